From an optimization exercise on the open Yosys and OpenROAD flow, aimed at small area, a short achievable clock period and few clock cycles; shortcuts taken in it are not production practice. RTL that was checked went through simulation tests only; none was proved equivalent to the original. The runs stand in the order in which they began. Some may have run side by side, so a run need not build on the results above it, and the first need not be the original design. Some runs may be left out. An edit can pass the tests and still lose a function that they never use. Only the layout flow was run in runs 16 to 18; the RTL was not checked for function there.

## flow/config.mk

```make
export PLATFORM = sky130hd
export DESIGN_NAME = sram_march
export DESIGN_NICKNAME = sram_march
export VERILOG_FILES = /design/flow/design.v
export SDC_FILE = /design/flow/constraint.sdc
export NUM_CORES = 4
export LEC_CHECK = 0
export CAP_MARGIN = 20
export CORE_MARGIN = 2
export CORE_UTILIZATION = 40
export PLACE_DENSITY = 0.6
export SLEW_MARGIN = 20
```

## flow/constraint.sdc

```tcl
create_clock -name core_clock -period 42.0 [get_ports {clk}]
set_input_delay 8.4000 -clock core_clock [delete_from_list [all_inputs] [get_ports {clk}]]
set_output_delay 8.4000 -clock core_clock [all_outputs]
set_load 0.01 [all_outputs]
```

## flow/design.v

```verilog
module sram_march (
    input  wire        clk,
    input  wire        rst,             
    input  wire [16:0] cfg_size,
    input  wire [7:0]  cfg_sections,
    input  wire [6:0]  cfg_overlap,
    input  wire        cfg_intraword,
    input  wire        step_valid,
    output wire        step_ready,
    output wire        sram_req,
    output reg         sram_we,
    output reg  [15:0] sram_addr,
    output reg  [7:0]  sram_wdata,
    input  wire        sram_gnt,
    input  wire        sram_rvalid,
    input  wire [7:0]  sram_rdata,
    output reg         done,
    output reg         done_bad,
    output reg  [7:0]  cursor,
    output reg         sram_fault
);
    localparam [2:0] S_IDLE   = 3'd0,
                     S_GEOM   = 3'd1,
                     S_SECT   = 3'd2,
                     S_REQ    = 3'd3,
                     S_WAIT   = 3'd4,
                     S_FINISH = 3'd5,
                     S_GEOM2  = 3'd6;
    localparam [2:0] P_SAVE    = 3'd0,
                     P_M1      = 3'd1,    
                     P_M2      = 3'd2,    
                     P_M3      = 3'd3,    
                     P_M4      = 3'd4,    
                     P_IW      = 3'd5,    
                     P_RESTORE = 3'd6;
    reg  [2:0]  state;
    reg  [2:0]  phase;
    reg  [3:0]  u;           
    reg  [15:0] j;           
    reg         bad;
    reg  [7:0]  cap;         
    reg  [15:0] geo_b;
    reg  [15:0] geo_o;
    reg  [7:0]  geo_r;
    reg  [8:0]  geo_t;
    reg  [15:0] sec_base;
    reg  [15:0] sec_len;
    wire [16:0] b_full = cfg_size / {9'd0, cfg_sections};
    wire [22:0] bp     = geo_b * cfg_overlap;
    wire [22:0] o_full = bp / 23'd100;
    wire [23:0] nb     = cfg_sections * geo_b;
    wire [16:0] r_full = cfg_size - nb[16:0];
    wire [23:0] kb     = cursor * geo_b;
    wire [15:0] elem     = (phase == P_M3) ? (sec_len - 16'd1 - j) : j;
    wire [15:0] sec_addr = sec_base + elem;
    reg  [7:0]  pattern;
    reg         acc_we;
    reg  [15:0] acc_addr;
    reg  [7:0]  acc_data;    
    reg         acc_chk;     
    reg  [3:0]  last_u;
    always @* begin
        case (u[3:1])
            3'd0: pattern = 8'h55;
            3'd1: pattern = 8'hAA;
            3'd2: pattern = 8'h33;
            3'd3: pattern = 8'hCC;
            3'd4: pattern = 8'hF0;
            default: pattern = 8'h0F;
        endcase
        acc_we   = 1'b0;
        acc_addr = sec_addr;
        acc_data = 8'h00;
        acc_chk  = 1'b0;
        last_u   = 4'd1;
        case (phase)
            P_SAVE: begin
                acc_we   = (u == 4'd1);
                acc_addr = (u == 4'd1) ? j : sec_addr;
                acc_data = cap;
            end
            P_M1: begin
                acc_we   = 1'b1;
                acc_data = 8'h00;
                last_u   = 4'd0;
            end
            P_M2: begin
                acc_we   = (u == 4'd1);
                acc_data = (u == 4'd1) ? 8'hFF : 8'h00;
                acc_chk  = (u == 4'd0);
            end
            P_M3: begin
                acc_we   = (u == 4'd1);
                acc_data = (u == 4'd1) ? 8'h00 : 8'hFF;
                acc_chk  = (u == 4'd0);
            end
            P_M4: begin
                acc_data = 8'h00;
                acc_chk  = 1'b1;
                last_u   = 4'd0;
            end
            P_IW: begin
                acc_we   = !u[0];
                acc_data = pattern;
                acc_chk  = u[0];
                last_u   = 4'd11;
            end
            default: begin  
                acc_we   = (u == 4'd1);
                acc_addr = (u == 4'd1) ? sec_addr : j;
                acc_data = cap;
            end
        endcase
    end
    assign sram_req   = (state == S_REQ);
    assign step_ready = (state == S_IDLE);
    always @* begin
        sram_we    = acc_we;
        sram_addr  = acc_addr;
        sram_wdata = acc_we ? acc_data : 8'h00;
    end
    reg [2:0] next_phase;
    reg       step_end;
    always @* begin
        next_phase = phase + 3'd1;
        step_end   = 1'b0;
        case (phase)
            P_M4: begin
                if (cfg_intraword)       next_phase = P_IW;
                else if (cursor != 8'd0) next_phase = P_RESTORE;
                else                     step_end   = 1'b1;
            end
            P_IW: begin
                if (cursor != 8'd0) next_phase = P_RESTORE;
                else                step_end   = 1'b1;
            end
            P_RESTORE: step_end = 1'b1;
            default: ;
        endcase
    end
    reg  [2:0]  adv_state;
    reg  [2:0]  adv_phase;
    reg  [3:0]  adv_u;
    reg  [15:0] adv_j;
    always @* begin
        adv_state = S_REQ;
        adv_phase = phase;
        adv_u     = u + 4'd1;
        adv_j     = j;
        if (u == last_u) begin
            adv_u = 4'd0;
            if (j != sec_len - 16'd1) begin
                adv_j = j + 16'd1;
            end else begin
                adv_j = 16'd0;
                if (step_end) adv_state = S_FINISH;
                else          adv_phase = next_phase;
            end
        end
    end
    always @(posedge clk) begin
        if (rst) begin
            state      <= S_IDLE;
            cursor     <= 8'd0;
            done       <= 1'b0;
            done_bad   <= 1'b0;
            sram_fault <= 1'b0;
        end else begin
            done <= 1'b0;
            case (state)
                S_IDLE: begin
                    if (step_valid)
                        state <= S_GEOM;
                end
                S_GEOM: begin
                    geo_b <= b_full[15:0];
                    state <= S_GEOM2;
                end
                S_GEOM2: begin
                    geo_o <= o_full[15:0];
                    geo_r <= r_full[7:0];
                    geo_t <= {1'b0, cfg_sections} + ((r_full != 17'd0) ? 9'd1 : 9'd0);
                    state <= S_SECT;
                end
                S_SECT: begin
                    if (cursor == 8'd0) begin
                        sec_base <= 16'd0;
                        sec_len  <= geo_b + geo_o;
                    end else if (cursor == 8'd1) begin
                        sec_base <= geo_b + geo_o;
                        sec_len  <= geo_b - geo_o;
                    end else if ({1'b0, cursor} < {1'b0, cfg_sections}) begin
                        sec_base <= kb[15:0] - geo_o;
                        sec_len  <= geo_b + geo_o;
                    end else begin
                        sec_base <= kb[15:0] - geo_o;
                        sec_len  <= {8'd0, geo_r} + geo_o;
                    end
                    bad   <= 1'b0;
                    u     <= 4'd0;
                    j     <= 16'd0;
                    phase <= (cursor == 8'd0) ? P_M1 : P_SAVE;
                    state <= S_REQ;
                end
                S_REQ: begin
                    if (sram_gnt) begin
                        if (acc_we) begin
                            state <= adv_state;
                            phase <= adv_phase;
                            u     <= adv_u;
                            j     <= adv_j;
                        end else begin
                            state <= S_WAIT;
                        end
                    end
                end
                S_WAIT: begin
                    if (sram_rvalid) begin
                        cap <= sram_rdata;
                        if (acc_chk && (sram_rdata != acc_data))
                            bad <= 1'b1;
                        state <= adv_state;
                        phase <= adv_phase;
                        u     <= adv_u;
                        j     <= adv_j;
                    end
                end
                S_FINISH: begin
                    done       <= 1'b1;
                    done_bad   <= bad;
                    cursor     <= ({1'b0, cursor} + 9'd1 == geo_t) ? 8'd0 : cursor + 8'd1;
                    if (bad) sram_fault <= 1'b1;
                    state      <= S_IDLE;
                end
                default: state <= S_IDLE;
            endcase
        end
    end
endmodule
```

## flow/run.sh

```bash
#!/bin/bash
# synth_recipe.tcl (not shown) runs the flow's synth.tcl, then flattens the netlist and writes it again
# the make line also repeats each setting of config.mk as NAME=value (left out here)
make -C /OpenROAD-flow-scripts/flow DESIGN_CONFIG=/design/flow/config.mk WORK_HOME=/design/flow/orfs CLKGATE_MAP_FILE= SYNTH_SCRIPT=/design/flow/synth_recipe.tcl finish
```

==> summary.txt, run 1 <==
status finished clean; Worst Hold End done_bad; area of the multi-input gates about 23,000 µm²; DRC Markers 0; R2R cell count 47; first-pass GRT wire length approximately 120,000 µm; Data required, critical path approximately 42 ns; Hold Startpoint done_bad; clock root buffer clkbuf_16; Max clock buf depth 2; critical path class input pin to flip-flop; setup ws final between 1.5 and 2 ns; final slew viol count 0; commonest cells after routing, fill and taps aside nand2_1, nor2_1, inv_1, ha_1, fa_1; layout net count approximately 4,000; Post-synth EDFFs approximately 110; Max stage delay cell, worst path or4_4; initial antenna violation count 3; Synth async-reset ratio 0%; clock sink count 127; Post-Layout Cell Count approximately 4,500; Register Area 3670 µm²; synthesized cell area about 29,000 µm²; RePlAce Congestion 0.900; R2R Path End geo_o[0]; Reg2Reg Setup Slack 26.03 ns; Via density 5.51; CTS tree done; share of cells above drive strength 1 slightly above 8%; Net Count, Synth 4,084; GRT Overall Usage 20.3%; Worst Hold Class flip-flop to flip-flop; htree depth 4; Die ar. 73,400 µm²; Top cell by count, worst path o21a_1; CORE AREA ~70,000 µm²; Fmax achieved 0.0249 GHz; critical path fanouts, max 12; Yosys cell types between 100 and 150; DP Worst Slack -0.518 ns; HPWL Detailed between 50,000 and 60,000 µm; Worst setup startpoint cfg_sections[4]; final worst path period share 95.7%; Max Cap Violations 0; area delta synth->final 10.1%; Clock Skew around 0.014 ns; CP arrival between 40 and 50 ns; remaining global-route overflow 0; Clk Latency, worst-skew pair about 0.45 ns; port bufs a little over 80; DP Cell Count 4,439; flops & latches, synth between 100 and 150; FILL cells about 7,000; CTS Buf Count 17; top_reg_cell synth edfxtp_1; synthesized instance count approximately 3,500; Final Hold Viols 0; drt wl/cell 16.7 µm; Final Util between 40% and 50%; Detailed Route WL approximately 75,000 µm; Starting Density roughly two fifths; vias in the first global route 23,904; Finished Cell Area 31,400 µm²; most common cell after layout, fill and taps aside nand2_1; Antenna Nets Post-Route 0; crit path time final between 40 and 50 ns; RR Startpoint geo_b[4]; DIE WIDTH roughly 270 µm; Worst-path clk slew about 0.060 ns; initial drt markers about 1,500; slew margin rel. between 20% and 30%; DR pass1 iterations 5; I/O pins between 80 and 90; # rows between 90 and 100; CP Launch Type input pin; CTS Hold Bufs 0; CP max stage delay between 0.5 and 0.6 ns; largest net degree at the start of global routing 44; die height approximately 270 µm; Post-DP Area approximately 30,000 µm²; vias roughly 25,000; Syn. warnings 1; Worst Hold Depth 2; Worst-Margin Slew 1.12 ns; syn avg cell area 8.13 µm²; CP endpoint kind flip-flop; final setup fails 0; post-synthesis sequential area ratio between 10% and 20%
## worst max-delay path by stage
stage                    end  cells after the start
floorplan           geo_b[0]                    178
global placement    geo_b[0]                    172
detailed placement  geo_b[0]                    171
CTS                 geo_b[0]                    171
global route        geo_b[0]                    177
finish              geo_b[0]                    173
## sequential cells by signal (all words and copies together) (netlist names)
register    cells
bad             1
sec_len        16
u               4
cursor          8
j              16
cap             8
geo_b          16
geo_r           8
done_bad        1
phase           3
done            1
state           3
sram_fault      1
sec_base       16
geo_t           9
geo_o          16
## stage by stage
step | hold WS [ns] | setup TNS, ns
detailed placement | 0.456 | -0.518
floorplan | 0.476 | 0
global placement | 0.450 | 0
CTS | 0.466 | 0
global route | 0.493 | -0.285
finish | 0.465 | 0
## routing by layer
layer / share of wire [%] / routed length [µm] / up-vias / track usage [%]
met5: 0 / 0 / - / 0
met4: 1.4 / 1060 / 0 / 3.58
met3: 4.0 / 2970 / 54 / 2.20
met2: 45 / 33800 / 479 / 33.0
met1: 50 / 37200 / 11925 / 29.2
li1: - / - / 12305 / -
## cell type report
type                       count  area share, %
tap                          940           3.75
inverter                     309           3.70
sequential                   127           11.7
multi-input combinational   2905           73.9
clock inverter                15          0.518
antenna                        3         0.0239
clock buffer                  17           1.36
timing repair buffer         182           5.09
## cells by family after synthesis
| kind of cell | share of synthesized area [%] |
|---|---|
| compound gates | 19.7 |
| buf+inv | 6.52 |
| fa+ha+maj | 29.4 |
| mux | 2.41 |
| xor+xnor | 7.80 |
| simple gates | 21.2 |
| flops | 12.9 |
## Yosys cell counts, types with 31 or more instances
cell type	number	area share, %
a21o_1	69	1.8
a211oi_1	33	0.87
o31ai_1	38	1.0
nand2b_1	32	0.70
o21a_1	96	2.5
xor2_1	75	2.3
a21oi_1	180	3.2
nor2b_1	32	0.70
and2_1	194	4.3
ha_1	302	13
mux2_2	41	1.6
nor2_1	310	4.1
o21ai_0	147	2.6
inv_1	303	4.0
nor3_1	117	2.1
nand4_1	37	0.81
o22ai_1	31	0.68
fa_1	229	16
xnor2_1	167	5.1
clkbuf_1	129	1.7
nand2_1	325	4.3
nand3_1	70	1.2
edfxtp_1	113	12
## critical path, delay by kind of cell
family	cells	cell delay, ns
adders and majority gates	16	4.76
AOI/OAI and AO/OA	105	18.24
and+or+nand+nor	35	5.43
muxes	4	1.15
buffers and inverters	13	2.31
## timing repair
action                     in CTS  in global routing
pin swaps                       0                 21
setup endpoints to repair       1                  2
hold endpoints to repair        0                  0
setup buffers                   0                 24
gates resized for setup         2                 54
Testbench counts, summed over its fixed seeds: cycles 500,882.
Power of run 1 is not shown: default switching activity piles up to over one toggle a cycle in this logic, so the estimate is an artifact.
==> run 2, diff against run 1 <==
==> flow/design.v (replaced) <==
module sram_march (
    input  wire        clk,
    input  wire        rst,             
    input  wire [16:0] cfg_size,
    input  wire [7:0]  cfg_sections,
    input  wire [6:0]  cfg_overlap,
    input  wire        cfg_intraword,
    input  wire        step_valid,
    output reg         step_ready,
    output reg         sram_req,
    output reg         sram_we,
    output reg  [15:0] sram_addr,
    output reg  [7:0]  sram_wdata,
    input  wire        sram_gnt,
    input  wire        sram_rvalid,
    input  wire [7:0]  sram_rdata,
    output reg         done,
    output reg         done_bad,
    output reg  [7:0]  cursor,
    output reg         sram_fault
);
    localparam [2:0] S_DIV   = 3'd0,    
                     S_MUL   = 3'd1,    
                     S_D100  = 3'd2,    
                     S_IDLE  = 3'd3,
                     S_SET1  = 3'd4,    
                     S_SET2  = 3'd5,    
                     S_RUN   = 3'd6,
                     S_DRAIN = 3'd7;    
    localparam [2:0] P_SAVE    = 3'd0,
                     P_M1      = 3'd1,
                     P_M2      = 3'd2,
                     P_M3      = 3'd3,
                     P_M4      = 3'd4,
                     P_IW      = 3'd5,
                     P_RESTORE = 3'd6;
    reg  [2:0]  state;
    reg  [2:0]  phase;
    reg  [3:0]  u;           
    reg  [15:0] J;           
    reg  [15:0] base;        
    reg  [16:0] endx;        
    reg  [15:0] B;
    reg  [14:0] O;           
    reg  [7:0]  nsec;        
    reg  [7:0]  rem;
    reg         rnz;         
    reg         fl;          
    reg         bad;
    reg  [1:0]  ocnt;        
    reg  [3:0]  tag;         
    reg  [7:0]  expv;
    always @* begin
        case (tag[2:0])
            3'd0: expv = 8'h00;
            3'd1: expv = 8'hFF;
            3'd2: expv = 8'h55;
            3'd3: expv = 8'hAA;
            3'd4: expv = 8'h33;
            3'd5: expv = 8'hCC;
            3'd6: expv = 8'hF0;
            default: expv = 8'h0F;
        endcase
    end
    wire        rd_acc  = sram_req & sram_gnt & ~sram_we;
    wire [1:0]  ocnt_nx = ocnt + {1'b0, rd_acc} - {1'b0, sram_rvalid};
    wire        bad_nx  = bad | (sram_rvalid & tag[3] & (sram_rdata != expv));
    wire [15:0] a_inc = sram_addr + 16'd1;
    wire [15:0] a_dec = sram_addr - 16'd1;
    wire        at_end  = ({1'b0, sram_addr} + 17'd1 == endx);
    wire        at_base = (sram_addr == base);
    wire        sec0    = (cursor == 8'd0);
    reg  [2:0]  n_phase;
    reg  [3:0]  n_u;
    reg  [1:0]  n_asel;      
    reg         n_abase;     
    reg         n_azero;     
    reg         n_jswap;     
    reg         n_we;
    reg         n_copy;      
    reg  [7:0]  n_wd;
    reg  [3:0]  n_tag;
    reg         n_fin;       
    function [7:0] pat;
        input [2:0] v;
        case (v)
            3'd0: pat = 8'h55;
            3'd1: pat = 8'hAA;
            3'd2: pat = 8'h33;
            3'd3: pat = 8'hCC;
            3'd4: pat = 8'hF0;
            default: pat = 8'h0F;
        endcase
    endfunction
    reg         m4_iw;
    always @* m4_iw = cfg_intraword;
    always @* begin
        n_phase = phase;
        n_u     = u;
        n_asel  = 2'd0;
        n_abase = 1'b0;
        n_azero = 1'b0;
        n_jswap = 1'b0;
        n_we    = 1'b0;
        n_copy  = 1'b0;
        n_wd    = 8'h00;
        n_tag   = 4'b1000;
        n_fin   = 1'b0;
        case (phase)
            P_SAVE: begin
                if (u == 4'd0) begin
                    n_u = 4'd1; n_asel = 2'd3; n_jswap = 1'b1;
                    n_we = 1'b1; n_copy = 1'b1;
                end else if (!fl) begin
                    n_u = 4'd0; n_asel = 2'd3; n_jswap = 1'b1;
                    n_tag = 4'b0000;
                end else begin
                    n_phase = P_M1; n_u = 4'd0; n_abase = 1'b1;
                    n_we = 1'b1; n_wd = 8'h00;
                end
            end
            P_M1: begin
                if (!at_end) begin
                    n_asel = 2'd1; n_we = 1'b1; n_wd = 8'h00;
                end else begin
                    n_phase = P_M2; n_abase = 1'b1; n_tag = 4'b1000;
                end
            end
            P_M2: begin
                if (u == 4'd0) begin
                    n_u = 4'd1; n_we = 1'b1; n_wd = 8'hFF;
                end else if (!at_end) begin
                    n_u = 4'd0; n_asel = 2'd1; n_tag = 4'b1000;
                end else begin
                    n_phase = P_M3; n_u = 4'd0; n_tag = 4'b1001;
                end
            end
            P_M3: begin
                if (u == 4'd0) begin
                    n_u = 4'd1; n_we = 1'b1; n_wd = 8'h00;
                end else if (!at_base) begin
                    n_u = 4'd0; n_asel = 2'd2; n_tag = 4'b1001;
                end else begin
                    n_phase = P_M4; n_u = 4'd0; n_tag = 4'b1000;
                end
            end
            P_M4: begin
                if (!at_end) begin
                    n_asel = 2'd1; n_tag = 4'b1000;
                end else if (m4_iw) begin
                    n_phase = P_IW; n_u = 4'd0; n_abase = 1'b1;
                    n_we = 1'b1; n_wd = 8'h55;
                end else if (!sec0) begin
                    n_phase = P_RESTORE; n_u = 4'd0; n_azero = 1'b1;
                    n_tag = 4'b0000;
                end else begin
                    n_fin = 1'b1;
                end
            end
            P_IW: begin
                if (!u[0]) begin
                    n_u = u + 4'd1; n_tag = {1'b1, 3'd2 + u[3:1]};
                end else if (u != 4'd11) begin
                    n_u = u + 4'd1; n_we = 1'b1; n_wd = pat(u[3:1] + 3'd1);
                end else if (!at_end) begin
                    n_u = 4'd0; n_asel = 2'd1; n_we = 1'b1; n_wd = 8'h55;
                end else if (!sec0) begin
                    n_phase = P_RESTORE; n_u = 4'd0; n_azero = 1'b1;
                    n_tag = 4'b0000;
                end else begin
                    n_fin = 1'b1;
                end
            end
            default: begin  
                if (u == 4'd0) begin
                    n_u = 4'd1; n_asel = 2'd3; n_jswap = 1'b1;
                    n_we = 1'b1; n_copy = 1'b1;
                end else if (!at_end) begin
                    n_u = 4'd0; n_asel = 2'd3; n_jswap = 1'b1;
                    n_tag = 4'b0000;
                end else begin
                    n_fin = 1'b1;
                end
            end
        endcase
    end
    wire slot = ~sram_req | sram_gnt;
    reg  can;
    always @* begin
        if (n_fin)
            can = 1'b1;
        else if (n_we)
            can = !n_copy || (ocnt_nx == 2'd0);
        else
            can = (ocnt_nx == 2'd0) || ((ocnt_nx == 2'd1) && (n_tag == tag));
    end
    wire [9:0]  dv_sub  = {1'b0, rem, B[15]} - {2'b0, nsec};
    wire [22:0] mu_sum  = {rem[5:0], J, 1'b0} + (O[6] ? {7'd0, B} : 23'd0);
    wire [8:0]  dh_sub  = {rem, J[15]} - 9'd100;
    wire [16:0] g_sum;
    reg  [16:0] g_x, g_y;
    reg         g_c;
    assign g_sum = g_x + g_y + {16'd0, g_c};
    wire        is_lastn = ({1'b0, cursor} == {1'b0, nsec});           
    wire        is_nm1   = ({1'b0, cursor} + 9'd1 == {1'b0, nsec});    
    always @* begin
        g_x = endx;
        g_y = {1'b0, B};
        g_c = 1'b0;
        if (state == S_SET1) begin
            g_x = endx; g_y = ~{2'b0, O}; g_c = 1'b1;
        end else begin
            if (cursor == 8'd0) begin
                g_x = {1'b0, B}; g_y = {2'b0, O};
            end else if (cursor == 8'd1) begin
                g_x = {1'b0, B}; g_y = {1'b0, B};
            end
        end
    end
    always @(posedge clk) begin
        if (rst) begin
            state      <= S_DIV;
            u          <= 4'd0;
            cursor     <= 8'd0;
            done       <= 1'b0;
            done_bad   <= 1'b0;
            sram_fault <= 1'b0;
            sram_req   <= 1'b0;
            step_ready <= 1'b0;
            ocnt       <= 2'd0;
            nsec       <= cfg_sections;
            B          <= cfg_size[15:0];
            rem        <= {7'd0, cfg_size[16]};
            O          <= {8'd0, cfg_overlap};
            J          <= 16'd0;
        end else begin
            done <= 1'b0;
            ocnt <= ocnt_nx;
            bad  <= bad_nx;
            if (sram_rvalid && !tag[3])
                sram_wdata <= sram_rdata;
            case (state)
                S_DIV: begin
                    u <= u + 4'd1;
                    if (!dv_sub[9]) begin
                        rem <= dv_sub[7:0];
                        B   <= {B[14:0], 1'b1};
                    end else begin
                        rem <= {rem[6:0], B[15]};
                        B   <= {B[14:0], 1'b0};
                    end
                    if (u == 4'd15) begin
                        state <= S_MUL;
                        u     <= 4'd9;
                    end
                end
                S_MUL: begin
                    if (u == 4'd9) begin
                        rnz <= (rem != 8'd0);
                        rem <= 8'd0;
                        J   <= 16'd0;
                        u   <= 4'd0;
                    end else begin
                        {rem[6:0], J} <= mu_sum;
                        O[6:0] <= {O[5:0], 1'b0};
                        u <= u + 4'd1;
                        if (u == 4'd6) begin
                            state <= S_D100;
                            u     <= 4'd0;
                        end
                    end
                end
                S_D100: begin
                    u <= u + 4'd1;
                    if (!dh_sub[8]) begin
                        rem <= dh_sub[7:0];
                        J   <= {J[14:0], 1'b1};
                    end else begin
                        rem <= {rem[6:0], J[15]};
                        J   <= {J[14:0], 1'b0};
                    end
                    if (u == 4'd15) begin
                        O          <= {J[13:0], ~dh_sub[8]};
                        state      <= S_IDLE;
                        step_ready <= 1'b1;
                    end
                end
                S_IDLE: begin
                    if (step_valid) begin
                        step_ready <= 1'b0;
                        state      <= S_SET1;
                    end
                end
                S_SET1: begin
                    if (cursor == 8'd0)      base <= 16'd0;
                    else if (cursor == 8'd1) base <= endx[15:0];
                    else                     base <= g_sum[15:0];
                    state <= S_SET2;
                end
                S_SET2: begin
                    if (is_lastn && cursor != 8'd0) endx <= cfg_size;
                    else                            endx <= g_sum;
                    sram_addr <= base;
                    J         <= 16'd0;
                    sram_req  <= 1'b1;
                    bad       <= 1'b0;
                    u         <= 4'd0;
                    fl        <= 1'b0;
                    if (sec0) begin
                        phase      <= P_M1;
                        sram_we    <= 1'b1;
                        sram_wdata <= 8'h00;
                    end else begin
                        phase      <= P_SAVE;
                        sram_we    <= 1'b0;
                        tag        <= 4'b0000;
                    end
                    state <= S_RUN;
                end
                S_RUN: begin
                    if (slot) begin
                        if (phase == P_SAVE && u == 4'd0)
                            fl <= at_end;
                        if (!can) begin
                            sram_req <= 1'b0;
                        end else if (n_fin) begin
                            sram_req <= 1'b0;
                            state    <= S_DRAIN;
                        end else begin
                            sram_req <= 1'b1;
                            sram_we  <= n_we;
                            phase    <= n_phase;
                            u        <= n_u;
                            if (n_we && !n_copy)
                                sram_wdata <= n_wd;
                            if (!n_we)
                                tag <= n_tag;
                            if (n_abase)
                                sram_addr <= base;
                            else if (n_azero)
                                sram_addr <= 16'd0;
                            else case (n_asel)
                                2'd0: sram_addr <= sram_addr;
                                2'd1: sram_addr <= a_inc;
                                2'd2: sram_addr <= a_dec;
                                default: sram_addr <= J;
                            endcase
                            if (n_azero)      J <= base;
                            else if (n_jswap) J <= a_inc;
                        end
                    end
                end
                default: begin  
                    if (ocnt_nx == 2'd0) begin
                        done       <= 1'b1;
                        done_bad   <= bad_nx;
                        if (bad_nx) sram_fault <= 1'b1;
                        cursor     <= ((is_nm1 && !rnz) || is_lastn) ? 8'd0 : cursor + 8'd1;
                        state      <= S_IDLE;
                        step_ready <= 1'b1;
                    end
                end
            endcase
        end
    end
endmodule
==> summary.txt, run 2 <==
status finished clean; Worst-Margin Slew 1.05 ns (-0.0756 ns); post-synthesis sequential area ratio 30.7% (+18 points); Via density 6.02 (+9.3%); HPWL Detailed 31,200 µm (-47%); unrepaired setup endpoints after global routing false; GRT Overall Usage 24.8% (+4.5 points); Synth async-reset ratio 0% (unchanged); vias 12,255 (-51%); initial drt markers 1,121 (-25%); largest reg by FF count endx; Clk Latency, worst-skew pair 0.45 ns (about the same); share of the synthesized area in the top cell type 22.7% (+6.6 points); final slew viol count 0 (unchanged); largest net degree at the start of global routing 52 (+18%); Post-CTS Resized 0 (-2); Worst-path clk slew 0.07 ns (about the same); most instantiated library cell after synthesis nand2_1; Worst Hold End done_bad; area delta synth->final 12.8%; Area contributors post-synth edfxtp_1, dfxtp_1, ha_1; Die ar. 34,600 µm² (-53%); Post-synth EDFFs 100 (-12%); Yosys cell types 86 (-25%); Reg2Reg Setup Slack 35.82 ns (+9.79 ns); R2R Path End sram_addr[15]; Finished Cell Area 14,900 µm² (-52%); remaining global-route overflow 0 (unchanged); htree depth 4 (unchanged); Final Hold Viols 0 (unchanged); setup TNS 0 ns (unchanged); DIE WIDTH 186 µm (-31%); synthesized cell area 13,200 µm² (-54%); CP Cell Sequence clkdlybuf4s50_1 -> nand3b_1 -> ha_1 -> inv_1 -> ha_1 -> xor2_1 -> xnor2_1 -> nor2b_1 -> o21bai_1 -> a311oi_4 -> a21o_1 -> a211oi_1; Top cell by count, worst path ha_1; I/O pins 84 (unchanged); Net Count, Synth 1,682 (-59%); final setup fails 0 (unchanged); clock root buffer clkbuf_16; RePlAce Congestion 0.952 (+5.8%); RR Startpoint sram_addr[3]; synthesized instance count 1,571 (-55%); Starting Density 40.7% (+0.11 points); slew margin rel. 29.8% (+5.3 points); R2R cell count 14 (-70%); Post-Layout Cell Count 2,037 (-55%); # rows 66 (-32%); initial antenna violation count 0 (-3); DR pass1 iterations 6 (+1); vias in the first global route 11,365 (-52%); Detailed Route WL 42,600 µm (-43%); critical path class input pin to flip-flop; CP Launch Type input pin; CP arrival 11.90 ns (-28.49 ns); most common cell after layout, fill and taps aside nand2_1; top_reg_cell synth edfxtp_1; Worst Hold Depth 2 (unchanged); critical path fanouts, max 17 (+5); drt wl/cell 20.9 µm (+25%); max FFs per register 17; layout net count 1,693 (-59%); clock sink count 153 (+20%); postcts setup bufs 0 (unchanged); first-pass GRT wire length 66,200 µm (-46%); CP max stage delay 0.77 ns (+0.22 ns); die height 186 µm (-31%); setup ws final 30.40 ns (+28.59 ns); crit path time final 11.60 ns (-28.59 ns); Antenna Nets Post-Route 0 (unchanged); DRC Markers 0 (unchanged); Post-DP Area 14,300 µm² (-53%); port bufs 83 (unchanged); Synth top cells by count nand2_1, a21oi_1, nor2_1; Max stage delay cell, worst path a311oi_4; Max clock buf depth 2 (unchanged); DP Cell Count 2,005 (-55%); CTS Buf Count 17 (unchanged); commonest cells after routing, fill and taps aside nand2_1, a21oi_1, nor2_1, edfxtp_1, o21ai_0; most area-hungry cell type in the Yosys netlist edfxtp_1; Hold Startpoint done_bad; syn avg cell area 8.42 µm² (+3.6%); CTS tree done; CORE AREA 32,500 µm² (-54%); final worst path period share 27.6% (-68 points); share of cells above drive strength 1 9.09% (+1.0 points); Fmax achieved 0.0862 GHz (+250%); DP Worst Slack 29.97 ns (+30.49 ns); FILL cells 3,218 (-54%); Worst Hold Class flip-flop to flip-flop; CP endpoint kind flip-flop; Data required, critical path 42.29 ns (+0.10 ns); flops & latches, synth 153 (+20%); Max Cap Violations 0 (unchanged); CTS Hold Bufs 0 (unchanged); Syn. warnings 1 (unchanged); Clock Skew 0.0181 ns (+0.00460 ns); Inserted Diodes 0 (-3)
run 2: cell count changes in the layout (fill, tap and decap cells not counted), sizes merged, moves of 85 or more:
cell / before / now
and2: 196 / 24
buf: 99 / 14
fa: 229 / 4
ha: 302 / 61
inv: 317 / 66
nand2: 328 / 178
nor2: 311 / 114
o21a: 96 / 9
xnor2: 168 / 60
run 2: area by class of cell:
| type | count | area (µm²) | area share (%) |
|---|---|---|---|
| clock buffers | 24 | 547 | 3.66 |
| well taps | 442 | 553 | 3.70 |
| multi-input cells | 1249 | 8520 | 57.0 |
| clock inverters | 8 | 77.6 | 0.520 |
| repair buffers | 96 | 926 | 6.20 |
| flip-flops and latches | 153 | 4060 | 27.2 |
| inverters | 65 | 244 | 1.63 |
run 2: worst max-delay path, delay by kind of cell:
kind	cells	cell delay [ns]
compound gates	4	1.90
buf+inv	2	0.53
simple gates	2	0.28
fa+ha+maj	2	0.46
xor+xnor	2	0.33
run 2: cell families (layout without fill, tap and decap cells):
group                      count (synthesis)  count (layout)  share of synthesized area (%)
muxes                                     87              87                           7.07
xor gates and xnor gates                 109             109                           7.48
DFF                                      153             153                           30.7
AOI/OAI and AO/OA                        450             450                           22.7
and+or+nand+nor                          538             538                           20.5
adders and majority gates                 65              65                           6.37
buffers and inverters                    169             193                           5.10
run 2: how the worst max path moves through the flow:
stage               startpoint            end  slack (ns)
CTS                   sram_gnt           J[2]       30.41
floorplan             sram_gnt   sram_addr[0]       30.34
global placement      sram_gnt  sram_addr[11]       29.80
global route          sram_gnt         tag[3]       30.22
detailed placement    sram_gnt  sram_addr[12]       29.97
finish                sram_gnt           J[2]       30.40
run 2: layer usage:
| layer | part of all wire (%) | routed length [µm] | GRT usage (%) | vias to the layer above |
|---|---|---|---|---|
| li1 | - | - | - | 5810 |
| met1 | 47 | 20000 | 36.1 | 5889 |
| met2 | 44 | 18900 | 38.3 | 513 |
| met3 | 7.3 | 3120 | 3.85 | 43 |
| met4 | 1.5 | 620 | 5.98 | 0 |
| met5 | 0 | 0 | 0 | - |
run 2: stage by stage:
stage	hold slack, ns	utilization, %
2_1_floorplan	0.442	-
3_3_place_gp	0.454	43.9
3_5_place_dp	0.451	44.0
4_1_cts	0.462	45.9
5_1_grt	0.489	45.9
6_report	0.461	45.9
Testbench counts for the RTL of run 2, summed over its fixed seeds: cycles 373,981.
Power of run 2 is not shown: the default activity estimate is doubtful for this run.
==> run 3, diff against run 2 <==
==> flow/design.v (replaced) <==
module sram_march (
    input  wire        clk,
    input  wire        rst,             
    input  wire [16:0] cfg_size,
    input  wire [7:0]  cfg_sections,
    input  wire [6:0]  cfg_overlap,
    input  wire        cfg_intraword,
    input  wire        step_valid,
    output reg         step_ready,
    output reg         sram_req,
    output reg         sram_we,
    output reg  [15:0] sram_addr,
    output reg  [7:0]  sram_wdata,
    input  wire        sram_gnt,
    input  wire        sram_rvalid,
    input  wire [7:0]  sram_rdata,
    output reg         done,
    output reg         done_bad,
    output reg  [7:0]  cursor,
    output reg         sram_fault
);
    localparam [2:0] S_DIV  = 3'd0,    
                     S_MUL  = 3'd1,    
                     S_IDLE = 3'd3,
                     S_SET1 = 3'd4,    
                     S_SET2 = 3'd5,    
                     S_RUN  = 3'd6;
    localparam [2:0] P_SAVE    = 3'd0,
                     P_M1      = 3'd1,
                     P_M2      = 3'd2,
                     P_M3      = 3'd3,
                     P_M4      = 3'd4,
                     P_IW      = 3'd5,
                     P_RESTORE = 3'd6;
    reg  [2:0]  state;
    reg  [2:0]  phase;
    reg  [3:0]  u;           
    reg  [15:0] J;           
    reg  [15:0] base;        
    reg  [16:0] endx;        
    reg  [15:0] B;
    reg  [14:0] O;           
    reg         iw;          
    reg         rnz;         
    reg         lastn;       
    reg         fl;          
    reg         bad;
    reg  [1:0]  occ;         
    reg  [3:0]  tag;         
    function [17:0] radd;
        input [16:0] a;
        input [16:0] b;
        input        ci;
        integer i;
        reg c;
        begin
            c = ci;
            for (i = 0; i < 17; i = i + 1) begin
                radd[i] = a[i] ^ b[i] ^ c;
                c = (a[i] & b[i]) | (c & (a[i] ^ b[i]));
            end
            radd[17] = c;
        end
    endfunction
    function [16:0] rinc;
        input [15:0] a;
        input        dn;
        integer i;
        reg c;
        begin
            c = 1'b1;
            for (i = 0; i < 16; i = i + 1) begin
                rinc[i] = a[i] ^ c;
                c = c & (a[i] ^ dn);
            end
            rinc[16] = c;
        end
    endfunction
    reg  [7:0]  expv;
    always @* begin
        case (tag[2:0])
            3'd0: expv = 8'h00;
            3'd1: expv = 8'hFF;
            3'd2: expv = 8'h55;
            3'd3: expv = 8'hAA;
            3'd4: expv = 8'h33;
            3'd5: expv = 8'hCC;
            3'd6: expv = 8'hF0;
            default: expv = 8'h0F;
        endcase
    end
    wire        bad_nx = bad | (sram_rvalid & tag[3] & (sram_rdata != expv));
    wire [16:0] a_id    = rinc(sram_addr, phase == P_M3);   
    wire        at_end  = (a_id == endx);
    wire        at_base = (sram_addr == base);
    wire        sec0    = (cursor == 8'd0);
    reg  [2:0]  n_phase;
    reg  [3:0]  n_u;
    reg  [1:0]  n_asel;      
    reg         n_azero;     
    reg         n_jswap;     
    reg         n_we;
    reg         n_copy;      
    reg  [7:0]  n_wd;
    reg  [3:0]  n_tag;
    reg         n_fin;       
    function [7:0] pat;
        input [2:0] v;
        case (v)
            3'd0: pat = 8'h55;
            3'd1: pat = 8'hAA;
            3'd2: pat = 8'h33;
            3'd3: pat = 8'hCC;
            3'd4: pat = 8'hF0;
            default: pat = 8'h0F;
        endcase
    endfunction
    always @* begin
        n_phase = phase;
        n_u     = 4'd0;
        n_asel  = 2'd0;
        n_azero = 1'b0;
        n_jswap = 1'b0;
        n_we    = 1'b0;
        n_copy  = 1'b0;
        n_wd    = 8'h00;
        n_tag   = 4'b1000;
        n_fin   = 1'b0;
        case (phase)
            P_SAVE: begin
                if (!u[0]) begin
                    n_u = 4'd1; n_asel = 2'd3; n_jswap = 1'b1;
                    n_we = 1'b1; n_copy = 1'b1;
                end else if (!fl) begin
                    n_asel = 2'd3; n_jswap = 1'b1; n_tag = 4'b0000;
                end else begin
                    n_phase = P_M1; n_asel = 2'd2; n_we = 1'b1;
                end
            end
            P_M1: begin
                if (!at_end) begin
                    n_asel = 2'd1; n_we = 1'b1;
                end else begin
                    n_phase = P_M2; n_asel = 2'd2;
                end
            end
            P_M2: begin
                if (!u[0]) begin
                    n_u = 4'd1; n_we = 1'b1; n_wd = 8'hFF;
                end else if (!at_end) begin
                    n_asel = 2'd1;
                end else begin
                    n_phase = P_M3; n_tag = 4'b1001;
                end
            end
            P_M3: begin
                if (!u[0]) begin
                    n_u = 4'd1; n_we = 1'b1;
                end else if (!at_base) begin
                    n_asel = 2'd1; n_tag = 4'b1001;
                end else begin
                    n_phase = P_M4;
                end
            end
            P_M4: begin
                if (!at_end) begin
                    n_asel = 2'd1;
                end else if (iw) begin
                    n_phase = P_IW; n_asel = 2'd2; n_we = 1'b1; n_wd = 8'h55;
                end else if (!sec0) begin
                    n_phase = P_RESTORE; n_azero = 1'b1; n_tag = 4'b0000;
                end else begin
                    n_fin = 1'b1;
                end
            end
            P_IW: begin
                if (!u[0]) begin
                    n_u = {u[3:1], 1'b1}; n_tag = {1'b1, 3'd2 + u[3:1]};
                end else if (u != 4'd11) begin
                    n_u = {u[3:1] + 3'd1, 1'b0}; n_we = 1'b1; n_wd = pat(u[3:1] + 3'd1);
                end else if (!at_end) begin
                    n_asel = 2'd1; n_we = 1'b1; n_wd = 8'h55;
                end else if (!sec0) begin
                    n_phase = P_RESTORE; n_azero = 1'b1; n_tag = 4'b0000;
                end else begin
                    n_fin = 1'b1;
                end
            end
            default: begin  
                if (!u[0]) begin
                    n_u = 4'd1; n_asel = 2'd3; n_jswap = 1'b1;
                    n_we = 1'b1; n_copy = 1'b1;
                end else if (!at_end) begin
                    n_asel = 2'd3; n_jswap = 1'b1; n_tag = 4'b0000;
                end else begin
                    n_fin = 1'b1;
                end
            end
        endcase
    end
    wire same = (n_tag == tag);
    reg  can0, can1;
    always @* begin
        if (n_fin || (n_we && n_copy)) begin
            can0 = (occ == 2'd0);
            can1 = (occ == 2'd1);
        end else if (n_we) begin
            can0 = 1'b1;
            can1 = 1'b1;
        end else begin
            can0 = (occ == 2'd0) || ((occ == 2'd1) && same);
            can1 = (occ == 2'd1) || ((occ == 2'd2) && same);
        end
    end
    wire run  = (state == S_RUN);
    wire load = run & (~sram_req | sram_gnt) & (sram_rvalid ? can1 : can0);
    wire lrd  = load & ~n_fin & ~n_we;
    wire        ge100 = (endx[16:7] != 10'd0) | (endx[6:0] >= 7'd100);
    wire [16:0] p_dec = rinc({9'd0, O[6:0]}, 1'b1);
    reg  [16:0] g_y;
    reg         g_c;
    always @* begin
        case (state)
            S_DIV:   begin g_y = ~{9'd0, J[7:0]}; g_c = 1'b1; end    
            S_MUL:   begin g_y = ge100 ? ~17'd100 : {1'b0, B}; g_c = ge100; end
            S_SET1:  begin g_y = ~{2'd0, O};      g_c = 1'b1; end    
            default: begin g_y = {1'b0, B};       g_c = 1'b0; end    
        endcase
    end
    wire [17:0] g_s  = radd(endx, g_y, g_c);
    wire        g_ge = g_s[17];                  
    wire [16:0] cur_inc = rinc({8'd0, cursor}, 1'b0);
    wire        is_nm1  = (cur_inc[7:0] == cfg_sections);    
    wire        wrap    = (is_nm1 & ~rnz) | lastn;
    always @(posedge clk) begin
        if (rst) begin
            state      <= S_DIV;
            cursor     <= 8'd0;
            lastn      <= 1'b0;
            done       <= 1'b0;
            sram_fault <= 1'b0;
            sram_req   <= 1'b0;
            step_ready <= 1'b1;
            occ        <= 2'd0;
            endx       <= cfg_size;
            J          <= {8'd0, cfg_sections};
            O          <= {8'd0, cfg_overlap};
            iw         <= cfg_intraword;
            sram_addr  <= 16'd0;
            phase      <= P_SAVE;
        end else begin
            done <= 1'b0;
            bad  <= bad_nx;
            occ  <= occ + {1'b0, lrd} - {1'b0, sram_rvalid};
            if (step_ready && step_valid)
                step_ready <= 1'b0;
            if (sram_rvalid && !tag[3])
                sram_wdata <= sram_rdata;
            case (state)
                S_DIV: begin
                    if (g_ge) begin
                        endx      <= g_s[16:0];
                        sram_addr <= a_id[15:0];
                    end else begin
                        B         <= sram_addr;
                        rnz       <= (endx[7:0] != 8'd0);
                        endx      <= 17'd0;
                        sram_addr <= 16'd0;
                        state     <= S_MUL;
                    end
                end
                S_MUL: begin
                    if (ge100) begin
                        endx      <= g_s[16:0];
                        sram_addr <= a_id[15:0];
                    end else if (O[6:0] != 7'd0) begin
                        endx      <= g_s[16:0];
                        O[6:0]    <= p_dec[6:0];
                    end else begin
                        O         <= sram_addr[14:0];
                        state     <= S_IDLE;
                    end
                end
                S_IDLE: begin
                    if (!step_ready || step_valid)
                        state <= S_SET1;
                end
                S_SET1: begin
                    if (sec0) begin
                        base <= 16'd0;
                        endx <= {2'd0, O};
                    end else if (cursor == 8'd1) begin
                        base <= endx[15:0];
                        endx <= g_s[16:0];
                    end else begin
                        base <= g_s[15:0];
                    end
                    state <= S_SET2;
                end
                S_SET2: begin
                    if (lastn) endx <= cfg_size;
                    else       endx <= g_s[16:0];
                    sram_addr <= base;
                    J         <= 16'd0;
                    sram_req  <= 1'b1;
                    bad       <= 1'b0;
                    u         <= 4'd0;
                    fl        <= 1'b0;
                    if (sec0) begin
                        phase      <= P_M1;
                        sram_we    <= 1'b1;
                        sram_wdata <= 8'h00;
                    end else begin
                        phase      <= P_SAVE;
                        sram_we    <= 1'b0;
                        tag        <= 4'b0000;
                        occ        <= 2'd1;
                    end
                    state <= S_RUN;
                end
                default: begin  
                    if (phase == P_SAVE && !u[0])
                        fl <= at_end;
                    if (~sram_req | sram_gnt)
                        sram_req <= 1'b0;
                    if (load) begin
                        if (n_fin) begin
                            done       <= 1'b1;
                            done_bad   <= bad_nx;
                            if (bad_nx) sram_fault <= 1'b1;
                            cursor     <= wrap ? 8'd0 : cur_inc[7:0];
                            lastn      <= is_nm1 & rnz;
                            step_ready <= 1'b1;
                            state      <= S_IDLE;
                        end else begin
                            sram_req <= 1'b1;
                            sram_we  <= n_we;
                            phase    <= n_phase;
                            u        <= n_u;
                            if (n_we && !n_copy)
                                sram_wdata <= n_wd;
                            if (!n_we)
                                tag <= n_tag;
                            if (n_azero)
                                sram_addr <= 16'd0;
                            else case (n_asel)
                                2'd0: sram_addr <= sram_addr;
                                2'd1: sram_addr <= a_id[15:0];
                                2'd2: sram_addr <= base;
                                default: sram_addr <= J;
                            endcase
                            if (n_azero)      J <= base;
                            else if (n_jswap) J <= a_id[15:0];
                        end
                    end
                end
            endcase
        end
    end
endmodule
==> summary.txt, run 3 <==
status finished clean; Worst setup startpoint endx[13]; Clock Skew 0.0116 ns (-0.00648 ns); met3 Use GR 3.66% (-0.20 points); Detailed Route WL 32,600 µm (-23%); postcts setup bufs 0 (unchanged); setup TNS 0 ns (unchanged); RR Startpoint endx[13]; CP max stage delay 0.58 ns (-0.19 ns); synthesized cell area 10,200 µm² (-23%); Hold Startpoint sram_fault; crit path time final 11.17 ns (-0.430 ns); DR pass1 iterations 6 (unchanged); FILL cells 2,491 (-23%); largest reg by FF count endx; Worst-Margin Slew 1.14 ns (+0.0898 ns); most common cell after layout, fill and taps aside nand2_1; die height 164 µm (-12%); htree depth 4 (unchanged); Fmax achieved 0.0895 GHz (+3.8%); Max stage delay cell, worst path nor4_1; DIE WIDTH 164 µm (-12%); largest net degree at the start of global routing 49 (-5.8%); Inserted Diodes 0 (unchanged); Max Cap Violations 0 (unchanged); Post-CTS Resized 0 (unchanged); port bufs 83 (unchanged); Final Util 47.3% (+1.4 points); top_reg_cell synth edfxtp_1; Reg2Reg Setup Slack 30.83 ns (-4.99 ns); HPWL Detailed 23,300 µm (-25%); Worst Hold Class flip-flop to flip-flop; remaining global-route overflow 0 (unchanged); initial drt markers 975 (-13%); crit-path leading delay family adder cells; GRT Overall Usage 24.7% (-0.15 points); critical path fanouts, max 17 (unchanged); Yosys cell types 81 (-5.8%); Synth async-reset ratio 0% (unchanged); met1 GRT Util 33.4% (-2.7 points); DRC Markers 0 (unchanged); layout net count 1,290 (-24%); Die ar. 26,800 µm² (-22%); unrepaired setup endpoints after global routing false; most instantiated library cell after synthesis nand2_1; critical path class flip-flop to flip-flop; flops & latches, synth 139 (-9.2%); # rows 58 (-12%); post-synthesis sequential area ratio 35.7% (+5.0 points); Antenna Nets Post-Route 0 (unchanged); synthesized instance count 1,167 (-26%); Register Area 3640 µm² (-10%); Top Usage Layer GRT met2; Max clock buf depth 2 (unchanged); Final Hold Viols 0 (unchanged); Top cell by count, worst path fa_1; Via density 6.03 (+0.29%); drt wl/cell 21.1 µm (+0.98%); CORE AREA 25,100 µm² (-23%); Synth top cells by count nand2_1, a21oi_1, nor2_1; slew margin rel. 24.1% (-5.7 points); Worst-path clk slew 0.06 ns (about the same); CTS tree done; CTS Hold Bufs 0 (unchanged); most area-hungry cell type in the Yosys netlist edfxtp_1; Data required, critical path 42.16 ns (-0.13 ns); first-pass GRT wire length 51,300 µm (-23%); share of the synthesized area in the top cell type 25.3% (+2.6 points); commonest cells after routing, fill and taps aside nand2_1, a21oi_1, nor2_1, edfxtp_1, clkdlybuf4s50_1; Starting Density 40.6% (-0.054 points); vias 9,316 (-24%); Clk Latency, worst-skew pair 0.43 ns (-0.02 ns); final slew viol count 0 (unchanged); CTS Buf Count 17 (unchanged); Net Count, Synth 1,256 (-25%); area delta synth->final 16.5%; vias in the first global route 9,013 (-21%); clock sink count 139 (-9.2%); final worst path period share 26.6% (-1.0 points); Post-synth EDFFs 86 (-14%); I/O pins 84 (unchanged); CP arrival 11.33 ns (-0.57 ns); CP Launch Type flip-flop; clock root buffer clkbuf_16; CP endpoint kind flip-flop; area of the multi-input gates 6050 µm² (-29%); met2 Use GR 41.2% (+2.8 points); RePlAce Congestion 0.931 (-2.2%); initial antenna violation count 0 (unchanged); Critical path buffers and inverters 2 (unchanged); max FFs per register 17 (unchanged); syn avg cell area 8.74 µm² (+3.8%); final setup fails 0 (unchanged); minimum hold slack 0.469 ns (+0.00867 ns); Area contributors post-synth edfxtp_1, dfxtp_1, mux2i_1; Syn. warnings 1 (unchanged); share of cells above drive strength 1 6.75% (-2.3 points)
==> run 3: changes by cell type after synthesis, sizes merged, moves of 28 or more <==
cell / before / now
a211oi: 51 / 11
nand2: 178 / 119
inv: 65 / 37
xor2: 47 / 12
ha: 61 / 26
mux2: 52 / 4
==> run 3: kinds of logic after synthesis <==
kind of cell / count (synthesis) / synth area share (%)
AOI/OAI and AO/OA: 323 / 20.6
xor gates and xnor gates: 68 / 6.54
muxes: 52 / 5.19
buffers and inverters: 128 / 5.09
DFF: 139 / 35.7
adders and majority gates: 43 / 6.53
and+or+nand+nor: 414 / 20.4
==> run 3: layout make-up <==
cell class                 count  area share [%]
clock buffer                  22            4.45
clock inverter                10           0.842
inverter                      38            1.20
multi-input combinational    900            51.0
sequential                   139            30.7
tap                          330            3.48
timing repair buffer         105            8.40
==> run 3: metrics by stage <==
stage | setup slack (ns) | area, µm² | std cells
2_1_floorplan | 31.55 | 10200 | 1167
3_3_place_gp | 30.66 | 11200 | 1511
3_5_place_dp | 30.63 | 11200 | 1511
4_1_cts | 30.86 | 11900 | 1543
5_1_grt | 30.44 | 11900 | 1544
6_report | 30.83 | 11900 | 1544
==> run 3: layer usage <==
metal,vias to the layer above,part of all wire (%)
li1,4404,-
met1,4495,44
met2,378,47
met3,39,7.4
met4,0,1.4
met5,-,0
==> run 3: worst register-to-register path, delay by kind of cell, from the launching register on <==
| family | cells | cell delay [ns] |
|---|---|---|
| adders and majority gates | 17 | 7.48 |
| DFF | 1 | 0.50 |
| AOI/OAI and AO/OA | 4 | 0.52 |
| buffers and inverters | 2 | 0.37 |
| and+or+nand+nor | 5 | 2.05 |
==> run 3: worst paths after layout <==
check	end	depth (start not counted)
setup / recovery	endx[2]	28
hold / removal	sram_fault	2
setup reg to reg	endx[2]	28
hold reg to reg	sram_fault	2
Testbench counts for the RTL of run 3, summed over its fixed seeds: cycles 374,742.
Power of run 3 is not shown: the default activity estimate is doubtful for this run.
==> run 4, diff against run 3 <==
==> flow/flow/run.sh (new file) <==
#!/bin/bash
# Standard layout, with faster port buffers and timing repair aimed at a
# tighter setup margin. Each tool's output goes to a log of its own here.
set -euo pipefail
export BUFFER_PORTS_ARGS="-buffer_cell sky130_fd_sc_hd__buf_2"
export SETUP_SLACK_MARGIN=33
bash standard.sh > standard.log 2>&1
==> flow/standard.sh (new file) <==
#!/bin/bash
# synth_recipe.tcl (not shown) runs the flow's synth.tcl, then flattens the netlist and writes it again
# the make line also repeats each setting of config.mk as NAME=value (left out here)
make -C /OpenROAD-flow-scripts/flow DESIGN_CONFIG=/design/flow/config.mk WORK_HOME=/design/flow/orfs CLKGATE_MAP_FILE= SYNTH_SCRIPT=/design/flow/synth_recipe.tcl "${@:-finish}"
removed: flow/run.sh
==> summary.txt, run 4 <==
Clk Latency, worst-skew pair 0.44 ns (about the same); clock root buffer clkbuf_16; most common cell after layout, fill and taps aside nand2_1; Syn. warnings 1 (unchanged); CP arrival 10.37 ns (-0.96 ns); vias in the first global route 9,669 (+7.3%); Worst-Margin Slew 1.12 ns (-0.0163 ns); synthesized cell area 10,200 µm² (unchanged); synthesized instance count 1,167 (unchanged); Worst Hold Class flip-flop to flip-flop; CP Cell Sequence buf_6 -> o211ai_1 -> nor2b_2 -> a22o_1 -> a21oi_2 -> o221ai_4 -> buf_4 -> nor3_4 -> buf_4 -> buf_6 -> buf_12 -> or3_1 -> a21oi_1; # rows 58 (unchanged); DR pass1 iterations 6 (unchanged); Detailed Route WL 37,000 µm (+13%); Antenna Nets Post-Route 0 (unchanged); drt wl/cell 22.7 µm (+7.3%); layout net count 1,377 (+6.7%); setup TNS 0 ns (unchanged); Max stage delay cell, worst path o211ai_1; flops & latches, synth 139 (unchanged); DRC Markers 0 (unchanged); CTS Buf Count 17 (unchanged); unrepaired setup endpoints after global routing true; CTS tree done; CORE AREA 25,100 µm² (unchanged); RePlAce Congestion 0.897 (-3.6%); slew margin rel. 25.2% (+1.1 points); largest reg by FF count endx; Net Count, Synth 1,256 (unchanged); Synth top cells by count nand2_1, a21oi_1, nor2_1; Synth async-reset ratio 0% (unchanged); Register Area 3710 µm² (+1.9%); max FFs per register 17 (unchanged); port bufs 83 (unchanged); GRT Overall Usage 27.7% (+3.1 points); die height 164 µm (unchanged); I/O pins 84 (unchanged); Fmax achieved 0.0994 GHz (+11%); Inserted Diodes 0 (unchanged); final slew viol count 0 (unchanged); remaining global-route overflow 0 (unchanged); Die ar. 26,800 µm² (unchanged); critical path class input pin to flip-flop; crit path time final 10.06 ns (-1.11 ns); syn avg cell area 8.74 µm² (unchanged); Critical path buffers and inverters 5 (+3); crit-path leading delay family compound AO/OA/AOI/OAI gates; DIE WIDTH 164 µm (unchanged); Area contributors post-synth edfxtp_1, dfxtp_1, mux2i_1; final setup fails 0 (unchanged); vias 10,019 (+7.5%); Via density 6.14 (+1.8%); share of cells above drive strength 1 28.1% (+21 points); initial antenna violation count 0 (unchanged); minimum hold slack 0.486 ns (+0.0171 ns); post-synthesis sequential area ratio 35.7% (unchanged); initial drt markers 1,188 (+22%); CP max stage delay 0.26 ns (-0.32 ns); clock sink count 139 (unchanged); critical path fanouts, max 8 (-9); Data required, critical path 42.31 ns (+0.15 ns); Clock Skew 0.00899 ns (-0.00264 ns); commonest cells after routing, fill and taps aside nand2_1, edfxtp_1, nor2_1, a21oi_1, buf_4; CP endpoint kind flip-flop; share of the synthesized area in the top cell type 25.3% (unchanged); first-pass GRT wire length 56,300 µm (+9.8%); top_reg_cell synth edfxtp_1; HPWL Detailed 23,200 µm (-0.22%); largest net degree at the start of global routing 50 (+2.0%); Post-synth EDFFs 86 (unchanged); most area-hungry cell type in the Yosys netlist edfxtp_1; final worst path period share 24.0% (-2.7 points); Starting Density 40.6% (unchanged); Yosys cell types 81 (unchanged); htree depth 4 (unchanged); CP Launch Type input pin; area of the multi-input gates 6600 µm² (+8.9%); Max clock buf depth 2 (unchanged); FILL cells 2,334 (-6.3%); CTS Hold Bufs 0 (unchanged); area delta synth->final 29.5%; Max Cap Violations 0 (unchanged); Worst-path clk slew 0.07 ns (about the same); status finished clean; Final Hold Viols 0 (unchanged); most instantiated library cell after synthesis nand2_1
==> run 4: cell counts after synthesis <==
Identical to the previous run, type by type.
==> run 4: cell families (layout without fill, tap and decap cells) <==
kind of cell / Yosys count / in the layout / share of synthesized area, %
mux: 52 / 52 / 5.19
buf+inv: 128 / 261 / 5.09
flops: 139 / 139 / 35.7
compound gates: 323 / 323 / 20.6
fa+ha+maj: 43 / 43 / 6.53
xor+xnor: 68 / 68 / 6.54
simple gates: 414 / 415 / 20.4
==> run 4: metal layers <==
metal	global-route usage [%]	up-vias	routed length, µm
met3	5.59	91	3120
met5	0	-	0
met2	45.3	494	17400
li1	-	4570	-
met1	36.4	4864	15300
met4	10.0	0	1120
==> run 4: worst paths after layout <==
check	from	endpoint	slack, ns	cells past startpoint
worst max-delay path	sram_gnt	sram_addr[1]	31.94	13
worst min-delay path	J[9]	J[9]	0.49	2
worst max register to register	endx[4]	sram_addr[3]	33.04	30
worst min register to register	J[9]	J[9]	0.49	2
==> run 4: worst min-delay path: stages (launching register included) <==
cell,delay [ns]
dfxtp_1,0.31
inv_1,0.07
o21ai_2,0.06
==> run 4: repair_timing <==
action	CTS	global route
cloned	10	0
resized for setup	153	37
setup buffers	68	14
endpoints found under the setup margin	211	152
pin swaps	67	38
==> run 4: metrics by stage <==
step / setup slack [ns] / instance area, µm² / cells / util (%)
final: 31.94 / 13200 / 1631 / 52.6
after detailed placement: 31.25 / 11000 / 1507 / 43.7
after global routing: 31.84 / 13200 / 1631 / 52.6
after floorplan: 31.76 / 10600 / 1167 / -
after global placement: 31.29 / 11000 / 1507 / 43.7
after CTS: 32.00 / 13000 / 1617 / 51.7
==> run 4: final cells by class <==
type                            count  share of cell area, %
Multi-Input combinational cell    901                   49.9
Tap cell                          330                   3.13
Clock buffer                       18                   3.25
Timing Repair Buffer              190                   13.2
Inverter                           38                   1.12
Clock inverter                     14                   1.23
Sequential cell                   139                   28.1
Timing Repair inverter              1                 0.0569
Power of run 4 is not shown: the default activity estimate is doubtful for this run.
==> run 5, diff against run 4 <==
==> flow/flow/run.sh (replaced) <==
#!/bin/bash
# Standard layout, with faster port buffers. Each tool's output goes to a log
# of its own here.
set -euo pipefail
export BUFFER_PORTS_ARGS="-buffer_cell sky130_fd_sc_hd__buf_2"
bash standard.sh > standard.log 2>&1
==> summary.txt, run 5 <==
Worst setup startpoint endx[9]; Final Hold Viols 0 (unchanged); crit path time final 10.91 ns (+0.844 ns); Top cell by count, worst path fa_1; CTS Buf Count 17 (unchanged); # rows 58 (unchanged); FILL cells 2,532 (+8.5%); Fmax achieved 0.0917 GHz (-7.7%); Starting Density 40.6% (unchanged); DRC Markers 0 (unchanged); vias in the first global route 9,049 (-6.4%); I/O pins 84 (unchanged); final worst path period share 26.0% (+2.0 points); RePlAce Congestion 0.927 (+3.4%); Synth top cells by count nand2_1, a21oi_1, nor2_1; remaining global-route overflow 0 (unchanged); Detailed Route WL 33,300 µm (-9.9%); HPWL Detailed 23,700 µm (+2.0%); htree depth 4 (unchanged); flops & latches, synth 139 (unchanged); CTS Hold Bufs 0 (unchanged); most common cell after layout, fill and taps aside nand2_1; critical path class flip-flop to flip-flop; layout net count 1,289 (-6.4%); die height 164 µm (unchanged); CORE AREA 25,100 µm² (unchanged); clock sink count 139 (unchanged); Die ar. 26,800 µm² (unchanged); initial drt markers 1,217 (+2.4%); Worst-Margin Slew 1.08 ns (-0.0408 ns); Hold Startpoint sram_fault; initial antenna violation count 1 (+1); Via density 6.13 (-0.29%); Critical path buffers and inverters 2 (-3); synthesized cell area 10,200 µm² (unchanged); top_reg_cell synth edfxtp_1; final setup fails 0 (unchanged); final slew viol count 0 (unchanged); postcts setup bufs 0 (-100%); setup TNS 0 ns (unchanged); Antenna Nets Post-Route 0 (unchanged); Max Cap Violations 0 (unchanged); vias 9,451 (-5.7%); Data required, critical path 42.13 ns (-0.18 ns); commonest cells after routing, fill and taps aside nand2_1, a21oi_1, nor2_1, edfxtp_1, buf_2; Post-synth EDFFs 86 (unchanged); CP arrival 11.04 ns (+0.67 ns); CP max stage delay 0.66 ns (+0.40 ns); Inserted Diodes 0 (unchanged); Synth async-reset ratio 0% (unchanged); largest net degree at the start of global routing 54 (+8.0%); Levels on crit path 25 (+12); max FFs per register 17 (unchanged); worst setup path endpoint B[8]; share of the synthesized area in the top cell type 25.3% (unchanged); DIE WIDTH 164 µm (unchanged); Max stage delay cell, worst path nor3_2; Post-CTS Resized 0 (-100%); Clock Skew 0.0128 ns (+0.00383 ns); Worst-path clk slew 0.06 ns (about the same); syn avg cell area 8.74 µm² (unchanged); RR Startpoint endx[9]; most area-hungry cell type in the Yosys netlist edfxtp_1; CTS tree done; Yosys cell types 81 (unchanged); clock root buffer clkbuf_16; Net Count, Synth 1,256 (unchanged); Worst Hold Class flip-flop to flip-flop; DR pass1 iterations 7 (+1); area delta synth->final 12.3%; post-synthesis sequential area ratio 35.7% (unchanged); slew margin rel. 27.9% (+2.7 points); CP endpoint kind flip-flop; Clk Latency, worst-skew pair 0.44 ns (about the same); status finished clean; R2R cell count 25 (-17%); most instantiated library cell after synthesis nand2_1; first-pass GRT wire length 52,200 µm (-7.3%); critical path fanouts, max 10 (+2); Area contributors post-synth edfxtp_1, dfxtp_1, mux2i_1; share of cells above drive strength 1 13.7% (-14 points); port bufs 83 (unchanged); drt wl/cell 21.6 µm (-4.8%); GRT Overall Usage 25.4% (-2.4 points); synthesized instance count 1,167 (unchanged); Max clock buf depth 2 (unchanged); largest reg by FF count endx; crit-path leading delay family adder cells; unrepaired setup endpoints after global routing false; Syn. warnings 1 (unchanged); R2R Path End B[8]; Reg2Reg Setup Slack 31.10 ns (-1.95 ns); CP Launch Type flip-flop
[run 5: cell counts after synthesis]
No cell type changed its count.
[run 5: kinds of logic (layout without fill, tap and decap cells)]
| kind of cell | count (synthesis) | in the layout | synth area share, % |
|---|---|---|---|
| adder cells (fa/ha/maj) | 43 | 43 | 6.53 |
| AND/OR/NAND/NOR | 414 | 414 | 20.4 |
| multiplexers | 52 | 52 | 5.19 |
| AO/OA/AOI/OAI | 323 | 323 | 20.6 |
| buffers and inverters | 128 | 174 | 5.09 |
| flip-flops | 139 | 139 | 35.7 |
| XOR/XNOR | 68 | 68 | 6.54 |
[run 5: routing by layer]
layer  global-route usage [%]  routed length (µm)
met5                        0                  13
met4                     8.05                 591
met2                     40.7               15500
met3                     4.70                2800
met1                     34.6               14400
[run 5: worst min-delay path: cells and delay by family, from the launching register on]
family / cells / cell delay, ns
AOI/OAI and AO/OA: 1 / 0.04
and+or+nand+nor: 1 / 0.07
DFF: 1 / 0.32
[run 5: how the worst min path moves through the flow]
| stage | endpoint | cells past startpoint |
|---|---|---|
| after floorplan | J[9] | 2 |
| after global placement | sram_fault | 2 |
| after detailed placement | J[9] | 2 |
| after CTS | J[9] | 2 |
| after global routing | J[9] | 2 |
| final | sram_fault | 2 |
[run 5: per-stage QoR]
step / cell area [µm²] / setup WS (ns) / instances / utilization (%) / hold WS [ns]
2_1_floorplan: 10200 / 31.55 / 1167 / - / 0.435
3_3_place_gp: 10800 / 30.91 / 1510 / 43.1 / 0.446
3_5_place_dp: 10800 / 31.09 / 1511 / 43.2 / 0.453
4_1_cts: 11400 / 31.13 / 1543 / 45.6 / 0.465
5_1_grt: 11500 / 30.72 / 1543 / 45.6 / 0.480
6_report: 11500 / 31.10 / 1543 / 45.6 / 0.466
[run 5: area by class of cell]
type	instances	area, µm²	share of cell area, %
Timing Repair Buffer	104	581	5.07
Tap cell	330	413	3.61
Clock inverter	13	168	1.46
Clock buffer	19	443	3.87
Sequential cell	139	3640	31.8
Multi-Input combinational cell	900	6060	52.9
Inverter	38	143	1.25
Power of run 5 is not shown: the default activity estimate is doubtful for this run.
==> run 6, diff against run 5 <==
--- a/flow/design.v
+++ b/flow/design.v
@@ -31,7 +31,8 @@
                      P_M3      = 3'd3,
                      P_M4      = 3'd4,
                      P_IW      = 3'd5,
-                     P_RESTORE = 3'd6;
+                     P_RESTORE = 3'd6,
+                     P_FIN     = 3'd7;    
     reg  [2:0]  state;
     reg  [2:0]  phase;
     reg  [3:0]  u;           
@@ -46,6 +47,8 @@
     reg         fl;          
     reg         bad;
     reg  [1:0]  occ;         
+    reg         pend;        
+    reg         msub;        
     reg  [3:0]  tag;         
     function [17:0] radd;
         input [16:0] a;
@@ -62,6 +65,18 @@
             radd[17] = c;
         end
     endfunction
+    function [17:0] csadd;
+        input [16:0] a;
+        input [16:0] b;
+        input        ci;
+        reg [17:0] lo, h0, h1;
+        begin
+            lo = radd({8'd0, a[8:0]}, {8'd0, b[8:0]}, ci);
+            h0 = radd({9'd0, a[16:9]}, {9'd0, b[16:9]}, 1'b0);
+            h1 = radd({9'd0, a[16:9]}, {9'd0, b[16:9]}, 1'b1);
+            csadd = {lo[9] ? h1[8:0] : h0[8:0], lo[8:0]};
+        end
+    endfunction
     function [16:0] rinc;
         input [15:0] a;
         input        dn;
@@ -102,8 +117,16 @@
     reg         n_we;
     reg         n_copy;      
     reg  [7:0]  n_wd;
-    reg  [3:0]  n_tag;
-    reg         n_fin;       
+    function [3:0] tag_of;
+        input [2:0] ph;
+        input [3:0] uu;
+        case (ph)
+            P_M2, P_M4: tag_of = 4'b1000;
+            P_M3:       tag_of = 4'b1001;
+            P_IW:       tag_of = {1'b1, 3'd2 + uu[3:1]};
+            default:    tag_of = 4'b0000;    
+        endcase
+    endfunction
     function [7:0] pat;
         input [2:0] v;
         case (v)
@@ -124,15 +147,13 @@
         n_we    = 1'b0;
         n_copy  = 1'b0;
         n_wd    = 8'h00;
-        n_tag   = 4'b1000;
-        n_fin   = 1'b0;
         case (phase)
             P_SAVE: begin
                 if (!u[0]) begin
                     n_u = 4'd1; n_asel = 2'd3; n_jswap = 1'b1;
                     n_we = 1'b1; n_copy = 1'b1;
                 end else if (!fl) begin
-                    n_asel = 2'd3; n_jswap = 1'b1; n_tag = 4'b0000;
+                    n_asel = 2'd3; n_jswap = 1'b1;
                 end else begin
                     n_phase = P_M1; n_asel = 2'd2; n_we = 1'b1;
                 end
@@ -150,14 +171,14 @@
                 end else if (!at_end) begin
                     n_asel = 2'd1;
                 end else begin
-                    n_phase = P_M3; n_tag = 4'b1001;
+                    n_phase = P_M3;
                 end
             end
             P_M3: begin
                 if (!u[0]) begin
                     n_u = 4'd1; n_we = 1'b1;
                 end else if (!at_base) begin
-                    n_asel = 2'd1; n_tag = 4'b1001;
+                    n_asel = 2'd1;
                 end else begin
                     n_phase = P_M4;
                 end
@@ -168,22 +189,22 @@
                 end else if (iw) begin
                     n_phase = P_IW; n_asel = 2'd2; n_we = 1'b1; n_wd = 8'h55;
                 end else if (!sec0) begin
-                    n_phase = P_RESTORE; n_azero = 1'b1; n_tag = 4'b0000;
+                    n_phase = P_RESTORE; n_azero = 1'b1;
                 end else begin
-                    n_fin = 1'b1;
+                    n_phase = P_FIN;
                 end
             end
             P_IW: begin
                 if (!u[0]) begin
-                    n_u = {u[3:1], 1'b1}; n_tag = {1'b1, 3'd2 + u[3:1]};
+                    n_u = {u[3:1], 1'b1};
                 end else if (u != 4'd11) begin
                     n_u = {u[3:1] + 3'd1, 1'b0}; n_we = 1'b1; n_wd = pat(u[3:1] + 3'd1);
                 end else if (!at_end) begin
                     n_asel = 2'd1; n_we = 1'b1; n_wd = 8'h55;
                 end else if (!sec0) begin
-                    n_phase = P_RESTORE; n_azero = 1'b1; n_tag = 4'b0000;
+                    n_phase = P_RESTORE; n_azero = 1'b1;
                 end else begin
-                    n_fin = 1'b1;
+                    n_phase = P_FIN;
                 end
             end
             default: begin  
@@ -191,43 +212,51 @@
                     n_u = 4'd1; n_asel = 2'd3; n_jswap = 1'b1;
                     n_we = 1'b1; n_copy = 1'b1;
                 end else if (!at_end) begin
-                    n_asel = 2'd3; n_jswap = 1'b1; n_tag = 4'b0000;
+                    n_asel = 2'd3; n_jswap = 1'b1;
                 end else begin
-                    n_fin = 1'b1;
+                    n_phase = P_FIN;
                 end
             end
         endcase
     end
-    wire same = (n_tag == tag);
-    reg  can0, can1;
-    always @* begin
-        if (n_fin || (n_we && n_copy)) begin
-            can0 = (occ == 2'd0);
-            can1 = (occ == 2'd1);
-        end else if (n_we) begin
-            can0 = 1'b1;
-            can1 = 1'b1;
-        end else begin
-            can0 = (occ == 2'd0) || ((occ == 2'd1) && same);
-            can1 = (occ == 2'd1) || ((occ == 2'd2) && same);
+    function may_go;
+        input [2:0] ph;
+        input [3:0] uu;
+        input       w;
+        input [1:0] o;
+        begin
+            if (ph == P_FIN || (w && (ph == P_SAVE || ph == P_RESTORE)))
+                may_go = (o == 2'd0);
+            else if (w)
+                may_go = 1'b1;
+            else
+                may_go = (o == 2'd0) || ((o == 2'd1) && (tag_of(ph, uu) == tag));
         end
-    end
-    wire run  = (state == S_RUN);
-    wire load = run & (~sram_req | sram_gnt) & (sram_rvalid ? can1 : can0);
-    wire lrd  = load & ~n_fin & ~n_we;
-    wire        ge100 = (endx[16:7] != 10'd0) | (endx[6:0] >= 7'd100);
+    endfunction
+    wire       run  = (state == S_RUN);
+    wire       acc  = sram_req & sram_gnt;           
+    wire [1:0] occ_a = occ + {1'b0, ~sram_we};       
+    wire [1:0] occ_am = occ_a - 2'd1;
+    wire [1:0] occ_m  = occ - 2'd1;
+    wire       nx0  = may_go(n_phase, n_u, n_we, occ_a);
+    wire       nx1  = may_go(n_phase, n_u, n_we, occ_am);
+    wire       cu0  = may_go(phase, u, sram_we, occ);
+    wire       cu1  = may_go(phase, u, sram_we, occ_m);
+    wire       go   = acc ? (sram_rvalid ? nx1 : nx0) : (sram_rvalid ? cu1 : cu0);
+    wire       fin  = acc ? (n_phase == P_FIN) : (phase == P_FIN);
+    wire       step_end = run & (acc | pend) & fin & go;
     wire [16:0] p_dec = rinc({9'd0, O[6:0]}, 1'b1);
     reg  [16:0] g_y;
     reg         g_c;
     always @* begin
         case (state)
             S_DIV:   begin g_y = ~{9'd0, J[7:0]}; g_c = 1'b1; end    
-            S_MUL:   begin g_y = ge100 ? ~17'd100 : {1'b0, B}; g_c = ge100; end
+            S_MUL:   begin g_y = msub ? ~17'd100 : {1'b0, B}; g_c = msub; end
             S_SET1:  begin g_y = ~{2'd0, O};      g_c = 1'b1; end    
             default: begin g_y = {1'b0, B};       g_c = 1'b0; end    
         endcase
     end
-    wire [17:0] g_s  = radd(endx, g_y, g_c);
+    wire [17:0] g_s  = csadd(endx, g_y, g_c);
     wire        g_ge = g_s[17];                  
     wire [16:0] cur_inc = rinc({8'd0, cursor}, 1'b0);
     wire        is_nm1  = (cur_inc[7:0] == cfg_sections);    
@@ -251,7 +280,7 @@
         end else begin
             done <= 1'b0;
             bad  <= bad_nx;
-            occ  <= occ + {1'b0, lrd} - {1'b0, sram_rvalid};
+            occ  <= occ + {1'b0, acc & ~sram_we} - {1'b0, sram_rvalid};
             if (step_ready && step_valid)
                 step_ready <= 1'b0;
             if (sram_rvalid && !tag[3])
@@ -266,19 +295,25 @@
                         rnz       <= (endx[7:0] != 8'd0);
                         endx      <= 17'd0;
                         sram_addr <= 16'd0;
+                        msub      <= 1'b0;
                         state     <= S_MUL;
                     end
                 end
                 S_MUL: begin
-                    if (ge100) begin
-                        endx      <= g_s[16:0];
-                        sram_addr <= a_id[15:0];
+                    if (msub) begin
+                        if (g_ge) begin
+                            endx      <= g_s[16:0];
+                            sram_addr <= a_id[15:0];
+                        end else begin
+                            msub      <= 1'b0;
+                        end
                     end else if (O[6:0] != 7'd0) begin
-                        endx      <= g_s[16:0];
-                        O[6:0]    <= p_dec[6:0];
+                        endx   <= g_s[16:0];
+                        O[6:0] <= p_dec[6:0];
+                        msub   <= 1'b1;
                     end else begin
-                        O         <= sram_addr[14:0];
-                        state     <= S_IDLE;
+                        O     <= sram_addr[14:0];
+                        state <= S_IDLE;
                     end
                 end
                 S_IDLE: begin
@@ -314,44 +349,49 @@
                         phase      <= P_SAVE;
                         sram_we    <= 1'b0;
                         tag        <= 4'b0000;
-                        occ        <= 2'd1;
                     end
+                    pend  <= 1'b0;
                     state <= S_RUN;
                 end
                 default: begin  
                     if (phase == P_SAVE && !u[0])
                         fl <= at_end;
-                    if (~sram_req | sram_gnt)
-                        sram_req <= 1'b0;
-                    if (load) begin
-                        if (n_fin) begin
-                            done       <= 1'b1;
-                            done_bad   <= bad_nx;
-                            if (bad_nx) sram_fault <= 1'b1;
-                            cursor     <= wrap ? 8'd0 : cur_inc[7:0];
-                            lastn      <= is_nm1 & rnz;
-                            step_ready <= 1'b1;
-                            state      <= S_IDLE;
-                        end else begin
-                            sram_req <= 1'b1;
-                            sram_we  <= n_we;
-                            phase    <= n_phase;
-                            u        <= n_u;
-                            if (n_we && !n_copy)
-                                sram_wdata <= n_wd;
-                            if (!n_we)
-                                tag <= n_tag;
-                            if (n_azero)
-                                sram_addr <= 16'd0;
-                            else case (n_asel)
-                                2'd0: sram_addr <= sram_addr;
-                                2'd1: sram_addr <= a_id[15:0];
-                                2'd2: sram_addr <= base;
-                                default: sram_addr <= J;
-                            endcase
-                            if (n_azero)      J <= base;
-                            else if (n_jswap) J <= a_id[15:0];
-                        end
+                    if (acc) begin
+                        phase <= n_phase;
+                        u     <= n_u;
+                        sram_we <= n_we;
+                        if (n_we && !n_copy)
+                            sram_wdata <= n_wd;
+                        if (n_azero)
+                            sram_addr <= 16'd0;
+                        else case (n_asel)
+                            2'd0: sram_addr <= sram_addr;
+                            2'd1: sram_addr <= a_id[15:0];
+                            2'd2: sram_addr <= base;
+                            default: sram_addr <= J;
+                        endcase
+                        if (n_azero)      J <= base;
+                        else if (n_jswap) J <= a_id[15:0];
+                        sram_req <= go & (n_phase != P_FIN);
+                        pend     <= ~go;
+                        if (go && !n_we)
+                            tag <= tag_of(n_phase, n_u);
+                    end else if (pend && go) begin
+                        sram_req <= (phase != P_FIN);
+                        pend     <= 1'b0;
+                        if (!sram_we)
+                            tag <= tag_of(phase, u);
+                    end
+                    if (step_end) begin
+                        done       <= 1'b1;
+                        done_bad   <= bad_nx;
+                        if (bad_nx) sram_fault <= 1'b1;
+                        cursor     <= wrap ? 8'd0 : cur_inc[7:0];
+                        lastn      <= is_nm1 & rnz;
+                        step_ready <= 1'b1;
+                        sram_req   <= 1'b0;
+                        pend       <= 1'b0;
+                        state      <= S_IDLE;
                     end
                 end
             endcase
==> summary.txt, run 6 <==
clock sink count 141 (+1.4%); status finished clean; CP Launch Type input pin; Max Cap Violations 0 (unchanged); first-pass GRT wire length 53,700 µm (+2.9%); Syn. warnings 1 (unchanged); Clock Skew 0.0165 ns (+0.00369 ns); Starting Density 41.0% (+0.34 points); postcts setup bufs 0 (unchanged); Fmax achieved 0.0934 GHz (+1.9%); CTS tree done; remaining global-route overflow 0 (unchanged); vias in the first global route 9,580 (+5.9%); Post-CTS Resized 0 (unchanged); Die ar. 28,200 µm² (+5.1%); drt wl/cell 20.8 µm (-3.7%); die height 168 µm (+2.5%); HPWL Detailed 25,000 µm (+5.5%); Worst-path clk slew 0.07 ns (about the same); area delta synth->final 11.1%; critical path fanouts, max 13 (+3); synthesized instance count 1,271 (+8.9%); Max stage delay cell, worst path or4b_2; port bufs 83 (unchanged); Final Hold Viols 0 (unchanged); Synth top cells by count nand2_1, nor2_1, edfxtp_1; clock root buffer clkbuf_16; Critical path buffers and inverters 1 (-1); top_reg_cell synth edfxtp_1; post-synthesis sequential area ratio 34.5% (-1.2 points); CP max stage delay 0.67 ns (about the same); Detailed Route WL 34,200 µm (+2.7%); crit-path leading delay family simple AND/OR/NAND/NOR gates; crit path time final 10.70 ns (-0.203 ns); Max clock buf depth 2 (unchanged); share of the synthesized area in the top cell type 24.6% (-0.70 points); unrepaired setup endpoints after global routing false; Clk Latency, worst-skew pair 0.44 ns (about the same); CTS Buf Count 17 (unchanged); DIE WIDTH 168 µm (+2.5%); Inserted Diodes 0 (unchanged); CP endpoint kind flip-flop; CP arrival 11.06 ns (+0.02 ns); I/O pins 84 (unchanged); final slew viol count 0 (unchanged); Data required, critical path 42.36 ns (+0.23 ns); slew margin rel. 19.9% (-8.0 points); GRT Overall Usage 24.4% (-1.0 points); DRC Markers 0 (unchanged); Top cell by count, worst path nor2_1; htree depth 4 (unchanged); initial drt markers 1,119 (-8.1%); Worst Hold Class flip-flop to flip-flop; layout net count 1,390 (+7.8%); RePlAce Congestion 0.890 (-4.0%); DR pass1 iterations 5 (-2); Post-synth EDFFs 88 (+2.3%); Worst-Margin Slew 1.18 ns (+0.104 ns); Area contributors post-synth edfxtp_1, dfxtp_1, nand2_1; initial antenna violation count 0 (-1); Antenna Nets Post-Route 0 (unchanged); final setup fails 0 (unchanged); Via density 6.03 (-1.6%); critical path class input pin to flip-flop; Net Count, Synth 1,362 (+8.4%); largest reg by FF count endx; CORE AREA 26,200 µm² (+4.4%); CP Cell Sequence buf_2 -> nand2_1 -> nand3_1 -> or4b_2 -> nor2_1 -> nor2_1 -> a211oi_1 -> a21oi_1 -> nor2_1; final worst path period share 25.5% (-0.48 points); largest net degree at the start of global routing 87 (+61%); setup TNS 0 ns (unchanged); most area-hungry cell type in the Yosys netlist edfxtp_1; max FFs per register 17 (unchanged); flops & latches, synth 141 (+1.4%); CTS Hold Bufs 0 (unchanged); FILL cells 2,571 (+1.5%); Yosys cell types 86 (+6.2%); commonest cells after routing, fill and taps aside nor2_1, nand2_1, edfxtp_1, a21oi_1, buf_2; share of cells above drive strength 1 12.7% (-1.0 points); vias 9,925 (+5.0%); Synth async-reset ratio 0% (unchanged); synthesized cell area 10,700 µm² (+5.3%); syn avg cell area 8.45 µm² (-3.4%); # rows 59 (+1.7%)
run 6: through the flow:
stage	utilization [%]	std cells	hold WS (ns)	instance area (µm²)	setup WS, ns
after detailed placement	43.2	1615	0.447	11300	30.90
final	45.5	1647	0.456	11900	31.30
after CTS	45.5	1647	0.456	11900	31.29
after floorplan	-	1271	0.426	10700	31.02
after global placement	43.2	1614	0.439	11300	30.94
after global routing	45.5	1647	0.481	11900	31.01
run 6: cell families after synthesis:
logic type	share of synthesized area, %
AOI/OAI and AO/OA	21.2
xor gates and xnor gates	6.88
adders and majority gates	6.36
buffers and inverters	5.63
DFF	34.5
muxes	4.32
and+or+nand+nor	21.1
run 6: tightest hold or removal path: stages (launching register included):
cell and delay (ns):
dfxtp_1 0.32, inv_1 0.05, a21oi_1 0.05
run 6: path summary, 6_finish.rpt:
kind                                  from            to  slack [ns]  cells past startpoint
worst min register to register  sram_fault    sram_fault        0.46                      2
worst max-delay path              sram_gnt      state[0]       31.30                      9
worst max register to register    state[0]  sram_addr[5]       32.64                     28
worst min-delay path            sram_fault    sram_fault        0.46                      2
run 6: area by class of cell:
cell class	count	area [µm²]	share of cell area [%]
timing repair buffer	104	573	4.80
multi-input combinational	986	6450	54.1
sequential	141	3700	31.0
inverter	49	184	1.54
clock buffer	23	533	4.47
tap	335	419	3.51
clock inverter	9	65.1	0.545
run 6: metal layers:
metal	routed length, µm	share of wire [%]	global-route usage (%)
met1	14100	41	30.6
met2	16600	49	41.2
met3	2040	6.0	3.48
met4	1490	4.4	12.1
met5	0	0	0
Testbench counts for the RTL of run 6, summed over its fixed seeds: cycles 375,031.
Power of run 6 is not shown: the default activity estimate is doubtful for this run.
==> run 7, diff against run 6 <==
--- a/flow/design.v
+++ b/flow/design.v
@@ -21,6 +21,7 @@
 );
     localparam [2:0] S_DIV  = 3'd0,    
                      S_MUL  = 3'd1,    
+                     S_LOAD = 3'd2,    
                      S_IDLE = 3'd3,
                      S_SET1 = 3'd4,    
                      S_SET2 = 3'd5,    
@@ -224,13 +225,14 @@
         input [3:0] uu;
         input       w;
         input [1:0] o;
+        input [3:0] tg;
         begin
             if (ph == P_FIN || (w && (ph == P_SAVE || ph == P_RESTORE)))
                 may_go = (o == 2'd0);
             else if (w)
                 may_go = 1'b1;
             else
-                may_go = (o == 2'd0) || ((o == 2'd1) && (tag_of(ph, uu) == tag));
+                may_go = (o == 2'd0) || ((o == 2'd1) && (tag_of(ph, uu) == tg));
         end
     endfunction
     wire       run  = (state == S_RUN);
@@ -238,13 +240,15 @@
     wire [1:0] occ_a = occ + {1'b0, ~sram_we};       
     wire [1:0] occ_am = occ_a - 2'd1;
     wire [1:0] occ_m  = occ - 2'd1;
-    wire       nx0  = may_go(n_phase, n_u, n_we, occ_a);
-    wire       nx1  = may_go(n_phase, n_u, n_we, occ_am);
-    wire       cu0  = may_go(phase, u, sram_we, occ);
-    wire       cu1  = may_go(phase, u, sram_we, occ_m);
-    wire       go   = acc ? (sram_rvalid ? nx1 : nx0) : (sram_rvalid ? cu1 : cu0);
-    wire       fin  = acc ? (n_phase == P_FIN) : (phase == P_FIN);
-    wire       step_end = run & (acc | pend) & fin & go;
+    wire [3:0] etag = sram_we ? tag : tag_of(phase, u);
+    wire       nx0  = may_go(n_phase, n_u, n_we, occ_a, etag);
+    wire       nx1  = may_go(n_phase, n_u, n_we, occ_am, etag);
+    wire       cu0  = may_go(phase, u, sram_we, occ, tag);
+    wire       cu1  = may_go(phase, u, sram_we, occ_m, tag);
+    wire       go_n = sram_rvalid ? nx1 : nx0;      
+    wire       go_c = sram_rvalid ? cu1 : cu0;      
+    wire       step_end = run & pend & (phase == P_FIN) &
+                          (sram_rvalid ? (occ == 2'd1) : (occ == 2'd0));
     wire [16:0] p_dec = rinc({9'd0, O[6:0]}, 1'b1);
     reg  [16:0] g_y;
     reg         g_c;
@@ -262,22 +266,7 @@
     wire        is_nm1  = (cur_inc[7:0] == cfg_sections);    
     wire        wrap    = (is_nm1 & ~rnz) | lastn;
     always @(posedge clk) begin
-        if (rst) begin
-            state      <= S_DIV;
-            cursor     <= 8'd0;
-            lastn      <= 1'b0;
-            done       <= 1'b0;
-            sram_fault <= 1'b0;
-            sram_req   <= 1'b0;
-            step_ready <= 1'b1;
-            occ        <= 2'd0;
-            endx       <= cfg_size;
-            J          <= {8'd0, cfg_sections};
-            O          <= {8'd0, cfg_overlap};
-            iw         <= cfg_intraword;
-            sram_addr  <= 16'd0;
-            phase      <= P_SAVE;
-        end else begin
+        begin
             done <= 1'b0;
             bad  <= bad_nx;
             occ  <= occ + {1'b0, acc & ~sram_we} - {1'b0, sram_rvalid};
@@ -285,7 +274,18 @@
                 step_ready <= 1'b0;
             if (sram_rvalid && !tag[3])
                 sram_wdata <= sram_rdata;
+            if (acc && !sram_we)
+                tag <= tag_of(phase, u);
             case (state)
+                S_LOAD: begin
+                    endx      <= cfg_size;
+                    J         <= {8'd0, cfg_sections};
+                    O         <= {8'd0, cfg_overlap};
+                    iw        <= cfg_intraword;
+                    sram_addr <= 16'd0;
+                    phase     <= P_SAVE;
+                    state     <= S_DIV;
+                end
                 S_DIV: begin
                     if (g_ge) begin
                         endx      <= g_s[16:0];
@@ -348,7 +348,6 @@
                     end else begin
                         phase      <= P_SAVE;
                         sram_we    <= 1'b0;
-                        tag        <= 4'b0000;
                     end
                     pend  <= 1'b0;
                     state <= S_RUN;
@@ -356,31 +355,9 @@
                 default: begin  
                     if (phase == P_SAVE && !u[0])
                         fl <= at_end;
-                    if (acc) begin
-                        phase <= n_phase;
-                        u     <= n_u;
-                        sram_we <= n_we;
-                        if (n_we && !n_copy)
-                            sram_wdata <= n_wd;
-                        if (n_azero)
-                            sram_addr <= 16'd0;
-                        else case (n_asel)
-                            2'd0: sram_addr <= sram_addr;
-                            2'd1: sram_addr <= a_id[15:0];
-                            2'd2: sram_addr <= base;
-                            default: sram_addr <= J;
-                        endcase
-                        if (n_azero)      J <= base;
-                        else if (n_jswap) J <= a_id[15:0];
-                        sram_req <= go & (n_phase != P_FIN);
-                        pend     <= ~go;
-                        if (go && !n_we)
-                            tag <= tag_of(n_phase, n_u);
-                    end else if (pend && go) begin
-                        sram_req <= (phase != P_FIN);
+                    if (!acc && pend && phase != P_FIN && go_c) begin
+                        sram_req <= 1'b1;
                         pend     <= 1'b0;
-                        if (!sram_we)
-                            tag <= tag_of(phase, u);
                     end
                     if (step_end) begin
                         done       <= 1'b1;
@@ -389,12 +366,41 @@
                         cursor     <= wrap ? 8'd0 : cur_inc[7:0];
                         lastn      <= is_nm1 & rnz;
                         step_ready <= 1'b1;
-                        sram_req   <= 1'b0;
                         pend       <= 1'b0;
                         state      <= S_IDLE;
                     end
                 end
             endcase
+            if (acc) begin
+                phase   <= n_phase;
+                u       <= n_u;
+                sram_we <= n_we;
+                if (n_we && !n_copy)
+                    sram_wdata <= n_wd;
+                if (n_azero)
+                    sram_addr <= 16'd0;
+                else case (n_asel)
+                    2'd0: sram_addr <= sram_addr;
+                    2'd1: sram_addr <= a_id[15:0];
+                    2'd2: sram_addr <= base;
+                    default: sram_addr <= J;
+                endcase
+                if (n_azero)      J <= base;
+                else if (n_jswap) J <= a_id[15:0];
+                sram_req <= go_n & (n_phase != P_FIN);
+                pend     <= ~go_n | (n_phase == P_FIN);
+            end
+            if (rst) begin
+                state      <= S_LOAD;
+                cursor     <= 8'd0;
+                lastn      <= 1'b0;
+                done       <= 1'b0;
+                sram_fault <= 1'b0;
+                sram_req   <= 1'b0;
+                pend       <= 1'b0;
+                step_ready <= 1'b1;
+                occ        <= 2'd0;
+            end
         end
     end
 endmodule
==> summary.txt, run 7 <==
Top cell by count, worst path fa_1; minimum hold slack 0.474 ns (+0.0185 ns); Via density 6.12 (+1.5%); final worst path period share 24.7% (-0.80 points); CP Launch Type flip-flop; Compound-Gate Fraction of Synth Area 21.5% (+0.23 points); vias in the first global route 8,616 (-10%); syn avg cell area 9.10 µm² (+7.7%); CTS tree done; Detailed Route WL 32,900 µm (-3.7%); post-synthesis sequential area ratio 37.0% (+2.5 points); DR pass1 iterations 6 (+1); Fmax achieved 0.0965 GHz (+3.2%); setup TNS 0 ns (unchanged); die height 164 µm (-2.2%); most instantiated library cell after synthesis nand2_1; clock sink count 141 (unchanged); Max Cap Violations 0 (unchanged); Worst Hold Class flip-flop to flip-flop; critical path class flip-flop to flip-flop; Final Util 45.5% (about the same); initial antenna violation count 0 (unchanged); crit path time final 10.37 ns (-0.336 ns); remaining global-route overflow 0 (unchanged); DRC Markers 0 (unchanged); Starting Density 40.7% (-0.25 points); Syn. warnings 1 (unchanged); Yosys cell types 82 (-4.7%); R2R Path End endx[3]; CP max stage delay 0.59 ns (-0.08 ns); initial drt markers 1,360 (+22%); clock root buffer clkbuf_16; RePlAce Congestion 0.891 (+0.12%); Post-CTS Resized 0 (unchanged); Net Count, Synth 1,219 (-10%); max FFs per register 17 (unchanged); area delta synth->final 11.8%; CP endpoint kind flip-flop; Hold Startpoint J[14]; Post-synth EDFFs 97 (+10%); port bufs 83 (unchanged); Antenna Nets Post-Route 0 (unchanged); Area contributors post-synth edfxtp_1, dfxtp_1, xnor2_1; HPWL Detailed 23,500 µm (-6.2%); RR Startpoint state[1]; Worst Hold End J[14]; Die ar. 26,900 µm² (-4.4%); Worst Hold Depth 2 (unchanged); drt wl/cell 21.9 µm (+5.3%); # rows 58 (-1.7%); postcts setup bufs 0 (unchanged); simple-gate share of the synthesized area 18.0% (-3.0 points); most area-hungry cell type in the Yosys netlist edfxtp_1; Max stage delay cell, worst path dfxtp_1; most common cell after layout, fill and taps aside nand2_1; status finished clean; final setup fails 0 (unchanged); largest reg by FF count endx; top_reg_cell synth edfxtp_1; Clk Latency, worst-skew pair 0.44 ns (about the same); slew margin rel. 27.8% (+7.9 points); CTS Hold Bufs 0 (unchanged); post-synthesis adder-cell area fraction 6.88% (+0.52 points); first-pass GRT wire length 51,000 µm (-5.1%); Max clock buf depth 2 (unchanged); layout net count 1,256 (-9.6%); I/O pins 84 (unchanged); final slew viol count 0 (unchanged); CORE AREA 25,200 µm² (-3.9%); GRT Overall Usage 25.1% (+0.74 points); unrepaired setup endpoints after global routing false; critical path fanouts, max 17 (+4); commonest cells after routing, fill and taps aside nand2_1, edfxtp_1, nor2_1, buf_2, o21ai_0; xor/xnor share of the synthesized area 7.03% (+0.15 points); share of cells above drive strength 1 13.6% (+0.94 points); CTS Buf Count 17 (unchanged); synthesized cell area 10,300 µm² (-4.5%); CP arrival 10.55 ns (-0.51 ns); FILL cells 2,483 (-3.4%); synthesized instance count 1,127 (-11%); Worst-path clk slew 0.07 ns (about the same); htree depth 4 (unchanged); Data required, critical path 42.19 ns (-0.17 ns); flops & latches, synth 141 (unchanged); Synth async-reset ratio 0% (unchanged); Inserted Diodes 0 (unchanged); Final Hold Viols 0 (unchanged); Reg2Reg Setup Slack 31.63 ns (-1.01 ns); share of the synthesized area in the top cell type 28.4% (+3.8 points); vias 9,221 (-7.1%); DIE WIDTH 164 µm (-2.2%); Worst-Margin Slew 1.08 ns (-0.106 ns); R2R cell count 32 (+14%); Synth top cells by count nand2_1, edfxtp_1, nor2_1; Clock Skew 0.00990 ns (-0.00661 ns); multiplexer area fraction after synthesis 4.19% (-0.14 points); combinational family with the most area after synthesis compound AO/OA/AOI/OAI gates; largest net degree at the start of global routing 33 (-62%)
-- run 7: cell types whose count changed after synthesis, sizes merged, moves of 16 or more --
cell | before | now
o22ai | 9 | 37
clkbuf | 71 | 46
nand3 | 50 | 28
a21oi | 87 | 49
nand2 | 141 | 106
nor2 | 140 | 99
a211oi | 28 | 12
-- run 7: worst max path at each step --
stage | from | endpoint | cells past startpoint
after floorplan | sram_rvalid | cursor[7] | 8
after global placement | sram_rvalid | cursor[7] | 9
after detailed placement | sram_rvalid | cursor[7] | 9
after CTS | sram_rvalid | cursor[7] | 9
after global routing | state[1] | endx[12] | 32
final | state[1] | endx[3] | 32
-- run 7: cell type report --
type / instances / area, µm² / share of cell area [%]
clock buffer: 19 / 433 / 3.78
clock inverter: 13 / 139 / 1.21
inverter: 61 / 229 / 2.00
multi-input combinational: 850 / 5960 / 52.0
sequential: 141 / 3790 / 33.1
tap: 330 / 413 / 3.60
timing repair buffer: 93 / 490 / 4.28
-- run 7: cells by family (layout without fill, tap and decap cells) --
kind of cell               after synthesis  in the layout
DFF                                    141            141
buffers and inverters                  136            186
AOI/OAI and AO/OA                      319            319
xor gates and xnor gates                76             76
and+or+nand+nor                        366            366
muxes                                   42             42
adders and majority gates               47             47
-- run 7: stage by stage --
stage               cell area, µm²  setup WS [ns]  cells
floorplan                    10300          31.50   1127
global placement             10900          30.96   1475
detailed placement           10900          31.21   1475
CTS                          11400          31.63   1507
global route                 11500          31.05   1507
finish                       11500          31.63   1507
-- run 7: critical path: cells and delay by family, from the launching register on --
family / cells / cell delay [ns]
AND/OR/NAND/NOR: 6 / 1.29
AO/OA/AOI/OAI: 4 / 1.04
flip-flops: 1 / 0.59
buffers and inverters: 6 / 0.82
adder cells (fa/ha/maj): 16 / 6.33
-- run 7: layer usage --
layer / global-route usage [%] / share of wire (%)
met5: 0 / 0
met4: 7.30 / 2.5
met3: 4.92 / 9.4
met2: 37.3 / 43
met1: 36.9 / 45
Testbench counts for the RTL of run 7, summed over its fixed seeds: cycles 375,356.
Power of run 7 is not shown: the default activity estimate is doubtful for this run.
==> run 8, diff against run 7 <==
--- a/flow/flow/run.sh
+++ b/flow/flow/run.sh
@@ -3,4 +3,5 @@
 # of its own here.
 set -euo pipefail
 export BUFFER_PORTS_ARGS="-buffer_cell sky130_fd_sc_hd__buf_2"
+export SETUP_SLACK_MARGIN=32.3
 bash standard.sh > standard.log 2>&1
==> summary.txt, run 8 <==
status finished clean; die height 164 µm (unchanged); Die ar. 26,900 µm² (unchanged); DP Cell Count 1,478 (+0.20%); Post-synth EDFFs 97 (unchanged); share of cells above drive strength 1 17.6% (+4.0 points); clock root buffer clkbuf_16; CP max stage delay 0.39 ns (-0.20 ns); vias 9,289 (+0.74%); clock sink count 141 (unchanged); # rows 58 (unchanged); layout net count 1,293 (+2.9%); share of the synthesized area in the top cell type 28.4% (unchanged); vias in the first global route 8,666 (+0.58%); R2R Path End msub; initial antenna violation count 0 (unchanged); Detailed Route WL 33,600 µm (+1.9%); Register Area 3800 µm² (+0.13%); final worst path period share 23.2% (-1.5 points); RePlAce Congestion 0.947 (+6.2%); DRC Markers 0 (unchanged); Worst-path clk slew 0.06 ns (about the same); post-synthesis sequential area ratio 37.0% (unchanged); unrepaired setup endpoints after global routing true; Worst setup startpoint sram_rvalid; most instantiated library cell after synthesis nand2_1; final setup fails 0 (unchanged); commonest cells after routing, fill and taps aside nand2_1, edfxtp_1, nor2_1, buf_2, o21ai_0; GRT Overall Usage 25.1% (-0.032 points); xor/xnor share of the synthesized area 7.03% (unchanged); I/O pins 84 (unchanged); Reg2Reg Setup Slack 32.63 ns (+1.00 ns); port bufs 83 (unchanged); drt wl/cell 21.7 µm (-0.57%); Antenna Nets Post-Route 0 (unchanged); CP Launch Type input pin; top_reg_cell synth edfxtp_1; critical path fanouts, max 4 (-13); FILL cells 2,425 (-2.3%); post-synthesis adder-cell area fraction 6.88% (unchanged); most area-hungry cell type in the Yosys netlist edfxtp_1; Top cell by count, worst path nor4_4; Compound-Gate Fraction of Synth Area 21.5% (unchanged); syn avg cell area 9.10 µm² (unchanged); CTS Buf Count 17 (unchanged); DR pass1 iterations 6 (unchanged); synthesized instance count 1,127 (unchanged); Worst Hold Class flip-flop to flip-flop; setup TNS 0 ns (unchanged); critical path class input pin to flip-flop; final slew viol count 0 (unchanged); CP arrival 10.11 ns (-0.44 ns); largest net degree at the start of global routing 33 (unchanged); area of the multi-input gates 6050 µm² (+1.4%); combinational family with the most area after synthesis compound AO/OA/AOI/OAI gates; slew margin rel. 25.5% (-2.2 points); Worst-Margin Slew 1.11 ns (+0.0347 ns); most common cell after layout, fill and taps aside nand2_1; Syn. warnings 1 (unchanged); Clk Latency, worst-skew pair 0.43 ns (about the same); Worst Hold End J[12]; Synth async-reset ratio 0% (unchanged); Max Cap Violations 0 (unchanged); Fmax achieved 0.103 GHz (+6.4%); Hold Startpoint J[12]; Final Hold Viols 0 (unchanged); HPWL Detailed 24,200 µm (+3.2%); largest reg by FF count endx; Via density 6.02 (-1.7%); multiplexer area fraction after synthesis 4.19% (unchanged); Synth top cells by count nand2_1, edfxtp_1, nor2_1; htree depth 4 (unchanged); initial drt markers 999 (-27%); Net Count, Synth 1,219 (unchanged); area delta synth->final 15.7%; simple-gate share of the synthesized area 18.0% (unchanged); Worst Hold Depth 2 (unchanged); first-pass GRT wire length 51,100 µm (+0.15%); crit path time final 9.75 ns (-0.621 ns); Inserted Diodes 0 (unchanged); DIE WIDTH 164 µm (unchanged); CP endpoint kind flip-flop; Post-Layout Cell Count 1,544 (+2.5%); max FFs per register 17 (unchanged); Data required, critical path 42.36 ns (+0.17 ns); CP Cell Sequence buf_12 -> nor2b_4 -> or3_4 -> nor4_4 -> nand3_2 -> nor4_4 -> buf_4 -> nand2_2 -> o21ai_1; CORE AREA 25,200 µm² (unchanged); Clock Skew 0.00949 ns (-0.000406 ns); synthesized cell area 10,300 µm² (unchanged); flops & latches, synth 141 (unchanged); RR Startpoint state[1]; Yosys cell types 82 (unchanged); Area contributors post-synth edfxtp_1, dfxtp_1, xnor2_1; Max clock buf depth 2 (unchanged); CTS tree done; remaining global-route overflow 0 (unchanged); Max stage delay cell, worst path or3_4; Starting Density 40.7% (unchanged); R2R cell count 30 (-6.3%)
==> run 8: cell counts after synthesis <==
Identical to the previous run, type by type.
==> run 8: metrics by stage <==
step | setup slack, ns | hold WS (ns) | utilization (%) | instance area [µm²]
after floorplan | 31.93 | 0.434 | - | 10300
after global placement | 31.59 | 0.452 | 43.4 | 10900
after detailed placement | 31.53 | 0.457 | 43.4 | 10900
after CTS | 32.31 | 0.469 | 46.2 | 11600
after global routing | 32.16 | 0.486 | 47.1 | 11900
final | 32.25 | 0.469 | 47.1 | 11900
==> run 8: what timing repair did <==
item,in CTS,in global routing
resized for setup,7,20
pin swaps,1,14
setup buffers,16,18
hold buffers,0,0
setup endpoints to repair,54,64
==> run 8: critical path, delay by kind of cell <==
family                 cells  cell delay (ns)
AO/OA/AOI/OAI              1             0.11
buffers and inverters      2             0.29
AND/OR/NAND/NOR            6             1.30
==> run 8: worst max-delay path by stage <==
| stage | endpoint | slack, ns |
|---|---|---|
| floorplan | cursor[7] | 31.93 |
| global placement | cursor[7] | 31.59 |
| detailed placement | cursor[7] | 31.53 |
| CTS | cursor[7] | 32.31 |
| global route | cursor[7] | 32.16 |
| finish | cursor[7] | 32.25 |
==> run 8: layer usage <==
metal,global-route usage [%],routed length [µm],share of wire (%)
met5,0,0,0
met3,3.36,2900,8.6
met1,37.2,15000,45
met2,37.0,14600,44
met4,9.25,994,3.0
==> run 8: layout make-up <==
cell class	count	area share, %
Sequential cell	141	32.0
Multi-Input combinational cell	850	51.0
Clock buffer	20	3.68
Timing Repair Buffer	130	6.71
Inverter	61	1.99
Tap cell	330	3.48
Clock inverter	12	1.14
==> run 8: kinds of logic after synthesis <==
| kind of cell | after synthesis |
|---|---|
| simple gates | 366 |
| compound gates | 319 |
| flops | 141 |
| buf+inv | 136 |
| xor+xnor | 76 |
| fa+ha+maj | 47 |
| mux | 42 |
Power of run 8 is not shown: the default activity estimate is doubtful for this run.
==> run 9, diff against run 8 <==
==> flow/flow/run.sh (replaced) <==
#!/bin/bash
# Standard layout, with faster port buffers. Each tool's output goes to a log
# of its own here.
set -euo pipefail
export BUFFER_PORTS_ARGS="-buffer_cell sky130_fd_sc_hd__buf_2"
export SETUP_SLACK_MARGIN=32.8
bash standard.sh > standard.log 2>&1
==> summary.txt, run 9 <==
status finished clean; final worst path period share 23.0% (-0.23 points); I/O pins 84 (unchanged); remaining global-route overflow 0 (unchanged); vias in the first global route 8,896 (+2.7%); Fmax achieved 0.104 GHz (+1.0%); Inserted Diodes 0 (unchanged); commonest cells after routing, fill and taps aside nand2_1, edfxtp_1, nor2_1, buf_4, o21ai_0; synthesized instance count 1,127 (unchanged); largest net degree at the start of global routing 33 (unchanged); Final Hold Viols 0 (unchanged); Synth top cells by count nand2_1, edfxtp_1, nor2_1; area delta synth->final 21.2%; htree depth 4 (unchanged); first-pass GRT wire length 52,300 µm (+2.4%); critical path fanouts, max 4 (unchanged); final slew viol count 0 (unchanged); Area contributors post-synth edfxtp_1, dfxtp_1, xnor2_1; Net Count, Synth 1,219 (unchanged); CP Cell Sequence buf_12 -> nor2b_4 -> or3_4 -> nor4_4 -> nand3_2 -> nor4_4 -> buf_4 -> buf_6 -> a22o_1; Worst-path clk slew 0.06 ns (about the same); unrepaired setup endpoints after global routing true; die height 164 µm (unchanged); port bufs 83 (unchanged); Synth async-reset ratio 0% (unchanged); share of cells above drive strength 1 23.1% (+5.4 points); minimum hold slack 0.477 ns (+0.00798 ns); CP Launch Type input pin; simple-gate share of the synthesized area 18.0% (unchanged); Post-synth EDFFs 97 (unchanged); DRC Markers 0 (unchanged); most common cell after layout, fill and taps aside nand2_1; initial drt markers 1,250 (+25%); combinational family with the most area after synthesis compound AO/OA/AOI/OAI gates; most area-hungry cell type in the Yosys netlist edfxtp_1; drt wl/cell 22.3 µm (+2.6%); Data required, critical path 42.37 ns (about the same); Antenna Nets Post-Route 0 (unchanged); slew margin rel. 18.1% (-7.5 points); # rows 58 (unchanged); Max stage delay cell, worst path or3_4; Top cell by count, worst path nor4_4; CP endpoint kind flip-flop; layout net count 1,324 (+2.4%); CTS tree done; Detailed Route WL 35,100 µm (+4.6%); top_reg_cell synth edfxtp_1; Syn. warnings 1 (unchanged); GRT Overall Usage 25.9% (+0.84 points); final setup fails 0 (unchanged); crit path time final 9.65 ns (-0.0973 ns); Max clock buf depth 2 (unchanged); syn avg cell area 9.10 µm² (unchanged); Critical path buffers and inverters 3 (+1); Clk Latency, worst-skew pair 0.44 ns (about the same); DR pass1 iterations 8 (+2); Worst Hold Class flip-flop to flip-flop; Via density 6.06 (+0.67%); crit-path leading delay family simple AND/OR/NAND/NOR gates; HPWL Detailed 23,700 µm (-2.2%); Worst-Margin Slew 1.22 ns (+0.103 ns); Starting Density 40.7% (unchanged); CTS Hold Bufs 0 (unchanged); post-synthesis adder-cell area fraction 6.88% (unchanged); Compound-Gate Fraction of Synth Area 21.5% (unchanged); most instantiated library cell after synthesis nand2_1; CTS Buf Count 17 (unchanged); Die ar. 26,900 µm² (unchanged); Clock Skew 0.0134 ns (+0.00391 ns); share of the synthesized area in the top cell type 28.4% (unchanged); vias 9,539 (+2.7%); multiplexer area fraction after synthesis 4.19% (unchanged); CP arrival 10.02 ns (-0.09 ns); post-synthesis sequential area ratio 37.0% (unchanged); DIE WIDTH 164 µm (unchanged); CP max stage delay 0.38 ns (about the same); Yosys cell types 82 (unchanged); clock root buffer clkbuf_16; largest reg by FF count endx; initial antenna violation count 3 (+3); Max Cap Violations 0 (unchanged); clock sink count 141 (unchanged); RePlAce Congestion 0.910 (-3.9%); synthesized cell area 10,300 µm² (unchanged); setup TNS 0 ns (unchanged); flops & latches, synth 141 (unchanged); xor/xnor share of the synthesized area 7.03% (unchanged); CORE AREA 25,200 µm² (unchanged); max FFs per register 17 (unchanged); critical path class input pin to flip-flop
-- run 9: path summary, 6_finish.rpt --
check	startpoint	endpoint	slack, ns	cells past startpoint
setup / recovery	sram_rvalid	cursor[6]	32.35	9
hold / removal	J[11]	J[11]	0.48	2
setup reg to reg	state[1]	endx[5]	33.11	33
hold reg to reg	J[11]	J[11]	0.48	2
-- run 9: per-layer routing --
layer	vias to the layer above	GRT usage, %	routed length (µm)
li1	4393	-	-
met2	412	39.0	15800
met1	4656	35.4	15100
met5	-	0	27
met3	74	6.64	3170
met4	4	10.6	1040
-- run 9: stage by stage --
step	util [%]	instances	setup WS, ns	instance area [µm²]
after global routing	49.3	1575	32.29	12400
after floorplan	-	1127	31.93	10400
after CTS	48.3	1554	32.47	12200
final	49.3	1575	32.35	12400
after global placement	43.6	1476	31.60	11000
after detailed placement	43.6	1476	31.54	11000
-- run 9: timing repair --
item,4_1_cts,5_1_grt
endpoints found under the setup margin,152,111
pin swaps,19,11
gates resized for setup,82,26
cloned,1,1
setup buffers,45,19
-- run 9: cells by family (layout without fill, tap and decap cells) --
logic type               Yosys count  after routing
XOR/XNOR                          76             76
buffers and inverters            136            254
adder cells (fa/ha/maj)           47             47
flip-flops                       141            141
AND/OR/NAND/NOR                  366            366
multiplexers                      42             42
AO/OA/AOI/OAI                    319            319
-- run 9: final cells by class --
| class | instances | area (µm²) |
|---|---|---|
| clock buffer | 25 | 477 |
| clock inverter | 7 | 42.5 |
| fill | 2346 | 12800 |
| inverter | 61 | 236 |
| multi-input combinational | 850 | 6180 |
| sequential | 141 | 3830 |
| tap | 330 | 413 |
| timing repair buffer | 161 | 1240 |
-- run 9: worst min-delay path: cells and delay by family (launching register included) --
family,cells,cell delay [ns]
compound gates,1,0.05
flops,1,0.32
simple gates,1,0.06
Power of run 9 is not shown: the default activity estimate is doubtful for this run.
==> run 10, diff against run 9 <==
--- a/flow/design.v
+++ b/flow/design.v
@@ -66,18 +66,6 @@
             radd[17] = c;
         end
     endfunction
-    function [17:0] csadd;
-        input [16:0] a;
-        input [16:0] b;
-        input        ci;
-        reg [17:0] lo, h0, h1;
-        begin
-            lo = radd({8'd0, a[8:0]}, {8'd0, b[8:0]}, ci);
-            h0 = radd({9'd0, a[16:9]}, {9'd0, b[16:9]}, 1'b0);
-            h1 = radd({9'd0, a[16:9]}, {9'd0, b[16:9]}, 1'b1);
-            csadd = {lo[9] ? h1[8:0] : h0[8:0], lo[8:0]};
-        end
-    endfunction
     function [16:0] rinc;
         input [15:0] a;
         input        dn;
@@ -260,15 +248,16 @@
             default: begin g_y = {1'b0, B};       g_c = 1'b0; end    
         endcase
     end
-    wire [17:0] g_s  = csadd(endx, g_y, g_c);
+    wire [17:0] g_s  = radd(endx, g_y, g_c);
     wire        g_ge = g_s[17];                  
     wire [16:0] cur_inc = rinc({8'd0, cursor}, 1'b0);
-    wire        is_nm1  = (cur_inc[7:0] == cfg_sections);    
+    reg         is_nm1;      
     wire        wrap    = (is_nm1 & ~rnz) | lastn;
     always @(posedge clk) begin
         begin
-            done <= 1'b0;
-            bad  <= bad_nx;
+            done   <= 1'b0;
+            bad    <= bad_nx;
+            is_nm1 <= (cur_inc[7:0] == cfg_sections);
             occ  <= occ + {1'b0, acc & ~sram_we} - {1'b0, sram_rvalid};
             if (step_ready && step_valid)
                 step_ready <= 1'b0;
==> flow/flow/run.sh (replaced) <==
#!/bin/bash
# Standard layout, with faster port buffers. Each tool's output goes to a log
# of its own here.
set -euo pipefail
export BUFFER_PORTS_ARGS="-buffer_cell sky130_fd_sc_hd__buf_2"
export SETUP_SLACK_MARGIN=32.3
bash standard.sh > standard.log 2>&1
==> summary.txt, run 10 <==
drt wl/cell 21.1 µm (-5.5%); synthesized cell area 9800 µm² (-4.4%); Data required, critical path 42.33 ns (-0.04 ns); synthesized instance count 1,079 (-4.3%); final setup fails 0 (unchanged); Detailed Route WL 31,400 µm (-11%); RePlAce Congestion 0.860 (-5.5%); final slew viol count 0 (unchanged); Net Count, Synth 1,170 (-4.0%); Reg2Reg Setup Slack 32.70 ns (-0.41 ns); status finished clean; Final Hold Viols 0 (unchanged); Clk Latency, worst-skew pair 0.43 ns (about the same); Worst-Margin Slew 1.14 ns (-0.0784 ns); R2R Path End endx[1]; CP Cell Sequence buf_12 -> inv_12 -> o21ai_2 -> o21ai_2 -> a21oi_2 -> o211ai_1 -> a31o_2 -> o32a_1 -> nor2_1 -> and4_1 -> or4b_4 -> and3_4; commonest cells after routing, fill and taps aside nand2_1, edfxtp_1, buf_2, a21oi_1, o21ai_0; # rows 57 (-1.7%); slew margin rel. 23.8% (+5.7 points); die height 161 µm (-2.2%); Synth async-reset ratio 0% (unchanged); crit path time final 9.80 ns (+0.153 ns); most area-hungry cell type in the Yosys netlist edfxtp_1; HPWL Detailed 21,500 µm (-9.0%); unrepaired setup endpoints after global routing true; vias in the first global route 8,533 (-4.1%); layout net count 1,246 (-5.9%); initial antenna violation count 0 (-3); final worst path period share 23.3% (+0.36 points); Post-Layout Cell Count 1,492 (-5.3%); Starting Density 40.5% (-0.17 points); Die ar. 25,800 µm² (-4.3%); Top cell by count, worst path o21ai_2; CTS Buf Count 17 (unchanged); Worst Hold Class flip-flop to flip-flop; Worst Hold End J[10]; vias 8,939 (-6.3%); share of the synthesized area in the top cell type 29.7% (+1.3 points); Syn. warnings 1 (unchanged); Via density 5.99 (-1.1%); remaining global-route overflow 0 (unchanged); max FFs per register 17 (unchanged); clock root buffer clkbuf_16; Post-synth EDFFs 97 (unchanged); Worst Hold Depth 2 (unchanged); Yosys cell types 69 (-16%); Max clock buf depth 2 (unchanged); CP arrival 10.13 ns (+0.11 ns); initial drt markers 1,128 (-9.8%); RR Startpoint state[2]; flops & latches, synth 142 (+0.71%); Inserted Diodes 0 (unchanged); DIE WIDTH 161 µm (-2.2%); CP Launch Type input pin; CTS tree done; Area contributors post-synth edfxtp_1, dfxtp_1, nand2_1; syn avg cell area 9.08 µm² (-0.14%); Antenna Nets Post-Route 0 (unchanged); GRT Overall Usage 24.3% (-1.6 points); critical path class input pin to flip-flop; Hold Startpoint J[10]; Worst-path clk slew 0.07 ns (about the same); post-synthesis sequential area ratio 38.9% (+1.9 points); I/O pins 84 (unchanged); DP Cell Count 1,418 (-3.9%); most common cell after layout, fill and taps aside nand2_1; Fmax achieved 0.102 GHz (-1.6%); setup TNS 0 ns (unchanged); port bufs 83 (unchanged); CP endpoint kind flip-flop; Clock Skew 0.0153 ns (+0.00188 ns); largest reg by FF count endx; Max Cap Violations 0 (unchanged); top_reg_cell synth edfxtp_1; Synth top cells by count nand2_1, edfxtp_1, a21oi_1; largest net degree at the start of global routing 35 (+6.1%); CORE AREA 24,200 µm² (-4.0%); DRC Markers 0 (unchanged); Max stage delay cell, worst path or4b_4; R2R cell count 28 (-15%); clock sink count 142 (+0.71%); CP max stage delay 0.53 ns (+0.15 ns); htree depth 4 (unchanged); most instantiated library cell after synthesis nand2_1; Worst setup startpoint sram_rvalid; critical path fanouts, max 3 (-1); DR pass1 iterations 6 (-2); first-pass GRT wire length 49,000 µm (-6.3%); share of cells above drive strength 1 18.8% (-4.3 points); CTS Hold Bufs 0 (unchanged); area delta synth->final 17.7%
[run 10: cell types whose count changed after synthesis, sizes merged, moves of 10 or more]
cell,change
a21oi,+29
mux2i,-17
buf,-12
nand2,+15
nor2,-43
clkbuf,+15
inv,-14
o31ai,-10
[run 10: worst max path at each step]
stage | cells past startpoint | endpoint
global placement | 8 | cursor[7]
detailed placement | 8 | cursor[7]
floorplan | 8 | cursor[7]
global route | 12 | sram_req
finish | 12 | sram_req
CTS | 12 | sram_req
[run 10: timing repair]
| item | in CTS | in global routing |
|---|---|---|
| resized for setup | 25 | 17 |
| setup buffers | 20 | 21 |
| endpoints found under the setup margin | 115 | 67 |
| gates cloned | 0 | 1 |
| pin swaps | 18 | 8 |
[run 10: cell families (layout without fill, tap and decap cells)]
| logic type | Yosys count | count (layout) | synth area share [%] |
|---|---|---|---|
| AO/OA/AOI/OAI | 320 | 321 | 20.9 |
| multiplexers | 26 | 26 | 2.72 |
| adder cells (fa/ha/maj) | 45 | 45 | 7.05 |
| XOR/XNOR | 74 | 74 | 7.47 |
| AND/OR/NAND/NOR | 345 | 345 | 17.8 |
| flip-flops | 142 | 142 | 38.9 |
| buffers and inverters | 127 | 215 | 5.14 |
[run 10: layout make-up]
| type | count | area (µm²) |
|---|---|---|
| inverter | 49 | 196 |
| sequential | 142 | 3820 |
| multi-input combinational | 811 | 5710 |
| clock inverter | 15 | 151 |
| tap | 324 | 405 |
| fill | 2274 | 12600 |
| clock buffer | 17 | 425 |
| timing repair buffer | 134 | 831 |
[run 10: per-layer routing]
layer / GRT usage (%) / wire length [µm]
met1: 32.6 / 13500
met2: 39.3 / 14700
met3: 5.37 / 2520
met4: 7.66 / 654
met5: 0 / 0
[run 10: through the flow]
| step | utilization, % | hold slack, ns | instance area [µm²] | setup WS [ns] |
|---|---|---|---|---|
| global placement | 43.3 | 0.442 | 10500 | 31.39 |
| CTS | 46.7 | 0.468 | 11300 | 32.18 |
| global route | 47.7 | 0.511 | 11500 | 32.14 |
| floorplan | - | 0.420 | 9920 | 31.88 |
| detailed placement | 43.3 | 0.449 | 10500 | 31.34 |
| finish | 47.7 | 0.472 | 11500 | 32.20 |
[run 10: worst max-delay path, delay by kind of cell]
| family | cells | cell delay, ns |
|---|---|---|
| compound gates | 6 | 0.63 |
| buf+inv | 2 | 0.16 |
| simple gates | 4 | 0.94 |
Testbench counts for the RTL of run 10, summed over its fixed seeds: cycles 375,356.
Power of run 10 is not shown: the default activity estimate is doubtful for this run.
==> run 11, diff against run 10 <==
==> flow/flow/run.sh (replaced) <==
#!/bin/bash
# Standard layout, with faster port buffers. Each tool's output goes to a log
# of its own here.
set -euo pipefail
export BUFFER_PORTS_ARGS="-buffer_cell sky130_fd_sc_hd__buf_2"
export SETUP_SLACK_MARGIN=32.0
bash standard.sh > standard.log 2>&1
==> summary.txt, run 11 <==
status finished clean; Worst-Margin Slew 0.994 ns (-0.145 ns); most instantiated library cell after synthesis nand2_1; Yosys cell types 69 (unchanged); Via density 5.94 (-0.83%); remaining global-route overflow 0 (unchanged); vias 8,645 (-3.3%); I/O pins 84 (unchanged); unrepaired setup endpoints after global routing false; crit-path leading delay family flip-flops; Critical path buffers and inverters 1 (-1); share of the synthesized area in the top cell type 29.7% (unchanged); Levels on crit path 1 (-11); Max clock buf depth 2 (unchanged); synthesized cell area 9800 µm² (unchanged); critical path class flip-flop to output pin; die height 161 µm (unchanged); Starting Density 40.5% (unchanged); CTS Buf Count 17 (unchanged); Synth async-reset ratio 0% (unchanged); share of cells above drive strength 1 14.7% (-4.1 points); drt wl/cell 20.8 µm (-1.1%); setup TNS 0 ns (unchanged); R2R cell count 29 (+3.6%); final setup fails 0 (unchanged); Fmax achieved 0.101 GHz (-1.1%); Final Hold Viols 0 (unchanged); R2R Path End endx[3]; commonest cells after routing, fill and taps aside nand2_1, edfxtp_1, buf_2, a21oi_1, o21ai_0; final worst path period share 23.6% (+0.26 points); largest reg by FF count endx; Area contributors post-synth edfxtp_1, dfxtp_1, nand2_1; Worst Hold End J[10]; Antenna Nets Post-Route 0 (unchanged); max FFs per register 17 (unchanged); CTS tree done; vias in the first global route 8,046 (-5.7%); Worst Hold Class flip-flop to flip-flop; Clock Skew 0.0127 ns (-0.00263 ns); Die ar. 25,800 µm² (unchanged); DIE WIDTH 161 µm (unchanged); final slew viol count 0 (unchanged); Reg2Reg Setup Slack 32.48 ns (-0.22 ns); Data required, critical path 33.60 ns (-8.73 ns); CP arrival 1.51 ns (-8.62 ns); Detailed Route WL 30,300 µm (-3.5%); largest net degree at the start of global routing 33 (-5.7%); RePlAce Congestion 0.878 (+2.0%); area delta synth->final 13.9%; most common cell after layout, fill and taps aside nand2_1; layout net count 1,209 (-3.0%); syn avg cell area 9.08 µm² (unchanged); Worst-path clk slew 0.06 ns (about the same); clock root buffer clkbuf_16; Post-synth EDFFs 97 (unchanged); Hold Startpoint J[10]; GRT Overall Usage 23.4% (-0.87 points); slew margin rel. 33.1% (+9.3 points); clock sink count 142 (unchanged); port bufs 83 (unchanged); post-synthesis sequential area ratio 38.9% (unchanged); CP Launch Type flip-flop; Synth top cells by count nand2_1, edfxtp_1, a21oi_1; DR pass1 iterations 6 (unchanged); top_reg_cell synth edfxtp_1; CORE AREA 24,200 µm² (unchanged); # rows 57 (unchanged); synthesized instance count 1,079 (unchanged); HPWL Detailed 22,100 µm (+2.8%); first-pass GRT wire length 46,800 µm (-4.6%); DRC Markers 0 (unchanged); area of the multi-input gates 5590 µm² (-2.0%); CP Cell Sequence buf_2; most area-hungry cell type in the Yosys netlist edfxtp_1; crit path time final 9.91 ns (+0.108 ns); Max stage delay cell, worst path edfxtp_1; CP endpoint kind output pin; flops & latches, synth 142 (unchanged); Net Count, Synth 1,170 (unchanged); initial drt markers 1,430 (+27%); CP max stage delay 0.81 ns (+0.28 ns); Syn. warnings 1 (unchanged); Clk Latency, worst-skew pair 0.44 ns (about the same); FILL cells 2,352 (+3.4%); critical path fanouts, max 14 (+11); RR Startpoint state[1]; Worst Hold Depth 2 (unchanged); Register Area 3820 µm² (about the same); Max Cap Violations 0 (unchanged); htree depth 4 (unchanged); initial antenna violation count 0 (unchanged); Inserted Diodes 0 (unchanged)
==> run 11: kinds of logic after synthesis <==
logic type	count (synthesis)	share of synthesized area, %
compound gates	320	20.9
xor+xnor	74	7.47
fa+ha+maj	45	7.05
buf+inv	127	5.14
flops	142	38.9
mux	26	2.72
simple gates	345	17.8
==> run 11: layout make-up <==
class | count | share of cell area, %
Tap cell | 324 | 3.63
Clock inverter | 9 | 0.818
Sequential cell | 142 | 34.2
Timing Repair Buffer | 98 | 4.79
Inverter | 49 | 1.67
Clock buffer | 23 | 4.78
Multi-Input combinational cell | 810 | 50.1
==> run 11: how the worst max path moves through the flow <==
stage | from | end | slack [ns]
2_1_floorplan | sram_rvalid | cursor[7] | 31.87
5_1_grt | state[1] | endx[4] | 32.00
3_3_place_gp | sram_rvalid | cursor[7] | 31.52
6_report | sram_addr[1] | sram_addr[1] | 32.09
3_5_place_dp | sram_rvalid | cursor[7] | 31.48
4_1_cts | state[2] | endx[3] | 32.01
==> run 11: per-stage QoR <==
stage	cell area, µm²	hold slack [ns]	utilization [%]	worst slack (ns)	std cells
3_3_place_gp	10400	0.447	43.2	31.52	1419
2_1_floorplan	9850	0.420	-	31.87	1079
6_report	11200	0.467	46.2	32.09	1455
4_1_cts	11100	0.471	45.8	32.01	1451
3_5_place_dp	10400	0.453	43.2	31.48	1419
5_1_grt	11200	0.490	46.2	32.00	1455
==> run 11: timing repair <==
item | 4_1_cts | 5_1_grt
hold buffers | 0 | 0
pin swaps | 1 | 2
setup buffers | 0 | 4
gates resized for setup | 5 | 16
gates cloned | 0 | 0
setup endpoints to repair | 39 | 54
==> run 11: metal layers <==
metal / GRT usage, % / up-vias / part of all wire (%)
met3: 4.62 / 29 / 9.4
met1: 35.8 / 4097 / 46
li1: - / 4069 / -
met4: 6.02 / 0 / 1.3
met2: 33.7 / 450 / 43
met5: 0 / - / 0
Power of run 11 is not shown: the default activity estimate is doubtful for this run.
==> run 12, diff against run 11 <==
--- a/flow/config.mk
+++ b/flow/config.mk
@@ -7,6 +7,6 @@
 export LEC_CHECK = 0
 export CAP_MARGIN = 20
 export CORE_MARGIN = 2
-export CORE_UTILIZATION = 40
-export PLACE_DENSITY = 0.6
+export CORE_UTILIZATION = 70
+export PLACE_DENSITY = 0.75
 export SLEW_MARGIN = 20
==> summary.txt, run 12 <==
DP Cell Count 1,273 (-10%); Critical path buffers and inverters 2 (+1); layout net count 1,207 (-0.17%); final worst path period share 23.6% (about the same); area delta synth->final 11.6%; final slew viol count 0 (unchanged); share of the synthesized area in the top cell type 29.7% (unchanged); share of cells above drive strength 1 14.7% (+0.026 points); Max stage delay cell, worst path or4b_4; Top cell by count, worst path o21ai_1; critical path class input pin to flip-flop; Max clock buf depth 2 (unchanged); DRC Markers 0 (unchanged); Synth top cells by count nand2_1, edfxtp_1, a21oi_1; most instantiated library cell after synthesis nand2_1; status finished clean; DR pass1 iterations 6 (unchanged); Starting Density 71.2% (+31 points); CTS Buf Count 17 (unchanged); flops & latches, synth 142 (unchanged); setup TNS 0 ns (unchanged); FILL cells 969 (-59%); synthesized cell area 9800 µm² (unchanged); HPWL Detailed 20,000 µm (-9.7%); Post-Layout Cell Count 1,309 (-10%); Data required, critical path 42.33 ns (+8.73 ns); post-synthesis sequential area ratio 38.9% (unchanged); first-pass GRT wire length 45,100 µm (-3.6%); commonest cells after routing, fill and taps aside nand2_1, edfxtp_1, buf_2, a21oi_1, o21ai_0; most area-hungry cell type in the Yosys netlist edfxtp_1; GRT Overall Usage 39.5% (+16 points); Max Cap Violations 0 (unchanged); CP endpoint kind flip-flop; Levels on crit path 12 (+11); die height 122 µm (-24%); RePlAce Congestion 0.957 (+9.0%); crit path time final 9.91 ns (+0.00310 ns); Via density 6.92 (+17%); Area contributors post-synth edfxtp_1, dfxtp_1, nand2_1; max FFs per register 17 (unchanged); Worst-Margin Slew 1.08 ns (+0.0828 ns); Inserted Diodes 0 (unchanged); Worst Hold Depth 2 (unchanged); vias in the first global route 8,338 (+3.6%); remaining global-route overflow 0 (unchanged); Worst Hold Class flip-flop to flip-flop; CP arrival 10.24 ns (+8.73 ns); Final Hold Viols 0 (unchanged); Fmax achieved 0.101 GHz (about the same); Die ar. 15,000 µm² (-42%); synthesized instance count 1,079 (unchanged); CP Cell Sequence buf_4 -> inv_4 -> o21ai_1 -> o21ai_1 -> a21oi_1 -> o211ai_1 -> a31o_2 -> o32a_1 -> nor4b_2 -> a21boi_2 -> or4b_4 -> and3_4; htree depth 4 (unchanged); Yosys cell types 69 (unchanged); Detailed Route WL 29,000 µm (-4.2%); clock root buffer clkbuf_16; largest net degree at the start of global routing 33 (unchanged); top_reg_cell synth edfxtp_1; DIE WIDTH 122 µm (-24%); port bufs 83 (unchanged); most common cell after layout, fill and taps aside nand2_1; vias 9,063 (+4.8%); clock sink count 142 (unchanged); CORE AREA 13,800 µm² (-43%); Worst-path clk slew 0.06 ns (about the same); final setup fails 0 (unchanged); Clock Skew 0.00957 ns (-0.00308 ns); largest reg by FF count endx; # rows 43 (-25%); Syn. warnings 1 (unchanged); CTS tree done; Synth async-reset ratio 0% (unchanged); unrepaired setup endpoints after global routing true; initial antenna violation count 0 (unchanged); drt wl/cell 22.2 µm (+6.4%); syn avg cell area 9.08 µm² (unchanged); Net Count, Synth 1,170 (unchanged); I/O pins 84 (unchanged); initial drt markers 1,569 (+9.7%); crit-path leading delay family compound AO/OA/AOI/OAI gates; CP max stage delay 0.56 ns (-0.25 ns); CTS Hold Bufs 0 (unchanged); Antenna Nets Post-Route 0 (unchanged); Post-synth EDFFs 97 (unchanged); CP Launch Type input pin; Clk Latency, worst-skew pair 0.43 ns (about the same); slew margin rel. 27.9% (-5.2 points); R2R cell count 29 (unchanged); critical path fanouts, max 5 (-9)
[run 12: final timing paths]
kind                                  start  endpoint  slack (ns)
worst max-delay path            sram_rvalid  sram_req       32.09
worst min-delay path                  J[11]     J[11]        0.45
worst max register to register     state[2]      msub       32.35
worst min register to register        J[11]     J[11]        0.45
[run 12: cells by family after synthesis]
logic type / synth area share (%)
simple gates: 17.8
flops: 38.9
xor+xnor: 7.47
compound gates: 20.9
buf+inv: 5.14
mux: 2.72
fa+ha+maj: 7.05
[run 12: layout make-up]
class | instances | area (µm²) | area share [%]
Clock buffer | 19 | 475 | 4.35
Clock inverter | 13 | 100 | 0.915
Inverter | 49 | 186 | 1.71
Multi-Input combinational cell | 810 | 5590 | 51.2
Sequential cell | 142 | 3820 | 34.9
Tap cell | 180 | 225 | 2.06
Timing Repair Buffer | 96 | 536 | 4.90
[run 12: repair_timing]
item,4_1_cts,5_1_grt
pin swaps,1,8
cloned,0,0
setup endpoints to repair,34,66
setup buffers,0,3
gates resized for setup,4,16
[run 12: tightest hold or removal path, stage by stage, from the launching register on]
cell,delay (ns)
dfxtp_1,0.32
nand2_1,0.04
o21ai_0,0.06
[run 12: through the flow]
stage	instance area [µm²]	worst slack (ns)	utilization [%]	hold WS, ns
final	10900	32.09	79.4	0.452
after global placement	10200	31.55	74.4	0.438
after floorplan	9850	31.87	-	0.420
after CTS	10800	32.05	78.7	0.453
after detailed placement	10200	31.51	74.4	0.439
after global routing	10900	31.97	79.4	0.499
[run 12: routing by layer]
metal	GRT usage (%)	part of all wire, %	vias to the layer above
met5	0	0	-
met4	14.4	3.0	0
met3	8.78	12	89
met2	61.4	47	648
met1	54.4	39	4252
li1	-	-	4074
Power of run 12 is not shown: the default activity estimate is doubtful for this run.
==> run 13, diff against run 12 <==
==> flow/flow/run.sh (replaced) <==
#!/bin/bash
# Standard layout, with faster port buffers. Each tool's output goes to a log
# of its own here.
set -euo pipefail
export BUFFER_PORTS_ARGS="-buffer_cell sky130_fd_sc_hd__buf_2"
export SETUP_SLACK_MARGIN=31.5
bash standard.sh > standard.log 2>&1
--- a/flow/config.mk
+++ b/flow/config.mk
@@ -7,6 +7,6 @@
 export LEC_CHECK = 0
 export CAP_MARGIN = 20
 export CORE_MARGIN = 2
-export CORE_UTILIZATION = 70
-export PLACE_DENSITY = 0.75
+export CORE_UTILIZATION = 40
+export PLACE_DENSITY = 0.6
 export SLEW_MARGIN = 20
==> summary.txt, run 13 <==
status finished clean; RePlAce Congestion 0.876 (-8.5%); htree depth 4 (unchanged); critical path fanouts, max 9 (+4); Reg2Reg Setup Slack 32.00 ns (-0.35 ns); # rows 57 (+33%); Worst-path clk slew 0.07 ns (about the same); vias 8,562 (-5.5%); setup TNS 0 ns (unchanged); most instantiated library cell after synthesis nand2_1; Worst Hold Depth 2 (unchanged); most area-hungry cell type in the Yosys netlist edfxtp_1; Die ar. 25,800 µm² (+72%); Max Cap Violations 0 (unchanged); share of the synthesized area in the top cell type 29.7% (unchanged); slew margin rel. 34.0% (+6.1 points); Post-CTS Resized 0 (-4); flops & latches, synth 142 (unchanged); R2R cell count 28 (-3.4%); Synth top cells by count nand2_1, edfxtp_1, a21oi_1; Clock Skew 0.0132 ns (+0.00362 ns); max FFs per register 17 (unchanged); top_reg_cell synth edfxtp_1; final setup fails 0 (unchanged); share of cells above drive strength 1 13.3% (-1.4 points); DIE WIDTH 161 µm (+31%); postcts setup bufs 0 (unchanged); Antenna Nets Post-Route 0 (unchanged); Final Hold Viols 0 (unchanged); drt wl/cell 20.3 µm (-8.7%); CTS Hold Bufs 0 (unchanged); minimum hold slack 0.464 ns (+0.0126 ns); crit path time final 10.29 ns (+0.377 ns); remaining global-route overflow 0 (unchanged); synthesized cell area 9800 µm² (unchanged); Via density 5.90 (-15%); Worst Hold Class flip-flop to flip-flop; DRC Markers 0 (unchanged); largest reg by FF count endx; port bufs 83 (unchanged); commonest cells after routing, fill and taps aside nand2_1, edfxtp_1, buf_2, a21oi_1, o21ai_0; DR pass1 iterations 5 (-1); area delta synth->final 12.1%; Worst Hold End J[14]; Clk Latency, worst-skew pair 0.44 ns (about the same); Inserted Diodes 0 (unchanged); Yosys cell types 69 (unchanged); die height 161 µm (+31%); post-synthesis sequential area ratio 38.9% (unchanged); Synth async-reset ratio 0% (unchanged); initial antenna violation count 0 (unchanged); first-pass GRT wire length 46,000 µm (+1.9%); R2R Path End endx[0]; CP endpoint kind flip-flop; Data required, critical path 42.38 ns (+0.05 ns); Fmax achieved 0.0972 GHz (-3.7%); I/O pins 84 (unchanged); most common cell after layout, fill and taps aside nand2_1; Net Count, Synth 1,170 (unchanged); clock root buffer clkbuf_16; CTS Buf Count 17 (unchanged); Max clock buf depth 2 (unchanged); CTS tree done; initial drt markers 747 (-52%); Post-synth EDFFs 97 (unchanged); RR Startpoint state[1]; CP arrival 10.66 ns (+0.42 ns); HPWL Detailed 21,000 µm (+5.3%); vias in the first global route 8,103 (-2.8%); Area contributors post-synth edfxtp_1, dfxtp_1, nand2_1; GRT Overall Usage 23.0% (-16 points); critical path class input pin to flip-flop; Hold Startpoint J[14]; CP Launch Type input pin; Starting Density 40.5% (-31 points); syn avg cell area 9.08 µm² (unchanged); final worst path period share 24.5% (+0.90 points); unrepaired setup endpoints after global routing false; synthesized instance count 1,079 (unchanged); largest net degree at the start of global routing 35 (+6.1%); layout net count 1,205 (-0.17%); Detailed Route WL 29,400 µm (+1.2%); CORE AREA 24,200 µm² (+76%); Syn. warnings 1 (unchanged); final slew viol count 0 (unchanged); clock sink count 142 (unchanged); Worst-Margin Slew 0.986 ns (-0.0912 ns)
-- run 13: worst max-delay path by stage --
stage / start / cells after the start / slack (ns) / endpoint
6_report: sram_rvalid / 9 / 31.71 / cursor[7]
5_1_grt: state[1] / 28 / 31.54 / endx[6]
4_1_cts: sram_rvalid / 9 / 31.51 / cursor[7]
3_5_place_dp: sram_rvalid / 9 / 31.06 / cursor[7]
3_3_place_gp: sram_rvalid / 9 / 31.10 / cursor[7]
2_1_floorplan: sram_rvalid / 8 / 31.54 / cursor[7]
-- run 13: cells by family after synthesis --
kind of cell	share of synthesized area, %
buffers and inverters	5.14
flip-flops	38.9
adder cells (fa/ha/maj)	7.05
XOR/XNOR	7.47
multiplexers	2.72
AO/OA/AOI/OAI	20.9
AND/OR/NAND/NOR	17.8
-- run 13: worst max-delay path, cell delays in order --
cell	delay [ns]
buf_2	0.14
inv_1	0.10
nor2_1	0.08
or3_1	0.36
or4_1	0.66
a2111oi_4	0.57
nor2b_1	0.19
o21ai_0	0.07
o21ai_0	0.09
-- run 13: stage by stage --
step / cells / setup WS, ns / util (%) / area, µm²
finish: 1451 / 31.71 / 45.4 / 11000
global route: 1451 / 31.54 / 45.4 / 11000
CTS: 1450 / 31.51 / 45.3 / 11000
detailed placement: 1418 / 31.06 / 43.0 / 10400
global placement: 1418 / 31.10 / 43.0 / 10400
floorplan: 1079 / 31.54 / - / 9810
-- run 13: layer usage --
layer	global-route usage, %	share of wire [%]
met5	0	0
met4	6.51	1.7
met3	4.55	7.8
met2	37.8	47
met1	30.9	44
-- run 13: area by class of cell --
type / count / area (µm²)
fillers: 2359 / 13200
multi-input cells: 810 / 5530
flip-flops and latches: 142 / 3810
repair buffers: 94 / 498
clock buffers: 17 / 425
well taps: 324 / 405
inverters: 49 / 184
clock inverters: 15 / 128
Power of run 13 is not shown: the default activity estimate is doubtful for this run.
==> run 14, diff against run 13 <==
==> flow/flow/run.sh (replaced) <==
#!/bin/bash
# Standard layout, with faster port buffers. Each tool's output goes to a log
# of its own here.
set -euo pipefail
export BUFFER_PORTS_ARGS="-buffer_cell sky130_fd_sc_hd__buf_2"
export SETUP_SLACK_MARGIN=32.0
bash standard.sh > standard.log 2>&1
--- a/flow/config.mk
+++ b/flow/config.mk
@@ -8,5 +8,7 @@
 export CAP_MARGIN = 20
 export CORE_MARGIN = 2
 export CORE_UTILIZATION = 40
+export CTS_BUF_LIST = sky130_fd_sc_hd__clkbuf_4 sky130_fd_sc_hd__clkbuf_8
+export CTS_CLUSTER_SIZE = 30
 export PLACE_DENSITY = 0.6
 export SLEW_MARGIN = 20
==> summary.txt, run 14 <==
status finished clean; Synth top cells by count nand2_1, edfxtp_1, a21oi_1; Worst Hold Depth 2 (unchanged); post-synthesis sequential area ratio 38.9% (unchanged); GRT Overall Usage 23.3% (+0.35 points); share of the synthesized area in the top cell type 29.7% (unchanged); drt wl/cell 20.7 µm (+2.2%); CP arrival 1.50 ns (-9.16 ns); initial antenna violation count 0 (unchanged); Max clock buf depth 2 (unchanged); clock sink count 142 (unchanged); Clock Skew 0.0170 ns (+0.00379 ns); crit path time final 9.90 ns (-0.391 ns); final setup fails 0 (unchanged); first-pass GRT wire length 46,500 µm (+1.1%); port bufs 83 (unchanged); Levels on crit path 1 (-8); htree depth 4 (unchanged); DIE WIDTH 161 µm (unchanged); HPWL Detailed 22,100 µm (+5.2%); CP Cell Sequence buf_2; Post-synth EDFFs 97 (unchanged); critical path class flip-flop to output pin; CTS Buf Count 17 (unchanged); slew margin rel. 34.9% (+0.82 points); Net Count, Synth 1,170 (unchanged); Reg2Reg Setup Slack 32.48 ns (+0.48 ns); share of cells above drive strength 1 15.0% (+1.7 points); DR pass1 iterations 6 (+1); Max Cap Violations 0 (unchanged); final worst path period share 23.6% (-0.93 points); Yosys cell types 69 (unchanged); CTS tree done; Area contributors post-synth edfxtp_1, dfxtp_1, nand2_1; Detailed Route WL 30,200 µm (+2.8%); I/O pins 84 (unchanged); largest net degree at the start of global routing 33 (-5.7%); synthesized instance count 1,079 (unchanged); Antenna Nets Post-Route 0 (unchanged); Inserted Diodes 0 (unchanged); vias 8,700 (+1.6%); most area-hungry cell type in the Yosys netlist edfxtp_1; Critical path buffers and inverters 1 (-1); flops & latches, synth 142 (unchanged); Data required, critical path 33.60 ns (-8.78 ns); critical path fanouts, max 14 (+5); final slew viol count 0 (unchanged); RePlAce Congestion 0.878 (+0.27%); vias in the first global route 7,995 (-1.3%); layout net count 1,214 (+0.75%); # rows 57 (unchanged); Worst Hold Class flip-flop to flip-flop; Clk Latency, worst-skew pair 0.47 ns (+0.03 ns); DRC Markers 0 (unchanged); Syn. warnings 1 (unchanged); Max stage delay cell, worst path edfxtp_1; most instantiated library cell after synthesis nand2_1; CP endpoint kind output pin; CP Launch Type flip-flop; CORE AREA 24,200 µm² (unchanged); clock root buffer clkbuf_8; unrepaired setup endpoints after global routing false; die height 161 µm (unchanged); Fmax achieved 0.101 GHz (+3.9%); Final Hold Viols 0 (unchanged); area delta synth->final 12.4%; R2R cell count 29 (+3.6%); top_reg_cell synth edfxtp_1; setup TNS 0 ns (unchanged); Synth async-reset ratio 0% (unchanged); initial drt markers 1,431 (+92%); max FFs per register 17 (unchanged); largest reg by FF count endx; crit-path leading delay family flip-flops; remaining global-route overflow 0 (unchanged); most common cell after layout, fill and taps aside nand2_1; commonest cells after routing, fill and taps aside nand2_1, edfxtp_1, buf_2, a21oi_1, o21ai_0; synthesized cell area 9800 µm² (unchanged); Worst-path clk slew 0.09 ns (+0.02 ns); Via density 5.96 (+0.99%); CP max stage delay 0.77 ns (+0.11 ns); syn avg cell area 9.08 µm² (unchanged); Starting Density 40.5% (unchanged); Worst-Margin Slew 0.968 ns (-0.0176 ns); Die ar. 25,800 µm² (unchanged)
## run 14: cell types whose count changed in the layout (fill, tap and decap cells not counted), sizes merged
cell,before,now
clkbuf,17,20
buf,94,102
clkinv,7,5
clkinvlp,2,1
inv,55,51
bufinv,0,5
## run 14: cells by family (layout without fill, tap and decap cells)
group	count (synthesis)	count (layout)	share of synthesized area, %
AOI/OAI and AO/OA	320	320	20.9
xor gates and xnor gates	74	74	7.47
adders and majority gates	45	45	7.05
buffers and inverters	127	184	5.14
DFF	142	142	38.9
muxes	26	26	2.72
and+or+nand+nor	345	345	17.8
## run 14: layout make-up
class	instances	area [µm²]
Fill cell	2376	13200
Multi-Input combinational cell	810	5570
Sequential cell	142	3820
Timing Repair Buffer	103	572
Tap cell	324	405
Clock buffer	19	249
Clock inverter	13	211
Inverter	49	186
## run 14: metal layers
layer | GRT usage, % | share of wire (%) | vias to the layer above | wire, µm
met5 | 0 | 0 | - | 0
met4 | 6.39 | 1.7 | 0 | 518
met3 | 5.42 | 9.6 | 37 | 2900
li1 | - | - | 4079 | -
met2 | 32.9 | 42 | 459 | 12800
met1 | 35.6 | 46 | 4125 | 14000
## run 14: stage by stage
step	area, µm²	worst slack (ns)	util, %	hold slack, ns	std cells
after global routing	11000	32.02	45.6	0.497	1460
after CTS	10900	32.03	45.1	0.479	1451
final	11000	32.10	45.6	0.473	1460
after global placement	10400	31.52	43.2	0.447	1419
after floorplan	9850	31.87	-	0.420	1079
after detailed placement	10400	31.48	43.2	0.453	1419
## run 14: final timing paths
| kind | startpoint | endpoint |
|---|---|---|
| max | sram_addr[4] | sram_addr[4] |
| min | J[10] | J[10] |
| max reg2reg | state[2] | endx[3] |
| min reg2reg | J[10] | J[10] |
## run 14: repair_timing
item / in CTS / in global routing
pin swaps: 1 / 1
setup buffers: 0 / 8
setup endpoints to repair: 31 / 54
hold buffers: 0 / 0
gates resized for setup: 3 / 13
hold endpoints to repair: 0 / 0
Power of run 14 is not shown: the default activity estimate is doubtful for this run.
==> run 15, diff against run 14 <==
==> flow/flow/run.sh (replaced) <==
#!/bin/bash
# The standard layout (standard.sh), with two changes: the ports are
# buffered with buf_2 cells, and timing repair aims for 32 ns of setup slack
# at the design's clock. standard.sh's full output goes to standard.log here.
set -euo pipefail
export BUFFER_PORTS_ARGS="-buffer_cell sky130_fd_sc_hd__buf_2"
export SETUP_SLACK_MARGIN=32.0
bash standard.sh > standard.log 2>&1
--- a/flow/config.mk
+++ b/flow/config.mk
@@ -7,8 +7,8 @@
 export LEC_CHECK = 0
 export CAP_MARGIN = 20
 export CORE_MARGIN = 2
-export CORE_UTILIZATION = 40
+export CORE_UTILIZATION = 70
 export CTS_BUF_LIST = sky130_fd_sc_hd__clkbuf_4 sky130_fd_sc_hd__clkbuf_8
 export CTS_CLUSTER_SIZE = 30
-export PLACE_DENSITY = 0.6
+export PLACE_DENSITY = 0.75
 export SLEW_MARGIN = 20
==> summary.txt, run 15 <==
HPWL Detailed 20,000 µm (-9.7%); Fmax achieved 0.101 GHz (-0.23%); syn avg cell area 9.08 µm² (unchanged); R2R Path End msub; CP arrival 1.52 ns (+0.02 ns); synthesized cell area 9800 µm² (unchanged); Worst setup startpoint sram_addr[1]; share of cells above drive strength 1 14.3% (-0.69 points); Worst Hold Depth 2 (unchanged); Via density 6.95 (+17%); Antenna Nets Post-Route 0 (unchanged); CP endpoint kind output pin; critical path fanouts, max 14 (unchanged); vias 9,086 (+4.4%); initial drt markers 1,513 (+5.7%); Worst Hold End J[11]; Max stage delay cell, worst path edfxtp_1; htree depth 4 (unchanged); Max Cap Violations 0 (unchanged); CP Launch Type flip-flop; most common cell after layout, fill and taps aside nand2_1; CP max stage delay 0.79 ns (+0.02 ns); I/O pins 84 (unchanged); max FFs per register 17 (unchanged); port bufs 83 (unchanged); Worst-Margin Slew 1.19 ns (+0.219 ns); Net Count, Synth 1,170 (unchanged); clock sink count 142 (unchanged); final setup fails 0 (unchanged); synthesized instance count 1,079 (unchanged); RePlAce Congestion 0.957 (+9.0%); Inserted Diodes 0 (unchanged); CTS Buf Count 17 (unchanged); CORE AREA 13,800 µm² (-43%); # rows 43 (-25%); Data required, critical path 33.60 ns (about the same); Critical path buffers and inverters 1 (unchanged); Synth async-reset ratio 0% (unchanged); DP Cell Count 1,273 (-10%); drt wl/cell 22.2 µm (+7.1%); CP Cell Sequence buf_2; DIE WIDTH 122 µm (-24%); unrepaired setup endpoints after global routing false; Starting Density 71.2% (+31 points); layout net count 1,206 (-0.66%); Area contributors post-synth edfxtp_1, dfxtp_1, nand2_1; Hold Startpoint J[11]; DR pass1 iterations 6 (unchanged); Synth top cells by count nand2_1, edfxtp_1, a21oi_1; initial antenna violation count 0 (unchanged); status finished clean; vias in the first global route 8,296 (+3.8%); largest reg by FF count endx; share of the synthesized area in the top cell type 29.7% (unchanged); setup TNS 0 ns (unchanged); Reg2Reg Setup Slack 32.35 ns (-0.13 ns); final slew viol count 0 (unchanged); Worst Hold Class flip-flop to flip-flop; remaining global-route overflow 0 (unchanged); post-synthesis sequential area ratio 38.9% (unchanged); top_reg_cell synth edfxtp_1; clock root buffer clkbuf_8; Post-synth EDFFs 97 (unchanged); Post-Layout Cell Count 1,308 (-10%); final worst path period share 23.6% (+0.053 points); most instantiated library cell after synthesis nand2_1; CTS Hold Bufs 0 (unchanged); CTS tree done; Clock Skew 0.0165 ns (-0.000486 ns); GRT Overall Usage 39.1% (+16 points); Detailed Route WL 29,000 µm (-4.0%); area delta synth->final 9.37%; crit-path leading delay family flip-flops; Final Hold Viols 0 (unchanged); critical path class flip-flop to output pin; RR Startpoint state[2]; die height 122 µm (-24%); Clk Latency, worst-skew pair 0.48 ns (about the same); Die ar. 15,000 µm² (-42%); Yosys cell types 69 (unchanged); first-pass GRT wire length 44,500 µm (-4.2%); commonest cells after routing, fill and taps aside nand2_1, edfxtp_1, buf_2, a21oi_1, o21ai_0; Syn. warnings 1 (unchanged); most area-hungry cell type in the Yosys netlist edfxtp_1; crit path time final 9.92 ns (+0.0224 ns); R2R cell count 29 (unchanged); flops & latches, synth 142 (unchanged); largest net degree at the start of global routing 33 (unchanged); slew margin rel. 20.9% (-14 points); Worst-path clk slew 0.09 ns (about the same); Max clock buf depth 2 (unchanged); DRC Markers 0 (unchanged)
[run 15: changes by cell type in the layout (fill, tap and decap cells not counted), sizes merged]
cell | before | now
clkbuf | 20 | 17
clkinv | 5 | 9
inv | 51 | 53
buf | 102 | 95
clkinvlp | 1 | 0
bufinv | 5 | 2
[run 15: worst max-delay path by stage]
| stage | to | cells after the start |
|---|---|---|
| floorplan | cursor[7] | 8 |
| global placement | cursor[7] | 8 |
| detailed placement | cursor[7] | 8 |
| CTS | cursor[7] | 8 |
| global route | sram_req | 12 |
| finish | sram_addr[1] | 1 |
[run 15: logic make-up after synthesis]
family | share of synthesized area [%]
buf+inv | 5.14
flops | 38.9
simple gates | 17.8
compound gates | 20.9
fa+ha+maj | 7.05
mux | 2.72
xor+xnor | 7.47
[run 15: cell type report]
cell class / instances / area [µm²]
Clock buffer: 17 / 234
Clock inverter: 15 / 160
Fill cell: 1012 / 3050
Inverter: 49 / 186
Multi-Input combinational cell: 810 / 5580
Sequential cell: 142 / 3820
Tap cell: 180 / 225
Timing Repair Buffer: 95 / 518
[run 15: per-layer routing]
metal	wire length (µm)	vias up	track usage [%]
li1	-	4068	-
met1	11300	4262	53.5
met2	13500	668	60.7
met3	3340	88	9.29
met4	837	0	14.9
met5	0	-	0
[run 15: metrics by stage]
step,utilization [%],hold slack [ns],instance area [µm²],setup WS [ns]
floorplan,-,0.420,9850,31.87
global placement,74.4,0.438,10200,31.55
detailed placement,74.4,0.439,10200,31.51
CTS,77.3,0.458,10600,32.01
global route,77.8,0.503,10700,32.01
finish,77.8,0.456,10700,32.08
[run 15: what timing repair did]
item	CTS	global route
setup buffers	0	3
cloned	0	0
resized for setup	3	10
setup endpoints to repair	17	68
pin swaps	0	5
Power of run 15 is not shown: the default activity estimate is doubtful for this run.
==> run 16, diff against run 15 <==
--- a/flow/design.v
+++ b/flow/design.v
@@ -38,7 +38,6 @@
     reg  [2:0]  phase;
     reg  [3:0]  u;           
     reg  [15:0] J;           
-    reg  [15:0] base;        
     reg  [16:0] endx;        
     reg  [15:0] B;
     reg  [14:0] O;           
@@ -96,7 +95,7 @@
     wire        bad_nx = bad | (sram_rvalid & tag[3] & (sram_rdata != expv));
     wire [16:0] a_id    = rinc(sram_addr, phase == P_M3);   
     wire        at_end  = (a_id == endx);
-    wire        at_base = (sram_addr == base);
+    wire        at_base = (sram_addr == J);
     wire        sec0    = (cursor == 8'd0);
     reg  [2:0]  n_phase;
     reg  [3:0]  n_u;
@@ -151,7 +150,7 @@
                 if (!at_end) begin
                     n_asel = 2'd1; n_we = 1'b1;
                 end else begin
-                    n_phase = P_M2; n_asel = 2'd2;
+                    n_phase = P_M2; n_asel = 2'd3;
                 end
             end
             P_M2: begin
@@ -176,7 +175,7 @@
                 if (!at_end) begin
                     n_asel = 2'd1;
                 end else if (iw) begin
-                    n_phase = P_IW; n_asel = 2'd2; n_we = 1'b1; n_wd = 8'h55;
+                    n_phase = P_IW; n_asel = 2'd3; n_we = 1'b1; n_wd = 8'h55;
                 end else if (!sec0) begin
                     n_phase = P_RESTORE; n_azero = 1'b1;
                 end else begin
@@ -242,13 +241,15 @@
     reg         g_c;
     always @* begin
         case (state)
+            S_RUN:   begin g_y = ~{1'b0, sram_addr}; g_c = 1'b0; end  
             S_DIV:   begin g_y = ~{9'd0, J[7:0]}; g_c = 1'b1; end    
             S_MUL:   begin g_y = msub ? ~17'd100 : {1'b0, B}; g_c = msub; end
             S_SET1:  begin g_y = ~{2'd0, O};      g_c = 1'b1; end    
             default: begin g_y = {1'b0, B};       g_c = 1'b0; end    
         endcase
     end
-    wire [17:0] g_s  = radd(endx, g_y, g_c);
+    wire [16:0] g_x  = (state == S_RUN) ? {1'b0, J} : endx;
+    wire [17:0] g_s  = radd(g_x, g_y, g_c);
     wire        g_ge = g_s[17];                  
     wire [16:0] cur_inc = rinc({8'd0, cursor}, 1'b0);
     reg         is_nm1;      
@@ -311,20 +312,19 @@
                 end
                 S_SET1: begin
                     if (sec0) begin
-                        base <= 16'd0;
-                        endx <= {2'd0, O};
+                        sram_addr <= 16'd0;
+                        endx      <= {2'd0, O};
                     end else if (cursor == 8'd1) begin
-                        base <= endx[15:0];
-                        endx <= g_s[16:0];
+                        sram_addr <= endx[15:0];
+                        endx      <= g_s[16:0];
                     end else begin
-                        base <= g_s[15:0];
+                        sram_addr <= g_s[15:0];
                     end
                     state <= S_SET2;
                 end
                 S_SET2: begin
                     if (lastn) endx <= cfg_size;
                     else       endx <= g_s[16:0];
-                    sram_addr <= base;
                     J         <= 16'd0;
                     sram_req  <= 1'b1;
                     bad       <= 1'b0;
@@ -371,11 +371,11 @@
                 else case (n_asel)
                     2'd0: sram_addr <= sram_addr;
                     2'd1: sram_addr <= a_id[15:0];
-                    2'd2: sram_addr <= base;
+                    2'd2: sram_addr <= g_s[15:0];
                     default: sram_addr <= J;
                 endcase
-                if (n_azero)      J <= base;
-                else if (n_jswap) J <= a_id[15:0];
+                if (n_asel == 2'd2) J <= g_s[15:0];
+                else if (n_jswap)   J <= a_id[15:0];
                 sram_req <= go_n & (n_phase != P_FIN);
                 pend     <= ~go_n | (n_phase == P_FIN);
             end
--- a/flow/config.mk
+++ b/flow/config.mk
@@ -5,6 +5,7 @@
 export SDC_FILE = /design/flow/constraint.sdc
 export NUM_CORES = 4
 export LEC_CHECK = 0
+export ABC_AREA = 1
 export CAP_MARGIN = 20
 export CORE_MARGIN = 2
 export CORE_UTILIZATION = 70
==> summary.txt, run 16 <==
Detailed Route WL 32,000 µm (+10%); CTS tree done; most instantiated library cell after synthesis nand2_1; CP Launch Type input pin; vias in the first global route 9,407 (+13%); CTS Buf Count 17 (unchanged); share of the synthesized area in the top cell type 24.8% (-4.9 points); Starting Density 71.1% (-0.082 points); port bufs 83 (unchanged); die height 122 µm (about the same); Max clock buf depth 2 (unchanged); Net Count, Synth 1,423 (+22%); RePlAce Congestion 0.992 (+3.7%); status finished clean; largest net degree at the start of global routing 47 (+42%); critical path class input pin to flip-flop; Yosys cell types 58 (-16%); Die ar. 14,900 µm² (-0.11%); largest reg by FF count endx; Via density 6.39 (-8.0%); layout net count 1,507 (+25%); Fmax achieved 0.101 GHz (+0.40%); Data required, critical path 42.37 ns (+8.77 ns); Synth top cells by count nand2_1, inv_1, o21ai_0; synthesized cell area 9790 µm² (-0.11%); area delta synth->final 13.0%; final slew viol count 0 (unchanged); CORE AREA 13,800 µm² (unchanged); final worst path period share 23.5% (-0.093 points); Synth async-reset ratio 0% (unchanged); Antenna Nets Post-Route 0 (unchanged); vias 10,288 (+13%); DIE WIDTH 122 µm (about the same); clock sink count 126 (-11%); drt wl/cell 19.9 µm (-10%); max FFs per register 17 (unchanged); Syn. warnings 1 (unchanged); commonest cells after routing, fill and taps aside nand2_1, inv_1, o21ai_0, nor2_1, buf_2; remaining global-route overflow 0 (unchanged); CP endpoint kind flip-flop; synthesized instance count 1,333 (+24%); post-synthesis sequential area ratio 34.0% (-4.9 points); I/O pins 84 (unchanged); most common cell after layout, fill and taps aside nand2_1; Max Cap Violations 0 (unchanged); htree depth 4 (unchanged); initial antenna violation count 0 (unchanged); Worst-Margin Slew 0.954 ns (-0.233 ns); setup TNS 0 ns (unchanged); Final Hold Viols 0 (unchanged); top_reg_cell synth edfxtp_1; slew margin rel. 36.4% (+15 points); Inserted Diodes 0 (unchanged); # rows 43 (unchanged); DR pass1 iterations 9 (+3); most area-hungry cell type in the Yosys netlist edfxtp_1; clock root buffer clkbuf_8; Clock Skew 0.00978 ns (-0.00671 ns); initial drt markers 1,270 (-16%); HPWL Detailed 22,100 µm (+11%); Worst-path clk slew 0.08 ns (about the same); Worst Hold Class flip-flop to flip-flop; Post-synth EDFFs 81 (-16%); final setup fails 0 (unchanged); CP arrival 10.25 ns (+8.73 ns); critical path fanouts, max 46 (+32); crit path time final 9.88 ns (-0.0392 ns); unrepaired setup endpoints after global routing false; share of cells above drive strength 1 15.9% (+1.7 points); Area contributors post-synth edfxtp_1, nand2_1, dfxtp_1; Clk Latency, worst-skew pair 0.47 ns (about the same); first-pass GRT wire length 48,800 µm (+9.5%); syn avg cell area 7.34 µm² (-19%); DRC Markers 0 (unchanged); flops & latches, synth 126 (-11%); GRT Overall Usage 43.3% (+4.2 points)
==> run 16: worst paths after layout <==
check	start	end	slack [ns]	depth (start not counted)
max	sram_gnt	pend	32.12	13
min	step_ready	step_ready	0.48	2
max reg2reg	state[0]	endx[1]	32.30	34
min reg2reg	step_ready	step_ready	0.48	2
==> run 16: cell families (layout without fill, tap and decap cells) <==
kind of cell	Yosys count	in the layout	share of synthesized area, %
compound gates	351	351	20.2
xor+xnor	43	43	4.14
fa+ha+maj	44	44	6.93
buf+inv	232	328	9.14
flops	126	126	34.0
mux	5	5	0.562
simple gates	532	533	25.0
==> run 16: cell type report <==
cell class,instances,area [µm²]
Tap cell,180,225
Fill cell,975,2710
Clock inverter,13,161
Multi-Input combinational cell,976,5680
Timing Repair inverter,3,18.8
Sequential cell,126,3340
Inverter,187,713
Timing Repair Buffer,106,664
Clock buffer,19,262
==> run 16: worst max-delay path: stages <==
cell and delay (ns):
buf_2 0.10, nand2_1 0.07, clkbuf_8 0.34, clkinvlp_4 0.17, buf_4 0.22, nor3_1 0.19
a31oi_1 0.12, a31oi_1 0.28, nor2_1 0.08, nand2_1 0.07, nand3_1 0.07, nand2_1 0.06
inv_1 0.04
==> run 16: layer usage <==
metal	track usage (%)	routed length, µm	vias to the layer above
li1	-	-	4683
met1	55.1	11600	4605
met2	66.3	13900	823
met3	11.8	4450	177
met4	25.6	2110	0
met5	0	0	-
==> run 16: metrics by stage <==
stage	worst slack [ns]	hold slack, ns	cell area, µm²	util (%)	instances
2_1_floorplan	32.04	0.453	9830	-	1333
3_3_place_gp	30.45	0.453	10300	75.1	1560
3_5_place_dp	30.24	0.460	10300	75.1	1560
4_1_cts	32.02	0.474	11000	80.0	1608
5_1_grt	32.01	0.524	11100	80.3	1610
6_report	32.12	0.476	11100	80.3	1610
==> run 16: what timing repair did <==
item / 4_1_cts / 5_1_grt
pin swaps: 4 / 1
hold buffers: 0 / 0
setup endpoints to repair: 89 / 33
setup buffers: 11 / 1
gates cloned: 5 / 0
gates resized for setup: 26 / 10
Power of run 16 is not shown: the default activity estimate is doubtful for this run.
==> run 17, diff against run 16 <==
--- a/flow/config.mk
+++ b/flow/config.mk
@@ -5,7 +5,6 @@
 export SDC_FILE = /design/flow/constraint.sdc
 export NUM_CORES = 4
 export LEC_CHECK = 0
-export ABC_AREA = 1
 export CAP_MARGIN = 20
 export CORE_MARGIN = 2
 export CORE_UTILIZATION = 70
==> summary.txt, run 17 <==
critical path fanouts, max 15 (-67%); largest net degree at the start of global routing 43 (-8.5%); vias 10,181 (-1.0%); Clk Latency, worst-skew pair 0.47 ns (about the same); Via density 7.01 (+9.7%); layout net count 1,345 (-11%); final slew viol count 0 (unchanged); share of the synthesized area in the top cell type 23.4% (-1.4 points); CP endpoint kind output pin; syn avg cell area 8.53 µm² (+16%); Inserted Diodes 0 (unchanged); final setup fails 0 (unchanged); CP max stage delay 0.81 ns (+0.47 ns); drt wl/cell 22.6 µm (+13%); Worst Hold Depth 2 (unchanged); GRT Overall Usage 41.2% (-2.1 points); Worst-Margin Slew 1.12 ns (+0.161 ns); slew margin rel. 25.7% (-11 points); synthesized cell area 10,400 µm² (+5.9%); RePlAce Congestion 1.03 (+3.4%); htree depth 4 (unchanged); Post-synth EDFFs 81 (unchanged); Worst Hold Class flip-flop to flip-flop; I/O pins 84 (unchanged); clock sink count 126 (unchanged); Detailed Route WL 32,800 µm (+2.3%); CP Launch Type flip-flop; minimum hold slack 0.488 ns (+0.0118 ns); R2R Path End endx[5]; commonest cells after routing, fill and taps aside nand2_1, nor2_1, a21oi_1, buf_2; final worst path period share 23.7% (+0.13 points); Worst Hold End sram_fault; Max stage delay cell, worst path edfxtp_1; remaining global-route overflow 0 (unchanged); Die ar. 15,800 µm² (+5.7%); R2R cell count 27 (-21%); crit path time final 9.93 ns (+0.0537 ns); critical path class flip-flop to output pin; initial drt markers 1,692 (+33%); Final Hold Viols 0 (unchanged); Data required, critical path 33.60 ns (-8.77 ns); RR Startpoint state[0]; share of cells above drive strength 1 17.0% (+1.1 points); Syn. warnings 1 (unchanged); Clock Skew 0.0131 ns (+0.00332 ns); Reg2Reg Setup Slack 32.25 ns (-0.05 ns); CORE AREA 14,500 µm² (+5.1%); CTS tree done; status finished clean; most common cell after layout, fill and taps aside nand2_1; # rows 44 (+2.3%); initial antenna violation count 0 (unchanged); Antenna Nets Post-Route 0 (unchanged); CP arrival 1.53 ns (-8.72 ns); Fmax achieved 0.101 GHz (-0.54%); top_reg_cell synth edfxtp_1; DR pass1 iterations 10 (+1); flops & latches, synth 126 (unchanged); DIE WIDTH 126 µm (+2.8%); most instantiated library cell after synthesis nand2_1; Post-DP Area 10,800 µm² (+4.8%); Max Cap Violations 0 (unchanged); Finished Cell Area 11,400 µm² (+2.7%); DRC Markers 0 (unchanged); port bufs 83 (unchanged); crit-path leading delay family flip-flops; post-synthesis sequential area ratio 32.1% (-1.9 points); vias in the first global route 9,544 (+1.5%); clock root buffer clkbuf_8; max FFs per register 17 (unchanged); most area-hungry cell type in the Yosys netlist edfxtp_1; FILL cells 1,021 (+4.7%); first-pass GRT wire length 51,400 µm (+5.5%); Critical path buffers and inverters 1 (-4); largest reg by FF count endx; die height 126 µm (+2.8%); Net Count, Synth 1,306 (-8.2%); Starting Density 71.6% (+0.55 points); Worst-path clk slew 0.08 ns (about the same); setup TNS 0 ns (unchanged); CTS Buf Count 17 (unchanged); Area contributors post-synth edfxtp_1, dfxtp_1, a21oi_1; Yosys cell types 87 (+50%); synthesized instance count 1,216 (-8.8%); Hold Startpoint sram_fault; area delta synth->final 9.60%; Max clock buf depth 2 (unchanged); HPWL Detailed 22,900 µm (+3.7%); Synth top cells by count nand2_1, nor2_1, a21oi_1; unrepaired setup endpoints after global routing true; Synth async-reset ratio 0% (unchanged); CP Cell Sequence buf_2
run 17: changes by cell type after synthesis, moves of 15 or more:
cell      delta
a21oi_1     +23
a222oi_1    +15
clkbuf_1    +36
o21ai_1     -21
nand2_1    -153
mux2_2      +18
nand2b_1    +15
inv_1      -126
xnor2_1     +37
nand3_1     -42
mux2i_1     +40
o21ai_0     -71
nor2_1      -18
run 17: cell families after synthesis:
group | share of synthesized area [%]
adder cells (fa/ha/maj) | 6.54
AND/OR/NAND/NOR | 18.7
AO/OA/AOI/OAI | 24.3
buffers and inverters | 5.28
flip-flops | 32.1
XOR/XNOR | 6.60
multiplexers | 6.48
run 17: routing by layer:
metal,GRT usage [%],vias up,share of wire [%]
met5,0,-,0
met4,20.4,0,5.5
met3,10.3,164,13
met2,64.9,761,45
met1,53.4,4669,37
li1,-,4587,-
run 17: cell type report:
type                    count  area, µm²  area share [%]
clock buffers              21        264            2.32
clock inverters            11       93.8           0.825
inverters                  50        191            1.68
multi-input cells         952       6580            57.9
flip-flops and latches    126       3340            29.4
well taps                 184        230            2.03
repair buffers            108        669            5.89
run 17: worst max path at each step:
stage,startpoint,end,slack (ns),cells past startpoint
floorplan,sram_rdata[7],sram_fault,32.00,8
global placement,state[0],msub,31.35,26
detailed placement,state[0],endx[5],31.10,30
CTS,sram_gnt,sram_addr[6],32.00,6
global route,state[0],endx[5],31.99,30
finish,sram_addr[1],sram_addr[1],32.07,1
run 17: repair_timing:
item / in CTS / in global routing
hold buffers: 0 / 0
cloned: 3 / 0
setup buffers: 1 / 3
setup endpoints to repair: 95 / 53
gates resized for setup: 23 / 6
pin swaps: 3 / 3
run 17: metrics by stage:
stage          std cells  setup WS (ns)  util, %
5_1_grt             1452          31.99     78.5
2_1_floorplan       1216          32.00        -
4_1_cts             1449          32.00     78.2
3_3_place_gp        1413          31.35     74.8
3_5_place_dp        1413          31.10     74.8
6_report            1452          32.07     78.5
Power of run 17 is not shown: the default activity estimate is doubtful for this run.
==> run 18, diff against run 17 <==
--- a/flow/design.v
+++ b/flow/design.v
@@ -38,6 +38,7 @@
     reg  [2:0]  phase;
     reg  [3:0]  u;           
     reg  [15:0] J;           
+    reg  [15:0] base;        
     reg  [16:0] endx;        
     reg  [15:0] B;
     reg  [14:0] O;           
@@ -95,7 +96,7 @@
     wire        bad_nx = bad | (sram_rvalid & tag[3] & (sram_rdata != expv));
     wire [16:0] a_id    = rinc(sram_addr, phase == P_M3);   
     wire        at_end  = (a_id == endx);
-    wire        at_base = (sram_addr == J);
+    wire        at_base = (sram_addr == base);
     wire        sec0    = (cursor == 8'd0);
     reg  [2:0]  n_phase;
     reg  [3:0]  n_u;
@@ -150,7 +151,7 @@
                 if (!at_end) begin
                     n_asel = 2'd1; n_we = 1'b1;
                 end else begin
-                    n_phase = P_M2; n_asel = 2'd3;
+                    n_phase = P_M2; n_asel = 2'd2;
                 end
             end
             P_M2: begin
@@ -175,7 +176,7 @@
                 if (!at_end) begin
                     n_asel = 2'd1;
                 end else if (iw) begin
-                    n_phase = P_IW; n_asel = 2'd3; n_we = 1'b1; n_wd = 8'h55;
+                    n_phase = P_IW; n_asel = 2'd2; n_we = 1'b1; n_wd = 8'h55;
                 end else if (!sec0) begin
                     n_phase = P_RESTORE; n_azero = 1'b1;
                 end else begin
@@ -234,22 +235,19 @@
     wire       cu1  = may_go(phase, u, sram_we, occ_m, tag);
     wire       go_n = sram_rvalid ? nx1 : nx0;      
     wire       go_c = sram_rvalid ? cu1 : cu0;      
-    wire       step_end = run & pend & (phase == P_FIN) &
-                          (sram_rvalid ? (occ == 2'd1) : (occ == 2'd0));
+    wire       step_end = run & pend & (phase == P_FIN) & (occ == 2'd0);
     wire [16:0] p_dec = rinc({9'd0, O[6:0]}, 1'b1);
     reg  [16:0] g_y;
     reg         g_c;
     always @* begin
         case (state)
-            S_RUN:   begin g_y = ~{1'b0, sram_addr}; g_c = 1'b0; end  
             S_DIV:   begin g_y = ~{9'd0, J[7:0]}; g_c = 1'b1; end    
             S_MUL:   begin g_y = msub ? ~17'd100 : {1'b0, B}; g_c = msub; end
             S_SET1:  begin g_y = ~{2'd0, O};      g_c = 1'b1; end    
             default: begin g_y = {1'b0, B};       g_c = 1'b0; end    
         endcase
     end
-    wire [16:0] g_x  = (state == S_RUN) ? {1'b0, J} : endx;
-    wire [17:0] g_s  = radd(g_x, g_y, g_c);
+    wire [17:0] g_s  = radd(endx, g_y, g_c);
     wire        g_ge = g_s[17];                  
     wire [16:0] cur_inc = rinc({8'd0, cursor}, 1'b0);
     reg         is_nm1;      
@@ -312,19 +310,20 @@
                 end
                 S_SET1: begin
                     if (sec0) begin
-                        sram_addr <= 16'd0;
-                        endx      <= {2'd0, O};
+                        base <= 16'd0;
+                        endx <= {2'd0, O};
                     end else if (cursor == 8'd1) begin
-                        sram_addr <= endx[15:0];
-                        endx      <= g_s[16:0];
+                        base <= endx[15:0];
+                        endx <= g_s[16:0];
                     end else begin
-                        sram_addr <= g_s[15:0];
+                        base <= g_s[15:0];
                     end
                     state <= S_SET2;
                 end
                 S_SET2: begin
                     if (lastn) endx <= cfg_size;
                     else       endx <= g_s[16:0];
+                    sram_addr <= base;
                     J         <= 16'd0;
                     sram_req  <= 1'b1;
                     bad       <= 1'b0;
@@ -350,8 +349,8 @@
                     end
                     if (step_end) begin
                         done       <= 1'b1;
-                        done_bad   <= bad_nx;
-                        if (bad_nx) sram_fault <= 1'b1;
+                        done_bad   <= bad;
+                        if (bad) sram_fault <= 1'b1;
                         cursor     <= wrap ? 8'd0 : cur_inc[7:0];
                         lastn      <= is_nm1 & rnz;
                         step_ready <= 1'b1;
@@ -371,11 +370,11 @@
                 else case (n_asel)
                     2'd0: sram_addr <= sram_addr;
                     2'd1: sram_addr <= a_id[15:0];
-                    2'd2: sram_addr <= g_s[15:0];
+                    2'd2: sram_addr <= base;
                     default: sram_addr <= J;
                 endcase
-                if (n_asel == 2'd2) J <= g_s[15:0];
-                else if (n_jswap)   J <= a_id[15:0];
+                if (n_azero)      J <= base;
+                else if (n_jswap) J <= a_id[15:0];
                 sram_req <= go_n & (n_phase != P_FIN);
                 pend     <= ~go_n | (n_phase == P_FIN);
             end
==> summary.txt, run 18 <==
Synth async-reset ratio 0% (unchanged); most common cell after layout, fill and taps aside edfxtp_1; Antenna Nets Post-Route 0 (unchanged); final slew viol count 0 (unchanged); setup TNS 0 ns (unchanged); Max clock buf depth 2 (unchanged); Reg2Reg Setup Slack 32.37 ns (+0.12 ns); Yosys cell types 83 (-4.6%); RR Startpoint state[1]; final worst path period share 23.6% (about the same); layout net count 1,229 (-8.6%); port bufs 83 (unchanged); initial drt markers 1,306 (-23%); area delta synth->final 8.11%; vias 9,197 (-9.7%); Max stage delay cell, worst path edfxtp_1; die height 124 µm (-1.3%); critical path class flip-flop to output pin; CP Launch Type flip-flop; flops & latches, synth 142 (+13%); Worst Hold End sram_fault; crit path time final 9.93 ns (-0.00710 ns); drt wl/cell 21.5 µm (-4.8%); initial antenna violation count 0 (unchanged); Final Hold Viols 0 (unchanged); share of cells above drive strength 1 14.2% (-2.9 points); Detailed Route WL 28,600 µm (-13%); clock sink count 142 (+13%); most instantiated library cell after synthesis edfxtp_1; Worst Hold Depth 2 (unchanged); unrepaired setup endpoints after global routing false; Post-synth EDFFs 97 (+20%); first-pass GRT wire length 44,000 µm (-14%); Max Cap Violations 0 (unchanged); R2R Path End endx[3]; slew margin rel. 29.4% (+3.7 points); CTS tree done; synthesized cell area 10,100 µm² (-2.7%); CP max stage delay 0.79 ns (-0.02 ns); remaining global-route overflow 0 (unchanged); Area contributors post-synth edfxtp_1, dfxtp_1, xnor2_1; DR pass1 iterations 9 (-1); Clk Latency, worst-skew pair 0.48 ns (about the same); Synth top cells by count edfxtp_1, nor2_1, nand2_1; DRC Markers 0 (unchanged); Clock Skew 0.0106 ns (-0.00247 ns); Data required, critical path 33.60 ns (about the same); post-synthesis sequential area ratio 37.8% (+5.6 points); GRT Overall Usage 37.8% (-3.4 points); Fmax achieved 0.101 GHz (about the same); commonest cells after routing, fill and taps aside edfxtp_1, nor2_1, nand2_1, buf_2, o21ai_0; HPWL Detailed 20,400 µm (-11%); max FFs per register 17 (unchanged); R2R cell count 29 (+7.4%); Critical path buffers and inverters 1 (unchanged); vias in the first global route 8,537 (-11%); Hold Startpoint sram_fault; RePlAce Congestion 0.972 (-5.2%); Net Count, Synth 1,196 (-8.4%); top_reg_cell synth edfxtp_1; synthesized instance count 1,105 (-9.1%); Inserted Diodes 0 (unchanged); I/O pins 84 (unchanged); CP endpoint kind output pin; CP arrival 1.53 ns (about the same); final setup fails 0 (unchanged); most area-hungry cell type in the Yosys netlist edfxtp_1; status finished clean; Starting Density 72.2% (+0.52 points); CP Cell Sequence buf_2; Worst Hold Class flip-flop to flip-flop; Worst-path clk slew 0.09 ns (about the same); htree depth 4 (unchanged); Die ar. 15,400 µm² (-2.6%); largest net degree at the start of global routing 33 (-23%); Worst-Margin Slew 1.06 ns (-0.0584 ns); # rows 43 (-2.3%); critical path fanouts, max 14 (-1); Via density 6.91 (-1.5%); CTS Hold Bufs 0 (unchanged); DIE WIDTH 124 µm (-1.3%); Syn. warnings 1 (unchanged); share of the synthesized area in the top cell type 28.9% (+5.4 points); CTS Buf Count 17 (unchanged); clock root buffer clkbuf_8; syn avg cell area 9.13 µm² (+7.1%); CORE AREA 14,000 µm² (-3.4%); crit-path leading delay family flip-flops; largest reg by FF count endx
## run 18: cells by family (layout without fill, tap and decap cells)
| family | Yosys count | in the layout | share of synthesized area [%] |
|---|---|---|---|
| buf+inv | 131 | 177 | 5.31 |
| fa+ha+maj | 45 | 45 | 6.84 |
| xor+xnor | 79 | 79 | 7.54 |
| flops | 142 | 142 | 37.8 |
| simple gates | 351 | 351 | 17.4 |
| mux | 41 | 41 | 4.10 |
| compound gates | 316 | 316 | 21.0 |
## run 18: worst register-to-register path, delay by kind of cell (launching register included)
kind / cells / cell delay (ns)
AND/OR/NAND/NOR: 3 / 0.40
flip-flops: 1 / 0.60
buffers and inverters: 6 / 0.75
AO/OA/AOI/OAI: 3 / 0.95
adder cells (fa/ha/maj): 17 / 6.70
## run 18: worst max-delay path by stage
stage,cells past startpoint,endpoint,from
floorplan,10,occ[1],sram_gnt
global placement,4,sram_addr[8],sram_gnt
detailed placement,4,sram_addr[13],sram_gnt
CTS,30,endx[5],state[0]
global route,4,sram_addr[10],sram_gnt
finish,1,sram_addr[0],sram_addr[0]
## run 18: through the flow
stage | std cells | setup slack (ns) | cell area [µm²] | hold WS, ns | util, %
after floorplan | 1105 | 32.05 | 10100 | 0.431 | -
after global placement | 1297 | 31.69 | 10500 | 0.447 | 74.8
after detailed placement | 1297 | 31.63 | 10500 | 0.457 | 74.8
after CTS | 1329 | 32.07 | 10900 | 0.477 | 77.8
after global routing | 1331 | 32.01 | 10900 | 0.499 | 78.0
final | 1331 | 32.07 | 10900 | 0.469 | 78.0
## run 18: final cells by class
class,instances,area [µm²]
Tap cell,180,225
Sequential cell,142,3820
Timing Repair Buffer,93,490
Multi-Input combinational cell,832,5780
Clock inverter,14,163
Inverter,52,199
Fill cell,1004,3080
Clock buffer,18,241
## run 18: timing repair
item	4_1_cts	5_1_grt
resized for setup	2	5
setup buffers	0	2
setup endpoints to repair	14	48
cloned	0	0
## run 18: per-layer routing
metal,wire [µm],track usage [%],up-vias
met4,989,15.2,0
met3,3270,7.88,89
li1,-,-,4179
met2,13300,61.2,651
met5,0,0,-
met1,11100,49.8,4278
Power of run 18 is not shown: the default activity estimate is doubtful for this run.
==> run 19, diff against run 18 <==
--- a/flow/design.v
+++ b/flow/design.v
@@ -235,7 +235,8 @@
     wire       cu1  = may_go(phase, u, sram_we, occ_m, tag);
     wire       go_n = sram_rvalid ? nx1 : nx0;      
     wire       go_c = sram_rvalid ? cu1 : cu0;      
-    wire       step_end = run & pend & (phase == P_FIN) & (occ == 2'd0);
+    wire       step_end = run & pend & (phase == P_FIN) &
+                          (sram_rvalid ? (occ == 2'd1) : (occ == 2'd0));
     wire [16:0] p_dec = rinc({9'd0, O[6:0]}, 1'b1);
     reg  [16:0] g_y;
     reg         g_c;
@@ -349,8 +350,8 @@
                     end
                     if (step_end) begin
                         done       <= 1'b1;
-                        done_bad   <= bad;
-                        if (bad) sram_fault <= 1'b1;
+                        done_bad   <= bad_nx;
+                        if (bad_nx) sram_fault <= 1'b1;
                         cursor     <= wrap ? 8'd0 : cur_inc[7:0];
                         lastn      <= is_nm1 & rnz;
                         step_ready <= 1'b1;
--- a/flow/config.mk
+++ b/flow/config.mk
@@ -9,6 +9,6 @@
 export CORE_MARGIN = 2
 export CORE_UTILIZATION = 70
 export CTS_BUF_LIST = sky130_fd_sc_hd__clkbuf_4 sky130_fd_sc_hd__clkbuf_8
-export CTS_CLUSTER_SIZE = 30
+export CTS_CLUSTER_SIZE = 40
 export PLACE_DENSITY = 0.75
 export SLEW_MARGIN = 20
==> summary.txt, run 19 <==
status finished clean; critical path class flip-flop to output pin; unrepaired setup endpoints after global routing false; # rows 43 (unchanged); max FFs per register 17 (unchanged); final setup fails 0 (unchanged); RePlAce Congestion 0.957 (-1.6%); Clock Skew 0.0165 ns (+0.00587 ns); Critical path buffers and inverters 1 (unchanged); Compound-Gate Fraction of Synth Area 20.9% (-0.17 points); initial antenna violation count 0 (unchanged); initial drt markers 1,513 (+16%); Detailed Route WL 29,000 µm (+1.4%); area delta synth->final 9.37%; largest net degree at the start of global routing 33 (unchanged); Clk Latency, worst-skew pair 0.48 ns (about the same); multiplexer area fraction after synthesis 2.72% (-1.4 points); Area contributors post-synth edfxtp_1, dfxtp_1, nand2_1; Synth async-reset ratio 0% (unchanged); CORE AREA 13,800 µm² (-1.5%); DP Cell Count 1,273 (-1.9%); port bufs 83 (unchanged); first-pass GRT wire length 44,500 µm (+1.1%); Worst-path clk slew 0.09 ns (about the same); Net Count, Synth 1,170 (-2.2%); vias 9,086 (-1.2%); crit path time final 9.92 ns (-0.00740 ns); largest reg by FF count endx; post-synthesis sequential area ratio 38.9% (+1.1 points); synthesized cell area 9800 µm² (-2.9%); Synth top cells by count nand2_1, edfxtp_1, a21oi_1; remaining global-route overflow 0 (unchanged); simple-gate share of the synthesized area 17.8% (+0.45 points); CP Cell Sequence buf_2; top_reg_cell synth edfxtp_1; CTS Hold Bufs 0 (unchanged); Worst Hold Class flip-flop to flip-flop; most area-hungry cell type in the Yosys netlist edfxtp_1; Levels on crit path 1 (unchanged); vias in the first global route 8,296 (-2.8%); CP arrival 1.52 ns (about the same); DRC Markers 0 (unchanged); final slew viol count 0 (unchanged); Post-Layout Cell Count 1,308 (-1.7%); R2R cell count 29 (unchanged); CP max stage delay 0.79 ns (about the same); setup TNS 0 ns (unchanged); clock root buffer clkbuf_8; Worst Hold Depth 2 (unchanged); CP Launch Type flip-flop; FILL cells 1,012 (+0.80%); CTS Buf Count 17 (unchanged); syn avg cell area 9.08 µm² (-0.55%); Syn. warnings 1 (unchanged); crit-path leading delay family flip-flops; post-synthesis adder-cell area fraction 7.05% (+0.20 points); share of the synthesized area in the top cell type 29.7% (+0.86 points); DIE WIDTH 122 µm (-1.4%); GRT Overall Usage 39.1% (+1.3 points); Yosys cell types 69 (-17%); layout net count 1,206 (-1.9%); final worst path period share 23.6% (about the same); DR pass1 iterations 6 (-3); drt wl/cell 22.2 µm (+3.2%); combinational family with the most area after synthesis compound AO/OA/AOI/OAI gates; CP endpoint kind output pin; die height 122 µm (-1.4%); Data required, critical path 33.60 ns (about the same); CTS tree done; Worst-Margin Slew 1.19 ns (+0.130 ns); Final Hold Viols 0 (unchanged); Post-synth EDFFs 97 (unchanged); clock sink count 142 (unchanged); most common cell after layout, fill and taps aside nand2_1; most instantiated library cell after synthesis nand2_1; Die ar. 15,000 µm² (-2.8%); Via density 6.95 (+0.53%); Max clock buf depth 2 (unchanged); flops & latches, synth 142 (unchanged); Fmax achieved 0.101 GHz (about the same); critical path fanouts, max 14 (unchanged); HPWL Detailed 20,000 µm (-1.8%); I/O pins 84 (unchanged); share of cells above drive strength 1 14.3% (+0.11 points); Antenna Nets Post-Route 0 (unchanged); Inserted Diodes 0 (unchanged); Starting Density 71.2% (-0.99 points); slew margin rel. 20.9% (-8.5 points); commonest cells after routing, fill and taps aside nand2_1, edfxtp_1, buf_2, a21oi_1, o21ai_0; synthesized instance count 1,079 (-2.4%); xor/xnor share of the synthesized area 7.47% (-0.069 points); Max stage delay cell, worst path edfxtp_1; htree depth 4 (unchanged); Max Cap Violations 0 (unchanged)
run 19: cell count changes after synthesis, sizes merged, moves of 7 or more:
cell   delta
and2      +7
a21oi    +12
a22oi    +20
a221o    -14
nor2     -38
mux2i    -17
nand2    +33
run 19: layout make-up:
cell class	count	area [µm²]	area share, %
clock inverters	15	160	1.49
well taps	180	225	2.10
repair buffers	95	518	4.83
inverters	49	186	1.74
flip-flops and latches	142	3820	35.6
multi-input cells	810	5580	52.0
clock buffers	17	234	2.18
run 19: logic make-up (layout without fill, tap and decap cells):
| logic type | count (synthesis) | in the layout |
|---|---|---|
| buf+inv | 127 | 176 |
| simple gates | 345 | 345 |
| xor+xnor | 74 | 74 |
| mux | 26 | 26 |
| compound gates | 320 | 320 |
| flops | 142 | 142 |
| fa+ha+maj | 45 | 45 |
run 19: metal layers:
layer / up-vias / share of wire [%] / GRT usage, %
met3: 88 / 12 / 9.29
met2: 668 / 47 / 60.7
met4: 0 / 2.9 / 14.9
met5: - / 0 / 0
met1: 4262 / 39 / 53.5
li1: 4068 / - / -
run 19: final timing paths:
check / end / start / slack, ns
max: sram_addr[1] / sram_addr[1] / 32.08
min: J[11] / J[11] / 0.46
max reg2reg: msub / state[2] / 32.35
min reg2reg: J[11] / J[11] / 0.46
run 19: what timing repair did:
item                       in CTS  in global routing
gates resized for setup         3                 10
setup buffers                   0                  3
pin swaps                       0                  5
setup endpoints to repair      17                 68
run 19: metrics by stage:
| stage | hold slack (ns) | utilization (%) | worst slack, ns | cell area (µm²) |
|---|---|---|---|---|
| after floorplan | 0.420 | - | 31.87 | 9850 |
| after global placement | 0.438 | 74.4 | 31.55 | 10200 |
| after detailed placement | 0.439 | 74.4 | 31.51 | 10200 |
| after CTS | 0.458 | 77.3 | 32.01 | 10600 |
| after global routing | 0.503 | 77.8 | 32.01 | 10700 |
| final | 0.456 | 77.8 | 32.08 | 10700 |
Testbench counts for the RTL of run 19, summed over its fixed seeds: cycles 375,356.
Power of run 19 is not shown: the default activity estimate is doubtful for this run.

what the ideal ports hide:
No port has a modelled driver above. Below, the same layouts with a new extraction and two added sets of constraints. Step 1 assumes that a clkbuf_16 drives the clock port and a buf_2 every other input. Step 2 times the ports against the registers' clock, not the clock port: input delays grow and output delays shrink by t, the midpoint of the rising clock arrivals with the driver on. Slacks: ideal / step 1 / step 2; pairs: ideal / step 1.
| run | shift t [ns] | slack for setup (ns) | worst setup path at the end | clock arrival spread, ns |
|---|---|---|---|---|
| run 1 | 0.499 | 1.802 / 1.835 / 1.336 | input to register | 0.013 / 0.014 |
| run 2 | 0.485 | 30.396 / 30.410 / 29.925 | input to register | 0.018 / 0.018 |
| run 3 | 0.472 | 30.826 / 30.826 / 30.799 | input to register | 0.012 / 0.012 |
| run 4 | 0.480 | 31.939 / 31.953 / 31.473 | input to register | 0.009 / 0.009 |
| run 5 | 0.482 | 31.095 / 31.095 / 31.052 | input to register | 0.013 / 0.013 |
| run 6 | 0.475 | 31.298 / 31.324 / 30.850 | input to register | 0.017 / 0.017 |
| run 7 | 0.481 | 31.633 / 31.633 / 31.175 | input to register | 0.010 / 0.010 |
| run 8 | 0.475 | 32.255 / 32.247 / 31.772 | input to register | 0.010 / 0.009 |
| run 9 | 0.476 | 32.352 / 32.343 / 31.867 | input to register | 0.013 / 0.014 |
| run 10 | 0.476 | 32.199 / 32.201 / 31.725 | input to register | 0.016 / 0.016 |
| run 11 | 0.477 | 32.091 / 32.044 / 31.655 | input to register | 0.013 / 0.013 |
| run 12 | 0.470 | 32.088 / 32.086 / 31.638 | input to register | 0.009 / 0.010 |
| run 13 | 0.485 | 31.711 / 31.729 / 31.244 | input to register | 0.013 / 0.013 |
| run 14 | 0.502 | 32.102 / 32.061 / 31.648 | input to register | 0.017 / 0.017 |
| run 15 | 0.513 | 32.080 / 32.041 / 31.612 | input to register | 0.017 / 0.016 |
| run 16 | 0.504 | 32.119 / 32.143 / 31.639 | input to register | 0.010 / 0.010 |
| run 17 | 0.500 | 32.065 / 32.024 / 31.653 | input to register | 0.013 / 0.013 |
| run 18 | 0.514 | 32.072 / 32.034 / 31.572 | input to register | 0.011 / 0.011 |
| run 19 | 0.513 | 32.080 / 32.041 / 31.612 | input to register | 0.017 / 0.016 |
After both steps every run listed still meets setup and hold. For run 18, which loses most, drivers alone change the setup slack by -0.038 ns; drivers and shift together by -0.500 ns.
